Context: an optimization exercise on an open-source flow, tuned for small area, a short achievable clock period and few clock cycles. The choices shown serve that exercise and are no tape-out recipe. At most, simulation tests tie the RTL to the original design; equivalence was not proved. Order is by start time. A run may have started before the one above it ended, and the first run may already hold edits. Some runs may be left out. An edit can pass the tests and still lose a function that they never use. The RTL of runs 2 to 6, 9, 10 and 12 was laid out without a check of its function.

==> design.v <==
module franklin_rx (
    input  wire       clk,
    input  wire       rst,           
    input  wire       in_valid,
    input  wire       in_timeout,
    input  wire [7:0] in_byte,
    output wire       in_ready,
    output reg        tx_valid,
    output reg  [7:0] tx_byte,
    output wire       ind_valid,
    input  wire       ind_ready,
    output wire       ind_dispatch,
    output wire [7:0] ind_data,
    output wire       ind_last,
    input  wire [1:0] verdict
);
    localparam [7:0] C_ACK      = 8'h80;
    localparam [7:0] C_NACK     = 8'hE1;
    localparam [7:0] C_ACKWAIT  = 8'hD2;
    localparam [7:0] C_STALL    = 8'hB3;
    localparam [7:0] C_RESET    = 8'hF4;
    localparam [7:0] C_INIT     = 8'h95;
    localparam [7:0] C_ACKRESET = 8'hA6;
    localparam [1:0] S_RX    = 2'd0,    
                     S_CHECK = 2'd1,    
                     S_CTRL  = 2'd2,    
                     S_DISP  = 2'd3;    
    function [7:0] chk;
        input [5:0] t;
        input [7:0] d0, d1, d2;
        reg [2:0] tag;
        begin
            tag    = t[2:0];
            chk[2:0] = tag;
            chk[3] = ^(d0 & 8'hC0) ^ ^(d1 & 8'hC3) ^ ^(d2 & 8'hFF) ^ ^(tag & 3'b001);
            chk[4] = ^(d0 & 8'h38) ^ ^(d1 & 8'h3A) ^ ^(d2 & 8'h7E) ^ ^(tag & 3'b011);
            chk[5] = ^(d0 & 8'h26) ^ ^(d1 & 8'hB5) ^ ^(d2 & 8'hB9) ^ ^(tag & 3'b011);
            chk[6] = ^(d0 & 8'h95) ^ ^(d1 & 8'h6C) ^ ^(d2 & 8'hD5) ^ ^(tag & 3'b011);
            chk[7] = ^(d0 & 8'h4B) ^ ^(d1 & 8'hDC) ^ ^(d2 & 8'hE2) ^ ^(tag & 3'b011);
        end
    endfunction
    reg [1:0] state;
    reg [7:0] rx_buf [0:169];
    reg [7:0] rx_count;      
    reg [7:0] wlen;          
    reg [6:0] flen;          
    reg [5:0] grp;           
    reg [6:0] didx;          
    reg [7:0] ctrl_code;
    reg       ff_in;
    wire [6:0] in_len   = in_byte[6:0];
    wire [7:0] in_k     = ({1'b0, in_len} + 8'd2) / 8'd3;
    wire       is_known = (in_byte == C_ACK) || (in_byte == C_NACK) ||
                          (in_byte == C_ACKWAIT) || (in_byte == C_STALL) ||
                          (in_byte == C_RESET) || (in_byte == C_INIT) ||
                          (in_byte == C_ACKRESET);
    wire       bad_len  = (in_len == 7'd0) || (in_len == 7'd1) ||
                          (in_len == 7'd2) || (in_len == 7'd4);
    wire [7:0] nk       = ({1'b0, flen} + 8'd2) / 8'd3;
    wire [7:0] g_base   = grp * 3;
    wire [7:0] g_chk    = chk(grp, rx_buf[g_base], rx_buf[g_base + 8'd1],
                              rx_buf[g_base + 8'd2]);
    wire       g_ok     = g_chk == rx_buf[{1'b0, flen} + {2'b00, grp}];
    reg [7:0] verdict_code;
    always @(*) begin
        case (verdict)
            2'd0:    verdict_code = C_ACK;
            2'd1:    verdict_code = C_ACKWAIT;
            2'd2:    verdict_code = C_STALL;
            default: verdict_code = C_NACK;
        endcase
    end
    assign in_ready     = (state == S_RX);
    assign ind_valid    = (state == S_CTRL) || (state == S_DISP);
    assign ind_dispatch = (state == S_DISP);
    assign ind_data     = (state == S_CTRL) ? ctrl_code :
                          (didx == 7'd1)    ? {1'b0, rx_buf[1][6:0]} :
                                              rx_buf[didx];
    assign ind_last     = (state == S_CTRL) || (didx == flen - 7'd1);
    always @(posedge clk) begin
        if (rst) begin
            state     <= S_RX;
            rx_count  <= 8'd0;
            wlen      <= 8'd0;
            flen      <= 7'd0;
            grp       <= 6'd0;
            didx      <= 7'd0;
            ctrl_code <= 8'd0;
            ff_in     <= 1'b0;
            tx_valid  <= 1'b0;
            tx_byte   <= 8'd0;
        end else begin
            tx_valid <= 1'b0;
            case (state)
                S_RX: if (in_valid) begin
                    if (in_timeout) begin
                        if (rx_count != 8'd0) begin
                            rx_count <= 8'd0;
                            tx_valid <= 1'b1;
                            tx_byte  <= C_NACK;
                        end
                    end else if (rx_count == 8'd0) begin
                        if (is_known) begin
                            ctrl_code <= in_byte;
                            state     <= S_CTRL;
                        end else if (in_byte[7] || bad_len) begin
                            tx_valid <= 1'b1;
                            tx_byte  <= C_NACK;
                        end else begin
                            rx_buf[0] <= in_byte;
                            flen      <= in_len;
                            wlen      <= {1'b0, in_len} + in_k;
                            rx_count  <= 8'd1;
                        end
                    end else begin
                        rx_buf[rx_count] <= in_byte;
                        if (rx_count + 8'd1 == wlen) begin
                            rx_count <= 8'd0;
                            grp      <= 6'd0;
                            state    <= S_CHECK;
                        end else begin
                            rx_count <= rx_count + 8'd1;
                        end
                    end
                end
                S_CHECK: begin
                    if (!g_ok) begin
                        tx_valid <= 1'b1;
                        tx_byte  <= C_NACK;
                        state    <= S_RX;
                    end else if ({2'b00, grp} == nk - 8'd1) begin
                        if (rx_buf[1][7] != ff_in) begin
                            tx_valid <= 1'b1;
                            tx_byte  <= C_ACK;
                            state    <= S_RX;
                        end else begin
                            ff_in <= ~ff_in;
                            didx  <= 7'd1;
                            state <= S_DISP;
                        end
                    end else begin
                        grp <= grp + 6'd1;
                    end
                end
                S_CTRL: if (ind_ready) begin
                    state <= S_RX;
                end
                S_DISP: if (ind_ready) begin
                    if (didx == flen - 7'd1) begin
                        tx_valid <= 1'b1;
                        tx_byte  <= verdict_code;
                        state    <= S_RX;
                    end else begin
                        didx <= didx + 7'd1;
                    end
                end
            endcase
        end
    end
endmodule
==> run.sh <==
#!/bin/bash
# synth_recipe.tcl (not shown) runs the flow's synth.tcl, then flattens the netlist and writes it again
# the make line also repeats each setting of config.mk as NAME=value (left out here)
make -C /OpenROAD-flow-scripts/flow DESIGN_CONFIG=/design/flow/config.mk WORK_HOME=/design/flow/orfs CLKGATE_MAP_FILE= SYNTH_SCRIPT=/design/flow/synth_recipe.tcl finish
==> config.mk <==
export PLATFORM = sky130hd
export DESIGN_NAME = franklin_rx
export DESIGN_NICKNAME = franklin_rx
export VERILOG_FILES = /design/flow/design.v
export SDC_FILE = /design/flow/constraint.sdc
export NUM_CORES = 4
export LEC_CHECK = 0
export CAP_MARGIN = 40
export CORE_MARGIN = 2
export CORE_UTILIZATION = 40
export SLEW_MARGIN = 40
==> constraint.sdc <==
create_clock -name core_clock -period 10.0 [get_ports {clk}]
set_input_delay 2.0000 -clock core_clock [delete_from_list [all_inputs] [get_ports {clk}]]
set_output_delay 2.0000 -clock core_clock [all_outputs]
set_load 0.01 [all_outputs]
==> flow_summary.toml, run 1 <==
[yosys]
synth-simple-area-share_pct = 4.88
synth-edff-count = 1360
ys_seq_area_share_pct = 41.7
async_flop_share_pct = 0
synth_fa_ha_area_share_pct = 0.641
syn_inst = 6164
yosys_warnings = 1
ys_ff_latch = 1419
synth_mux_area_share_pct = 44.3
synth_comb_area_leader = "multiplexers"
avgSynthCellArea_sq_um = 16.3
synth_compound_area_share_pct = 4.08
synthesis.area_sq_um = 101000
synth_xor_area_share_pct = 1.24
ys.flop_type = "edfxtp_1"
synth.distinct_cells = 85

[die]
row_count = 184
core_area_sq_um = 251000
die_y_microns = 506
initial_core_util_pct = 40.2
ios = 36
dieArea_sq_um = 256000
die_width_microns = 506

[layout]
drive_gt1_share_pct = 42.7
area_growth_pct = 11.3
design_area_sq_um = 112000
final_cell_mix = "mux4_2 (1806), edfxtp_1 (1360), nand2_1 (411), mux2i_1 (344), nor2_1 (198)"
fin_nets = 6052
final_common_cell = "mux4_2"

[placed_design]
place_area_sq_um = 106000
pre_cts_slack_ns = 1.47
port_buffers = 33
place_congestion = 1.02
dp_hpwl_microns = 282000

[critical_path]
path_buf_inv = 1
critPathMaxStageDelay_ns = 0.90
crit_required_ns = 10.72
crit_family = "adder cells"
crit_arrival_ns = 9.55
end_kind = "flop"
path_class = "reg2reg"
start_kind = "flop"
rrSetupSlack_ns = 1.17
crit_chain = "ha_1 -> fa_4 -> ha_4 -> buf_12 -> mux4_2 -> mux4_2 -> mux2i_1 -> nor2_1 -> o21ai_0 -> o221ai_1 -> xor2_1 -> xnor3_1 -> xnor2_1 -> xnor2_1 -> o2111ai_2 -> or4_4 -> a2111oi_0 -> a211oi_1"
path_max_fanout = 45
slowest_stage = "fa_4"

[run_status]
status = "no timing/DRC/antenna violations"

[clock_network]
post-cts-setup-buffer-count = 0
clk_latency_ns = 0.89
cts_tree = "done"
holdBufCountCts = 0
cts_inserted_buffers = 164
root_buffer = "clkbuf_16"
cts_resized = 0
clkTransAtPathRegs_ns = 0.06
cts_sinks = 1419
clk_path_buf_depth = 3
h-tree-depth = 4

[drt]
via_per_inst = 7.68
drt_iter0_drc = 13400
drt-wirelength-per-cell_microns = 44.7
wl_microns = 424000
remaining_drc_errors = 0
dr_total_vias = 72800
first_pass_iters = 6
ant_nets = 0

[timing]
max_slew.worst_pin.slew_ns = 1.01
finClkSkew_ns = 0.0637
rsz0062_at_grt = "false"
fmax_mhz = 113
slew-limit-headroom_pct = 31.9
period_minus_slack_ns = 8.83
finalCritPeriodShare_pct = 88.3
hold_viol_final = 0
finalMaxSlewViolations = 0
setup-violations-final = 0
fin_setup_tns_ns = 0
final.setup.worst_slack_ns = 1.17

[global_route]
grtUsageMet1_pct = 41.8
grt_overflow_total = 0
grt_pass1_wl_microns = 582000
grt.busiest_layer = "met2"
grt_max_degree = 134
track_usage_pct = 32.8
grt_pass1_vias = 68700
use_met3_pct = 14.6
met2_usage_pct = 46.6
antenna_found_initial = 23

[hold_path]
min_path_type = "reg2reg"

[flow_run]
cap_violations = 0
## cell families (layout without fill, tap and decap cells)
logic type	count (synthesis)	in the layout
multiplexers	2192	2192
flip-flops	1419	1419
AO/OA/AOI/OAI	597	597
AND/OR/NAND/NOR	1120	1120
buffers and inverters	670	628
other	1	10
adder cells (fa/ha/maj)	50	50
XOR/XNOR	115	115
## worst min-delay path, delay by kind of cell, from the launching register on
family,cells,cell delay (ns)
flops,1,0.32
simple gates,2,0.13
## state kept, by name (all words and copies together) (netlist names), named ones only
| register | flops |
|---|---|
| state | 2 |
| ff_in | 1 |
| tx_valid | 1 |
| rx_buf | 1360 |
| rx_count | 8 |
| tx_byte | 4 |
| flen | 7 |
| grp | 6 |
| didx | 7 |
| wlen | 8 |
| ctrl_code | 8 |
## worst paths after layout
path / from / end / cells after the start
setup / recovery: grp[1] / flop / 18
hold / removal: ctrl_code[7] / ctrl_code[7] / 2
setup reg to reg: grp[1] / flop / 18
hold reg to reg: ctrl_code[7] / ctrl_code[7] / 2
## synth_stat cells, types with 26 or more instances
library cell	instances	area, sq um
a31oi_1	46	288
and3_1	33	206
a21oi_1	117	586
mux4_2	1806	40700
nor2b_1	26	163
a211oi_1	53	398
mux2i_1	350	3500
o21ai_0	103	515
inv_1	44	165
xnor2_1	66	578
a22oi_1	29	218
xor2_1	31	272
nand4_1	31	194
nor3_1	54	270
a311oi_1	31	272
dfxtp_1	59	1180
clkbuf_1	224	841
ha_1	46	576
nand3_1	99	495
nand2_1	424	1590
a221oi_1	27	236
buf_4	90	676
nor2_1	359	1350
buf_1	102	383
buf_2	204	1020
mux2_2	35	394
edfxtp_1	1360	40800
## routing by layer
metal,vias up,wire length (microns)
li1,26500,-
met1,38400,145000
met2,6704,182000
met3,1256,67900
met4,34,28800
met5,-,320
## stage by stage
stage / utilization, % / hold WS, ns / std cells
after CTS: 44.6 / 0.480 / 9462
final: 44.7 / 0.486 / 9479
after detailed placement: 42.3 / 0.465 / 9161
after floorplan: - / 0.440 / 6165
after global placement: 41.9 / 0.454 / 9149
after global routing: 44.7 / 0.505 / 9472
## area by class of cell
type / count / area, sq um
fill: 21400 / 139000
multi-input combinational: 4076 / 57100
sequential: 1419 / 42000
clock buffer: 198 / 4290
tap: 3348 / 4190
timing repair buffer: 282 / 2950
clock inverter: 103 / 1330
inverter: 45 / 174
antenna: 8 / 20.0
Testbench counts, summed over its fixed seeds: cycles 141,053.
Power of run 1 is not shown: the default activity estimate is doubtful for this run.
==> run 2: changes to the inputs <==
==> design.v (replaced) <==
module franklin_rx (
    input  wire       clk,
    input  wire       rst,           
    input  wire       in_valid,
    input  wire       in_timeout,
    input  wire [7:0] in_byte,
    output wire       in_ready,
    output reg        tx_valid,
    output wire [7:0] tx_byte,
    output reg        ind_valid,
    input  wire       ind_ready,
    output reg        ind_dispatch,
    output reg  [7:0] ind_data,
    output reg        ind_last,
    input  wire [1:0] verdict
);
    localparam QD = 8;               
    localparam QW = 3;
    localparam [1:0] E_CTRL = 2'd0,  
                     E_TX   = 2'd1,  
                     E_DISP = 2'd2;  
    reg       rdy;
    reg       tk_v;
    reg       tk_to;
    reg [7:0] tk_b;
    assign in_ready = rdy;
    always @(posedge clk) begin
        tk_v  <= in_valid & rdy & ~rst;
        tk_to <= in_timeout;
        tk_b  <= in_byte;
    end
    function [4:0] contrib;
        input [1:0] j;
        input [7:0] d;
        begin
            case (j)
                2'd0: contrib = {^(d & 8'h4B), ^(d & 8'h95), ^(d & 8'h26), ^(d & 8'h38), ^(d & 8'hC0)};
                2'd1: contrib = {^(d & 8'hDC), ^(d & 8'h6C), ^(d & 8'hB5), ^(d & 8'h3A), ^(d & 8'hC3)};
                default: contrib = {^(d & 8'hE2), ^(d & 8'hD5), ^(d & 8'hB9), ^(d & 8'h7E), ^(d & 8'hFF)};
            endcase
        end
    endfunction
    function [4:0] tagpar;
        input [2:0] tag;
        begin
            tagpar = {{4{tag[0] ^ tag[1]}}, tag[0]};
        end
    endfunction
    wire [3:0] hi_of_lo [0:7];
    assign hi_of_lo[0] = 4'h8; assign hi_of_lo[1] = 4'hE;
    assign hi_of_lo[2] = 4'hD; assign hi_of_lo[3] = 4'hB;
    assign hi_of_lo[4] = 4'hF; assign hi_of_lo[5] = 4'h9;
    assign hi_of_lo[6] = 4'hA; assign hi_of_lo[7] = 4'h0;
    reg [7:0] mem [0:127];
    reg [4:0] syn [0:42];
    reg       coll;          
    reg       first;         
    reg [6:0] flen;          
    reg [6:0] dleft;         
    reg [1:0] gj;            
    reg [4:0] acc;           
    reg [5:0] gw;            
    reg [5:0] tr;            
    reg [5:0] kc;            
    reg       bad;
    reg       ffb;           
    reg       ff_in;
    reg [6:0] wp, fs, rp;    
    reg [8:0]    q [0:QD-1];
    reg [QW-1:0] qh, qt;
    reg [QW:0]   qn;
    reg       ad;            
    reg [6:0] bleft;         
    reg       pv;            
    reg [1:0] txi;           
    reg       txx;
    assign tx_byte = {1'b1, txx, txi[0], txi[1], 2'b00, txi[1], txi[0]};
    wire       known   = (tk_b == 8'h80) || (tk_b == 8'hE1) || (tk_b == 8'hD2) ||
                         (tk_b == 8'hB3) || (tk_b == 8'hF4) || (tk_b == 8'h95) ||
                         (tk_b == 8'hA6);
    wire       badlen  = (tk_b[6:0] == 7'd0) || (tk_b[6:0] == 7'd1) ||
                         (tk_b[6:0] == 7'd2) || (tk_b[6:0] == 7'd4);
    wire [4:0] cb      = contrib(gj, tk_b);
    wire       isdata  = (dleft != 7'd0);
    wire       chk_ok  = (tk_b[2:0] == tr[2:0]) &&
                         (tk_b[7:3] == (syn[tr] ^ tagpar(tr[2:0])));
    wire       lastchk = (kc == 6'd1);
    reg       push;
    reg [8:0] pdat;
    reg       wr;
    always @(*) begin
        push = 1'b0;
        pdat = 9'd0;
        wr   = 1'b0;
        if (tk_v) begin
            if (!coll) begin
                if (!tk_to) begin
                    if (known) begin
                        push = 1'b1;
                        pdat = {E_CTRL, 4'd0, tk_b[2:0]};
                    end else if (tk_b[7] || badlen) begin
                        push = 1'b1;
                        pdat = {E_TX, 7'd1};
                    end
                end
            end else if (tk_to) begin
                push = 1'b1;
                pdat = {E_TX, 7'd1};
            end else if (isdata) begin
                wr = 1'b1;
            end else if (lastchk) begin
                push = 1'b1;
                if (bad || !chk_ok)
                    pdat = {E_TX, 7'd1};
                else if (ffb != ff_in)
                    pdat = {E_TX, 7'd0};
                else
                    pdat = {E_DISP, flen};
            end
        end
    end
    always @(posedge clk) begin
        if (wr)
            mem[wp] <= first ? {1'b0, tk_b[6:0]} : tk_b;
        if (tk_v && coll && !tk_to && gj == 2'd2)
            syn[gw] <= acc ^ cb;
    end
    always @(posedge clk) begin
        if (rst) begin
            coll  <= 1'b0;
            ff_in <= 1'b0;
            wp    <= 7'd0;
            fs    <= 7'd0;
        end else if (tk_v) begin
            if (!coll) begin
                if (!tk_to && !known && !tk_b[7] && !badlen) begin
                    coll  <= 1'b1;
                    first <= 1'b1;
                    flen  <= tk_b[6:0];
                    dleft <= tk_b[6:0] - 7'd1;
                    gj    <= 2'd1;
                    acc   <= contrib(2'd0, tk_b);
                    gw    <= 6'd0;
                    tr    <= 6'd0;
                    kc    <= 6'd1;
                    bad   <= 1'b0;
                end
            end else if (tk_to) begin
                coll <= 1'b0;
                wp   <= fs;
            end else begin
                gj  <= (gj == 2'd2) ? 2'd0 : gj + 2'd1;
                acc <= (gj == 2'd2) ? 5'd0 : acc ^ cb;
                if (gj == 2'd2)
                    gw <= gw + 6'd1;
                if (isdata) begin
                    wp    <= wp + 7'd1;
                    first <= 1'b0;
                    if (first)
                        ffb <= tk_b[7];
                    dleft <= dleft - 7'd1;
                    if (gj == 2'd0)
                        kc <= kc + 6'd1;
                end else begin
                    tr <= tr + 6'd1;
                    kc <= kc - 6'd1;
                    if (!chk_ok)
                        bad <= 1'b1;
                    if (lastchk) begin
                        coll <= 1'b0;
                        if (bad || !chk_ok || ffb != ff_in) begin
                            wp <= fs;
                        end else begin
                            ff_in <= ~ff_in;
                            fs    <= wp;
                        end
                    end
                end
            end
        end
    end
    wire [8:0] qhd   = q[qh];
    wire       qne   = (qn != 0);
    wire       ofree = !ind_valid || ind_ready;
    wire       vfire = ind_valid && ind_ready && ind_dispatch && ind_last;
    reg       pop;
    reg       ld;            
    always @(*) begin
        pop = 1'b0;
        ld  = 1'b0;
        if (ad) begin
            ld = ofree;
        end else if (qne) begin
            case (qhd[8:7])
                E_TX:    pop = !pv;
                default: begin pop = ofree; ld = ofree; end
            endcase
        end
    end
    always @(posedge clk) begin
        if (push)
            q[qt] <= pdat;
    end
    wire [QW:0] qn_d = qn + {{QW{1'b0}}, push} - {{QW{1'b0}}, pop};
    wire [6:0]  used = wp - rp;
    always @(posedge clk) begin
        if (rst) begin
            qh        <= {QW{1'b0}};
            qt        <= {QW{1'b0}};
            qn        <= {(QW+1){1'b0}};
            ad        <= 1'b0;
            pv        <= 1'b0;
            rp        <= 7'd0;
            ind_valid <= 1'b0;
            tx_valid  <= 1'b0;
            rdy       <= 1'b1;
        end else begin
            if (push)
                qt <= (qt == QD-1) ? {QW{1'b0}} : qt + 1'b1;
            if (pop)
                qh <= (qh == QD-1) ? {QW{1'b0}} : qh + 1'b1;
            qn  <= qn_d;
            rdy <= (qn_d < QD - 1) && !((rp != fs) && (used >= 7'd125));
            tx_valid <= 1'b0;
            if (vfire) begin
                tx_valid <= 1'b1;
                txi      <= {verdict[0] ^ verdict[1], verdict[1]};
                txx      <= verdict[0];
                pv       <= 1'b0;
            end else if (pop && qhd[8:7] == E_TX) begin
                tx_valid <= 1'b1;
                txi      <= {1'b0, qhd[0]};
                txx      <= qhd[0];
            end
            if (ofree)
                ind_valid <= 1'b0;
            if (ld) begin
                ind_valid <= 1'b1;
                if (ad || qhd[8:7] == E_DISP) begin
                    ind_dispatch <= 1'b1;
                    ind_data     <= mem[rp];
                    rp           <= rp + 7'd1;
                    if (ad) begin
                        ind_last <= (bleft == 7'd1);
                        bleft    <= bleft - 7'd1;
                        if (bleft == 7'd1) begin
                            ad <= 1'b0;
                            pv <= 1'b1;
                        end
                    end else begin
                        ind_last <= 1'b0;
                        bleft    <= qhd[6:0] - 7'd2;
                        ad       <= 1'b1;
                    end
                end else begin
                    ind_dispatch <= 1'b0;
                    ind_last     <= 1'b1;
                    ind_data     <= {hi_of_lo[qhd[2:0]], 1'b0, qhd[2:0]};
                end
            end
        end
    end
endmodule
==> run 2 against run 1 <==
  * Critical path type unchanged
  * Via count shrank 62%
  * Synthesized area shrank 43%
  * Register-to-register slack gained 4.3 ns
  * Non-clock buffer count shrank 195
  * First-iteration DRC count shrank 80%
  * Count of clock-buffer cells in the layout shrank 6
==> flow_summary.toml, run 2 <==
[placed_design]
dp_hpwl_microns = 79700
pre_cts_slack_ns = 5.24
post-place-cells = 4755
port_buffers = 32
place_congestion = 0.794

[timing]
final.setup.worst_slack_ns = 5.47
max_slew.worst_pin.slew_ns = 0.923
finalCritPeriodShare_pct = 45.3
fin_setup_tns_ns = 0
finalMaxSlewViolations = 0
finClkSkew_ns = 0.0429
slew-limit-headroom_pct = 38.5
fmax_mhz = 221
setup-violations-final = 0
hold_viol_final = 0
period_minus_slack_ns = 4.53
rsz0062_at_grt = "false"

[critical_path]
path_class = "reg2reg"
slowest_stage = "dfxtp_4"
critPathMaxStageDelay_ns = 0.83
crit_arrival_ns = 5.18
path_max_fanout = 58
cp_common_cell = "ha_1"
end_kind = "flop"
start_kind = "flop"
crit_chain = "inv_1 -> ha_1 -> a22o_1 -> a22o_1 -> a22oi_1 -> and2_1 -> or3_1 -> o21ai_0 -> nand2_1 -> ha_1 -> inv_1 -> ha_1 -> fa_1 -> xnor2_1 -> nand3b_1 -> a31o_2"
crit_family = "adder cells"
crit_required_ns = 10.65
path_buf_inv = 2

[layout]
fillCellCount = 11800
finish.utilization_pct = 45.9
top_register = "mem"
area_growth_pct = 13.9
reg_top3 = "mem (1024), syn (215), q (72)"
seq_area_sq_um = 42600
multiInputGateArea_sq_um = 14800
final_cell_mix = "edfxtp_1 (1373), mux4_2 (388), nor2_1 (205), clkbuf_16 (154), nand2_1 (91)"
largest_reg_flops = 1024
drive_gt1_share_pct = 24.9
fin_nets = 3071
fin_cells = 5041
final_common_cell = "edfxtp_1"

[yosys]
yosysTopAreaCell = "edfxtp_1"
synth.distinct_cells = 67
synthesis.area_sq_um = 57800
synth-edff-count = 1373
yosysMostFrequentCell = "edfxtp_1"
synthTopCellsByArea = "edfxtp_1 (71%), mux4_2 (15%), dfxtp_1 (2.2%)"
ys_ff_latch = 1437
async_flop_share_pct = 0
synth_top_area_share_pct = 71.3
ys_seq_area_share_pct = 73.5
yosys_warnings = 1
avgSynthCellArea_sq_um = 19.7
ys.flop_type = "edfxtp_1"
synth_common_cells = "edfxtp_1 (1373), mux4_2 (388), nor2_1 (263), clkbuf_1 (104), nand2_1 (91)"
syn_inst = 2939

[clock_network]
cts_sinks = 1437
root_buffer = "clkbuf_16"
clk_path_buf_depth = 3
post-cts-setup-buffer-count = 0
clkTransAtPathRegs_ns = 0.06
clk_latency_ns = 0.78
cts_resized = 0
cts_tree = "done"
cts_inserted_buffers = 148
holdBufCountCts = 0
h-tree-depth = 4

[drt]
remaining_drc_errors = 0
wl_microns = 132000
ant_nets = 0
drt-wirelength-per-cell_microns = 26.2
first_pass_iters = 7
dr_total_vias = 27900
via_per_inst = 5.54
drt_iter0_drc = 2691

[die]
row_count = 139
core_area_sq_um = 143000
dieArea_sq_um = 148000
die_y_microns = 384
ios = 36
initial_core_util_pct = 40.3
die_width_microns = 384

[global_route]
grt_max_degree = 96
grt_overflow_total = 0
antenna_found_initial = 3
grt_pass1_wl_microns = 196000
grt_pass1_vias = 28900
track_usage_pct = 18.1

[flow_run]
cap_violations = 0

[run_status]
status = "no timing/DRC/antenna violations"

[hold_path]
min_path_type = "reg2reg"
## run 2: layer usage
metal  track usage [%]  routed length [microns]  vias up
li1                  -                        -    12100
met1              24.6                    56000    14900
met2              29.9                    66500      781
met3              2.68                     6440      201
met4              5.73                     3340        0
met5                 0                        0        -
## run 2: logic make-up (layout without fill, tap and decap cells)
family,after synthesis,count (layout),synth area share (%)
flip-flops,1437,1437,73.5
XOR/XNOR,86,86,1.30
other,2,4,0.0130
AND/OR/NAND/NOR,520,520,4.12
multiplexers,468,468,16.6
buffers and inverters,210,407,1.49
AO/OA/AOI/OAI,170,170,1.94
adder cells (fa/ha/maj),46,46,1.02
## run 2: final timing paths
path,depth (start not counted),endpoint,slack (ns),startpoint
max,16,rdy,5.47,tk_b[5]
min,2,flop,0.49,qh[1]
max reg2reg,16,rdy,5.47,tk_b[5]
min reg2reg,2,flop,0.49,qh[1]
## run 2: worst min-delay path: stages (launching register included)
cell	delay [ns]
dfxtp_1	0.31
nand2_1	0.06
a21oi_1	0.07
## run 2: metrics by stage
step / hold WS [ns] / cell area [sq um]
global placement: 0.461 / 60400
finish: 0.492 / 65800
global route: 0.516 / 65800
floorplan: 0.444 / 57800
CTS: 0.497 / 65500
detailed placement: 0.483 / 60500
## run 2: cell type report
type / count / share of cell area (%)
antenna: 1 / 0.00380
clock buffer: 192 / 6.10
clock inverter: 85 / 1.52
inverter: 43 / 0.245
multi-input combinational: 1293 / 22.5
sequential: 1437 / 64.6
tap: 1903 / 3.62
timing repair buffer: 87 / 1.37
Power of run 2 is not shown: the default activity estimate is doubtful for this run.
==> run 3: changes to the inputs <==
==> design.v (replaced) <==
module franklin_rx (
    input  wire       clk,
    input  wire       rst,           
    input  wire       in_valid,
    input  wire       in_timeout,
    input  wire [7:0] in_byte,
    output wire       in_ready,
    output reg        tx_valid,
    output wire [7:0] tx_byte,
    output reg        ind_valid,
    input  wire       ind_ready,
    output reg        ind_dispatch,
    output reg  [7:0] ind_data,
    output reg        ind_last,
    input  wire [1:0] verdict
);
    localparam QD = 8;               
    localparam QW = 3;
    localparam [1:0] E_CTRL = 2'd0,  
                     E_TX   = 2'd1,  
                     E_DISP = 2'd2;  
    function [4:0] contrib;
        input [1:0] j;
        input [7:0] d;
        begin
            case (j)
                2'd0: contrib = {^(d & 8'h4B), ^(d & 8'h95), ^(d & 8'h26), ^(d & 8'h38), ^(d & 8'hC0)};
                2'd1: contrib = {^(d & 8'hDC), ^(d & 8'h6C), ^(d & 8'hB5), ^(d & 8'h3A), ^(d & 8'hC3)};
                default: contrib = {^(d & 8'hE2), ^(d & 8'hD5), ^(d & 8'hB9), ^(d & 8'h7E), ^(d & 8'hFF)};
            endcase
        end
    endfunction
    function [4:0] tagpar;
        input [2:0] tag;
        begin
            tagpar = {{4{tag[0] ^ tag[1]}}, tag[0]};
        end
    endfunction
    function [3:0] code_hi;
        input [2:0] idx;
        begin
            case (idx)
                3'd0: code_hi = 4'h8;
                3'd1: code_hi = 4'hE;
                3'd2: code_hi = 4'hD;
                3'd3: code_hi = 4'hB;
                3'd4: code_hi = 4'hF;
                3'd5: code_hi = 4'h9;
                default: code_hi = 4'hA;
            endcase
        end
    endfunction
    reg       rdy;
    reg       tk_v;
    reg       tk_to;
    reg [7:0] tk_b;
    reg       tk_known;      
    reg       tk_start;      
    assign in_ready = rdy;
    wire in_known = in_byte[7:4] == code_hi(in_byte[2:0]) && !in_byte[3] &&
                    in_byte[2:0] != 3'd7;
    wire in_start = !in_byte[7] && in_byte[6:0] != 7'd0 && in_byte[6:0] != 7'd1 &&
                    in_byte[6:0] != 7'd2 && in_byte[6:0] != 7'd4;
    always @(posedge clk) begin
        tk_v     <= in_valid & rdy & ~rst;
        tk_to    <= in_timeout;
        tk_b     <= in_byte;
        tk_known <= in_known;
        tk_start <= in_start;
    end
    reg [7:0] mem [0:127];
    reg [4:0] syn [0:42];
    reg       coll;          
    reg       dph;           
    reg       first;         
    reg [6:0] flen;          
    reg [6:0] dleft;         
    reg [1:0] gj;            
    reg [4:0] acc;           
    reg [5:0] gw;            
    reg [5:0] tr, tr1;       
    reg [5:0] kc;            
    reg [4:0] synh;          
    reg       bad;
    reg       ffb;           
    reg       ff_in;
    reg [6:0] wp, fs, rp;    
    reg [8:0]    q [0:QD-1];
    reg [QW-1:0] qh, qt;
    reg [QW:0]   qn;
    reg          hv;         
    reg [8:0]    hd;
    reg       ad;            
    reg [6:0] bleft;         
    reg       pv;            
    reg [1:0] txi;           
    reg       txx;
    assign tx_byte = {1'b1, txx, txi[0], txi[1], 2'b00, txi[1], txi[0]};
    wire       bt      = tk_v && coll && !tk_to;         
    wire       cchk    = bt && !dph;                     
    wire [4:0] cb      = contrib(gj, tk_b);
    wire [4:0] nsyn    = acc ^ cb;
    wire       wsyn    = bt && gj == 2'd2;
    wire       chk_ok  = tk_b == {synh, tr[2:0]};
    wire       lastchk = (kc == 6'd1);
    wire       fail    = bad || !chk_ok;
    wire       keep    = !fail && ffb == ff_in;           
    wire [5:0] sidx    = cchk ? tr1 : tr;
    reg       push;
    reg [8:0] pdat;
    always @(*) begin
        push = 1'b0;
        pdat = {E_TX, 7'd1};
        if (tk_v) begin
            if (!coll) begin
                if (!tk_to && tk_known) begin
                    push = 1'b1;
                    pdat = {E_CTRL, 4'd0, tk_b[2:0]};
                end else if (!tk_to && !tk_start) begin
                    push = 1'b1;
                end
            end else if (tk_to) begin
                push = 1'b1;
            end else if (!dph && lastchk) begin
                push = 1'b1;
                if (keep)
                    pdat = {E_DISP, flen};
                else
                    pdat = {E_TX, 6'd0, fail};
            end
        end
    end
    always @(posedge clk) begin
        if (bt && dph)
            mem[wp] <= first ? {1'b0, tk_b[6:0]} : tk_b;
        if (wsyn)
            syn[gw] <= nsyn;
        if (wsyn && gw == sidx)
            synh <= nsyn ^ tagpar(sidx[2:0]);
        else
            synh <= syn[sidx] ^ tagpar(sidx[2:0]);
    end
    always @(posedge clk) begin
        if (rst) begin
            coll  <= 1'b0;
            ff_in <= 1'b0;
            wp    <= 7'd0;
            fs    <= 7'd0;
        end else if (tk_v) begin
            if (!coll) begin
                if (!tk_to && tk_start) begin
                    coll  <= 1'b1;
                    dph   <= 1'b1;
                    first <= 1'b1;
                    flen  <= tk_b[6:0];
                    dleft <= tk_b[6:0] - 7'd1;
                    gj    <= 2'd1;
                    acc   <= contrib(2'd0, tk_b);
                    gw    <= 6'd0;
                    tr    <= 6'd0;
                    tr1   <= 6'd1;
                    kc    <= 6'd1;
                    bad   <= 1'b0;
                end
            end else if (tk_to) begin
                coll <= 1'b0;
                wp   <= fs;
            end else begin
                gj  <= (gj == 2'd2) ? 2'd0 : gj + 2'd1;
                acc <= (gj == 2'd2) ? 5'd0 : nsyn;
                if (gj == 2'd2)
                    gw <= gw + 6'd1;
                if (dph) begin
                    wp    <= wp + 7'd1;
                    first <= 1'b0;
                    if (first)
                        ffb <= tk_b[7];
                    dleft <= dleft - 7'd1;
                    if (dleft == 7'd1)
                        dph <= 1'b0;
                    if (gj == 2'd0)
                        kc <= kc + 6'd1;
                end else begin
                    tr  <= tr1;
                    tr1 <= tr1 + 6'd1;
                    kc  <= kc - 6'd1;
                    if (!chk_ok)
                        bad <= 1'b1;
                    if (lastchk) begin
                        coll <= 1'b0;
                        if (keep) begin
                            ff_in <= ~ff_in;
                            fs    <= wp;
                        end else begin
                            wp <= fs;
                        end
                    end
                end
            end
        end
    end
    wire ofree = !ind_valid || ind_ready;
    wire vfire = ind_valid && ind_ready && ind_dispatch && ind_last;
    reg hcons;               
    reg ldd;                 
    reg ldc;                 
    reg txe;                 
    always @(*) begin
        hcons = 1'b0;
        ldd   = 1'b0;
        ldc   = 1'b0;
        txe   = 1'b0;
        if (ad) begin
            ldd = ofree;
        end else if (hv) begin
            case (hd[8:7])
                E_TX:    begin txe = !pv; hcons = !pv; end
                E_DISP:  begin ldd = ofree; hcons = ofree; end
                default: begin ldc = ofree; hcons = ofree; end
            endcase
        end
    end
    wire hload = (!hv || hcons) && (qn != 0);
    always @(posedge clk) begin
        if (push)
            q[qt] <= pdat;
        if (hload)
            hd <= q[qh];
    end
    wire [6:0] used   = wp - rp;
    wire       tkpush = tk_v && (coll ? (tk_to || (!dph && lastchk)) : (!tk_to && !tk_start));
    always @(posedge clk) begin
        if (rst) begin
            qh        <= {QW{1'b0}};
            qt        <= {QW{1'b0}};
            qn        <= {(QW+1){1'b0}};
            hv        <= 1'b0;
            ad        <= 1'b0;
            pv        <= 1'b0;
            rp        <= 7'd0;
            ind_valid <= 1'b0;
            tx_valid  <= 1'b0;
            rdy       <= 1'b1;
        end else begin
            if (push)
                qt <= qt + 1'b1;
            if (hload)
                qh <= qh + 1'b1;
            qn <= qn + {{QW{1'b0}}, push} - {{QW{1'b0}}, hload};
            if (hload)
                hv <= 1'b1;
            else if (hcons)
                hv <= 1'b0;
            rdy <= ({1'b0, qn} + {{QW{1'b0}}, tkpush} <= QD - 2) &&
                   !((rp != fs) && (used >= 7'd125));
            tx_valid <= 1'b0;
            if (vfire) begin
                tx_valid <= 1'b1;
                txi      <= {verdict[0] ^ verdict[1], verdict[1]};
                txx      <= verdict[0];
                pv       <= 1'b0;
            end else if (txe) begin
                tx_valid <= 1'b1;
                txi      <= {1'b0, hd[0]};
                txx      <= hd[0];
            end
            if (ofree)
                ind_valid <= 1'b0;
            if (ldd) begin
                ind_valid    <= 1'b1;
                ind_dispatch <= 1'b1;
                ind_data     <= mem[rp];
                rp           <= rp + 7'd1;
                if (ad) begin
                    ind_last <= (bleft == 7'd1);
                    bleft    <= bleft - 7'd1;
                    if (bleft == 7'd1) begin
                        ad <= 1'b0;
                        pv <= 1'b1;
                    end
                end else begin
                    ind_last <= 1'b0;
                    bleft    <= hd[6:0] - 7'd2;
                    ad       <= 1'b1;
                end
            end
            if (ldc) begin
                ind_valid    <= 1'b1;
                ind_dispatch <= 1'b0;
                ind_last     <= 1'b1;
                ind_data     <= {code_hi(hd[2:0]), 1'b0, hd[2:0]};
            end
        end
    end
endmodule
==> run 3 against run 2 <==
  * Worst setup slack gained 0.039 ns
  * Sequential share of layout area increased by 0.42 points
  * Final area up 0.41%
  * Highest routed layer unchanged
==> flow_summary.toml, run 3 <==
[global_route]
grt_max_degree = 124
grt_pass1_vias = 28900
grt_pass1_wl_microns = 199000
grt_overflow_total = 0
antenna_found_initial = 1
track_usage_pct = 18.2

[drt]
ant_nets = 0
dr_total_vias = 29100
wl_microns = 135000
drt_iter0_drc = 3266
via_per_inst = 5.60
drt-wirelength-per-cell_microns = 26.0
first_pass_iters = 6
remaining_drc_errors = 0

[yosys]
yosysMostFrequentCell = "edfxtp_1"
syn_inst = 3089
avgSynthCellArea_sq_um = 18.9
synth-edff-count = 1389
ys_ff_latch = 1452
async_flop_share_pct = 0
synthTopCellsByArea = "edfxtp_1 (72%), mux4_2 (13%), dfxtp_1 (2.2%)"
yosys_warnings = 1
ys_seq_area_share_pct = 73.7
synth_top_area_share_pct = 71.5
synth.distinct_cells = 73
yosysTopAreaCell = "edfxtp_1"
synth_common_cells = "edfxtp_1 (1389), mux4_2 (344), nor2_1 (269), nand2_1 (134), clkbuf_1 (101)"
synthesis.area_sq_um = 58300
ys.flop_type = "edfxtp_1"

[critical_path]
rr_worst_depth = 8
path_class = "reg2reg"
crit_family = "buffers and inverters"
crit_chain = "buf_4 -> buf_12 -> buf_16 -> mux4_2 -> mux4_2 -> a22oi_1 -> a21oi_1 -> a211o_1"
r2r-end = "ind_data[1]"
critPathMaxStageDelay_ns = 0.72
crit_arrival_ns = 5.00
rrSetupSlack_ns = 5.51
crit_required_ns = 10.52
slowest_stage = "dfxtp_4"
cp_common_cell = "mux4_2"
path_buf_inv = 3
end_kind = "flop"
start_kind = "flop"
path_max_fanout = 50

[clock_network]
h-tree-depth = 4
cts_tree = "done"
cts_inserted_buffers = 145
clk_path_buf_depth = 3
root_buffer = "clkbuf_16"
holdBufCountCts = 0
cts_sinks = 1452
clkTransAtPathRegs_ns = 0.06
clk_latency_ns = 0.77
post-cts-setup-buffer-count = 0
cts_resized = 0

[timing]
slew-limit-headroom_pct = 44.9
finClkSkew_ns = 0.0216
rsz0062_at_grt = "false"
finalCritPeriodShare_pct = 44.9
setup-violations-final = 0
hold_viol_final = 0
period_minus_slack_ns = 4.49
fin_setup_tns_ns = 0
timing.hold.ws_ns = 0.506
max_slew.worst_pin.slew_ns = 0.803
finalMaxSlewViolations = 0
fmax_mhz = 223

[layout]
fin_cells = 5188
largest_reg_flops = 1024
antennaDiodeCount = 0
final_cell_mix = "edfxtp_1 (1389), mux4_2 (344), nor2_1 (158), clkbuf_16 (153), nand2_1 (133)"
drive_gt1_share_pct = 24.2
area_growth_pct = 13.4
fillCellCount = 12200
fin_nets = 3217
final_common_cell = "edfxtp_1"
top_register = "mem"
reg_top3 = "mem (1024), syn (215), q (72)"

[placed_design]
port_buffers = 32
post-place-cells = 4925
place_congestion = 0.803
dp_hpwl_microns = 82100

[hold_path]
min_path_cells = 2
min_to = "tk_v"
min_path_type = "reg2reg"
hold_start = "rdy"

[flow_run]
cap_violations = 0

[die]
row_count = 140
die_width_microns = 386
initial_core_util_pct = 40.2
die_y_microns = 386
core_area_sq_um = 145000
ios = 36
dieArea_sq_um = 149000

[run_status]
status = "no timing/DRC/antenna violations"
==> run 3: cell types whose count changed after synthesis, sizes merged, moves of 10 or more <==
cell	delta
nand2b	+11
and2	+10
a222oi	+30
mux4	-46
edfxtp	+16
nand3	+10
nand2	+43
xor2	+10
a21oi	+32
a22oi	+26
mux2i	-27
buf	+16
==> run 3: logic make-up after synthesis <==
group	count (synthesis)	share of synthesized area (%)
buffers and inverters	231	1.70
AOI/OAI and AO/OA	272	3.25
and+or+nand+nor	587	4.54
other	2	0.0129
DFF	1452	73.7
muxes	399	14.3
adders and majority gates	43	0.948
xor gates and xnor gates	103	1.57
==> run 3: worst max path at each step <==
stage | from | end | slack, ns | cells past startpoint
after floorplan | tk_b[4] | synh[0] | 4.73 | 11
after global placement | ind_ready | qn[1] | 5.32 | 11
after detailed placement | ind_ready | qn[3] | 5.37 | 13
after CTS | flop | ind_data[6] | 5.44 | 7
after global routing | flop | ind_data[6] | 5.19 | 8
final | flop | ind_data[1] | 5.51 | 8
==> run 3: worst min-delay path: cells and delay by family, from the launching register on <==
kind          cells  cell delay, ns
flops             1            0.31
simple gates      2            0.15
==> run 3: per-stage QoR <==
stage | area (sq um) | setup WS [ns] | util [%]
finish | 66100 | 5.51 | 45.5
global placement | 60900 | 5.32 | 41.9
CTS | 65900 | 5.44 | 45.4
detailed placement | 61200 | 5.37 | 42.2
global route | 66100 | 5.19 | 45.5
floorplan | 58300 | 4.73 | -
==> run 3: area by class of cell <==
cell class                 instances  area (sq um)  area share, %
clock inverter                    87           807           1.22
multi-input combinational       1407         14800           22.4
clock buffer                     172          3900           5.90
tap                             1917          2400           3.63
sequential                      1452         43000           65.1
inverter                          50           188          0.284
timing repair buffer             103          1000           1.52
==> run 3: layer usage <==
layer | global-route usage, % | up-vias | part of all wire, %
li1 | - | 12600 | -
met1 | 26.7 | 15300 | 45
met2 | 28.4 | 930 | 47
met3 | 2.98 | 211 | 5.7
met4 | 5.00 | 0 | 2.2
met5 | 0 | - | 0
Power of run 3 is not shown: the default activity estimate is doubtful for this run.
==> run 4: changes to the inputs <==
--- a/design.v
+++ b/design.v
@@ -84,7 +84,10 @@
     reg       bad;
     reg       ffb;           
     reg       ff_in;
-    reg [6:0] wp, fs, rp;    
+    reg [6:0] wp, fs, rq;    
+    reg [7:0] pf [0:1];      
+    reg       pfh, pft;
+    reg [1:0] pfn;
     reg [8:0]    q [0:QD-1];
     reg [QW-1:0] qh, qt;
     reg [QW:0]   qn;
@@ -211,11 +214,11 @@
         ldc   = 1'b0;
         txe   = 1'b0;
         if (ad) begin
-            ldd = ofree;
+            ldd = ofree && pfn != 2'd0;
         end else if (hv) begin
             case (hd[8:7])
                 E_TX:    begin txe = !pv; hcons = !pv; end
-                E_DISP:  begin ldd = ofree; hcons = ofree; end
+                E_DISP:  begin ldd = ofree && pfn != 2'd0; hcons = ldd; end
                 default: begin ldc = ofree; hcons = ofree; end
             endcase
         end
@@ -227,7 +230,19 @@
         if (hload)
             hd <= q[qh];
     end
-    wire [6:0] used   = wp - rp;
+    wire [6:0] used   = wp - rq;
+    wire       rgo    = pfn != 2'd2 && rq != fs;
+    reg  [7:0] mrd;
+    integer mi;
+    always @(*) begin
+        mrd = 8'd0;
+        for (mi = 0; mi < 128; mi = mi + 1)
+            mrd = mrd | ({8{rq == mi}} & mem[mi]);
+    end
+    always @(posedge clk) begin
+        if (rgo)
+            pf[pft] <= mrd;
+    end
     wire       tkpush = tk_v && (coll ? (tk_to || (!dph && lastchk)) : (!tk_to && !tk_start));
     always @(posedge clk) begin
         if (rst) begin
@@ -237,7 +252,10 @@
             hv        <= 1'b0;
             ad        <= 1'b0;
             pv        <= 1'b0;
-            rp        <= 7'd0;
+            rq        <= 7'd0;
+            pfh       <= 1'b0;
+            pft       <= 1'b0;
+            pfn       <= 2'd0;
             ind_valid <= 1'b0;
             tx_valid  <= 1'b0;
             rdy       <= 1'b1;
@@ -252,7 +270,14 @@
             else if (hcons)
                 hv <= 1'b0;
             rdy <= ({1'b0, qn} + {{QW{1'b0}}, tkpush} <= QD - 2) &&
-                   !((rp != fs) && (used >= 7'd125));
+                   !((rq != fs) && (used >= 7'd125));
+            if (rgo) begin
+                rq  <= rq + 7'd1;
+                pft <= ~pft;
+            end
+            if (ldd)
+                pfh <= ~pfh;
+            pfn <= pfn + {1'b0, rgo} - {1'b0, ldd};
             tx_valid <= 1'b0;
             if (vfire) begin
                 tx_valid <= 1'b1;
@@ -269,8 +294,7 @@
             if (ldd) begin
                 ind_valid    <= 1'b1;
                 ind_dispatch <= 1'b1;
-                ind_data     <= mem[rp];
-                rp           <= rp + 7'd1;
+                ind_data     <= pf[pfh];
                 if (ad) begin
                     ind_last <= (bleft == 7'd1);
                     bleft    <= bleft - 7'd1;
==> flow/run.sh (new file) <==
#!/bin/bash
# The standard layout (standard.sh: standard synthesis, floorplan,
# placement, CTS, routing), with the setup repair steps aiming for more slack
# than the clock period needs, so that they shorten the critical paths.
set -euo pipefail
export SETUP_SLACK_MARGIN=6.0
bash standard.sh > standard.log 2>&1
==> standard.sh (new file) <==
#!/bin/bash
# synth_recipe.tcl (not shown) runs the flow's synth.tcl, then flattens the netlist and writes it again
# the make line also repeats each setting of config.mk as NAME=value (left out here)
make -C /OpenROAD-flow-scripts/flow DESIGN_CONFIG=/design/flow/config.mk WORK_HOME=/design/flow/orfs CLKGATE_MAP_FILE= SYNTH_SCRIPT=/design/flow/synth_recipe.tcl "${@:-finish}"
removed: run.sh
==> run 4 against run 3 <==
  * Count of clock-buffer cells in the layout is 13 higher
  * Via count is 31% higher
  * Clock skew is 0.028 ns higher
  * First-iteration DRC count is 110% higher
  * Die area is 2.9% lower
  * Register-to-register slack better by 0.18 ns
  * Global-route usage is 12 points higher
  * Core utilization is 1.6 points higher
  * Critical endpoint is now pf[0][4]
  * Largest cell class unchanged
==> flow_summary.toml, run 4 <==
[yosys]
synthesis.area_sq_um = 56600
syn_inst = 3489
synth_top_area_share_pct = 74.5
ys.flop_type = "edfxtp_1"
ys_seq_area_share_pct = 76.7
synth_common_cells = "edfxtp_1 (1405), nor2_1 (413), a221oi_1 (186), a22o_1 (182), a22oi_1 (162)"
synth-edff-count = 1405
yosysMostFrequentCell = "edfxtp_1"
async_flop_share_pct = 0
synth.distinct_cells = 74
yosys_warnings = 1
avgSynthCellArea_sq_um = 16.2
yosysTopAreaCell = "edfxtp_1"
ys_ff_latch = 1466
synthTopCellsByArea = "edfxtp_1 (75%), a221oi_1 (2.9%), a22o_1 (2.8%)"

[critical_path]
r2r_start = "rq[3]"
end_kind = "flop"
crit_arrival_ns = 4.76
crit_required_ns = 10.45
start_kind = "flop"
path_class = "reg2reg"
path_max_fanout = 11
crit_start = "rq[3]"

[timing]
finClkSkew_ns = 0.0492
period_minus_slack_ns = 4.31
finalMaxSlewViolations = 0
max_slew.worst_pin.slew_ns = 1.17
slew-limit-headroom_pct = 21.6
rsz0062_at_grt = "false"
fmax_mhz = 232
setup-violations-final = 0
fin_setup_tns_ns = 0
timing.hold.ws_ns = 0.456
hold_viol_final = 0
finalCritPeriodShare_pct = 43.1

[clock_network]
cts_inserted_buffers = 150
root_buffer = "clkbuf_16"
cts_tree = "done"
clk_latency_ns = 0.80
holdBufCountCts = 0
clk_path_buf_depth = 3
cts_sinks = 1466
h-tree-depth = 4
clkTransAtPathRegs_ns = 0.06

[drt]
via_per_inst = 6.52
drt_iter0_drc = 6957
first_pass_iters = 6
drt-wirelength-per-cell_microns = 38.9
remaining_drc_errors = 0
ant_nets = 0
wl_microns = 227000
dr_total_vias = 38000

[global_route]
met2_usage_pct = 42.8
grtUsageMet1_pct = 37.8
antenna_found_initial = 11
use_met3_pct = 14.2
grt.busiest_layer = "met2"
grt_overflow_total = 0
track_usage_pct = 30.6
grt_pass1_wl_microns = 300000
grt_max_degree = 92
grt_pass1_vias = 34800

[die]
core_area_sq_um = 141000
die_width_microns = 380
row_count = 138
ios = 36
die_y_microns = 380
dieArea_sq_um = 145000
initial_core_util_pct = 40.1

[layout]
area_growth_pct = 17.4
fin_nets = 3869
largest_reg_flops = 1024
final_cell_mix = "edfxtp_1 (1405), nor2_1 (297), buf_4 (217), a22o_1 (182), a221oi_1 (173)"
top_register = "mem"
final_common_cell = "edfxtp_1"
finish.utilization_pct = 47.1
reg_top3 = "mem (1024), syn (215), q (72)"
drive_gt1_share_pct = 17.4

[hold_path]
min_path_type = "reg2reg"
hold_start = "rdy"

[placed_design]
dp_hpwl_microns = 151000
place_congestion = 1.14
port_buffers = 32

[flow_run]
cap_violations = 0

[run_status]
status = "no timing/DRC/antenna violations"
## run 4: timing repair
item | in CTS | in global routing
cloned | 0 | 0
pin swaps | 0 | 2
resized for setup | 11 | 21
setup buffers | 1 | 5
setup endpoints to repair | 83 | 343
## run 4: final timing paths
| check | endpoint | slack [ns] | depth (start not counted) |
|---|---|---|---|
| min reg2reg | tk_v | 0.46 | 2 |
| max reg2reg | pf[0][4] | 5.69 | 8 |
| max | pf[0][4] | 5.69 | 8 |
| min | tk_v | 0.46 | 2 |
## run 4: stage by stage
| step | instance area [sq um] | cells | worst slack (ns) |
|---|---|---|---|
| 4_1_cts | 66100 | 5803 | 6.01 |
| 5_1_grt | 66400 | 5818 | 6.02 |
| 2_1_floorplan | 56700 | 3490 | 5.80 |
| 6_report | 66400 | 5824 | 5.69 |
| 3_5_place_dp | 61300 | 5530 | 5.03 |
| 3_3_place_gp | 60700 | 5514 | 4.99 |
## run 4: routing by layer
metal	up-vias	routed length, microns
met5	-	301
met4	18	18800
met3	877	35500
met2	3382	92900
met1	19000	79200
li1	14700	-
## run 4: cell families after synthesis
| group | count (synthesis) | share of synthesized area, % |
|---|---|---|
| flops | 1466 | 76.7 |
| simple gates | 859 | 6.85 |
| mux | 86 | 1.98 |
| other cells | 2 | 0.0133 |
| xor+xnor | 116 | 1.82 |
| fa+ha+maj | 47 | 1.07 |
| buf+inv | 171 | 1.22 |
| compound gates | 742 | 10.4 |
## run 4: cell type report
class                   count  area (sq um)
flip-flops and latches   1466         43400
clock inverters            87           782
inverters                  58           218
clock buffers             185          3990
multi-input cells        1853         13400
fillers                 12100         74600
repair buffers            278          2230
well taps                1890          2360
diodes                      7          17.5
## run 4: worst max-delay path, stage by stage (launching register included)
cell and delay [ns]:
dfxtp_1 0.69, nor2_1 0.17, nand2_1 0.46, nor2_1 0.17, buf_4 0.25, a22oi_1 0.31
nand4_1 0.45, nor4_1 1.10, nand3_1 0.35
Power of run 4 is not shown: the default activity estimate is doubtful for this run.
==> run 5: changes to the inputs <==
==> flow/run.sh (replaced) <==
#!/bin/bash
# The standard layout (standard.sh: standard synthesis, floorplan,
# placement, CTS, routing), with the setup repair steps aiming for more slack
# than the clock period needs, so that they shorten the critical paths.
set -euo pipefail
export SETUP_SLACK_MARGIN=6.8
bash standard.sh > standard.log 2>&1
==> run 5 against run 4 <==
  * Still clean
  * Clock skew grew 0.0057 ns
  * Critical path depth shrank 7
  * Wire length is 6.8% higher
  * First-iteration DRC count increased by 2.8%
  * Cell count increased by 1.9%
  * Fmax up 26%
  * Register-to-register slack gained 0.91 ns
  * Non-clock buffer count is 86 higher
  * Final area up 4.9%
  * Synthesized cell count is the same
  * Sequential share of layout area decreased by 3.0 points
  * Critical endpoint is now ind_last
==> flow_summary.toml, run 5 <==
[global_route]
antenna_found_initial = 9
grt_pass1_wl_microns = 317000
track_usage_pct = 32.7
grt_max_degree = 87
grt_overflow_total = 0
grt_pass1_vias = 35200

[yosys]
ys_seq_area_share_pct = 76.7
yosysTopAreaCell = "edfxtp_1"
async_flop_share_pct = 0
synth.distinct_cells = 74
avgSynthCellArea_sq_um = 16.2
synth_common_cells = "edfxtp_1 (1405), nor2_1 (413), a221oi_1 (186), a22o_1 (182), a22oi_1 (162)"
yosys_warnings = 1
synthesis.area_sq_um = 56600
yosysMostFrequentCell = "edfxtp_1"
synthTopCellsByArea = "edfxtp_1 (75%), a221oi_1 (2.9%), a22o_1 (2.8%)"
syn_inst = 3489
ys.flop_type = "edfxtp_1"
synth_top_area_share_pct = 74.5
synth-edff-count = 1405
ys_ff_latch = 1466

[layout]
top_register = "mem"
reg_top3 = "mem (1024), syn (215), q (72)"
drive_gt1_share_pct = 25.5
area_growth_pct = 23.2
fillCellCount = 11800
final_common_cell = "edfxtp_1"
largest_reg_flops = 1024
final_cell_mix = "edfxtp_1 (1405), buf_4 (271), nor2_1 (257), a22o_1 (175), clkbuf_16 (162)"
fin_nets = 3972

[timing]
finalMaxSlewViolations = 0
finClkSkew_ns = 0.0549
period_minus_slack_ns = 3.41
hold_viol_final = 0
rsz0062_at_grt = "true"
finalCritPeriodShare_pct = 34.1
final.setup.worst_slack_ns = 6.59
fin_setup_tns_ns = 0
slew-limit-headroom_pct = 33.1
max_slew.worst_pin.slew_ns = 1.00
setup-violations-final = 0
fmax_mhz = 293

[drt]
wl_microns = 242000
first_pass_iters = 7
ant_nets = 0
drt_iter0_drc = 7154
via_per_inst = 6.54
dr_total_vias = 38800
remaining_drc_errors = 0
drt-wirelength-per-cell_microns = 40.8

[die]
initial_core_util_pct = 40.1
ios = 36
die_y_microns = 380
dieArea_sq_um = 145000
die_width_microns = 380
row_count = 138
core_area_sq_um = 141000

[critical_path]
end_kind = "primary output"
critPathMaxStageDelay_ns = 0.44
crit_chain = "buf_2"
path_class = "reg2out"
crit_family = "flip-flops"
path_max_fanout = 2
crit_required_ns = 8.00
start_kind = "flop"
path_buf_inv = 1
crit_arrival_ns = 1.41
slowest_stage = "edfxtp_1"
crit_start = "ind_last"
r2r_start = "rq[1]"

[clock_network]
clk_latency_ns = 0.81
clkTransAtPathRegs_ns = 0.06
root_buffer = "clkbuf_16"
cts_inserted_buffers = 157
clk_path_buf_depth = 3
holdBufCountCts = 0
h-tree-depth = 4
cts_tree = "done"
cts_sinks = 1466

[flow_run]
cap_violations = 0

[placed_design]
port_buffers = 32
place_congestion = 1.10
pre_cts_slack_ns = 5.05
dp_hpwl_microns = 164000

[hold_path]
hold_start = "pv"
min_path_type = "reg2reg"

[run_status]
status = "no timing/DRC/antenna violations"
-- run 5: worst reg2reg max path: stages, from the launching register on --
cell and delay, ns:
dfxtp_4 0.35, buf_4 0.16, ha_4 0.22, nand2_8 0.13, nor2_1 0.09, buf_4 0.21, a22o_4 0.30, a221oi_2 0.18
nand4_1 0.72, nor4_2 0.51, nand3_1 0.22
-- run 5: per-stage QoR --
stage	util [%]	cells	area, sq um	hold slack [ns]
2_1_floorplan	-	3490	56800	0.403
3_3_place_gp	43.1	5507	60800	0.473
3_5_place_dp	43.5	5521	61400	0.465
4_1_cts	48.6	5866	68600	0.492
5_1_grt	49.4	5927	69700	0.525
6_report	49.4	5934	69700	0.503
-- run 5: cell families (layout without fill, tap and decap cells) --
| group | after synthesis | count (layout) | share of synthesized area, % |
|---|---|---|---|
| buf+inv | 171 | 714 | 1.22 |
| other cells | 2 | 10 | 0.0133 |
| fa+ha+maj | 47 | 47 | 1.07 |
| mux | 86 | 89 | 1.98 |
| simple gates | 859 | 860 | 6.85 |
| xor+xnor | 116 | 116 | 1.82 |
| flops | 1466 | 1466 | 76.7 |
| compound gates | 742 | 742 | 10.4 |
-- run 5: per-layer routing --
layer	vias up	GRT usage [%]	wire (microns)
met3	699	11.7	33100
li1	15000	-	-
met1	19800	43.1	89500
met2	3267	46.2	102000
met5	-	0	46
met4	8	20.2	17800
-- run 5: worst paths after layout --
kind         endpoint  slack [ns]  cells past startpoint
max          ind_last        6.59                      1
min                pv        0.50                      2
max reg2reg  pf[1][6]        6.60                     10
min reg2reg        pv        0.50                      2
-- run 5: what timing repair did --
item,in CTS,in global routing
setup endpoints to repair,1267,280
gates resized for setup,367,99
setup buffers,50,54
pin swaps,39,44
gates cloned,9,5
-- run 5: area by class of cell --
class / count / area, sq um / share of cell area (%)
inverter: 58 / 239 / 0.343
clock inverter: 84 / 1070 / 1.54
clock buffer: 202 / 4180 / 5.99
timing repair buffer: 364 / 3270 / 4.69
sequential: 1466 / 43500 / 62.4
antenna: 7 / 17.5 / 0.0251
tap: 1890 / 2360 / 3.39
timing repair inverter: 6 / 45.0 / 0.0646
multi-input combinational: 1857 / 15100 / 21.6
Power of run 5 is not shown: the default activity estimate is doubtful for this run.
==> run 6: changes to the inputs <==
--- a/design.v
+++ b/design.v
@@ -16,9 +16,6 @@
 );
     localparam QD = 8;               
     localparam QW = 3;
-    localparam [1:0] E_CTRL = 2'd0,  
-                     E_TX   = 2'd1,  
-                     E_DISP = 2'd2;  
     function [4:0] contrib;
         input [1:0] j;
         input [7:0] d;
@@ -88,11 +85,11 @@
     reg [7:0] pf [0:1];      
     reg       pfh, pft;
     reg [1:0] pfn;
-    reg [8:0]    q [0:QD-1];
+    reg [7:0]    q [0:QD-1];
     reg [QW-1:0] qh, qt;
     reg [QW:0]   qn;
     reg          hv;         
-    reg [8:0]    hd;
+    reg [7:0]    hd;
     reg       ad;            
     reg [6:0] bleft;         
     reg       pv;            
@@ -110,15 +107,15 @@
     wire       keep    = !fail && ffb == ff_in;           
     wire [5:0] sidx    = cchk ? tr1 : tr;
     reg       push;
-    reg [8:0] pdat;
+    reg [7:0] pdat;
     always @(*) begin
         push = 1'b0;
-        pdat = {E_TX, 7'd1};
+        pdat = 8'h09;
         if (tk_v) begin
             if (!coll) begin
                 if (!tk_to && tk_known) begin
                     push = 1'b1;
-                    pdat = {E_CTRL, 4'd0, tk_b[2:0]};
+                    pdat = {5'd0, tk_b[2:0]};
                 end else if (!tk_to && !tk_start) begin
                     push = 1'b1;
                 end
@@ -127,9 +124,9 @@
             end else if (!dph && lastchk) begin
                 push = 1'b1;
                 if (keep)
-                    pdat = {E_DISP, flen};
+                    pdat = {1'b1, flen};
                 else
-                    pdat = {E_TX, 6'd0, fail};
+                    pdat = {7'h04, fail};
             end
         end
     end
@@ -155,7 +152,7 @@
                     coll  <= 1'b1;
                     dph   <= 1'b1;
                     first <= 1'b1;
-                    flen  <= tk_b[6:0];
+                    flen  <= tk_b[6:0] - 7'd2;
                     dleft <= tk_b[6:0] - 7'd1;
                     gj    <= 2'd1;
                     acc   <= contrib(2'd0, tk_b);
@@ -216,11 +213,13 @@
         if (ad) begin
             ldd = ofree && pfn != 2'd0;
         end else if (hv) begin
-            case (hd[8:7])
-                E_TX:    begin txe = !pv; hcons = !pv; end
-                E_DISP:  begin ldd = ofree && pfn != 2'd0; hcons = ldd; end
-                default: begin ldc = ofree; hcons = ofree; end
-            endcase
+            if (hd[7]) begin
+                ldd = ofree && pfn != 2'd0; hcons = ldd;
+            end else if (hd[3]) begin
+                txe = !pv; hcons = !pv;
+            end else begin
+                ldc = ofree; hcons = ofree;
+            end
         end
     end
     wire hload = (!hv || hcons) && (qn != 0);
@@ -304,7 +303,7 @@
                     end
                 end else begin
                     ind_last <= 1'b0;
-                    bleft    <= hd[6:0] - 7'd2;
+                    bleft    <= hd[6:0];
                     ad       <= 1'b1;
                 end
             end
--- a/config.mk
+++ b/config.mk
@@ -5,7 +5,8 @@
 export SDC_FILE = /design/flow/constraint.sdc
 export NUM_CORES = 4
 export LEC_CHECK = 0
-export CAP_MARGIN = 40
+export CAP_MARGIN = 20
 export CORE_MARGIN = 2
-export CORE_UTILIZATION = 40
-export SLEW_MARGIN = 40
+export CORE_UTILIZATION = 60
+export PLACE_DENSITY = 0.7
+export SLEW_MARGIN = 20
==> run 6 against run 5 <==
  * Final area down 2.8%
  * Via count rose by 7.1%
  * Worst hold slack got worse by 0.052 ns
  * Largest cell class unchanged
  * Worst setup slack lost 0.045 ns
  * Synthesized cell count grew 0.49%
  * Flip-flop and latch count fell by 9
  * Synthesized area shrank 0.38%
==> flow_summary.toml, run 6 <==
[placed_design]
dp_hpwl_microns = 159000
port_buffers = 32
place_congestion = 1.13
post-place-cells = 4893

[clock_network]
cts_sinks = 1457
holdBufCountCts = 0
clk_path_buf_depth = 3
root_buffer = "clkbuf_16"
clkTransAtPathRegs_ns = 0.06
cts_inserted_buffers = 144
clk_latency_ns = 0.79
h-tree-depth = 4
cts_tree = "done"

[layout]
top_register = "mem"
final_common_cell = "edfxtp_1"
area_growth_pct = 20.2
drive_gt1_share_pct = 23.7
fin_cells = 5291
fillCellCount = 5660
multiInputGateArea_sq_um = 14700
seq_area_sq_um = 43200
final_cell_mix = "edfxtp_1 (1396), buf_4 (274), nor2_1 (254), a22oi_1 (199), a22o_1 (156)"
fin_nets = 3959
reg_top3 = "mem (1024), syn (215), q (64)"
largest_reg_flops = 1024

[critical_path]
path_buf_inv = 1
r2r-end = "pf[0][4]"
rrSetupSlack_ns = 6.54
path_max_fanout = 5
end_kind = "flop"
r2r_start = "rq[1]"
crit_family = "compound AO/OA/AOI/OAI gates"
slowest_stage = "a221oi_1"
crit_arrival_ns = 3.94
crit_required_ns = 10.48
critPathMaxStageDelay_ns = 0.89
cp.depth = 9
crit_start = "rq[1]"
cp-endpoint = "pf[0][4]"
crit_chain = "inv_2 -> ha_4 -> nand2_2 -> nor2_1 -> a22o_1 -> a221oi_1 -> nand3_1 -> nor4_2 -> nand4_1"
rr_worst_depth = 9
start_kind = "flop"
path_class = "reg2reg"

[die]
die_width_microns = 311
core_area_sq_um = 93200
initial_core_util_pct = 60.5
row_count = 112
ios = 36
dieArea_sq_um = 96500
die_y_microns = 311

[timing]
slew-limit-headroom_pct = 8.09
period_minus_slack_ns = 3.46
finClkSkew_ns = 0.0245
hold_viol_final = 0
setup-violations-final = 0
finalMaxSlewViolations = 0
rsz0062_at_grt = "true"
finalCritPeriodShare_pct = 34.6
max_slew.worst_pin.slew_ns = 1.38
fmax_mhz = 289
fin_setup_tns_ns = 0

[yosys]
synthesis.area_sq_um = 56400
synth_common_cells = "edfxtp_1 (1396), nor2_1 (400), a22oi_1 (209), a22o_1 (159), a221oi_1 (157)"
async_flop_share_pct = 0
ys_ff_latch = 1457
synth_top_area_share_pct = 74.3
yosysMostFrequentCell = "edfxtp_1"
avgSynthCellArea_sq_um = 16.1
yosysTopAreaCell = "edfxtp_1"
synth-edff-count = 1396
syn_inst = 3506
synth.distinct_cells = 72
ys_seq_area_share_pct = 76.5
yosys_warnings = 1
ys.flop_type = "edfxtp_1"
synthTopCellsByArea = "edfxtp_1 (74%), a22oi_1 (2.8%), nor2_1 (2.7%)"

[drt]
via_per_inst = 7.85
drt-wirelength-per-cell_microns = 46.9
ant_nets = 0
remaining_drc_errors = 0
drt_iter0_drc = 10200
wl_microns = 248000
dr_total_vias = 41600
first_pass_iters = 12

[global_route]
antenna_found_initial = 16
grt_max_degree = 97
grt_pass1_vias = 37700
track_usage_pct = 50.7
grt_pass1_wl_microns = 325000
grt_overflow_total = 0

[run_status]
status = "no timing/DRC/antenna violations"

[flow_run]
cap_violations = 0

[hold_path]
min_path_type = "reg2reg"
hold_start = "rdy"
[run 6: cell count changes after synthesis, moves of 13 or more]
cell	change
a221oi_1	-29
xnor2_1	+20
a22o_1	-23
nor2_1	-13
xor2_1	-22
mux2i_1	-13
a22oi_1	+47
nand3_1	+15
[run 6: kinds of logic after synthesis]
family	Yosys count	share of synthesized area (%)
DFF	1457	76.5
and+or+nand+nor	877	7.14
AOI/OAI and AO/OA	759	10.5
buffers and inverters	184	1.36
xor gates and xnor gates	113	1.76
muxes	71	1.77
adders and majority gates	43	0.981
other	2	0.0133
[run 6: cell type report]
type	count	share of cell area, %
Antenna cell	14	0.0517
Clock buffer	179	5.53
Clock inverter	89	1.53
Inverter	68	0.401
Multi-Input combinational cell	1868	21.6
Sequential cell	1457	63.7
Tap cell	1254	2.32
Timing Repair Buffer	355	4.72
Timing Repair inverter	7	0.0739
[run 6: repair_timing]
item | in CTS | in global routing
gates resized for setup | 307 | 123
setup endpoints to repair | 764 | 601
pin swaps | 31 | 37
setup buffers | 42 | 64
gates cloned | 8 | 1
endpoints found under the hold margin | 0 | 0
[run 6: how the worst min path moves through the flow]
stage	endpoint	cells after the start
4_1_cts	tk_v	2
6_report	tk_v	2
5_1_grt	tk_v	2
3_3_place_gp	tk_v	2
2_1_floorplan	bad	0
3_5_place_dp	tk_v	2
[run 6: worst min-delay path, stage by stage (launching register included)]
cell and delay, ns:
dfxtp_2 0.32, nand2_1 0.05, nor2_1 0.03
[run 6: layer usage]
layer	wire (microns)	part of all wire [%]	up-vias	GRT usage (%)
met3	50200	20	1277	30.0
met2	97900	39	5080	67.5
li1	-	-	15000	-
met1	77300	31	20200	62.3
met4	21800	8.8	32	31.6
met5	1050	0.42	-	6.08
[run 6: metrics by stage]
stage / utilization [%] / instance area (sq um) / hold WS, ns / worst slack [ns]
6_report: 72.7 / 67800 / 0.451 / 6.54
5_1_grt: 72.7 / 67700 / 0.471 / 6.55
4_1_cts: 71.3 / 66500 / 0.455 / 6.54
3_5_place_dp: 64.4 / 60000 / 0.439 / 5.10
3_3_place_gp: 64.2 / 59800 / 0.438 / 5.06
2_1_floorplan: - / 56600 / 0.403 / 6.07
Power of run 6 is not shown: the default activity estimate is doubtful for this run.
==> run 7: changes to the inputs <==
--- a/design.v
+++ b/design.v
@@ -277,42 +277,42 @@
             if (ldd)
                 pfh <= ~pfh;
             pfn <= pfn + {1'b0, rgo} - {1'b0, ldd};
-            tx_valid <= 1'b0;
-            if (vfire) begin
-                tx_valid <= 1'b1;
-                txi      <= {verdict[0] ^ verdict[1], verdict[1]};
-                txx      <= verdict[0];
-                pv       <= 1'b0;
-            end else if (txe) begin
-                tx_valid <= 1'b1;
-                txi      <= {1'b0, hd[0]};
-                txx      <= hd[0];
-            end
+            tx_valid <= vfire || txe;
+            if (vfire)
+                pv <= 1'b0;
             if (ofree)
                 ind_valid <= 1'b0;
             if (ldd) begin
                 ind_valid    <= 1'b1;
-                ind_dispatch <= 1'b1;
-                ind_data     <= pf[pfh];
                 if (ad) begin
-                    ind_last <= (bleft == 7'd1);
                     bleft    <= bleft - 7'd1;
                     if (bleft == 7'd1) begin
                         ad <= 1'b0;
                         pv <= 1'b1;
                     end
                 end else begin
-                    ind_last <= 1'b0;
                     bleft    <= hd[6:0];
                     ad       <= 1'b1;
                 end
             end
-            if (ldc) begin
+            if (ldc)
                 ind_valid    <= 1'b1;
-                ind_dispatch <= 1'b0;
-                ind_last     <= 1'b1;
-                ind_data     <= {code_hi(hd[2:0]), 1'b0, hd[2:0]};
-            end
         end
     end
+    wire [7:0] o_data = ldd ? pf[pfh] : {code_hi(hd[2:0]), 1'b0, hd[2:0]};
+    wire       o_last = ldd ? (ad && bleft == 7'd1) : 1'b1;
+    wire       o_ld   = ldd || ldc;
+    always @(posedge clk) begin
+        if (rst) begin
+            ind_data     <= 8'd0;
+            ind_last     <= 1'b0;
+            ind_dispatch <= 1'b0;
+        end else if (o_ld) begin
+            ind_data     <= o_data;
+            ind_last     <= o_last;
+            ind_dispatch <= ldd;
+        end
+        txi <= vfire ? {verdict[0] ^ verdict[1], verdict[1]} : {1'b0, hd[0]};
+        txx <= vfire ? verdict[0] : hd[0];
+    end
 endmodule
--- a/config.mk
+++ b/config.mk
@@ -7,6 +7,6 @@
 export LEC_CHECK = 0
 export CAP_MARGIN = 20
 export CORE_MARGIN = 2
-export CORE_UTILIZATION = 60
-export PLACE_DENSITY = 0.7
+export CORE_UTILIZATION = 50
+export PLACE_DENSITY = 0.65
 export SLEW_MARGIN = 20
==> run 7 against run 6 <==
  * Die area is 19% higher
  * Global-route usage shrank 9.9 points
  * Worst setup slack lost 0.060 ns
  * Wire length shrank 4.5%
  * Flip-flop and latch count stayed put
  * Largest cell class unchanged
==> flow_summary.toml, run 7 <==
[layout]
drive_gt1_share_pct = 23.4
finish.utilization_pct = 60.8
final_common_cell = "edfxtp_1"
fin_nets = 3886
top_register = "mem"
area_growth_pct = 20.3
reg_top3 = "mem (1024), syn (215), q (64)"
final_cell_mix = "edfxtp_1 (1383), a22oi_1 (284), nor2_1 (264), buf_4 (224), clkbuf_16 (157)"
fillCellCount = 8298
largest_reg_flops = 1024

[clock_network]
clk_latency_ns = 0.80
h-tree-depth = 4
root_buffer = "clkbuf_16"
cts_inserted_buffers = 151
clkTransAtPathRegs_ns = 0.06
clk_path_buf_depth = 3
cts_sinks = 1457
cts_tree = "done"

[placed_design]
dp_hpwl_microns = 154000
port_buffers = 32
pre_cts_slack_ns = 5.24
place_congestion = 1.19

[yosys]
synth.distinct_cells = 74
yosysTopAreaCell = "edfxtp_1"
synthTopCellsByArea = "edfxtp_1 (74%), a22oi_1 (4.3%), nor2_1 (2.7%)"
ys_ff_latch = 1457
synth_common_cells = "edfxtp_1 (1383), nor2_1 (403), a22oi_1 (319), nand2_1 (133), a22o_1 (111)"
ys_seq_area_share_pct = 76.8
async_flop_share_pct = 0
synthesis.area_sq_um = 56000
avgSynthCellArea_sq_um = 16.1
yosys_warnings = 1
ys.flop_type = "edfxtp_1"
yosysMostFrequentCell = "edfxtp_1"
synth_top_area_share_pct = 74.1
syn_inst = 3470
synth-edff-count = 1383

[global_route]
grt_overflow_total = 0
antenna_found_initial = 16
grt_pass1_vias = 35700
track_usage_pct = 40.8
grt_pass1_wl_microns = 312000
grt_max_degree = 90

[drt]
ant_nets = 0
drt_iter0_drc = 8400
dr_total_vias = 39100
first_pass_iters = 6
wl_microns = 237000
via_per_inst = 7.19
drt-wirelength-per-cell_microns = 43.6
remaining_drc_errors = 0

[critical_path]
r2r_start = "rq[1]"
crit_arrival_ns = 4.06
r2r-end = "pf[0][6]"
path_class = "reg2reg"
start_kind = "flop"
rr_worst_depth = 10
end_kind = "flop"
path_max_fanout = 8
rrSetupSlack_ns = 6.48
crit_required_ns = 10.54

[die]
dieArea_sq_um = 115000
ios = 36
core_area_sq_um = 111000
row_count = 122
initial_core_util_pct = 50.5
die_y_microns = 339
die_width_microns = 339

[hold_path]
hold_start = "rdy"
min_path_type = "reg2reg"
min_path_cells = 2
min_to = "tk_v"

[run_status]
status = "no timing/DRC/antenna violations"

[timing]
hold_viol_final = 0
finalCritPeriodShare_pct = 35.2
rsz0062_at_grt = "true"
final.setup.worst_slack_ns = 6.48
setup-violations-final = 0
finalMaxSlewViolations = 0
fin_setup_tns_ns = 0
finClkSkew_ns = 0.0359
max_slew.worst_pin.slew_ns = 1.28
slew-limit-headroom_pct = 14.6
period_minus_slack_ns = 3.52
fmax_mhz = 284

[flow_run]
cap_violations = 0
[run 7: changes by cell type in the layout (fill, tap and decap cells not counted), sizes merged, moves of 22 or more]
| cell | previous run | this run |
|---|---|---|
| clkbuf | 180 | 205 |
| nand3 | 90 | 65 |
| a221oi | 157 | 105 |
| nand4 | 83 | 105 |
| buf | 342 | 296 |
| a22o | 159 | 111 |
| a21oi | 87 | 110 |
| a22oi | 209 | 319 |
| nand2 | 155 | 133 |
[run 7: critical path, stage by stage (launching register included)]
cell,delay [ns]
dfxtp_4,0.37
buf_4,0.15
ha_2,0.26
nand3_4,0.19
nor2_1,0.12
buf_4,0.20
a22oi_2,0.58
nand4_1,0.55
nor4_4,0.48
nand4_1,0.14
buf_4,0.18
[run 7: stage by stage]
step	instances	hold WS (ns)	area (sq um)
2_1_floorplan	3471	0.406	56300
4_1_cts	5400	0.453	66400
6_report	5444	0.453	67400
3_5_place_dp	5080	0.431	59800
5_1_grt	5433	0.494	67300
3_3_place_gp	5078	0.425	59700
[run 7: worst max-delay path by stage]
stage / from / end / slack [ns] / depth (start not counted)
finish: rq[1] / pf[0][6] / 6.48 / 10
detailed placement: ind_ready / qn[3] / 5.24 / 13
global placement: ind_ready / qn[3] / 5.20 / 13
CTS: wp[1] / mem[103][6] / 6.55 / 2
global route: coll / mem[66][3] / 6.70 / 8
floorplan: ind_ready / qn[1] / 5.99 / 11
[run 7: area by class of cell]
class,instances,area [sq um],area share [%]
sequential,1457,43100,64.0
multi-input combinational,1859,14600,21.6
clock buffer,204,4120,6.11
timing repair buffer,309,2940,4.37
tap,1488,1860,2.76
clock inverter,66,546,0.810
inverter,49,199,0.295
antenna,12,30.0,0.0446
[run 7: cell families after synthesis]
group	synth area share, %
and+or+nand+nor	7.05
xor gates and xnor gates	1.82
other	0.0134
muxes	1.64
AOI/OAI and AO/OA	10.5
DFF	76.8
adders and majority gates	1.01
buffers and inverters	1.15
[run 7: metal layers]
layer,share of wire (%),track usage [%]
met1,34,51.6
met2,41,56.1
met3,17,20.5
met4,8.2,24.1
met5,0.093,0.0833
[run 7: timing repair]
action                     4_1_cts  5_1_grt
gates cloned                     2        0
hold buffers                     0        0
setup buffers                   48       30
gates resized for setup        393      104
pin swaps                       37       44
setup endpoints to repair     1162      241
Testbench counts for the RTL of run 7, summed over its fixed seeds: cycles 80,353.
Power of run 7 is not shown: the default activity estimate is doubtful for this run.
==> run 8: changes to the inputs <==
--- a/config.mk
+++ b/config.mk
@@ -8,5 +8,7 @@
 export CAP_MARGIN = 20
 export CORE_MARGIN = 2
 export CORE_UTILIZATION = 50
+export CTS_CLUSTER_DIAMETER = 100
+export CTS_CLUSTER_SIZE = 20
 export PLACE_DENSITY = 0.65
 export SLEW_MARGIN = 20
==> run 8 against run 7 <==
  * Final area fell by 3.2%
  * Synthesized area unchanged
  * Fmax increased by 2.6%
  * Wire length decreased by 0.71%
  * Die area did not move
  * Register-to-register slack improved by 0.09 ns
  * Core utilization shrank 1.9 points
  * Non-clock buffer count up 27
  * Clock skew down 0.0087 ns
  * Worst setup slack better by 0.090 ns
  * Largest cell class unchanged
==> flow_summary.toml, run 8 <==
[critical_path]
path_max_fanout = 16
rr_worst_depth = 10
end_kind = "flop"
path_buf_inv = 4
crit_arrival_ns = 3.89
crit_required_ns = 10.46
crit_family = "simple AND/OR/NAND/NOR gates"
slowest_stage = "a22oi_2"
critPathMaxStageDelay_ns = 0.61
path_class = "reg2reg"
start_kind = "flop"
crit_chain = "inv_2 -> or3_1 -> buf_12 -> nor2_1 -> buf_4 -> a22oi_2 -> nand4_1 -> nor4_4 -> nand4_1 -> buf_4"
cp.depth = 10

[yosys]
synth_mux_area_share_pct = 1.64
async_flop_share_pct = 0
synthesis.area_sq_um = 56000
avgSynthCellArea_sq_um = 16.1
synth_common_cells = "edfxtp_1 (1383), nor2_1 (403), a22oi_1 (319), nand2_1 (133), a22o_1 (111)"
synthTopCellsByArea = "edfxtp_1 (74%), a22oi_1 (4.3%), nor2_1 (2.7%)"
synth_fa_ha_area_share_pct = 1.01
synth.distinct_cells = 74
syn_inst = 3470
synth_compound_area_share_pct = 10.5
ys.flop_type = "edfxtp_1"
synth_top_area_share_pct = 74.1
synth-simple-area-share_pct = 7.05
ys_ff_latch = 1457
yosysTopAreaCell = "edfxtp_1"
ys_seq_area_share_pct = 76.8
synth_xor_area_share_pct = 1.82
synth-edff-count = 1383
synth_comb_area_leader = "compound AO/OA/AOI/OAI gates"
yosys_warnings = 1
yosysMostFrequentCell = "edfxtp_1"

[timing]
fin_setup_tns_ns = 0
finalMaxSlewViolations = 0
period_minus_slack_ns = 3.43
finClkSkew_ns = 0.0272
slew-limit-headroom_pct = 7.79
hold_viol_final = 0
rsz0062_at_grt = "true"
setup-violations-final = 0
finalCritPeriodShare_pct = 34.3
fmax_mhz = 292
max_slew.worst_pin.slew_ns = 1.38

[die]
initial_core_util_pct = 50.5
die_y_microns = 339
row_count = 122
dieArea_sq_um = 115000
die_width_microns = 339
ios = 36
core_area_sq_um = 111000

[clock_network]
cts_tree = "done"
holdBufCountCts = 0
clk_latency_ns = 0.73
root_buffer = "clkbuf_16"
cts_sinks = 1457
cts_inserted_buffers = 83
h-tree-depth = 3
clk_path_buf_depth = 3
clkTransAtPathRegs_ns = 0.09

[hold_path]
min_path_type = "reg2reg"
min_path_cells = 2

[layout]
reg_top3 = "mem (1024), syn (215), q (64)"
final_common_cell = "edfxtp_1"
fillCellCount = 8521
final_cell_mix = "edfxtp_1 (1383), a22oi_1 (285), nor2_1 (265), buf_4 (248)"
fin_nets = 3845
largest_reg_flops = 1024
top_register = "mem"
area_growth_pct = 16.4
drive_gt1_share_pct = 21.9

[placed_design]
place_congestion = 1.19
dp_hpwl_microns = 154000
port_buffers = 32

[drt]
first_pass_iters = 8
via_per_inst = 7.29
ant_nets = 0
remaining_drc_errors = 0
wl_met2_microns = 94000
met1Wirelength_microns = 81000
met3_length_microns = 39800
dr_total_vias = 38800
drt-wirelength-per-cell_microns = 44.3
routed.top_layer = "met5"
drt_iter0_drc = 8231
wl_microns = 235000

[global_route]
grt_pass1_wl_microns = 309000
track_usage_pct = 40.4
grt_overflow_total = 0
antenna_found_initial = 23
grt_pass1_vias = 35100
grt_max_degree = 90

[flow_run]
cap_violations = 0

[run_status]
status = "no timing/DRC/antenna violations"
[run 8: worst paths after layout]
path,start,end,slack [ns]
max,rq[4],pf[1][6],6.57
max reg2reg,rq[4],pf[1][6],6.57
min reg2reg,rdy,tk_v,0.45
min,rdy,tk_v,0.45
[run 8: through the flow]
step                utilization (%)  worst slack [ns]  cells  instance area [sq um]  hold WS, ns
floorplan                         -              5.99   3471                  56300        0.406
global placement               53.9              5.20   5078                  59700        0.425
detailed placement             54.0              5.24   5080                  59800        0.431
CTS                            57.9              6.42   5254                  64200        0.440
global route                   58.8              6.67   5304                  65200        0.494
finish                         58.8              6.57   5317                  65200        0.454
[run 8: kinds of logic (layout without fill, tap and decap cells)]
| logic type | after synthesis | after routing |
|---|---|---|
| xor+xnor | 115 | 115 |
| flops | 1457 | 1457 |
| simple gates | 855 | 855 |
| mux | 62 | 64 |
| buf+inv | 157 | 499 |
| other cells | 2 | 17 |
| fa+ha+maj | 44 | 44 |
| compound gates | 778 | 778 |
[run 8: repair_timing]
item                                     CTS  global route
hold endpoints to repair                   0             0
endpoints found under the setup margin  1192           255
setup buffers                             58            48
cloned                                     2             1
pin swaps                                 42            42
gates resized for setup                  382            90
[run 8: final cells by class]
class                      instances  area [sq um]  share of cell area, %
sequential                      1457         43100                   66.1
inverter                          49           200                  0.307
tap                             1488          1860                   2.86
timing repair buffer             336          3210                   4.92
clock inverter                     9           114                  0.175
multi-input combinational       1859         14500                   22.2
clock buffer                     105          2200                   3.38
antenna                           14          35.0                 0.0537
[run 8: worst reg2reg max path, stage by stage, from the launching register on]
cell     delay (ns)
dfxtp_2        0.36
inv_2          0.12
or3_1          0.17
buf_12         0.19
nor2_1         0.14
buf_4          0.20
a22oi_2        0.62
nand4_1        0.51
nor4_4         0.52
nand4_1        0.14
buf_4          0.19
[run 8: metal layers]
metal | GRT usage [%] | vias up
li1 | - | 14600
met1 | 51.4 | 19400
met2 | 54.8 | 3788
met3 | 19.9 | 979
met4 | 25.6 | 28
met5 | 0.542 | -
Power of run 8 is not shown: the default activity estimate is doubtful for this run.
==> run 9: changes to the inputs <==
--- a/design.v
+++ b/design.v
@@ -82,6 +82,11 @@
     reg       ffb;           
     reg       ff_in;
     reg [6:0] wp, fs, rq;    
+    reg       wv;            
+    reg [6:0] wa;
+    reg [7:0] wd;
+    reg [7:0] ra;            
+    reg [15:0] rb;           
     reg [7:0] pf [0:1];      
     reg       pfh, pft;
     reg [1:0] pfn;
@@ -131,8 +136,11 @@
         end
     end
     always @(posedge clk) begin
-        if (bt && dph)
-            mem[wp] <= first ? {1'b0, tk_b[6:0]} : tk_b;
+        wv <= !rst && bt && dph;
+        wa <= wp;
+        wd <= first ? {1'b0, tk_b[6:0]} : tk_b;
+        if (wv)
+            mem[wa] <= wd;
         if (wsyn)
             syn[gw] <= nsyn;
         if (wsyn && gw == sidx)
@@ -230,13 +238,21 @@
             hd <= q[qh];
     end
     wire [6:0] used   = wp - rq;
+    wire [QW:0] qn_p1 = qn + 1'b1;
+    wire [QW:0] qn_m1 = qn - 1'b1;
     wire       rgo    = pfn != 2'd2 && rq != fs;
+    reg  [7:0] mcol [0:7];
     reg  [7:0] mrd;
-    integer mi;
+    integer mi, mj;
     always @(*) begin
+        for (mi = 0; mi < 8; mi = mi + 1) begin
+            mcol[mi] = 8'd0;
+            for (mj = 0; mj < 16; mj = mj + 1)
+                mcol[mi] = mcol[mi] | ({8{rb[mj]}} & mem[8 * mj + mi]);
+        end
         mrd = 8'd0;
-        for (mi = 0; mi < 128; mi = mi + 1)
-            mrd = mrd | ({8{rq == mi}} & mem[mi]);
+        for (mi = 0; mi < 8; mi = mi + 1)
+            mrd = mrd | ({8{ra[mi]}} & mcol[mi]);
     end
     always @(posedge clk) begin
         if (rgo)
@@ -252,6 +268,8 @@
             ad        <= 1'b0;
             pv        <= 1'b0;
             rq        <= 7'd0;
+            ra        <= 8'd1;
+            rb        <= 16'd1;
             pfh       <= 1'b0;
             pft       <= 1'b0;
             pfn       <= 2'd0;
@@ -263,7 +281,10 @@
                 qt <= qt + 1'b1;
             if (hload)
                 qh <= qh + 1'b1;
-            qn <= qn + {{QW{1'b0}}, push} - {{QW{1'b0}}, hload};
+            if (push && !hload)
+                qn <= qn_p1;
+            else if (!push && hload)
+                qn <= qn_m1;
             if (hload)
                 hv <= 1'b1;
             else if (hcons)
@@ -272,6 +293,9 @@
                    !((rq != fs) && (used >= 7'd125));
             if (rgo) begin
                 rq  <= rq + 7'd1;
+                ra  <= {ra[6:0], ra[7]};
+                if (ra[7])
+                    rb <= {rb[14:0], rb[15]};
                 pft <= ~pft;
             end
             if (ldd)
==> run 9 against run 8 <==
  * Still clean on timing, DRC and antenna
  * Core utilization fell by 4.4 points
  * Die area up 2.2%
  * Cell count is 4.7% lower
  * Synthesized area rose by 2.2%
  * Fmax shrank 2.8%
  * Critical endpoint is now qn[3]
  * Largest cell class unchanged
==> flow_summary.toml, run 9 <==
[run_status]
status = "no timing/DRC/antenna violations"

[global_route]
grt_overflow_total = 0
grt_pass1_vias = 31200
grt_max_degree = 104
grt_pass1_wl_microns = 217000
track_usage_pct = 25.2
antenna_found_initial = 0

[layout]
final_common_cell = "edfxtp_1"
drive_gt1_share_pct = 9.45
largest_reg_flops = 1024
fillCellCount = 8935
antennaDiodeCount = 0
seq_area_sq_um = 43900
fin_cells = 5067
top_register = "mem"
multiInputGateArea_sq_um = 12800
fin_nets = 3554
reg_top3 = "mem (1024), syn (215), q (64)"
final_cell_mix = "edfxtp_1 (1383), nor2_1 (289), a22o_1 (237), a221oi_1 (232), nand2_1 (157)"
area_growth_pct = 8.46

[yosys]
ys_ff_latch = 1497
synthTopCellsByArea = "edfxtp_1 (73%), dfxtp_1 (4.0%), a221oi_1 (3.6%)"
yosysTopAreaCell = "edfxtp_1"
yosys_warnings = 2
synth_common_cells = "edfxtp_1 (1383), nor2_1 (302), a221oi_1 (237), a22o_1 (237), nand2_1 (157)"
synth.distinct_cells = 74
ys_seq_area_share_pct = 76.5
avgSynthCellArea_sq_um = 16.2
synthesis.area_sq_um = 57300
async_flop_share_pct = 0
synth_top_area_share_pct = 72.5
yosysMostFrequentCell = "edfxtp_1"
syn_inst = 3537
ys.flop_type = "edfxtp_1"
synth-edff-count = 1383

[critical_path]
start_kind = "input port"
path_max_fanout = 5
slowest_stage = "or3_1"
end_kind = "flop"
path_class = "in2reg"
crit_chain = "buf_6 -> nand2b_4 -> o21ai_4 -> mux2_4 -> o21ai_4 -> o41a_4 -> inv_2 -> ha_4 -> inv_4 -> ha_4 -> a21o_1 -> a21oi_2 -> xnor2_1 -> or3_1 -> a21oi_1"
crit_required_ns = 10.62
path_buf_inv = 3
crit_family = "compound AO/OA/AOI/OAI gates"
crit_start = "ind_ready"
r2r_start = "rb[15]"
critPathMaxStageDelay_ns = 0.30
crit_arrival_ns = 4.14

[drt]
drt-wirelength-per-cell_microns = 29.5
drt_iter0_drc = 4322
remaining_drc_errors = 0
via_per_inst = 6.48
ant_nets = 0
dr_total_vias = 32800
wl_microns = 150000
first_pass_iters = 6

[clock_network]
cts_tree = "done"
clk_path_buf_depth = 3
cts_inserted_buffers = 84
clkTransAtPathRegs_ns = 0.09
h-tree-depth = 3
clk_latency_ns = 0.69
holdBufCountCts = 0
root_buffer = "clkbuf_16"
cts_sinks = 1497

[die]
core_area_sq_um = 114000
dieArea_sq_um = 117000
row_count = 124
die_width_microns = 342
ios = 36
die_y_microns = 342
initial_core_util_pct = 50.2

[timing]
finClkSkew_ns = 0.0263
slew-limit-headroom_pct = 19.6
fmax_mhz = 284
finalMaxSlewViolations = 0
rsz0062_at_grt = "true"
hold_viol_final = 0
max_slew.worst_pin.slew_ns = 1.20
timing.hold.ws_ns = 0.449
finalCritPeriodShare_pct = 35.2
period_minus_slack_ns = 3.52
fin_setup_tns_ns = 0
setup-violations-final = 0

[hold_path]
min_path_type = "reg2reg"
hold_start = "wp[0]"

[placed_design]
dp_hpwl_microns = 88600
place_congestion = 0.857
post-place-cells = 4909
port_buffers = 32

[flow_run]
cap_violations = 0
==> run 9: area by class of cell <==
class / count / area share, %
multi-input combinational: 1764 / 20.6
timing repair buffer: 104 / 1.46
clock inverter: 5 / 0.107
timing repair inverter: 1 / 0.00806
inverter: 49 / 0.316
tap: 1512 / 3.05
clock buffer: 135 / 3.73
sequential: 1497 / 70.7
==> run 9: worst reg2reg max path: stages (launching register included) <==
cell and delay, ns:
dfxtp_2 0.51, buf_4 0.32, buf_6 0.28, a22o_1 0.28
a221oi_1 0.35, nand4_1 0.36, a221oi_4 0.50, nand4_1 0.14
buf_4 0.19
==> run 9: kinds of logic (layout without fill, tap and decap cells) <==
logic type,after synthesis,in the layout,share of synthesized area [%]
flops,1497,1497,76.5
compound gates,822,822,11.4
simple gates,706,706,5.66
buf+inv,277,294,1.95
xor+xnor,107,107,1.66
mux,88,88,1.95
fa+ha+maj,38,38,0.856
other cells,2,3,0.0131
==> run 9: worst paths after layout <==
check / slack, ns / depth (start not counted) / end
worst max-delay path: 6.48 / 15 / qn[3]
worst min-delay path: 0.45 / 0 / wa[0]
worst max register to register: 6.83 / 8 / pf[1][4]
worst min register to register: 0.45 / 0 / wa[0]
==> run 9: repair_timing <==
action / 4_1_cts / 5_1_grt
endpoints found under the setup margin: 151 / 166
resized for setup: 149 / 28
cloned: 1 / 0
pin swaps: 13 / 11
setup buffers: 12 / 4
==> run 9: per-stage QoR <==
stage                     util (%)  setup slack, ns  area, sq um
after detailed placement      52.0             4.84        59300
after global routing          54.5             6.37        62100
final                         54.5             6.48        62100
after floorplan                  -             5.61        57400
after global placement        52.0             4.85        59300
after CTS                     54.3             6.43        61900
==> run 9: layer usage <==
metal / global-route usage (%) / wire length, microns / vias to the layer above
li1: - / - / 14100
met3: 4.28 / 14000 / 244
met5: 0 / 0 / -
met1: 36.5 / 61400 / 16700
met4: 7.01 / 4310 / 0
met2: 39.6 / 69900 / 1751
Power of run 9 is not shown: the default activity estimate is doubtful for this run.
==> run 10: changes to the inputs <==
--- a/design.v
+++ b/design.v
@@ -85,8 +85,6 @@
     reg       wv;            
     reg [6:0] wa;
     reg [7:0] wd;
-    reg [7:0] ra;            
-    reg [15:0] rb;           
     reg [7:0] pf [0:1];      
     reg       pfh, pft;
     reg [1:0] pfn;
@@ -241,18 +239,12 @@
     wire [QW:0] qn_p1 = qn + 1'b1;
     wire [QW:0] qn_m1 = qn - 1'b1;
     wire       rgo    = pfn != 2'd2 && rq != fs;
-    reg  [7:0] mcol [0:7];
     reg  [7:0] mrd;
-    integer mi, mj;
+    integer mi;
     always @(*) begin
-        for (mi = 0; mi < 8; mi = mi + 1) begin
-            mcol[mi] = 8'd0;
-            for (mj = 0; mj < 16; mj = mj + 1)
-                mcol[mi] = mcol[mi] | ({8{rb[mj]}} & mem[8 * mj + mi]);
-        end
         mrd = 8'd0;
-        for (mi = 0; mi < 8; mi = mi + 1)
-            mrd = mrd | ({8{ra[mi]}} & mcol[mi]);
+        for (mi = 0; mi < 128; mi = mi + 1)
+            mrd = mrd | ({8{rq == mi}} & mem[mi]);
     end
     always @(posedge clk) begin
         if (rgo)
@@ -268,8 +260,6 @@
             ad        <= 1'b0;
             pv        <= 1'b0;
             rq        <= 7'd0;
-            ra        <= 8'd1;
-            rb        <= 16'd1;
             pfh       <= 1'b0;
             pft       <= 1'b0;
             pfn       <= 2'd0;
@@ -293,9 +283,6 @@
                    !((rq != fs) && (used >= 7'd125));
             if (rgo) begin
                 rq  <= rq + 7'd1;
-                ra  <= {ra[6:0], ra[7]};
-                if (ra[7])
-                    rb <= {rb[14:0], rb[15]};
                 pft <= ~pft;
             end
             if (ldd)
==> run 10 against run 9 <==
  * Fmax down 1.3%
  * Die area down 1.3%
  * Cell count up 4.8%
  * Core utilization up 3.7 points
  * Critical path type unchanged
  * Flip-flop and latch count down 24
  * Global-route usage up 14 points
==> flow_summary.toml, run 10 <==
[yosys]
synth-edff-count = 1383
yosys_warnings = 1
synth_top_area_share_pct = 73.5
ys_ff_latch = 1473
syn_inst = 3488
yosysTopAreaCell = "edfxtp_1"
ys_seq_area_share_pct = 76.7
async_flop_share_pct = 0
synth.distinct_cells = 77
synthesis.area_sq_um = 56500
ys.flop_type = "edfxtp_1"
avgSynthCellArea_sq_um = 16.2
synth_common_cells = "edfxtp_1 (1383), nor2_1 (418), a221oi_1 (187), a22o_1 (187), a22oi_1 (178)"
synthTopCellsByArea = "edfxtp_1 (73%), dfxtp_1 (3.2%), a221oi_1 (2.9%)"
yosysMostFrequentCell = "edfxtp_1"

[clock_network]
cts_tree = "done"
cts_sinks = 1473
clkTransAtPathRegs_ns = 0.09
clk_path_buf_depth = 3
h-tree-depth = 3
cts_inserted_buffers = 83
clk_latency_ns = 0.73
root_buffer = "clkbuf_16"
holdBufCountCts = 0

[global_route]
track_usage_pct = 39.5
grt_overflow_total = 0
grt_pass1_wl_microns = 306000
grt.busiest_layer = "met2"
grtUsageMet1_pct = 52.4
use_met3_pct = 17.5
grt_pass1_vias = 34600
met2_usage_pct = 53.4
grt_max_degree = 96
antenna_found_initial = 9

[hold_path]
min_to = "wd[7]"
min_path_type = "reg2reg"
hold_start = "first"
min_path_cells = 1

[critical_path]
path_class = "in2reg"
path_buf_inv = 3
critPathMaxStageDelay_ns = 0.32
end_kind = "flop"
r2r-end = "pf[1][0]"
path_max_fanout = 5
crit_arrival_ns = 4.20
rrSetupSlack_ns = 6.60
crit_chain = "buf_6 -> nand2b_4 -> o21ai_2 -> mux2_4 -> o21ai_4 -> o41a_4 -> inv_4 -> ha_4 -> inv_4 -> ha_4 -> a21o_1 -> a21oi_2 -> xnor2_1 -> or3_1 -> a21oi_2"
crit_family = "compound AO/OA/AOI/OAI gates"
slowest_stage = "or3_1"
start_kind = "input port"
crit_required_ns = 10.63
rr_worst_depth = 10
r2r_start = "rq[0]"

[layout]
reg_top3 = "mem (1024), syn (215), q (64)"
top_register = "mem"
multiInputGateArea_sq_um = 14800
final_cell_mix = "edfxtp_1 (1383), nor2_1 (284), buf_4 (230), a22o_1 (180), a22oi_1 (173)"
fillCellCount = 8655
fin_nets = 3841
seq_area_sq_um = 43400
largest_reg_flops = 1024
area_growth_pct = 15.6
drive_gt1_share_pct = 21.3
final_common_cell = "edfxtp_1"

[drt]
dr_total_vias = 38100
remaining_drc_errors = 0
first_pass_iters = 10
drt-wirelength-per-cell_microns = 43.6
ant_nets = 0
via_per_inst = 7.18
wl_microns = 231000
drt_iter0_drc = 7578

[flow_run]
cap_violations = 0

[timing]
finalMaxSlewViolations = 0
timing.hold.ws_ns = 0.425
slew-limit-headroom_pct = 6.46
finClkSkew_ns = 0.0398
finalCritPeriodShare_pct = 35.7
fmax_mhz = 280
max_slew.worst_pin.slew_ns = 1.40
setup-violations-final = 0
rsz0062_at_grt = "true"
fin_setup_tns_ns = 0
period_minus_slack_ns = 3.57
hold_viol_final = 0

[placed_design]
port_buffers = 32
place_congestion = 1.09
dp_hpwl_microns = 155000

[run_status]
status = "no timing/DRC/antenna violations"

[die]
ios = 36
core_area_sq_um = 112000
row_count = 123
initial_core_util_pct = 50.3
dieArea_sq_um = 116000
die_y_microns = 340
die_width_microns = 340
run 10: metrics by stage:
step	worst slack (ns)	util, %	instances	area, sq um
after CTS	6.41	56.9	5257	64000
after floorplan	5.61	-	3489	56700
after detailed placement	4.77	53.8	5137	60500
after global routing	6.34	58.1	5308	65300
final	6.43	58.1	5310	65300
after global placement	4.71	53.7	5133	60400
run 10: routing by layer:
metal	up-vias	routed length (microns)	share of wire [%]
met5	-	643	0.28
met4	22	17300	7.5
met3	775	38000	16
met2	3356	93200	40
met1	19300	82100	36
li1	14600	-	-
run 10: repair_timing:
action	4_1_cts	5_1_grt
resized for setup	310	151
hold endpoints to repair	0	0
endpoints found under the setup margin	240	241
pin swaps	27	52
setup buffers	13	46
cloned	1	1
run 10: how the worst max path moves through the flow:
stage	from	to	cells after the start
6_report	ind_ready	qn[3]	15
5_1_grt	ind_ready	qn[3]	15
4_1_cts	ind_ready	qn[3]	15
3_5_place_dp	ind_ready	qn[3]	15
3_3_place_gp	ind_ready	qn[3]	15
2_1_floorplan	ind_ready	qn[3]	14
run 10: cell type report:
class,instances,share of cell area (%)
timing repair buffer,315,4.21
tap,1500,2.87
multi-input combinational,1864,22.7
clock buffer,103,3.38
sequential,1473,66.5
antenna,3,0.0115
clock inverter,3,0.0383
inverter,49,0.307
run 10: kinds of logic (layout without fill, tap and decap cells):
logic type | after synthesis | count (layout) | share of synthesized area, %
xor+xnor | 108 | 108 | 1.67
other cells | 2 | 6 | 0.0133
mux | 72 | 74 | 1.74
compound gates | 780 | 780 | 10.8
buf+inv | 154 | 470 | 1.19
fa+ha+maj | 40 | 40 | 0.912
simple gates | 859 | 859 | 6.95
flops | 1473 | 1473 | 76.7
Power of run 10 is not shown: the default activity estimate is doubtful for this run.
==> run 11: changes to the inputs <==
--- a/design.v
+++ b/design.v
@@ -85,12 +85,14 @@
     reg       wv;            
     reg [6:0] wa;
     reg [7:0] wd;
+    reg [7:0] ra;            
+    reg [15:0] rb;           
     reg [7:0] pf [0:1];      
     reg       pfh, pft;
     reg [1:0] pfn;
     reg [7:0]    q [0:QD-1];
     reg [QW-1:0] qh, qt;
-    reg [QW:0]   qn;
+    reg [QD-1:0] qn;         
     reg          hv;         
     reg [7:0]    hd;
     reg       ad;            
@@ -228,7 +230,7 @@
             end
         end
     end
-    wire hload = (!hv || hcons) && (qn != 0);
+    wire hload = (!hv || hcons) && qn[0];
     always @(posedge clk) begin
         if (push)
             q[qt] <= pdat;
@@ -236,15 +238,19 @@
             hd <= q[qh];
     end
     wire [6:0] used   = wp - rq;
-    wire [QW:0] qn_p1 = qn + 1'b1;
-    wire [QW:0] qn_m1 = qn - 1'b1;
     wire       rgo    = pfn != 2'd2 && rq != fs;
+    reg  [7:0] mcol [0:7];
     reg  [7:0] mrd;
-    integer mi;
+    integer mi, mj;
     always @(*) begin
+        for (mi = 0; mi < 8; mi = mi + 1) begin
+            mcol[mi] = 8'd0;
+            for (mj = 0; mj < 16; mj = mj + 1)
+                mcol[mi] = mcol[mi] | ({8{rb[mj]}} & mem[8 * mj + mi]);
+        end
         mrd = 8'd0;
-        for (mi = 0; mi < 128; mi = mi + 1)
-            mrd = mrd | ({8{rq == mi}} & mem[mi]);
+        for (mi = 0; mi < 8; mi = mi + 1)
+            mrd = mrd | ({8{ra[mi]}} & mcol[mi]);
     end
     always @(posedge clk) begin
         if (rgo)
@@ -255,11 +261,13 @@
         if (rst) begin
             qh        <= {QW{1'b0}};
             qt        <= {QW{1'b0}};
-            qn        <= {(QW+1){1'b0}};
+            qn        <= {QD{1'b0}};
             hv        <= 1'b0;
             ad        <= 1'b0;
             pv        <= 1'b0;
             rq        <= 7'd0;
+            ra        <= 8'd1;
+            rb        <= 16'd1;
             pfh       <= 1'b0;
             pft       <= 1'b0;
             pfn       <= 2'd0;
@@ -272,17 +280,20 @@
             if (hload)
                 qh <= qh + 1'b1;
             if (push && !hload)
-                qn <= qn_p1;
+                qn <= {qn[QD-2:0], 1'b1};
             else if (!push && hload)
-                qn <= qn_m1;
+                qn <= {1'b0, qn[QD-1:1]};
             if (hload)
                 hv <= 1'b1;
             else if (hcons)
                 hv <= 1'b0;
-            rdy <= ({1'b0, qn} + {{QW{1'b0}}, tkpush} <= QD - 2) &&
+            rdy <= !(tkpush ? qn[QD-3] : qn[QD-2]) &&
                    !((rq != fs) && (used >= 7'd125));
             if (rgo) begin
                 rq  <= rq + 7'd1;
+                ra  <= {ra[6:0], ra[7]};
+                if (ra[7])
+                    rb <= {rb[14:0], rb[15]};
                 pft <= ~pft;
             end
             if (ldd)
==> run 11 against run 10 <==
  * Still clean
  * Register-to-register slack improved by 0.19 ns
  * Global-route usage shrank 15 points
  * Wire length is 36% lower
  * Synthesized cell count increased by 1.1%
  * Count of clock-buffer cells in the layout increased by 37
  * Critical path depth is 9 lower
  * Die area is 1.3% higher
  * Flip-flop and latch count rose by 28
  * Sequential share of layout area grew 4.2 points
  * Cell count decreased by 4.4%
  * Via count is 15% lower
  * Final area is 4.7% lower
==> flow_summary.toml, run 11 <==
[critical_path]
crit_arrival_ns = 3.55
start_kind = "flop"
path_max_fanout = 23
end_kind = "flop"
path_class = "reg2reg"
crit_required_ns = 10.35

[global_route]
grt_pass1_wl_microns = 216000
grt_pass1_vias = 31100
grt_max_degree = 106
grt_overflow_total = 0
antenna_found_initial = 0
track_usage_pct = 25.0

[layout]
fin_cells = 5074
top_register = "mem"
design_area_sq_um = 62200
largest_reg_flops = 1024
antennaDiodeCount = 0
final_cell_mix = "edfxtp_1 (1383), nor2_1 (308), a22o_1 (237), a221oi_1 (233), nand2_1 (151)"
drive_gt1_share_pct = 9.91
final_common_cell = "edfxtp_1"
area_growth_pct = 8.69
reg_top3 = "mem (1024), syn (215), q (64)"
fin_nets = 3552

[yosys]
ys_seq_area_share_pct = 76.6
synth_compound_area_share_pct = 11.1
ys.flop_type = "edfxtp_1"
yosysMostFrequentCell = "edfxtp_1"
synth.distinct_cells = 68
yosys_warnings = 2
synth_top_area_share_pct = 72.5
ys_ff_latch = 1501
synthesis.area_sq_um = 57300
avgSynthCellArea_sq_um = 16.2
synth_mux_area_share_pct = 2.17
synthTopCellsByArea = "edfxtp_1 (73%), dfxtp_1 (4.1%), a221oi_1 (3.7%)"
synth_common_cells = "edfxtp_1 (1383), nor2_1 (321), a221oi_1 (240), a22o_1 (237), nand2_1 (152)"
synth_comb_area_leader = "compound AO/OA/AOI/OAI gates"
synth_fa_ha_area_share_pct = 0.734
synth_xor_area_share_pct = 1.66
async_flop_share_pct = 0
yosysTopAreaCell = "edfxtp_1"
syn_inst = 3527
synth-edff-count = 1383
synth-simple-area-share_pct = 5.81

[clock_network]
clk_latency_ns = 0.69
cts_sinks = 1501
root_buffer = "clkbuf_16"
cts_tree = "done"
cts_inserted_buffers = 85
clkTransAtPathRegs_ns = 0.09
h-tree-depth = 3
clk_path_buf_depth = 3

[drt]
dr_total_vias = 32600
drt-wirelength-per-cell_microns = 29.2
via_per_inst = 6.42
wl_met2_microns = 70000
met1Wirelength_microns = 61200
first_pass_iters = 8
ant_nets = 0
wl_microns = 148000
remaining_drc_errors = 0
met3_length_microns = 12300
routed.top_layer = "met4"
drt_iter0_drc = 4129

[timing]
finClkSkew_ns = 0.0412
rsz0062_at_grt = "true"
hold_viol_final = 0
fmax_mhz = 312
period_minus_slack_ns = 3.21
setup-violations-final = 0
slew-limit-headroom_pct = 22.4
finalMaxSlewViolations = 0
finalCritPeriodShare_pct = 32.1
max_slew.worst_pin.slew_ns = 1.16
fin_setup_tns_ns = 0

[placed_design]
post-place-cells = 4909
dp_hpwl_microns = 88100
place_congestion = 0.859
port_buffers = 32
place_area_sq_um = 59400

[die]
row_count = 124
dieArea_sq_um = 117000
die_width_microns = 342
initial_core_util_pct = 50.2
ios = 36
die_y_microns = 342
core_area_sq_um = 114000

[flow_run]
cap_violations = 0

[run_status]
status = "no timing/DRC/antenna violations"

[hold_path]
min_path_type = "reg2reg"
-- run 11: changes by cell type in the layout (fill, tap and decap cells not counted), sizes merged, moves of 12 or more --
cell / previous run / this run
a21oi: 95 / 107
a221oi: 187 / 240
a22o: 187 / 237
a22oi: 178 / 88
buf: 303 / 97
clkbuf: 103 / 141
dfxtp: 90 / 118
mux2i: 39 / 56
nand2: 134 / 152
nand3: 74 / 61
nor2: 418 / 322
nor3: 31 / 19
nor4: 22 / 6
-- run 11: path summary, 6_finish.rpt --
kind                              start        to  slack, ns  depth (start not counted)
worst max register to register   rb[13]  pf[0][7]       6.79                          6
worst min-delay path            tk_b[3]     wd[3]       0.44                          0
worst max-delay path             rb[13]  pf[0][7]       6.79                          6
worst min register to register  tk_b[3]     wd[3]       0.44                          0
-- run 11: logic make-up (layout without fill, tap and decap cells) --
family / count (synthesis) / after routing
flops: 1501 / 1501
compound gates: 800 / 800
simple gates: 727 / 727
buf+inv: 263 / 296
xor+xnor: 107 / 107
mux: 94 / 95
fa+ha+maj: 33 / 33
other cells: 2 / 3
-- run 11: metal layers --
metal,global-route usage (%),vias up
li1,-,14100
met1,36.1,16700
met2,39.6,1553
met3,3.61,253
met4,7.36,0
met5,0,-
-- run 11: what timing repair did --
| action | CTS | global route |
|---|---|---|
| setup endpoints to repair | 448 | 226 |
| gates resized for setup | 147 | 27 |
| setup buffers | 12 | 6 |
| hold buffers | 0 | 0 |
| gates cloned | 1 | 0 |
| pin swaps | 5 | 2 |
-- run 11: critical path, cell delays in order, from the launching register on --
cell	delay [ns]
dfxtp_2	0.52
buf_4	0.34
a22o_1	0.24
a221oi_1	0.48
nand4_1	0.39
a221oi_2	0.53
nand4_1	0.32
-- run 11: layout make-up --
type,instances,area [sq um]
Multi-Input combinational cell,1765,12800
Fill cell,8938,51800
Tap cell,1512,1890
Inverter,40,160
Timing Repair Buffer,111,965
Sequential cell,1501,44000
Clock buffer,140,2370
Clock inverter,5,70.1
-- run 11: metrics by stage --
| stage | utilization (%) | hold WS [ns] | setup WS (ns) |
|---|---|---|---|
| after floorplan | - | 0.326 | 6.48 |
| final | 54.6 | 0.437 | 6.79 |
| after CTS | 54.4 | 0.451 | 6.79 |
| after global routing | 54.6 | 0.460 | 6.75 |
| after global placement | 52.0 | 0.441 | 5.63 |
| after detailed placement | 52.1 | 0.443 | 5.60 |
Testbench counts for the RTL of run 11, summed over its fixed seeds: cycles 80,353.
Power of run 11 is not shown: the default activity estimate is doubtful for this run.
==> run 12: changes to the inputs <==
--- a/design.v
+++ b/design.v
@@ -87,9 +87,8 @@
     reg [7:0] wd;
     reg [7:0] ra;            
     reg [15:0] rb;           
-    reg [7:0] pf [0:1];      
-    reg       pfh, pft;
-    reg [1:0] pfn;
+    reg [7:0] pf;            
+    reg       pfv;
     reg [7:0]    q [0:QD-1];
     reg [QW-1:0] qh, qt;
     reg [QD-1:0] qn;         
@@ -219,10 +218,10 @@
         ldc   = 1'b0;
         txe   = 1'b0;
         if (ad) begin
-            ldd = ofree && pfn != 2'd0;
+            ldd = ofree && pfv;
         end else if (hv) begin
             if (hd[7]) begin
-                ldd = ofree && pfn != 2'd0; hcons = ldd;
+                ldd = ofree && pfv; hcons = ldd;
             end else if (hd[3]) begin
                 txe = !pv; hcons = !pv;
             end else begin
@@ -238,7 +237,7 @@
             hd <= q[qh];
     end
     wire [6:0] used   = wp - rq;
-    wire       rgo    = pfn != 2'd2 && rq != fs;
+    wire       rgo    = (!pfv || ldd) && rq != fs;
     reg  [7:0] mcol [0:7];
     reg  [7:0] mrd;
     integer mi, mj;
@@ -254,7 +253,7 @@
     end
     always @(posedge clk) begin
         if (rgo)
-            pf[pft] <= mrd;
+            pf <= mrd;
     end
     wire       tkpush = tk_v && (coll ? (tk_to || (!dph && lastchk)) : (!tk_to && !tk_start));
     always @(posedge clk) begin
@@ -268,9 +267,7 @@
             rq        <= 7'd0;
             ra        <= 8'd1;
             rb        <= 16'd1;
-            pfh       <= 1'b0;
-            pft       <= 1'b0;
-            pfn       <= 2'd0;
+            pfv       <= 1'b0;
             ind_valid <= 1'b0;
             tx_valid  <= 1'b0;
             rdy       <= 1'b1;
@@ -294,11 +291,11 @@
                 ra  <= {ra[6:0], ra[7]};
                 if (ra[7])
                     rb <= {rb[14:0], rb[15]};
-                pft <= ~pft;
             end
-            if (ldd)
-                pfh <= ~pfh;
-            pfn <= pfn + {1'b0, rgo} - {1'b0, ldd};
+            if (rgo)
+                pfv <= 1'b1;
+            else if (ldd)
+                pfv <= 1'b0;
             tx_valid <= vfire || txe;
             if (vfire)
                 pv <= 1'b0;
@@ -321,7 +318,7 @@
                 ind_valid    <= 1'b1;
         end
     end
-    wire [7:0] o_data = ldd ? pf[pfh] : {code_hi(hd[2:0]), 1'b0, hd[2:0]};
+    wire [7:0] o_data = ldd ? pf : {code_hi(hd[2:0]), 1'b0, hd[2:0]};
     wire       o_last = ldd ? (ad && bleft == 7'd1) : 1'b1;
     wire       o_ld   = ldd || ldc;
     always @(posedge clk) begin
==> run 12 against run 11 <==
  * Worst setup slack worse by 0.084 ns
  * Flip-flop and latch count down 12
  * Core utilization up 0.21 points
  * Wire length down 0.20%
  * Final area down 0.69%
  * Cell count up 0.18%
  * Global-route usage about the same
  * Non-clock buffer count up 7
  * Synthesized area down 0.42%
  * Count of clock-buffer cells in the layout down 20
  * Critical path depth up 1
==> flow_summary.toml, run 12 <==
[run_status]
status = "no timing/DRC/antenna violations"

[timing]
finClkSkew_ns = 0.0515
hold_viol_final = 0
slew-limit-headroom_pct = 20.7
period_minus_slack_ns = 3.29
final.setup.worst_slack_ns = 6.71
finalCritPeriodShare_pct = 32.9
setup-violations-final = 0
timing.hold.ws_ns = 0.432
fin_setup_tns_ns = 0
rsz0062_at_grt = "true"
fmax_mhz = 304
finalMaxSlewViolations = 0
max_slew.worst_pin.slew_ns = 1.18

[drt]
remaining_drc_errors = 0
drt-wirelength-per-cell_microns = 29.1
dr_total_vias = 33000
ant_nets = 0
drt_iter0_drc = 4290
wl_microns = 148000
via_per_inst = 6.50
first_pass_iters = 9

[yosys]
synth.distinct_cells = 70
synth-edff-count = 1375
syn_inst = 3569
ys.flop_type = "edfxtp_1"
yosys_warnings = 2
yosysTopAreaCell = "edfxtp_1"
ys_ff_latch = 1489
ys_seq_area_share_pct = 76.4
synth_common_cells = "edfxtp_1 (1375), nor2_1 (280), a221oi_1 (235), a22o_1 (234), nand2_1 (202)"
synthTopCellsByArea = "edfxtp_1 (72%), dfxtp_1 (4.0%), a221oi_1 (3.6%)"
async_flop_share_pct = 0
synthesis.area_sq_um = 57000
yosysMostFrequentCell = "edfxtp_1"
avgSynthCellArea_sq_um = 16.0
synth_top_area_share_pct = 72.4

[clock_network]
cts_tree = "done"
clk_latency_ns = 0.71
root_buffer = "clkbuf_16"
clkTransAtPathRegs_ns = 0.08
clk_path_buf_depth = 3
cts_sinks = 1489
h-tree-depth = 3
cts_inserted_buffers = 85

[critical_path]
path_max_fanout = 26
crit_arrival_ns = 3.61
end_kind = "flop"
path_class = "reg2reg"
crit_required_ns = 10.31
start_kind = "flop"

[layout]
reg_top3 = "mem (1024), syn (215), q (64)"
fin_nets = 3590
area_growth_pct = 8.39
largest_reg_flops = 1024
final_cell_mix = "edfxtp_1 (1375), nor2_1 (272), a22o_1 (234), a221oi_1 (230), nand2_1 (199)"
final_common_cell = "edfxtp_1"
drive_gt1_share_pct = 9.57
antennaDiodeCount = 0
top_register = "mem"
fin_cells = 5083

[die]
die_width_microns = 342
row_count = 123
initial_core_util_pct = 50.6
dieArea_sq_um = 117000
ios = 36
core_area_sq_um = 113000
die_y_microns = 342

[global_route]
antenna_found_initial = 1
grt_overflow_total = 0
grt_pass1_vias = 31100
grt_max_degree = 107
grt_pass1_wl_microns = 215000
track_usage_pct = 24.9

[placed_design]
post-place-cells = 4929
port_buffers = 32
place_congestion = 0.862
pre_cts_slack_ns = 5.47
dp_hpwl_microns = 87300

[hold_path]
min_path_type = "reg2reg"

[flow_run]
cap_violations = 0
run 12: per-layer routing:
metal  share of wire (%)  global-route usage (%)  vias up
met4                 2.9                    7.83        2
li1                    -                       -    14200
met1                  41                    35.9    16900
met3                 9.1                    4.13      259
met5              0.0081                       0        -
met2                  47                    39.2     1658
run 12: final cells by class:
class	instances	area, sq um
clock buffers	120	2320
well taps	1500	1880
repair inverters	1	6.26
flip-flops and latches	1489	43700
fillers	8690	51000
multi-input cells	1801	12700
clock inverters	6	78.8
repair buffers	118	981
inverters	48	188
run 12: what timing repair did:
item / in CTS / in global routing
setup endpoints to repair: 262 / 228
cloned: 2 / 0
pin swaps: 2 / 7
setup buffers: 16 / 10
hold buffers: 0 / 0
resized for setup: 114 / 25
run 12: worst paths after layout:
path	end	slack, ns	startpoint	depth (start not counted)
max	pf[1]	6.71	rb[6]	7
min	wd[7]	0.43	first	1
max reg2reg	pf[1]	6.71	rb[6]	7
min reg2reg	wd[7]	0.43	first	1
run 12: kinds of logic (layout without fill, tap and decap cells):
family,after synthesis,count (layout),share of synthesized area (%)
other cells,2,3,0.0132
xor+xnor,102,102,1.57
fa+ha+maj,31,31,0.693
compound gates,821,821,11.3
flops,1489,1489,76.4
buf+inv,281,293,1.95
mux,76,77,1.81
simple gates,767,767,6.27
run 12: worst max-delay path, cell delays in order, from the launching register on:
cell      delay, ns
dfxtp_4        0.49
buf_4          0.31
buf_4          0.34
a22o_1         0.27
a221oi_1       0.25
nand4_1        0.23
a22oi_1        0.59
nand4_1        0.39
run 12: metrics by stage:
step	utilization [%]	cell area (sq um)
floorplan	-	57200
global placement	52.3	59000
detailed placement	52.3	59000
CTS	54.6	61600
global route	54.8	61800
finish	54.8	61800
Power of run 12 is not shown: the default activity estimate is doubtful for this run.
==> run 13: changes to the inputs <==
--- a/design.v
+++ b/design.v
@@ -85,10 +85,11 @@
     reg       wv;            
     reg [6:0] wa;
     reg [7:0] wd;
-    reg [7:0] ra;            
+    reg [3:0] ra;            
     reg [15:0] rb;           
-    reg [7:0] pf;            
-    reg       pfv;
+    reg [7:0] pf [0:1];      
+    reg       pfh, pft;
+    reg [1:0] pfn;
     reg [7:0]    q [0:QD-1];
     reg [QW-1:0] qh, qt;
     reg [QD-1:0] qn;         
@@ -218,10 +219,10 @@
         ldc   = 1'b0;
         txe   = 1'b0;
         if (ad) begin
-            ldd = ofree && pfv;
+            ldd = ofree && pfn != 2'd0;
         end else if (hv) begin
             if (hd[7]) begin
-                ldd = ofree && pfv; hcons = ldd;
+                ldd = ofree && pfn != 2'd0; hcons = ldd;
             end else if (hd[3]) begin
                 txe = !pv; hcons = !pv;
             end else begin
@@ -237,9 +238,9 @@
             hd <= q[qh];
     end
     wire [6:0] used   = wp - rq;
-    wire       rgo    = (!pfv || ldd) && rq != fs;
+    wire       rgo    = pfn != 2'd2 && rq != fs;
     reg  [7:0] mcol [0:7];
-    reg  [7:0] mrd;
+    reg  [7:0] mrd [0:1];
     integer mi, mj;
     always @(*) begin
         for (mi = 0; mi < 8; mi = mi + 1) begin
@@ -247,13 +248,18 @@
             for (mj = 0; mj < 16; mj = mj + 1)
                 mcol[mi] = mcol[mi] | ({8{rb[mj]}} & mem[8 * mj + mi]);
         end
-        mrd = 8'd0;
-        for (mi = 0; mi < 8; mi = mi + 1)
-            mrd = mrd | ({8{ra[mi]}} & mcol[mi]);
+        mrd[0] = 8'd0;
+        mrd[1] = 8'd0;
+        for (mi = 0; mi < 4; mi = mi + 1) begin
+            mrd[0] = mrd[0] | ({8{ra[mi]}} & mcol[2 * mi]);
+            mrd[1] = mrd[1] | ({8{ra[mi]}} & mcol[2 * mi + 1]);
+        end
     end
     always @(posedge clk) begin
-        if (rgo)
-            pf <= mrd;
+        if (rgo && !pft)
+            pf[0] <= mrd[0];
+        if (rgo && pft)
+            pf[1] <= mrd[1];
     end
     wire       tkpush = tk_v && (coll ? (tk_to || (!dph && lastchk)) : (!tk_to && !tk_start));
     always @(posedge clk) begin
@@ -265,9 +271,11 @@
             ad        <= 1'b0;
             pv        <= 1'b0;
             rq        <= 7'd0;
-            ra        <= 8'd1;
+            ra        <= 4'd1;
             rb        <= 16'd1;
-            pfv       <= 1'b0;
+            pfh       <= 1'b0;
+            pft       <= 1'b0;
+            pfn       <= 2'd0;
             ind_valid <= 1'b0;
             tx_valid  <= 1'b0;
             rdy       <= 1'b1;
@@ -288,14 +296,15 @@
                    !((rq != fs) && (used >= 7'd125));
             if (rgo) begin
                 rq  <= rq + 7'd1;
-                ra  <= {ra[6:0], ra[7]};
-                if (ra[7])
+                if (rq[0])
+                    ra <= {ra[2:0], ra[3]};
+                if (rq[0] && ra[3])
                     rb <= {rb[14:0], rb[15]};
+                pft <= ~pft;
             end
-            if (rgo)
-                pfv <= 1'b1;
-            else if (ldd)
-                pfv <= 1'b0;
+            if (ldd)
+                pfh <= ~pfh;
+            pfn <= pfn + {1'b0, rgo} - {1'b0, ldd};
             tx_valid <= vfire || txe;
             if (vfire)
                 pv <= 1'b0;
@@ -318,7 +327,7 @@
                 ind_valid    <= 1'b1;
         end
     end
-    wire [7:0] o_data = ldd ? pf : {code_hi(hd[2:0]), 1'b0, hd[2:0]};
+    wire [7:0] o_data = ldd ? pf[pfh] : {code_hi(hd[2:0]), 1'b0, hd[2:0]};
     wire       o_last = ldd ? (ad && bleft == 7'd1) : 1'b1;
     wire       o_ld   = ldd || ldc;
     always @(posedge clk) begin
==> run 13 against run 12 <==
  * Still clean
  * Register-to-register slack better by 0.11 ns
  * Count of clock-buffer cells in the layout fell by 4
  * Flip-flop and latch count is 7 higher
  * First-iteration DRC count down 6.9%
  * Die area rose by 0.11%
  * Wire length grew 0.43%
  * Worst hold slack better by 0.0045 ns
  * Critical path depth shrank 4
  * Critical path type unchanged
  * Largest cell class unchanged
==> flow_summary.toml, run 13 <==
[timing]
finalMaxSlewViolations = 0
rsz0062_at_grt = "true"
fmax_mhz = 314
fin_setup_tns_ns = 0
setup-violations-final = 0
hold_viol_final = 0
finalCritPeriodShare_pct = 31.8
finClkSkew_ns = 0.0343
period_minus_slack_ns = 3.18
slew-limit-headroom_pct = 21.9
max_slew.worst_pin.slew_ns = 1.17
final.setup.worst_slack_ns = 6.82

[yosys]
synth.distinct_cells = 69
synth_xor_area_share_pct = 1.66
syn_inst = 3578
synth_mux_area_share_pct = 2.02
ys.flop_type = "edfxtp_1"
synthTopCellsByArea = "edfxtp_1 (73%), a22oi_1 (4.2%), dfxtp_1 (4.0%)"
yosysTopAreaCell = "edfxtp_1"
synth-edff-count = 1383
synth-simple-area-share_pct = 6.29
ys_ff_latch = 1496
ys_seq_area_share_pct = 76.7
yosys_warnings = 4
synth_top_area_share_pct = 72.7
avgSynthCellArea_sq_um = 16.0
yosysMostFrequentCell = "edfxtp_1"
synth_compound_area_share_pct = 10.7
synth_comb_area_leader = "compound AO/OA/AOI/OAI gates"
synthesis.area_sq_um = 57100
synth_common_cells = "edfxtp_1 (1383), a22oi_1 (317), nor2_1 (302), nand2_1 (161), clkbuf_1 (140)"
synth_fa_ha_area_share_pct = 0.736
async_flop_share_pct = 0

[layout]
drive_gt1_share_pct = 8.92
seq_area_sq_um = 43900
final_cell_mix = "edfxtp_1 (1383), a22oi_1 (317), nor2_1 (287), nand2_1 (160), nand3_1 (128)"
fin_nets = 3601
design_area_sq_um = 61700
final_common_cell = "edfxtp_1"
largest_reg_flops = 1024
area_growth_pct = 8.03
fillCellCount = 8835
top_register = "mem"
multiInputGateArea_sq_um = 12500
antennaDiodeCount = 0
reg_top3 = "mem (1024), syn (215), q (64)"

[drt]
dr_total_vias = 32700
ant_nets = 0
remaining_drc_errors = 0
drt-wirelength-per-cell_microns = 29.2
via_per_inst = 6.43
wl_microns = 148000
drt_iter0_drc = 3993
first_pass_iters = 8

[die]
row_count = 123
ios = 36
die_y_microns = 342
die_width_microns = 342
initial_core_util_pct = 50.6
core_area_sq_um = 113000
dieArea_sq_um = 117000

[hold_path]
hold_start = "rdy"
min_path_type = "reg2reg"

[critical_path]
crit_chain = "nor2b_1 -> nand3_1 -> nor2_1"
crit_arrival_ns = 3.48
r2r_start = "wa[3]"
path_class = "reg2reg"
end_kind = "flop"
critPathMaxStageDelay_ns = 1.16
crit_start = "wa[3]"
start_kind = "flop"
crit_required_ns = 10.30
path_max_fanout = 8
slowest_stage = "nor2_1"

[placed_design]
place_area_sq_um = 59100
place_congestion = 0.864
dp_hpwl_microns = 86700
pre_cts_slack_ns = 5.92
port_buffers = 32

[clock_network]
root_buffer = "clkbuf_16"
cts_sinks = 1496
holdBufCountCts = 0
clkTransAtPathRegs_ns = 0.08
cts_inserted_buffers = 84
clk_latency_ns = 0.70
clk_path_buf_depth = 3
cts_tree = "done"
h-tree-depth = 3

[run_status]
status = "no timing/DRC/antenna violations"

[global_route]
grt_overflow_total = 0
grt_max_degree = 110
grt_pass1_vias = 31200
track_usage_pct = 25.3
antenna_found_initial = 1
grt_pass1_wl_microns = 216000

[flow_run]
cap_violations = 0
==> run 13: timing repair <==
item,4_1_cts,5_1_grt
resized for setup,110,20
setup endpoints to repair,145,114
pin swaps,2,1
hold endpoints to repair,0,0
gates cloned,1,1
setup buffers,12,4
==> run 13: path summary, 6_finish.rpt <==
kind	endpoint	slack, ns	depth (start not counted)
max	mem[108][7]	6.82	3
min	tk_v	0.44	2
max reg2reg	mem[108][7]	6.82	3
min reg2reg	tk_v	0.44	2
==> run 13: critical path: cells and delay by family, from the launching register on <==
family | cells | cell delay (ns)
and+or+nand+nor | 3 | 2.28
DFF | 1 | 0.51
==> run 13: kinds of logic after synthesis <==
kind of cell	after synthesis
DFF	1496
AOI/OAI and AO/OA	820
and+or+nand+nor	779
buffers and inverters	264
xor gates and xnor gates	105
muxes	79
adders and majority gates	33
other	2
==> run 13: layout make-up <==
cell class / count / area share, %
Inverter: 48 / 0.302
Tap cell: 1500 / 3.04
Multi-Input combinational cell: 1820 / 20.3
Timing Repair Buffer: 102 / 1.35
Timing Repair inverter: 1 / 0.00812
Clock buffer: 116 / 3.74
Clock inverter: 4 / 0.122
Sequential cell: 1496 / 71.1
==> run 13: stage by stage <==
step / utilization (%) / hold slack (ns) / cells
3_5_place_dp: 52.3 / 0.418 / 4949
2_1_floorplan: - / 0.326 / 3579
5_1_grt: 54.7 / 0.455 / 5087
6_report: 54.7 / 0.437 / 5087
4_1_cts: 54.6 / 0.443 / 5082
3_3_place_gp: 52.3 / 0.419 / 4949
==> run 13: routing by layer <==
| metal | share of wire, % | GRT usage (%) | vias to the layer above |
|---|---|---|---|
| li1 | - | - | 14100 |
| met1 | 41 | 37.1 | 16700 |
| met5 | 0.0067 | 0 | - |
| met2 | 46 | 39.0 | 1652 |
| met3 | 9.3 | 4.49 | 250 |
| met4 | 3.1 | 7.31 | 2 |
Testbench counts for the RTL of run 13, summed over its fixed seeds: cycles 80,353.
Power of run 13 is not shown: the default activity estimate is doubtful for this run.
==> run 14: changes to the inputs <==
==> flow/run.sh (replaced) <==
#!/bin/bash
# The standard layout (standard.sh: standard synthesis, floorplan,
# placement, CTS, routing), with the setup repair steps aiming for more slack
# than the clock period needs, so that they shorten the critical paths.
set -euo pipefail
export SETUP_SLACK_MARGIN=7.0
bash standard.sh > standard.log 2>&1
==> run 14 against run 13 <==
  * Synthesized cell count is the same
  * Via count grew 0.65%
  * Clock skew grew 0.0065 ns
  * Fmax grew 0.87%
  * Flip-flop and latch count is the same
  * Worst hold slack lost 0.0066 ns
  * Critical path depth shrank 2
  * Sequential share of layout area shrank 0.47 points
  * Wire length grew 0.32%
  * Register-to-register slack gained 0.15 ns
  * Critical path type is now reg2out
==> flow_summary.toml, run 14 <==
[run_status]
status = "no timing/DRC/antenna violations"

[global_route]
met2_usage_pct = 39.5
grt_pass1_wl_microns = 217000
grtUsageMet1_pct = 36.1
track_usage_pct = 25.2
use_met3_pct = 4.59
grt_overflow_total = 0
grt_pass1_vias = 31600
grt_max_degree = 116
grt.busiest_layer = "met2"
antenna_found_initial = 0

[timing]
slew-limit-headroom_pct = 19.6
hold_viol_final = 0
fmax_mhz = 317
rsz0062_at_grt = "true"
max_slew.worst_pin.slew_ns = 1.20
fin_setup_tns_ns = 0
finClkSkew_ns = 0.0408
finalMaxSlewViolations = 0
setup-violations-final = 0
period_minus_slack_ns = 3.15
finalCritPeriodShare_pct = 31.5
final.setup.worst_slack_ns = 6.85

[yosys]
ys_ff_latch = 1496
synthesis.area_sq_um = 57100
yosys_warnings = 4
ys_seq_area_share_pct = 76.7
synth-edff-count = 1383
syn_inst = 3578
yosysMostFrequentCell = "edfxtp_1"
synth_comb_area_leader = "compound AO/OA/AOI/OAI gates"
yosysTopAreaCell = "edfxtp_1"
synth_compound_area_share_pct = 10.7
synth_common_cells = "edfxtp_1 (1383), a22oi_1 (317), nor2_1 (302), nand2_1 (161), clkbuf_1 (140)"
synth_top_area_share_pct = 72.7
synth_mux_area_share_pct = 2.02
avgSynthCellArea_sq_um = 16.0
synthTopCellsByArea = "edfxtp_1 (73%), a22oi_1 (4.2%), dfxtp_1 (4.0%)"
synth_xor_area_share_pct = 1.66
ys.flop_type = "edfxtp_1"
async_flop_share_pct = 0
synth_fa_ha_area_share_pct = 0.736
synth-simple-area-share_pct = 6.29
synth.distinct_cells = 69

[layout]
seq_area_sq_um = 43900
area_growth_pct = 8.77
drive_gt1_share_pct = 10.4
largest_reg_flops = 1024
final_common_cell = "edfxtp_1"
final_cell_mix = "edfxtp_1 (1383), a22oi_1 (316), nor2_1 (274), nand2_1 (160), nand3_1 (128)"
reg_top3 = "mem (1024), syn (215), q (64)"
fillCellCount = 8758
top_register = "mem"
multiInputGateArea_sq_um = 12700
antennaDiodeCount = 0
fin_nets = 3621
fin_cells = 5102

[placed_design]
dp_hpwl_microns = 87400
post-place-cells = 4949
pre_cts_slack_ns = 5.90
port_buffers = 32
place_congestion = 0.876

[critical_path]
cp.depth = 1
rrSetupSlack_ns = 6.97
slowest_stage = "dfxtp_2"
path_max_fanout = 2
start_kind = "flop"
r2r-end = "mem[116][0]"
path_class = "reg2out"
r2r_start = "wa[4]"
cp-endpoint = "ind_data[3]"
path_buf_inv = 1
end_kind = "primary output"
crit_required_ns = 8.00
rr_worst_depth = 3
critPathMaxStageDelay_ns = 0.36
crit_start = "ind_data[3]"
crit_arrival_ns = 1.15
crit_chain = "buf_6"
crit_family = "flip-flops"

[drt]
wl_microns = 149000
dr_total_vias = 32900
drt_iter0_drc = 4276
ant_nets = 0
drt-wirelength-per-cell_microns = 29.2
first_pass_iters = 8
via_per_inst = 6.45
remaining_drc_errors = 0

[clock_network]
root_buffer = "clkbuf_16"
clk_latency_ns = 0.71
clk_path_buf_depth = 3
clkTransAtPathRegs_ns = 0.09
cts_tree = "done"
cts_sinks = 1496
cts_inserted_buffers = 84
holdBufCountCts = 0
h-tree-depth = 3

[flow_run]
cap_violations = 0

[die]
die_y_microns = 342
row_count = 123
core_area_sq_um = 113000
die_width_microns = 342
dieArea_sq_um = 117000
initial_core_util_pct = 50.6
ios = 36

[hold_path]
min_path_type = "reg2reg"
run 14: cell counts after synthesis:
No cell type changed its count.
run 14: worst min path at each step:
| stage | start | end | cells past startpoint |
|---|---|---|---|
| final | wp[0] | wa[0] | 0 |
| after CTS | wp[0] | wa[0] | 0 |
| after global routing | wp[0] | wa[0] | 0 |
| after floorplan | tk_b[1] | wd[1] | 0 |
| after global placement | wp[0] | wa[0] | 0 |
| after detailed placement | wp[0] | wa[0] | 0 |
run 14: what timing repair did:
action	4_1_cts	5_1_grt
resized for setup	144	55
endpoints found under the setup margin	271	451
gates cloned	2	1
setup buffers	19	15
pin swaps	3	9
run 14: cell families (layout without fill, tap and decap cells):
family,after synthesis,count (layout)
xor gates and xnor gates,105,105
muxes,79,80
AOI/OAI and AO/OA,820,820
and+or+nand+nor,779,779
DFF,1496,1496
buffers and inverters,264,286
other,2,3
adders and majority gates,33,33
run 14: metrics by stage:
stage	cell area, sq um	hold slack, ns	util [%]
floorplan	57300	0.326	-
global placement	59000	0.422	52.3
detailed placement	59000	0.410	52.3
CTS	61700	0.426	54.7
global route	62100	0.452	55.0
finish	62100	0.430	55.0
run 14: layout make-up:
cell class	instances	share of cell area, %
Inverter	48	0.300
Multi-Input combinational cell	1820	20.4
Clock inverter	6	0.131
Clock buffer	109	3.60
Tap cell	1500	3.02
Timing Repair Buffer	122	1.84
Timing Repair inverter	1	0.00806
Sequential cell	1496	70.7
run 14: layer usage:
metal,up-vias,wire (microns)
li1,14100,-
met3,241,14100
met5,-,0
met1,16900,61300
met2,1662,69300
met4,0,4230
Power of run 14 is not shown: the default activity estimate is doubtful for this run.
==> run 15: changes to the inputs <==
==> flow/run.sh (replaced) <==
#!/bin/bash
# The standard layout (standard.sh: standard synthesis, floorplan,
# placement, CTS, routing), with the setup repair steps aiming for more slack
# than the clock period needs, so that they shorten the critical paths.
set -euo pipefail
export SETUP_SLACK_MARGIN=7.2
bash standard.sh > standard.log 2>&1
==> run 15 against run 14 <==
  * Still clean on timing, DRC and antenna
  * Sequential share of layout area decreased by 1.3 points
  * Critical path depth unchanged
  * Clock skew decreased by 0.0086 ns
  * Synthesized cell count unchanged
  * Worst hold slack improved by 0.029 ns
  * Via count increased by 1.1%
  * Core utilization increased by 1.1 points
  * Worst setup slack improved by 0.0089 ns
  * Final area increased by 1.9%
  * First-iteration DRC count increased by 6.3%
  * Cell count increased by 0.45%
  * Fmax increased by 0.28%
  * Critical path type unchanged
  * Critical endpoint is now ind_data[7]
==> flow_summary.toml, run 15 <==
[global_route]
antenna_found_initial = 0
grt_max_degree = 101
grt_pass1_vias = 31700
grt_overflow_total = 0
track_usage_pct = 25.6
grt_pass1_wl_microns = 219000

[clock_network]
root_buffer = "clkbuf_16"
holdBufCountCts = 0
cts_inserted_buffers = 84
cts_sinks = 1496
h-tree-depth = 3
clk_path_buf_depth = 3
clkTransAtPathRegs_ns = 0.08
clk_latency_ns = 0.69
cts_tree = "done"

[timing]
hold_viol_final = 0
finalCritPeriodShare_pct = 31.4
slew-limit-headroom_pct = 24.3
rsz0062_at_grt = "true"
finalMaxSlewViolations = 0
fin_setup_tns_ns = 0
max_slew.worst_pin.slew_ns = 1.13
fmax_mhz = 318
finClkSkew_ns = 0.0322
period_minus_slack_ns = 3.14
setup-violations-final = 0

[placed_design]
place_congestion = 0.847
port_buffers = 32
dp_hpwl_microns = 85100

[run_status]
status = "no timing/DRC/antenna violations"

[layout]
area_growth_pct = 10.9
top_register = "mem"
fin_nets = 3647
antennaDiodeCount = 0
reg_top3 = "mem (1024), syn (215), q (64)"
largest_reg_flops = 1024
drive_gt1_share_pct = 15.3
final_cell_mix = "edfxtp_1 (1383), a22oi_1 (317), nand2_1 (159), nor2_1 (157), nor2_2 (123)"
final_common_cell = "edfxtp_1"

[die]
dieArea_sq_um = 117000
die_y_microns = 342
row_count = 123
core_area_sq_um = 113000
die_width_microns = 342
initial_core_util_pct = 50.6
ios = 36

[drt]
drt-wirelength-per-cell_microns = 29.5
wl_microns = 151000
first_pass_iters = 9
drt_iter0_drc = 4544
remaining_drc_errors = 0
dr_total_vias = 33300
ant_nets = 0
via_per_inst = 6.49

[yosys]
yosys_warnings = 4
synth-edff-count = 1383
synth_common_cells = "edfxtp_1 (1383), a22oi_1 (317), nor2_1 (302), nand2_1 (161), clkbuf_1 (140)"
ys_seq_area_share_pct = 76.7
ys_ff_latch = 1496
synthTopCellsByArea = "edfxtp_1 (73%), a22oi_1 (4.2%), dfxtp_1 (4.0%)"
synth_top_area_share_pct = 72.7
yosysTopAreaCell = "edfxtp_1"
synthesis.area_sq_um = 57100
avgSynthCellArea_sq_um = 16.0
syn_inst = 3578
synth.distinct_cells = 69
ys.flop_type = "edfxtp_1"
yosysMostFrequentCell = "edfxtp_1"
async_flop_share_pct = 0

[critical_path]
crit_chain = "buf_6"
end_kind = "primary output"
critPathMaxStageDelay_ns = 0.37
path_buf_inv = 1
crit_start = "ind_data[7]"
crit_arrival_ns = 1.14
path_class = "reg2out"
slowest_stage = "dfxtp_2"
rrSetupSlack_ns = 7.01
crit_required_ns = 8.00
start_kind = "flop"
r2r_start = "wa[4]"
crit_family = "flip-flops"
path_max_fanout = 2

[flow_run]
cap_violations = 0

[hold_path]
hold_start = "wp[0]"
min_path_type = "reg2reg"
==> run 15: routing by layer <==
layer / part of all wire, % / GRT usage (%)
met5: 0 / 0
met4: 2.4 / 6.96
met3: 10 / 4.87
met2: 47 / 40.3
met1: 40 / 36.7
==> run 15: worst paths after layout <==
| kind | end | cells after the start |
|---|---|---|
| setup / recovery | ind_data[7] | 1 |
| hold reg to reg | wa[0] | 0 |
| hold / removal | wa[0] | 0 |
| setup reg to reg | mem[102][3] | 3 |
==> run 15: through the flow <==
stage	util (%)	instance area (sq um)	cells	setup WS (ns)	hold slack (ns)
floorplan	-	57400	3579	6.45	0.326
global placement	52.3	59000	4940	5.95	0.433
detailed placement	52.3	59000	4940	5.90	0.440
CTS	55.4	62500	5103	6.82	0.452
global route	56.1	63300	5125	6.82	0.451
finish	56.1	63300	5125	6.86	0.459
==> run 15: kinds of logic after synthesis <==
logic type	Yosys count	synth area share, %
multiplexers	79	2.02
AND/OR/NAND/NOR	779	6.29
XOR/XNOR	105	1.66
buffers and inverters	264	1.88
AO/OA/AOI/OAI	820	10.7
flip-flops	1496	76.7
adder cells (fa/ha/maj)	33	0.736
other	2	0.0132
==> run 15: final cells by class <==
type | instances | area (sq um)
Fill cell | 8563 | 49500
Clock buffer | 111 | 2290
Sequential cell | 1496 | 43900
Timing Repair Buffer | 139 | 1520
Multi-Input combinational cell | 1829 | 13500
Tap cell | 1500 | 1880
Timing Repair inverter | 1 | 5.00
Inverter | 48 | 196
Clock inverter | 1 | 8.76
==> run 15: repair_timing <==
action | 4_1_cts | 5_1_grt
setup buffers | 37 | 19
pin swaps | 25 | 31
setup endpoints to repair | 830 | 1075
endpoints found under the hold margin | 0 | 0
gates cloned | 14 | 2
resized for setup | 250 | 176
Power of run 15 is not shown: the default activity estimate is doubtful for this run.
==> run 16: changes to the inputs <==
==> flow/run.sh (replaced) <==
#!/bin/bash
# The standard layout (standard.sh: standard synthesis, floorplan,
# placement, CTS, routing), with the setup repair steps aiming for more slack
# than the clock period needs, so that they shorten the critical paths.
set -euo pipefail
export SETUP_SLACK_MARGIN=7.0
bash standard.sh > standard.log 2>&1
--- a/config.mk
+++ b/config.mk
@@ -9,6 +9,6 @@
 export CORE_MARGIN = 2
 export CORE_UTILIZATION = 50
 export CTS_CLUSTER_DIAMETER = 100
-export CTS_CLUSTER_SIZE = 20
+export CTS_CLUSTER_SIZE = 24
 export PLACE_DENSITY = 0.65
 export SLEW_MARGIN = 20
==> run 16 against run 15 <==
  * Critical path depth did not move
  * Non-clock buffer count is 12 lower
  * Count of clock-buffer cells in the layout is 9 lower
  * Worst setup slack got worse by 0.016 ns
  * Register-to-register slack got worse by 0.08 ns
  * Cell count fell by 0.49%
  * Wire length fell by 0.96%
  * Worst hold slack got worse by 0.033 ns
  * First-iteration DRC count grew 1.4%
  * Global-route usage fell by 0.42 points
  * Die area is the same
  * Largest cell class unchanged
==> flow_summary.toml, run 16 <==
[drt]
dr_total_vias = 33100
ant_nets = 0
first_pass_iters = 7
drt_iter0_drc = 4608
wl_microns = 150000
drt-wirelength-per-cell_microns = 29.3
via_per_inst = 6.48
remaining_drc_errors = 0

[placed_design]
port_buffers = 32
place_congestion = 0.876
pre_cts_slack_ns = 5.90
dp_hpwl_microns = 87400
place_area_sq_um = 59000

[timing]
finalCritPeriodShare_pct = 31.6
finalMaxSlewViolations = 0
timing.hold.ws_ns = 0.427
finClkSkew_ns = 0.0377
period_minus_slack_ns = 3.16
final.setup.worst_slack_ns = 6.84
slew-limit-headroom_pct = 21.3
setup-violations-final = 0
rsz0062_at_grt = "true"
hold_viol_final = 0
fin_setup_tns_ns = 0
max_slew.worst_pin.slew_ns = 1.18
fmax_mhz = 316

[global_route]
grt_max_degree = 116
antenna_found_initial = 0
grt_pass1_vias = 31400
grt_overflow_total = 0
grt_pass1_wl_microns = 216000
track_usage_pct = 25.1

[critical_path]
r2r_start = "wa[3]"
path_max_fanout = 2
crit_chain = "buf_6"
crit_required_ns = 8.00
path_class = "reg2out"
crit_family = "flip-flops"
rr_worst_depth = 3
start_kind = "flop"
crit_arrival_ns = 1.16
critPathMaxStageDelay_ns = 0.36
rrSetupSlack_ns = 6.93
slowest_stage = "dfxtp_4"
r2r-end = "mem[105][4]"
path_buf_inv = 1
cp.depth = 1
cp-endpoint = "ind_valid"
end_kind = "primary output"
crit_start = "ind_valid"

[die]
core_area_sq_um = 113000
initial_core_util_pct = 50.6
die_width_microns = 342
ios = 36
row_count = 123
die_y_microns = 342
dieArea_sq_um = 117000

[clock_network]
cts_inserted_buffers = 72
holdBufCountCts = 0
clk_latency_ns = 0.69
root_buffer = "clkbuf_16"
h-tree-depth = 3
cts_sinks = 1496
clk_path_buf_depth = 3
cts_tree = "done"
clkTransAtPathRegs_ns = 0.10

[yosys]
avgSynthCellArea_sq_um = 16.0
synthTopCellsByArea = "edfxtp_1 (73%), a22oi_1 (4.2%), dfxtp_1 (4.0%)"
yosysMostFrequentCell = "edfxtp_1"
synth_top_area_share_pct = 72.7
syn_inst = 3578
ys_seq_area_share_pct = 76.7
synthesis.area_sq_um = 57100
yosysTopAreaCell = "edfxtp_1"
synth_common_cells = "edfxtp_1 (1383), a22oi_1 (317), nor2_1 (302), nand2_1 (161), clkbuf_1 (140)"
yosys_warnings = 4
synth.distinct_cells = 69
ys.flop_type = "edfxtp_1"
ys_ff_latch = 1496
async_flop_share_pct = 0
synth-edff-count = 1383

[layout]
final_cell_mix = "edfxtp_1 (1383), a22oi_1 (316), nor2_1 (283), nand2_1 (160), nand3_1 (128)"
reg_top3 = "mem (1024), syn (215), q (64)"
final_common_cell = "edfxtp_1"
seq_area_sq_um = 43900
drive_gt1_share_pct = 9.89
area_growth_pct = 8.49
fin_nets = 3616
design_area_sq_um = 61900
top_register = "mem"
fillCellCount = 8771
largest_reg_flops = 1024
antennaDiodeCount = 0
multiInputGateArea_sq_um = 12700

[flow_run]
cap_violations = 0

[hold_path]
hold_start = "wp[0]"
min_path_type = "reg2reg"

[run_status]
status = "no timing/DRC/antenna violations"
-- run 16: cell count changes in the layout (fill, tap and decap cells not counted), sizes merged, moves of 3 or more --
cell    delta
buf       -12
mux2       -7
clkbuf     -5
bufbuf     -4
inv        +3
-- run 16: through the flow --
step                      instances  utilization [%]
final                          5100             54.9
after global routing           5100             54.9
after CTS                      5077             54.5
after detailed placement       4949             52.3
after global placement         4948             52.3
after floorplan                3579                -
-- run 16: worst min-delay path by stage --
stage	to	slack, ns	cells past startpoint
CTS	wa[0]	0.43	0
global placement	wa[0]	0.42	0
finish	wa[0]	0.43	0
global route	wa[0]	0.45	0
detailed placement	wa[0]	0.41	0
floorplan	wd[1]	0.33	0
-- run 16: layout make-up --
cell class,instances,share of cell area [%]
Inverter,48,0.301
Clock buffer,102,3.26
Tap cell,1500,3.03
Timing Repair Buffer,127,1.99
Sequential cell,1496,70.8
Clock inverter,4,0.0626
Multi-Input combinational cell,1822,20.5
Timing Repair inverter,1,0.00808
-- run 16: layer usage --
metal / vias up / routed length, microns / global-route usage [%]
met4: 0 / 4050 / 7.42
met2: 1760 / 69700 / 39.3
met3: 220 / 14300 / 4.47
li1: 14100 / - / -
met5: - / 0 / 0
met1: 17000 / 61600 / 36.3
-- run 16: logic make-up after synthesis --
group / count (synthesis) / synth area share [%]
compound gates: 820 / 10.7
xor+xnor: 105 / 1.66
fa+ha+maj: 33 / 0.736
buf+inv: 264 / 1.88
flops: 1496 / 76.7
mux: 79 / 2.02
other cells: 2 / 0.0132
simple gates: 779 / 6.29
-- run 16: what timing repair did --
item / in CTS / in global routing
gates cloned: 2 / 5
pin swaps: 3 / 12
setup endpoints to repair: 276 / 427
resized for setup: 148 / 46
setup buffers: 20 / 17
Power of run 16 is not shown: the default activity estimate is doubtful for this run.
==> run 17: changes to the inputs <==
--- a/config.mk
+++ b/config.mk
@@ -7,8 +7,8 @@
 export LEC_CHECK = 0
 export CAP_MARGIN = 20
 export CORE_MARGIN = 2
-export CORE_UTILIZATION = 50
+export CORE_UTILIZATION = 45
 export CTS_CLUSTER_DIAMETER = 100
-export CTS_CLUSTER_SIZE = 24
-export PLACE_DENSITY = 0.65
+export CTS_CLUSTER_SIZE = 20
+export PLACE_DENSITY = 0.6
 export SLEW_MARGIN = 20
==> run 17 against run 16 <==
  * Still clean
  * Clock skew is 0.019 ns higher
  * Non-clock buffer count is 6 lower
  * Sequential share of layout area is 0.50 points lower
  * Flip-flop and latch count stayed put
  * Register-to-register slack worse by 0.05 ns
  * Critical path type unchanged
  * Critical endpoint is now ind_last
==> flow_summary.toml, run 17 <==
[die]
die_width_microns = 360
ios = 36
dieArea_sq_um = 130000
core_area_sq_um = 126000
row_count = 130
initial_core_util_pct = 45.4
die_y_microns = 360

[critical_path]
path_buf_inv = 1
end_kind = "primary output"
crit_required_ns = 8.00
crit_family = "flip-flops"
cp.depth = 1
rr_worst_depth = 3
critPathMaxStageDelay_ns = 0.39
crit_arrival_ns = 1.20
slowest_stage = "dfxtp_4"
start_kind = "flop"
path_class = "reg2out"
path_max_fanout = 3
crit_chain = "buf_6"

[hold_path]
min_path_cells = 0
min_path_type = "reg2reg"

[yosys]
yosys_warnings = 4
synth.distinct_cells = 69
synthesis.area_sq_um = 57100
ys.flop_type = "edfxtp_1"
yosysMostFrequentCell = "edfxtp_1"
async_flop_share_pct = 0
ys_ff_latch = 1496
synthTopCellsByArea = "edfxtp_1 (73%), a22oi_1 (4.2%), dfxtp_1 (4.0%)"
syn_inst = 3578
synth-edff-count = 1383
synth_common_cells = "edfxtp_1 (1383), a22oi_1 (317), nor2_1 (302), nand2_1 (161), clkbuf_1 (140)"
ys_seq_area_share_pct = 76.7
synth_top_area_share_pct = 72.7
yosysTopAreaCell = "edfxtp_1"
avgSynthCellArea_sq_um = 16.0

[timing]
setup-violations-final = 0
finClkSkew_ns = 0.0568
max_slew.worst_pin.slew_ns = 1.19
rsz0062_at_grt = "true"
period_minus_slack_ns = 3.20
fmax_mhz = 312
finalCritPeriodShare_pct = 32.0
fin_setup_tns_ns = 0
slew-limit-headroom_pct = 20.3
hold_viol_final = 0
finalMaxSlewViolations = 0

[drt]
first_pass_iters = 6
ant_nets = 0
remaining_drc_errors = 0
via_per_inst = 6.22
dr_total_vias = 32700
wl_microns = 153000
drt_iter0_drc = 4343
drt-wirelength-per-cell_microns = 29.1

[layout]
largest_reg_flops = 1024
final_common_cell = "edfxtp_1"
fillCellCount = 10400
fin_nets = 3622
final_cell_mix = "edfxtp_1 (1383), a22oi_1 (317), nor2_1 (261), nand2_1 (160), nand3_1 (128)"
seq_area_sq_um = 43900
drive_gt1_share_pct = 10.7
multiInputGateArea_sq_um = 12700
area_growth_pct = 9.31
fin_cells = 5263
top_register = "mem"
reg_top3 = "mem (1024), syn (215), q (64)"

[global_route]
track_usage_pct = 23.1
grt_pass1_vias = 31300
grt_pass1_wl_microns = 221000
grt_overflow_total = 0
antenna_found_initial = 2
grt_max_degree = 107

[clock_network]
clk_path_buf_depth = 3
cts_sinks = 1496
cts_tree = "done"
clk_latency_ns = 0.70
holdBufCountCts = 0
h-tree-depth = 3
clkTransAtPathRegs_ns = 0.09
cts_inserted_buffers = 85
root_buffer = "clkbuf_16"

[placed_design]
port_buffers = 32
post-place-cells = 5102
dp_hpwl_microns = 91800
place_congestion = 0.852

[run_status]
status = "no timing/DRC/antenna violations"

[flow_run]
cap_violations = 0
## run 17: changes by cell type in the layout (fill, tap and decap cells not counted), sizes merged
cell	delta
and4bb	+1
buf	-2
clkbuf	+10
clkinv	+2
clkinvlp	+1
diode	+1
inv	+2
mux2	-1
mux2i	-1
## run 17: layer usage
layer,track usage [%],part of all wire (%),up-vias
li1,-,-,14200
met2,36.7,47,1512
met5,0,0.0085,-
met1,33.5,42,16800
met3,3.32,8.3,222
met4,6.38,2.9,2
## run 17: what timing repair did
item | in CTS | in global routing
gates resized for setup | 168 | 66
setup buffers | 20 | 11
pin swaps | 5 | 10
gates cloned | 1 | 3
setup endpoints to repair | 376 | 362
## run 17: kinds of logic (layout without fill, tap and decap cells)
group | Yosys count | in the layout | share of synthesized area, %
xor+xnor | 105 | 105 | 1.66
other cells | 2 | 4 | 0.0132
mux | 79 | 80 | 2.02
fa+ha+maj | 33 | 33 | 0.736
simple gates | 779 | 780 | 6.29
flops | 1496 | 1496 | 76.7
compound gates | 820 | 820 | 10.7
buf+inv | 264 | 295 | 1.88
## run 17: layout make-up
class                           count  share of cell area (%)
Sequential cell                  1496                    70.4
Multi-Input combinational cell   1821                    20.4
Clock buffer                      116                    3.60
Tap cell                         1650                    3.31
Timing Repair Buffer              121                    1.75
Inverter                           48                   0.305
Clock inverter                      9                   0.273
Timing Repair inverter              1                 0.00802
Antenna cell                        1                 0.00401
## run 17: through the flow
| step | util [%] | hold slack, ns | cell area (sq um) | worst slack, ns |
|---|---|---|---|---|
| finish | 49.6 | 0.444 | 62400 | 6.80 |
| global placement | 47.1 | 0.440 | 59300 | 5.74 |
| detailed placement | 47.1 | 0.427 | 59300 | 5.65 |
| CTS | 49.4 | 0.445 | 62100 | 6.75 |
| floorplan | - | 0.326 | 57300 | 6.45 |
| global route | 49.6 | 0.462 | 62400 | 6.75 |
## run 17: worst paths after layout
kind / startpoint / to / slack (ns)
setup / recovery: ind_last / ind_last / 6.80
hold / removal: wp[0] / wa[0] / 0.44
setup reg to reg: wa[6] / mem[89][5] / 6.88
hold reg to reg: wp[0] / wa[0] / 0.44
Power of run 17 is not shown: the default activity estimate is doubtful for this run.
==> run 18: changes to the inputs <==
==> config.mk (replaced) <==
export PLATFORM = sky130hd
export DESIGN_NAME = franklin_rx
export DESIGN_NICKNAME = franklin_rx
export VERILOG_FILES = /design/flow/design.v
export SDC_FILE = /design/flow/constraint.sdc
export NUM_CORES = 4
export LEC_CHECK = 0
export CAP_MARGIN = 0
export CORE_MARGIN = 2
export CORE_UTILIZATION = 50
export CTS_CLUSTER_DIAMETER = 100
export CTS_CLUSTER_SIZE = 20
export PLACE_DENSITY = 0.65
export SLEW_MARGIN = 0
==> run 18 against run 17 <==
  * Still clean on timing, DRC and antenna
  * Sequential share of layout area up 0.28 points
  * Core utilization up 5.4 points
  * Via count up 0.91%
  * Highest routed layer is now met4
==> flow_summary.toml, run 18 <==
[run_status]
status = "no timing/DRC/antenna violations"

[yosys]
synth-simple-area-share_pct = 6.29
ys.flop_type = "edfxtp_1"
yosys_warnings = 4
synth_xor_area_share_pct = 1.66
synthesis.area_sq_um = 57100
synth_compound_area_share_pct = 10.7
syn_inst = 3578
synth_fa_ha_area_share_pct = 0.736
synthTopCellsByArea = "edfxtp_1 (73%), a22oi_1 (4.2%), dfxtp_1 (4.0%)"
avgSynthCellArea_sq_um = 16.0
yosysMostFrequentCell = "edfxtp_1"
yosysTopAreaCell = "edfxtp_1"
ys_ff_latch = 1496
synth_top_area_share_pct = 72.7
ys_seq_area_share_pct = 76.7
synth-edff-count = 1383
synth_common_cells = "edfxtp_1 (1383), a22oi_1 (317), nor2_1 (302), nand2_1 (161), clkbuf_1 (140)"
synth.distinct_cells = 69
synth_comb_area_leader = "compound AO/OA/AOI/OAI gates"
synth_mux_area_share_pct = 2.02
async_flop_share_pct = 0

[critical_path]
r2r_start = "wa[3]"
rrSetupSlack_ns = 6.96
crit_chain = "buf_6"
r2r-end = "mem[106][5]"
cp.depth = 1
start_kind = "flop"
crit_family = "flip-flops"
end_kind = "primary output"
rr_worst_depth = 3
crit_arrival_ns = 1.17
path_class = "reg2out"
critPathMaxStageDelay_ns = 0.37
path_buf_inv = 1
crit_required_ns = 8.00
slowest_stage = "dfxtp_2"
path_max_fanout = 3

[global_route]
grt_pass1_vias = 31200
grt_overflow_total = 0
met2_usage_pct = 39.0
grt_pass1_wl_microns = 216000
antenna_found_initial = 0
use_met3_pct = 4.11
grt_max_degree = 116
grtUsageMet1_pct = 36.8
grt.busiest_layer = "met2"
track_usage_pct = 25.1

[layout]
fin_nets = 3623
area_growth_pct = 8.81
antennaDiodeCount = 0
final_common_cell = "edfxtp_1"
drive_gt1_share_pct = 10.2
reg_top3 = "mem (1024), syn (215), q (64)"
top_register = "mem"
largest_reg_flops = 1024
final_cell_mix = "edfxtp_1 (1383), a22oi_1 (316), nor2_1 (277), nand2_1 (160), nand3_1 (128)"

[die]
die_y_microns = 342
dieArea_sq_um = 117000
initial_core_util_pct = 50.6
row_count = 123
die_width_microns = 342
core_area_sq_um = 113000
ios = 36

[drt]
drt_iter0_drc = 4919
via_per_inst = 6.47
drt-wirelength-per-cell_microns = 29.3
first_pass_iters = 9
remaining_drc_errors = 0
dr_total_vias = 33000
wl_microns = 149000
ant_nets = 0

[hold_path]
min_path_cells = 0
min_path_type = "reg2reg"
hold_start = "wp[0]"
min_to = "wa[0]"

[timing]
rsz0062_at_grt = "true"
fin_setup_tns_ns = 0
setup-violations-final = 0
hold_viol_final = 0
finClkSkew_ns = 0.0299
period_minus_slack_ns = 3.17
slew-limit-headroom_pct = 15.2
max_slew.worst_pin.slew_ns = 1.27
fmax_mhz = 316
finalCritPeriodShare_pct = 31.7
finalMaxSlewViolations = 0

[clock_network]
root_buffer = "clkbuf_16"
cts_tree = "done"
clk_latency_ns = 0.70
cts_inserted_buffers = 84
h-tree-depth = 3
clkTransAtPathRegs_ns = 0.08
clk_path_buf_depth = 3
holdBufCountCts = 0
cts_sinks = 1496

[placed_design]
dp_hpwl_microns = 87000
place_congestion = 0.876
port_buffers = 32

[flow_run]
cap_violations = 0
run 18: cell counts after synthesis:
No cell type changed its count.
run 18: area by class of cell:
cell class | instances | area (sq um)
fill | 8732 | 50700
sequential | 1496 | 43900
multi-input combinational | 1822 | 12700
clock buffer | 113 | 2340
tap | 1500 | 1880
timing repair buffer | 122 | 1130
inverter | 48 | 186
timing repair inverter | 1 | 5.00
run 18: worst max-delay path by stage:
| stage | startpoint | end |
|---|---|---|
| 2_1_floorplan | ind_ready | qn[5] |
| 3_3_place_gp | ind_ready | qn[7] |
| 3_5_place_dp | ind_ready | qn[6] |
| 4_1_cts | ind_dispatch | ind_dispatch |
| 5_1_grt | ind_dispatch | ind_dispatch |
| 6_report | ind_dispatch | ind_dispatch |
run 18: repair_timing:
action,in CTS,in global routing
setup endpoints to repair,269,460
setup buffers,18,17
cloned,1,5
resized for setup,145,56
pin swaps,3,9
run 18: metrics by stage:
step                      hold slack [ns]  utilization (%)  cells  cell area (sq um)  setup WS (ns)
after floorplan                     0.326                -   3579              57300           6.45
after global placement              0.422             52.3   4948              59000           5.93
after detailed placement            0.416             52.3   4948              59000           5.93
after CTS                           0.427             54.7   5080              61700           6.80
after global routing                0.451             55.1   5102              62100           6.80
final                               0.433             55.1   5102              62100           6.83
run 18: cell families after synthesis:
family	after synthesis
DFF	1496
AOI/OAI and AO/OA	820
and+or+nand+nor	779
buffers and inverters	264
xor gates and xnor gates	105
muxes	79
adders and majority gates	33
other	2
run 18: layer usage:
layer / wire (microns) / vias up / part of all wire (%)
met4: 4330 / 0 / 2.9
met1: 61400 / 16800 / 41
met3: 14400 / 237 / 9.7
li1: - / 14100 / -
met2: 69100 / 1833 / 46
met5: 0 / - / 0
Power of run 18 is not shown: the default activity estimate is doubtful for this run.
==> run 19: changes to the inputs <==
--- a/config.mk
+++ b/config.mk
@@ -5,10 +5,10 @@
 export SDC_FILE = /design/flow/constraint.sdc
 export NUM_CORES = 4
 export LEC_CHECK = 0
-export CAP_MARGIN = 0
+export CAP_MARGIN = 10
 export CORE_MARGIN = 2
 export CORE_UTILIZATION = 50
 export CTS_CLUSTER_DIAMETER = 100
 export CTS_CLUSTER_SIZE = 20
 export PLACE_DENSITY = 0.65
-export SLEW_MARGIN = 0
+export SLEW_MARGIN = 10
==> run 19 against run 18 <==
  * Flip-flop and latch count stayed put
  * Sequential share of layout area is the same
  * Global-route usage unchanged
  * Synthesized area is the same
  * Register-to-register slack is essentially flat
  * Still clean on timing, DRC and antenna
  * Fmax did not move
  * First-iteration DRC count unchanged
  * Critical endpoint unchanged
  * Highest routed layer unchanged
  * Final area unchanged
==> flow_summary.toml, run 19 <==
[clock_network]
holdBufCountCts = 0
cts_inserted_buffers = 84
clk_path_buf_depth = 3
clkTransAtPathRegs_ns = 0.08
cts_tree = "done"
h-tree-depth = 3
root_buffer = "clkbuf_16"
clk_latency_ns = 0.70
cts_sinks = 1496

[placed_design]
port_buffers = 32
dp_hpwl_microns = 87000
place_congestion = 0.876

[global_route]
grt_max_degree = 116
grt_pass1_vias = 31200
antenna_found_initial = 0
grt_overflow_total = 0
grt_pass1_wl_microns = 216000
track_usage_pct = 25.1

[flow_run]
cap_violations = 0

[yosys]
synth.distinct_cells = 69
yosysMostFrequentCell = "edfxtp_1"
synth_common_cells = "edfxtp_1 (1383), a22oi_1 (317), nor2_1 (302), nand2_1 (161), clkbuf_1 (140)"
avgSynthCellArea_sq_um = 16.0
ys_ff_latch = 1496
ys.flop_type = "edfxtp_1"
syn_inst = 3578
yosys_warnings = 4
synth-edff-count = 1383
yosysTopAreaCell = "edfxtp_1"
async_flop_share_pct = 0
ys_seq_area_share_pct = 76.7
synthesis.area_sq_um = 57100
synthTopCellsByArea = "edfxtp_1 (73%), a22oi_1 (4.2%), dfxtp_1 (4.0%)"
synth_top_area_share_pct = 72.7

[timing]
finClkSkew_ns = 0.0299
rsz0062_at_grt = "true"
slew-limit-headroom_pct = 15.2
hold_viol_final = 0
fin_setup_tns_ns = 0
finalCritPeriodShare_pct = 31.7
max_slew.worst_pin.slew_ns = 1.27
fmax_mhz = 316
finalMaxSlewViolations = 0
setup-violations-final = 0
period_minus_slack_ns = 3.17

[critical_path]
slowest_stage = "dfxtp_2"
path_buf_inv = 1
crit_family = "flip-flops"
path_max_fanout = 3
end_kind = "primary output"
start_kind = "flop"
critPathMaxStageDelay_ns = 0.37
crit_required_ns = 8.00
path_class = "reg2out"
crit_arrival_ns = 1.17
crit_chain = "buf_6"

[layout]
antennaDiodeCount = 0
fin_nets = 3623
final_cell_mix = "edfxtp_1 (1383), a22oi_1 (316), nor2_1 (277), nand2_1 (160), nand3_1 (128)"
reg_top3 = "mem (1024), syn (215), q (64)"
largest_reg_flops = 1024
top_register = "mem"
drive_gt1_share_pct = 10.2
finish.utilization_pct = 55.1
area_growth_pct = 8.81
final_common_cell = "edfxtp_1"

[drt]
drt-wirelength-per-cell_microns = 29.3
drt_iter0_drc = 4919
remaining_drc_errors = 0
via_per_inst = 6.47
ant_nets = 0
first_pass_iters = 9
dr_total_vias = 33000
wl_microns = 149000

[die]
row_count = 123
initial_core_util_pct = 50.6
ios = 36
core_area_sq_um = 113000
dieArea_sq_um = 117000
die_width_microns = 342
die_y_microns = 342

[hold_path]
min_path_type = "reg2reg"

[run_status]
status = "no timing/DRC/antenna violations"
[run 19: metal layers]
layer,track usage [%],up-vias,share of wire [%]
li1,-,14100,-
met1,36.8,16800,41
met2,39.0,1833,46
met3,4.11,237,9.7
met4,7.69,0,2.9
met5,0,-,0
[run 19: area by class of cell]
| type | instances | area (sq um) |
|---|---|---|
| well taps | 1500 | 1880 |
| clock buffers | 113 | 2340 |
| repair inverters | 1 | 5.00 |
| inverters | 48 | 186 |
| multi-input cells | 1822 | 12700 |
| repair buffers | 122 | 1130 |
| flip-flops and latches | 1496 | 43900 |
| fillers | 8732 | 50700 |
[run 19: worst paths after layout]
check,slack (ns),to,startpoint,cells after the start
max,6.83,ind_dispatch,ind_dispatch,1
min,0.43,wa[0],wp[0],0
max reg2reg,6.96,mem[106][5],wa[3],3
min reg2reg,0.43,wa[0],wp[0],0
[run 19: repair_timing]
| action | CTS | global route |
|---|---|---|
| pin swaps | 3 | 9 |
| hold endpoints to repair | 0 | 0 |
| gates resized for setup | 145 | 56 |
| cloned | 1 | 5 |
| endpoints found under the setup margin | 269 | 460 |
| setup buffers | 18 | 17 |
[run 19: cell families after synthesis]
logic type	after synthesis	synth area share, %
xor gates and xnor gates	105	1.66
buffers and inverters	264	1.88
adders and majority gates	33	0.736
DFF	1496	76.7
muxes	79	2.02
and+or+nand+nor	779	6.29
other	2	0.0132
AOI/OAI and AO/OA	820	10.7
[run 19: stage by stage]
| step | instance area (sq um) | setup slack [ns] | cells | hold slack, ns |
|---|---|---|---|---|
| 2_1_floorplan | 57300 | 6.45 | 3579 | 0.326 |
| 3_3_place_gp | 59000 | 5.93 | 4948 | 0.422 |
| 3_5_place_dp | 59000 | 5.93 | 4948 | 0.416 |
| 4_1_cts | 61700 | 6.80 | 5080 | 0.427 |
| 5_1_grt | 62100 | 6.80 | 5102 | 0.451 |
| 6_report | 62100 | 6.83 | 5102 | 0.433 |
Power of run 19 is not shown: the default activity estimate is doubtful for this run.

-- what the ideal ports hide --
The results above use ideal ports. As a check the final layouts listed here were re-extracted and re-timed, cells and wires unchanged.
Step 1 assumes that a clkbuf_16 drives the clock port and a buf_2 every other input.
Step 2 times the ports against the registers' clock, not the clock port: input delays grow and output delays shrink by t, the midpoint of the rising clock arrivals with the driver on.
Three values: ideal ports, drivers, drivers and shift; two values: the first two.
| run | shift t [ns] | setup slack, ns | worst data-port slew with drivers (ns) | cell pins on the clock port's net |
|---|---|---|---|---|
| run 1 | 0.971 | 1.169 / 1.169 / 1.169 | 0.07 | 1 |
| run 2 | 0.833 | 5.472 / 5.472 / 5.214 | 0.11 | 1 |
| run 3 | 0.831 | 5.511 / 5.511 / 5.300 | 0.07 | 1 |
| run 4 | 0.859 | 5.691 / 5.691 / 5.385 | 0.04 | 1 |
| run 5 | 0.863 | 6.590 / 6.519 / 5.917 | 0.05 | 1 |
| run 6 | 0.851 | 6.545 / 6.510 / 5.900 | 0.05 | 1 |
| run 7 | 0.862 | 6.485 / 6.485 / 5.954 | 0.04 | 1 |
| run 8 | 0.783 | 6.575 / 6.575 / 5.958 | 0.05 | 1 |
| run 9 | 0.740 | 6.476 / 6.474 / 5.734 | 0.06 | 1 |
| run 10 | 0.768 | 6.429 / 6.457 / 5.690 | 0.04 | 1 |
| run 11 | 0.744 | 6.791 / 6.753 / 6.171 | 0.04 | 1 |
| run 12 | 0.768 | 6.706 / 6.706 / 6.166 | 0.05 | 1 |
| run 13 | 0.753 | 6.819 / 6.759 / 6.202 | 0.04 | 1 |
| run 14 | 0.756 | 6.847 / 6.780 / 6.341 | 0.05 | 1 |
| run 15 | 0.748 | 6.856 / 6.779 / 6.380 | 0.06 | 1 |
| run 16 | 0.739 | 6.839 / 6.772 / 6.322 | 0.05 | 1 |
| run 17 | 0.752 | 6.798 / 6.726 / 6.313 | 0.08 | 1 |
| run 18 | 0.750 | 6.831 / 6.762 / 6.346 | 0.05 | 1 |
| run 19 | 0.750 | 6.831 / 6.762 / 6.346 | 0.05 | 1 |
After both steps every run listed still meets setup and hold. The setup slack of run 9, which loses most, moves by -0.002 ns with the drivers and by -0.742 ns with both steps.
